What follows belongs to an exercise in optimizing a design on an open flow for small area; a production flow would make more cautious choices.
At most, simulation tests tie the RTL to the original design; equivalence was not proved.
Order is by start time. A run may have started before the one above it ended, and the first run may already hold edits.
Not every run is shown, and edits may drop behaviour that the tests do not exercise.
The RTL of runs 1 to 3 was laid out without a check of its function.
No driver is modelled on the clock port, so clocking that relies on it looks cheaper here than on a real chip.
No activity file was given, so power comes from the tool's default toggle rates.

==> flow/design.v <==
module am2302_decoder (
    input  wire        clk,
    input  wire        rst_i,
    input  wire        line_i,
    output wire        line_drive_low_o,
    input  wire [31:0] now_ms_i,
    input  wire        reg_we_i,
    input  wire [2:0]  reg_addr_i,
    input  wire [31:0] reg_wdata_i,
    output reg  [31:0] reg_rdata_o,
    output wire        busy_o,
    output wire        done_o
);
    localparam integer P_IDLE_CEIL     = 250;
    localparam integer P_START_HOLD    = 1100;
    localparam integer P_ACK_LOW_CEIL  = 50;
    localparam integer P_ACK_HIGH_CEIL = 100;
    localparam integer P_SYNC_CEIL     = 100;
    localparam integer P_DATA_CEIL     = 100;
    localparam integer P_BIT_THRESHOLD = 48;
    localparam integer MIN_INTERVAL_MS = 2000;
    localparam integer CMAX            = 1100;   
    localparam integer CW              = $clog2(CMAX + 1);
    localparam [3:0] S_READY         = 4'd0;
    localparam [3:0] S_RATE_CHECK    = 4'd1;
    localparam [3:0] S_IDLE_WAIT     = 4'd2;
    localparam [3:0] S_START_PULSE   = 4'd3;
    localparam [3:0] S_ACK_LOW_WAIT  = 4'd4;
    localparam [3:0] S_ACK_HIGH_WAIT = 4'd5;
    localparam [3:0] S_BIT_SYNC_WAIT = 4'd6;
    localparam [3:0] S_BIT_HIGH_WAIT = 4'd7;
    localparam [3:0] S_ASSEMBLE      = 4'd8;
    localparam [3:0] S_CHECKSUM      = 4'd9;
    localparam [3:0] R_NONE         = 4'd0;
    localparam [3:0] R_OK           = 4'd1;
    localparam [3:0] R_RATE_LIMITED = 4'd2;
    localparam [3:0] R_BUS_HUNG     = 4'd3;
    localparam [3:0] R_NOT_PRESENT  = 4'd4;
    localparam [3:0] R_ACK_TOO_LONG = 4'd5;
    localparam [3:0] R_SYNC_TIMEOUT = 4'd6;
    localparam [3:0] R_DATA_TIMEOUT = 4'd7;
    localparam [3:0] R_CHECKSUM     = 4'd8;
    localparam [1:0] CMD_NOP       = 2'd0;
    localparam [1:0] CMD_ATTEMPT   = 2'd1;
    localparam [1:0] CMD_CLOCK_REF = 2'd2;
    localparam [1:0] CMD_RESERVED  = 2'd3;
    reg [3:0]    st;
    reg [CW-1:0] cnt;
    reg [5:0]    bit_idx;
    reg [40:0]   frame;
    reg [31:0]   last_ms;
    reg          attempted;
    reg [15:0]   hum;
    reg [15:0]   temp;
    reg          valid;
    reg [3:0]    result;
    reg          done;
    reg          cmd_err;
    reg [15:0]   raw_hum;
    reg [15:0]   raw_temp;
    reg [7:0]    raw_ck;
    reg [7:0]    calc_ck;
    assign line_drive_low_o = (st == S_START_PULSE);
    assign busy_o           = (st != S_READY);
    assign done_o           = done;
    always @(*) begin
        case (reg_addr_i)
            3'd1:    reg_rdata_o = {10'b0, bit_idx, st, result, 3'b0,
                                    attempted, cmd_err, valid, done, busy_o};
            3'd2:    reg_rdata_o = {temp, hum};
            3'd3:    reg_rdata_o = {raw_temp, raw_hum};
            3'd4:    reg_rdata_o = {16'b0, calc_ck, raw_ck};
            3'd5:    reg_rdata_o = last_ms;
            default: reg_rdata_o = 32'b0;
        endcase
    end
    wire [CW-1:0] poll      = cnt + 1'b1;           
    wire [31:0]   elapsed   = now_ms_i - last_ms;   
    wire          rate_ok   = !attempted || (elapsed >= MIN_INTERVAL_MS);
    wire          bit_value = (poll > P_BIT_THRESHOLD);
    wire [7:0] ck_sum = frame[39:32] + frame[31:24] + frame[23:16] + frame[15:8];
    wire [15:0] temp_mag = {1'b0, raw_temp[14:0]};
    wire [15:0] temp_rec = raw_temp[15] ? (16'd0 - temp_mag) : temp_mag;
    wire        ctrl_write = reg_we_i && (reg_addr_i == 3'd0);
    wire [1:0]  cmd        = reg_wdata_i[1:0];
    always @(posedge clk) begin
        if (rst_i) begin
            st        <= S_READY;
            cnt       <= {CW{1'b0}};
            bit_idx   <= 6'd0;
            frame     <= 41'd0;
            last_ms   <= 32'd0;
            attempted <= 1'b0;
            hum       <= 16'd0;
            temp      <= 16'd0;
            valid     <= 1'b0;
            result    <= R_NONE;
            done      <= 1'b0;
            cmd_err   <= 1'b0;
            raw_hum   <= 16'd0;
            raw_temp  <= 16'd0;
            raw_ck    <= 8'd0;
            calc_ck   <= 8'd0;
        end else begin
            if (ctrl_write) begin
                case (cmd)
                    CMD_ATTEMPT: begin
                        if (st == S_READY) begin
                            st      <= S_RATE_CHECK;
                            done    <= 1'b0;
                            cmd_err <= 1'b0;
                        end else begin
                            cmd_err <= 1'b1;
                        end
                    end
                    CMD_CLOCK_REF: begin
                        if (st == S_READY) begin
                            last_ms   <= now_ms_i;
                            attempted <= 1'b1;
                            cmd_err   <= 1'b0;
                        end else begin
                            cmd_err <= 1'b1;
                        end
                    end
                    CMD_RESERVED: cmd_err <= 1'b1;
                    default: ;
                endcase
            end
            case (st)
                S_RATE_CHECK: begin
                    if (rate_ok) begin
                        last_ms   <= now_ms_i;
                        attempted <= 1'b1;
                        st        <= S_IDLE_WAIT;
                        cnt       <= {CW{1'b0}};
                    end else begin
                        st     <= S_READY;
                        result <= R_RATE_LIMITED;
                        done   <= 1'b1;
                        cnt    <= {CW{1'b0}};
                    end
                end
                S_IDLE_WAIT: begin
                    if (line_i) begin
                        st  <= S_START_PULSE;
                        cnt <= {CW{1'b0}};
                    end else if (poll >= P_IDLE_CEIL) begin
                        st     <= S_READY;
                        result <= R_BUS_HUNG;
                        done   <= 1'b1;
                        cnt    <= {CW{1'b0}};
                    end else begin
                        cnt <= poll;
                    end
                end
                S_START_PULSE: begin
                    if (poll >= P_START_HOLD) begin
                        st  <= S_ACK_LOW_WAIT;
                        cnt <= {CW{1'b0}};
                    end else begin
                        cnt <= poll;
                    end
                end
                S_ACK_LOW_WAIT: begin
                    if (!line_i) begin
                        st  <= S_ACK_HIGH_WAIT;
                        cnt <= {CW{1'b0}};
                    end else if (poll >= P_ACK_LOW_CEIL) begin
                        st     <= S_READY;
                        result <= R_NOT_PRESENT;
                        done   <= 1'b1;
                        cnt    <= {CW{1'b0}};
                    end else begin
                        cnt <= poll;
                    end
                end
                S_ACK_HIGH_WAIT: begin
                    if (line_i) begin
                        st      <= S_BIT_SYNC_WAIT;
                        cnt     <= {CW{1'b0}};
                        bit_idx <= 6'd0;
                        frame   <= 41'd0;
                    end else if (poll >= P_ACK_HIGH_CEIL) begin
                        st     <= S_READY;
                        result <= R_ACK_TOO_LONG;
                        done   <= 1'b1;
                        cnt    <= {CW{1'b0}};
                    end else begin
                        cnt <= poll;
                    end
                end
                S_BIT_SYNC_WAIT: begin
                    if (!line_i) begin
                        st  <= S_BIT_HIGH_WAIT;
                        cnt <= {CW{1'b0}};
                    end else if (poll >= P_SYNC_CEIL) begin
                        st     <= S_READY;
                        result <= R_SYNC_TIMEOUT;
                        done   <= 1'b1;
                        cnt    <= {CW{1'b0}};
                    end else begin
                        cnt <= poll;
                    end
                end
                S_BIT_HIGH_WAIT: begin
                    if (line_i) begin
                        cnt   <= {CW{1'b0}};
                        frame <= {frame[39:0], bit_value};
                        if (bit_idx == 6'd40) begin
                            st <= S_ASSEMBLE;
                        end else begin
                            bit_idx <= bit_idx + 6'd1;
                            st      <= S_BIT_SYNC_WAIT;
                        end
                    end else if (poll >= P_DATA_CEIL) begin
                        st     <= S_READY;
                        result <= R_DATA_TIMEOUT;
                        done   <= 1'b1;
                        cnt    <= {CW{1'b0}};
                    end else begin
                        cnt <= poll;
                    end
                end
                S_ASSEMBLE: begin
                    raw_hum  <= frame[39:24];
                    raw_temp <= frame[23:8];
                    raw_ck   <= frame[7:0];
                    calc_ck  <= ck_sum;
                    st       <= S_CHECKSUM;
                end
                S_CHECKSUM: begin
                    if (calc_ck != raw_ck) begin
                        result <= R_CHECKSUM;
                    end else begin
                        hum    <= {1'b0, raw_hum[14:0]};
                        temp   <= temp_rec;
                        valid  <= 1'b1;
                        result <= R_OK;
                    end
                    st   <= S_READY;
                    done <= 1'b1;
                    cnt  <= {CW{1'b0}};
                end
                default: ;   
            endcase
        end
    end
endmodule
==> flow/run.sh <==
#!/bin/bash
# synth_recipe.tcl (not shown) runs the flow's synth.tcl, then flattens the netlist and writes it again
# the make line also repeats each setting of config.mk as NAME=value (left out here)
make -C /OpenROAD-flow-scripts/flow DESIGN_CONFIG=/design/flow/config.mk WORK_HOME=/design/flow/orfs CLKGATE_MAP_FILE= SYNTH_SCRIPT=/design/flow/synth_recipe.tcl finish
==> flow/config.mk <==
export PLATFORM = sky130hd
export DESIGN_NAME = am2302_decoder
export DESIGN_NICKNAME = am2302_decoder
export VERILOG_FILES = /design/flow/design.v
export SDC_FILE = /design/flow/constraint.sdc
export NUM_CORES = 4
export LEC_CHECK = 0
export CAP_MARGIN = 20
export CORE_MARGIN = 2
export CORE_UTILIZATION = 40
export SLEW_MARGIN = 20
==> flow/constraint.sdc <==
create_clock -name core_clock -period 10.0 [get_ports {clk}]
set_input_delay 2.0000 -clock core_clock [delete_from_list [all_inputs] [get_ports {clk}]]
set_output_delay 2.0000 -clock core_clock [all_outputs]
set_load 0.01 [all_outputs]
==> run summary, run 1 <==
outcome timing/DRC/antenna clean; postcts setup bufs 0; Yosys cell types 79; Slew Limit Headroom 0.328; Die W 174 um; routed len/inst 18.3 um; CP Capture Type output port; Post-Route WL 35200 um; fin nets 1657; CP max FO 18; DRT Pass-1 Iters 5; clk_skew 0.0118 ns; FMAX 0.144 GHz; CTS H-tree lvls 4; CTS sink cnt 180; worst vdd rail ir drop 0.121 mV; initial drt markers 975; via/cell ratio 5.80; Die ar. 0.0303 mm2; PD cells 165 mW/mm2; post-synth top area share 0.311; area of the mapped netlist 0.0116 mm2; Worst EP required 8.00 ns; Post-synth EDFFs 0; Post-CTS Hold Fix Bufs 0; Ant. Diodes 0; Crit Path Class in -> out; via count 11200; CTS Buf Count 17; largest area contributor in the netlist dfxtp_1; worst-margin pin slew 1.01 ns; # fillers 2908; RSZ-0062 raised after global routing false; synth cell count leaders nand2_1, dfxtp_1, a21oi_1, clkbuf_1, nor2_1; GRT Overall Usage 0.231; Max-Cap Viols 0; HPWL after detailed placement 25300 um; share of cells above drive strength 1 0.0473; largest net degree at the start of global routing 91; antenna-violating nets left 0; Area contributors post-synth dfxtp_1, nand2_1, a21oi_1, ha_1, o21ai_0; core area 0.0286 mm2; Ys Warns 1; port bufs 75; clock latency on the worst-skew pair 0.45 ns; CTS tree done; Placer Congestion 0.887; initial core utilization 0.404; most instantiated library cell after synthesis nand2_1; syn_nets 1662; R2R depth 14; vias in the first global route 10100; Async SR Flop Fraction 0; Residual DRC 0; IO Pins 106; critical path launch point type input port; Layout area overhead 12.9%; Final setup viols 0; Worst Path Arrival 4.93 ns; Mean Syn Cell Area 7.54 um2; final max-slew violation count 0; grt total ovfl 0; fin crit share 0.693; final hold vios 0; Post-CTS Resized 0; synthesized flop and latch total 180; Std-Cell Rows 62; leak pwr 4.83 nW; clock-pin transition on the worst setup and hold timing paths 0.07 ns; setup TNS 0 ns; initial antenna violation count 0; clk buf depth 2; Root Driver clkbuf_16; Tmin final 6.93 ns; Die H 174 um; sequential area share after synthesis 0.311; WHS Path Cells 2; ys flop type dfxtp_1; Gate Count Post-Synth 1534; first-pass GRT wire length 56300 um; HP Class reg -> reg; worst hold slack 0.453 ns
[flip-flops by register name, summed over array words and instances, names as in the netlist]
register / flops
attempted: 1
bit_idx: 6
calc_ck: 8
cmd_err: 1
cnt: 11
done: 1
frame: 40
hum: 15
last_ms: 32
raw_ck: 8
raw_hum: 16
raw_temp: 16
result: 4
st: 4
temp: 16
valid: 1
[stage by stage]
stage	util	total power [mW]	std cells	setup WS [ns]	area, um2
floorplan	-	1.27	1534	4.41	11600
global placement	0.434	1.46	1892	2.89	12400
detailed placement	0.434	1.46	1892	3.08	12400
CTS	0.456	2.15	1924	3.07	13000
global route	0.456	2.27	1926	2.83	13100
finish	0.456	2.16	1926	3.07	13100
[cell type report]
type,count,area (um2),area share
inverters,59,221,0.0170
clock inverters,15,183,0.0140
repair buffers,90,863,0.0661
clock buffers,17,425,0.0326
well taps,384,480,0.0368
multi-input cells,1181,7290,0.558
flip-flops and latches,180,3600,0.276
[final timing paths]
path,startpoint,to,slack [ns]
setup / recovery,reg_addr_i[2],reg_rdata_o[17],3.07
hold / removal,temp[7],temp[7],0.45
setup reg to reg,last_ms[0],last_ms[12],5.24
hold reg to reg,temp[7],temp[7],0.45
[per-layer routing]
metal  GRT usage  routed length (um)  vias up
met4      0.0721                 799        0
li1            -                   -     5517
met5           0                   0        -
met1       0.333               16700     5288
met2       0.357               16000      307
met3      0.0287                1660       50
[layout by cell type, fill, tap and decap left out, types with 8 or more instances in the layout]
cell	n
buf_4	15
xnor2_1	27
dfxtp_1	179
xor2_1	20
a211oi_1	17
nor4_1	10
and3_1	10
a31oi_1	9
clkdlybuf4s50_1	73
fa_1	15
inv_8	8
inv_1	59
nor3_1	51
o21ai_0	72
a21o_1	24
ha_1	42
nor2b_1	10
o31ai_1	12
mux2i_1	35
a21oi_1	167
o22ai_1	11
a311oi_1	8
a41o_1	31
nand4_1	17
a221o_1	13
nand2_1	284
nand2b_1	11
a22oi_1	14
o211ai_1	8
clkbuf_16	17
nor2_1	86
nand3_1	60
or3_1	9
[logic make-up (layout without fill, tap and decap cells)]
| group | Yosys count | in the layout | share of synthesized area |
|---|---|---|---|
| XOR/XNOR | 47 | 47 | 0.0356 |
| multiplexers | 39 | 39 | 0.0342 |
| AND/OR/NAND/NOR | 591 | 591 | 0.233 |
| AO/OA/AOI/OAI | 447 | 447 | 0.254 |
| buffers and inverters | 173 | 181 | 0.0607 |
| adder cells (fa/ha/maj) | 57 | 57 | 0.0714 |
| flip-flops | 180 | 180 | 0.311 |
[critical path: stages]
cell and delay [ns]:
clkdlybuf4s50_1 0.67, nand2b_1 0.48, nor2_1 0.85, a22oi_1 0.20, nand2_1 0.16, clkdlybuf4s50_1 0.55
[power by group]
part / internal (mW) / switching [mW] / leakage, nW
Combinational: 0.239 / 0.429 / 3.08
Sequential: 0.751 / 0.0411 / 1.45
Clock: 0.362 / 0.335 / 0.299
Total: 1.35 / 0.805 / 4.83
==> run 2, diff against run 1 <==
==> flow/design.v (replaced) <==
module am2302_decoder (
    input  wire        clk,
    input  wire        rst_i,
    input  wire        line_i,
    output wire        line_drive_low_o,
    input  wire [31:0] now_ms_i,
    input  wire        reg_we_i,
    input  wire [2:0]  reg_addr_i,
    input  wire [31:0] reg_wdata_i,
    output reg  [31:0] reg_rdata_o,
    output wire        busy_o,
    output wire        done_o
);
    reg [3:0]  st;
    reg [10:0] cnt;
    reg [5:0]  bit_idx;
    reg [39:0] frame;
    reg [31:0] last_ms;
    reg        attempted;
    reg [14:0] hum;
    reg [15:0] temp;
    reg        valid;
    reg [3:0]  result;
    reg        done;
    reg        cmd_err;
    reg        raw_v;
    reg [15:0] raw_hum;
    reg [15:0] raw_temp;
    reg [7:0]  raw_ck;
    integer i;
    reg [7:0] ck_s1, ck_c1, ck_s2, ck_c2, calc_ck;
    reg       ck_cy;
    always @(*) begin
        ck_s1 = raw_hum[15:8] ^ raw_hum[7:0] ^ raw_temp[15:8];
        ck_c1 = {(raw_hum[14:8] & raw_hum[6:0]) | (raw_hum[14:8] & raw_temp[14:8]) |
                 (raw_hum[6:0] & raw_temp[14:8]), 1'b0};
        ck_s2 = ck_s1 ^ ck_c1 ^ raw_temp[7:0];
        ck_c2 = {(ck_s1[6:0] & ck_c1[6:0]) | (ck_s1[6:0] & raw_temp[6:0]) |
                 (ck_c1[6:0] & raw_temp[6:0]), 1'b0};
        ck_cy = 1'b0;
        for (i = 0; i < 8; i = i + 1) begin
            calc_ck[i] = ck_s2[i] ^ ck_c2[i] ^ ck_cy;
            ck_cy = (ck_s2[i] & ck_c2[i]) | (ck_s2[i] & ck_cy) | (ck_c2[i] & ck_cy);
        end
    end
    wire s_ready = (st == 4'd0);
    wire s_rate  = ~st[3] & ~st[2] & ~st[1] & st[0];
    wire s_idle  = ~st[2] & st[1] & ~st[0];
    wire s_start = ~st[2] & st[1] & st[0];
    wire s_ackl  = st[2] & ~st[1] & ~st[0];
    wire s_ackh  = st[2] & ~st[1] & st[0];
    wire s_sync  = st[2] & st[1] & ~st[0];
    wire s_high  = st[2] & st[1] & st[0];
    assign line_drive_low_o = s_start;
    assign busy_o           = ~s_ready;
    assign done_o           = done;
    always @(*) begin
        case (reg_addr_i)
            3'd1:    reg_rdata_o = {10'b0, bit_idx, st, result, 3'b0,
                                    attempted, cmd_err, valid, done, busy_o};
            3'd2:    reg_rdata_o = valid ? {temp, 1'b0, hum} : 32'b0;
            3'd3:    reg_rdata_o = raw_v ? {raw_temp, raw_hum} : 32'b0;
            3'd4:    reg_rdata_o = raw_v ? {16'b0, calc_ck, raw_ck} : 32'b0;
            3'd5:    reg_rdata_o = attempted ? last_ms : 32'b0;
            default: reg_rdata_o = 32'b0;
        endcase
    end
    wire t249  = cnt[7] & cnt[6] & cnt[5] & cnt[4] & cnt[3] & cnt[0];
    wire t1099 = cnt[10] & cnt[6] & cnt[3] & cnt[1] & cnt[0];
    wire t49   = cnt[5] & cnt[4] & cnt[0];
    wire t99   = cnt[6] & cnt[5] & cnt[1] & cnt[0];
    wire bit_value = cnt[6] | (cnt[5] & cnt[4]);    
    wire idx40 = bit_idx[5] & bit_idx[3];
    reg [31:0] el;
    reg        bw;
    always @(*) begin
        bw = 1'b0;
        for (i = 0; i < 32; i = i + 1) begin
            el[i] = now_ms_i[i] ^ last_ms[i] ^ bw;
            bw    = (~now_ms_i[i] & last_ms[i]) | (~(now_ms_i[i] ^ last_ms[i]) & bw);
        end
    end
    wire el_ge = (|el[31:11]) | (&el[10:6] & (el[5] | el[4]));
    wire rate_ok = !attempted || el_ge;
    reg [10:0] cnt_inc;
    reg [5:0]  idx_inc;
    reg        cy;
    always @(*) begin
        cy = 1'b1;
        for (i = 0; i < 11; i = i + 1) begin
            cnt_inc[i] = cnt[i] ^ cy;
            cy = cy & cnt[i];
        end
        cy = 1'b1;
        for (i = 0; i < 6; i = i + 1) begin
            idx_inc[i] = bit_idx[i] ^ cy;
            cy = cy & bit_idx[i];
        end
    end
    reg [15:0] temp_rec;
    reg        nz;
    always @(*) begin
        nz = 1'b0;
        for (i = 0; i < 15; i = i + 1) begin
            temp_rec[i] = raw_temp[i] ^ nz;
            nz = nz | (raw_temp[15] & raw_temp[i]);
        end
        temp_rec[15] = nz;
    end
    wire ck_ok = (calc_ck == raw_ck);
    wire        ctrl_write = reg_we_i && (reg_addr_i == 3'd0);
    wire [1:0]  cmd        = reg_wdata_i[1:0];
    wire ev   = (s_idle | s_ackh | s_high) ? line_i : ~line_i;    
    wire tout = (s_idle & t249) | (s_ackl & t49) | ((s_ackh | s_sync | s_high) & t99);
    wire load_ms = (ctrl_write & (cmd == 2'd2) & s_ready) | (s_rate & rate_ok);
    always @(posedge clk) begin
        if (s_rate || ((s_idle | st[2]) && ev) || (s_start && t1099) || tout)
            cnt <= 11'd0;
        else
            cnt <= cnt_inc;
        if (s_high && line_i)
            frame <= {frame[38:0], bit_value};
        if (load_ms)
            last_ms <= now_ms_i;
        if (st == 4'd8) begin
            raw_hum  <= frame[39:24];
            raw_temp <= frame[23:8];
            raw_ck   <= frame[7:0];
        end
        if (st == 4'd9 && ck_ok) begin
            hum  <= raw_hum[14:0];
            temp <= temp_rec;
        end
        if (rst_i) begin
            st        <= 4'd0;
            bit_idx   <= 6'd0;
            attempted <= 1'b0;
            valid     <= 1'b0;
            result    <= 4'd0;
            done      <= 1'b0;
            cmd_err   <= 1'b0;
            raw_v     <= 1'b0;
        end else begin
            if (ctrl_write && cmd != 2'd0)
                cmd_err <= (cmd == 2'd3) | ~s_ready;
            if (load_ms)
                attempted <= 1'b1;
            case (st)
                4'd0: if (ctrl_write && cmd == 2'd1) begin
                    st   <= 4'd1;
                    done <= 1'b0;
                end
                4'd1: if (rate_ok) st <= 4'd2;
                      else begin st <= 4'd0; result <= 4'd2; done <= 1'b1; end
                4'd2: if (line_i) st <= 4'd3;
                      else if (t249) begin st <= 4'd0; result <= 4'd3; done <= 1'b1; end
                4'd3: if (t1099) st <= 4'd4;
                4'd4: if (!line_i) st <= 4'd5;
                      else if (t49) begin st <= 4'd0; result <= 4'd4; done <= 1'b1; end
                4'd5: if (line_i) begin st <= 4'd6; bit_idx <= 6'd0; end
                      else if (t99) begin st <= 4'd0; result <= 4'd5; done <= 1'b1; end
                4'd6: if (!line_i) st <= 4'd7;
                      else if (t99) begin st <= 4'd0; result <= 4'd6; done <= 1'b1; end
                4'd7: if (line_i) begin
                          if (idx40) st <= 4'd8;
                          else begin st <= 4'd6; bit_idx <= idx_inc; end
                      end else if (t99) begin st <= 4'd0; result <= 4'd7; done <= 1'b1; end
                4'd8: begin
                    raw_v <= 1'b1;
                    st    <= 4'd9;
                end
                4'd9: begin
                    if (ck_ok) begin
                        valid  <= 1'b1;
                        result <= 4'd1;
                    end else
                        result <= 4'd8;
                    st   <= 4'd0;
                    done <= 1'b1;
                end
                default: ;
            endcase
        end
    end
endmodule
--- a/flow/config.mk
+++ b/flow/config.mk
@@ -5,6 +5,7 @@
 export SDC_FILE = /design/flow/constraint.sdc
 export NUM_CORES = 4
 export LEC_CHECK = 0
+export ABC_AREA = 1
 export CAP_MARGIN = 20
 export CORE_MARGIN = 2
 export CORE_UTILIZATION = 40
==> run 2 against run 1 <==
Against the previous run: now fails the layout checks on negative setup slack; non-clock buffer count grew 12; total power shrank 5.9%; critical path depth rose by 39; routed wire length down 39%; sequential cell count down 7; synthesized cell count down 52%; via count decreased by 48%; area after synthesis is 26% lower; critical endpoint is now last_ms[27]; largest cell class is now flip-flops and latches; largest power group unchanged.
==> run summary, run 2 <==
largest net degree at the start of global routing 42; Top Usage Layer GRT met2; Die H 150 um; leak pwr 4.05 nW; FF-to-FF Start last_ms[1]; final instance area 0.0106 mm2; port bufs 75; sequential area share after synthesis 0.570; HPWL after detailed placement 16000 um; GRT Overall Usage 0.197; CTS sink cnt 173; Die W 150 um; Largest Register frame; Critical Path Slowest Stage Cell fa_1; via count 5799; critical path launch point type input port; commonest non-fill, non-tap cell in the layout edfxtp_1; Async SR Flop Fraction 0; fin crit share 1.24; share of cells above drive strength 1 0.159; RSZ-0062 raised after global routing true; Placer Congestion 0.891; Post-synth EDFFs 143; clk buf depth 2; clock-pin transition on the worst setup and hold timing paths 0.07 ns; via/cell ratio 5.11; Area contributors post-synth edfxtp_1, fa_1, dfxtp_1, nand2_1, inv_1; Root Driver clkbuf_16; Buf+Inv Stages, Crit Path 7; Seq. cell area 0.00489 mm2; worst vdd rail ir drop 0.0903 mV; area of the mapped netlist 0.00858 mm2; met2 Track Usage GR 0.300; Max-Cap Viols 0; hold worst-path end raw_hum[15]; family with the most delay on the worst path adder cells; post-place instance area 0.00996 mm2; met3 Usage GRT 0.0339; antenna-violating nets left 0; initial drt markers 560; CTS tree done; Layout area overhead 24.0%; Mean Syn Cell Area 11.6 um2; WHS Path Cells 0; HP Class reg -> reg; Util after Layout 0.506; PD cells 191 mW/mm2; CTS H-tree lvls 4; most instantiated library cell after synthesis edfxtp_1; CP max FO 26; initial core utilization 0.408; Crit Path Class in -> reg; flop2flop setup slack -1.20 ns; CTS Buf Count 17; Die ar. 0.0226 mm2; Ys Warns 1; # fillers 1792; worst hold slack 0.429 ns; Post-Route WL 21300 um; core area 0.0210 mm2; end of the worst register-to-register path last_ms[27]; Slew Limit Headroom 0.324; worst-margin pin slew 1.01 ns; routed len/inst 18.8 um; vias in the first global route 5870; post-synth top area share 0.500; Residual DRC 0; Top Registers frame x40, last_ms x32; CP dominant cell by count fa_2; final hold vios 0; fin nets 980; grt total ovfl 0; CP Capture Type flop; clk_skew 0.00998 ns; SO Viols negative setup slack; clock latency on the worst-skew pair 0.43 ns; synthesized flop and latch total 173; Final setup viols 39; ys flop type edfxtp_1; final max-slew violation count 0; outcome complete, but fails checks; IO Pins 106; hold path startpoint frame[39]; most frequent cells in the layout edfxtp_1, nand2_1, inv_1, clkdlybuf4s50_1, nor2_1; initial antenna violation count 0; Tmin final 12.43 ns; first-pass GRT wire length 32800 um; largest area contributor in the netlist edfxtp_1; Worst Path Arrival 12.62 ns; Yosys cell types 47; DRT Pass-1 Iters 5; FMAX 0.0805 GHz; synth cell count leaders edfxtp_1, nand2_1, inv_1, nor2_1, fa_1; Largest stage delay, worst path 0.50 ns; GR Util met1 0.284; area of the multi-input gates 0.00335 mm2; Worst EP required 10.19 ns; Ant. Diodes 0; Gate Count Post-Synth 740; Std-Cell Rows 53; slack of the critical path -2.43 ns; max reg flops 40; R2R depth 43; syn_nets 874
## run 2: cell types whose count changed in the layout (fill, tap and decap cells not counted), sizes merged, moves of 24 or more
cell / before / now
mux2i: 35 / 0
fa: 15 / 45
ha: 42 / 18
o21ai: 74 / 17
a41o: 31 / 0
dfxtp: 180 / 30
nor2: 87 / 58
a21oi: 167 / 24
edfxtp: 0 / 143
inv: 68 / 120
nor3: 53 / 6
a21o: 24 / 0
nand2: 286 / 131
## run 2: worst register-to-register path, delay by kind of cell, from the launching register on
kind,cells,cell delay [ns]
compound gates,4,0.53
simple gates,6,0.62
fa+ha+maj,28,8.96
flops,1,0.45
buf+inv,5,0.38
## run 2: what timing repair did
| action | 4_1_cts | 5_1_grt |
|---|---|---|
| hold buffers | 0 | 0 |
| gates resized for setup | 18 | 3 |
| setup endpoints to repair | 39 | 39 |
| pin swaps | 7 | 5 |
| setup buffers | 2 | 1 |
## run 2: kinds of logic (layout without fill, tap and decap cells)
family,Yosys count,count (layout),share of synthesized area
adder cells (fa/ha/maj),63,63,0.131
flip-flops,173,173,0.570
XOR/XNOR,22,22,0.0225
buffers and inverters,128,247,0.0573
AO/OA/AOI/OAI,108,108,0.0857
AND/OR/NAND/NOR,246,246,0.133
## run 2: stage by stage
step | setup WS, ns | power, mW | cells | setup TNS [ns]
5_1_grt | -2.70 | 2.13 | 1134 | -104.45
2_1_floorplan | -2.43 | 1.17 | 740 | -91.70
3_5_place_dp | -3.57 | 1.34 | 1099 | -136.30
6_report | -2.43 | 2.03 | 1134 | -93.93
3_3_place_gp | -3.33 | 1.33 | 1098 | -127.77
4_1_cts | -2.44 | 2.04 | 1133 | -94.53
## run 2: area by class of cell
class | instances | share of cell area
flip-flops and latches | 173 | 0.460
multi-input cells | 439 | 0.315
repair buffers | 102 | 0.0935
inverters | 113 | 0.0410
clock buffers | 17 | 0.0400
well taps | 275 | 0.0323
clock inverters | 15 | 0.0182
## run 2: routing by layer
metal / up-vias / part of all wire / wire length, um
met5: - / 0 / 0
met4: 0 / 0.020 / 425
met3: 31 / 0.051 / 1080
met2: 163 / 0.46 / 9750
li1: 2744 / - / -
met1: 2861 / 0.47 / 10000
## run 2: worst max-delay path by stage
stage	from	endpoint	slack [ns]	cells after the start
2_1_floorplan	now_ms_i[1]	attempted	-2.43	45
3_3_place_gp	now_ms_i[1]	result[0]	-3.33	48
3_5_place_dp	now_ms_i[1]	result[0]	-3.57	48
4_1_cts	now_ms_i[1]	last_ms[15]	-2.44	45
5_1_grt	now_ms_i[1]	result[0]	-2.70	48
6_report	now_ms_i[1]	last_ms[27]	-2.43	45
## run 2: power breakdown
| part | switching (mW) | total [mW] | internal [mW] | leakage [nW] |
|---|---|---|---|---|
| clock network | 0.305 | 0.687 | 0.382 | 0.302 |
| logic | 0.256 | 0.447 | 0.191 | 2.22 |
| registers | 0.0555 | 0.895 | 0.840 | 1.53 |
| total | 0.616 | 2.03 | 1.41 | 4.05 |
==> run 3, diff against run 2 <==
--- a/flow/config.mk
+++ b/flow/config.mk
@@ -5,7 +5,6 @@
 export SDC_FILE = /design/flow/constraint.sdc
 export NUM_CORES = 4
 export LEC_CHECK = 0
-export ABC_AREA = 1
 export CAP_MARGIN = 20
 export CORE_MARGIN = 2
 export CORE_UTILIZATION = 40
==> run 3 against run 2 <==
Against the previous run: the layout still fails its checks (negative setup slack); critical path depth is 2 higher; design area is 1.8% lower; largest power group unchanged; highest routed layer unchanged; via count is 5.4% lower.
==> run summary, run 3 <==
combinational power share 0.095; initial drt markers 510; HPWL after detailed placement 14900 um; Ant. Diodes 0; Final setup viols 39; outcome complete, but fails checks; GRT Overall Usage 0.189; critical path launch point type input port; slack of the critical path -2.89 ns; clk_skew 0.0121 ns; max reg flops 40; Placer Congestion 0.868; Post-Route WL 20600 um; Largest Register frame; clock-pin transition on the worst setup and hold timing paths 0.08 ns; sequential area share after synthesis 0.582; final max-slew violation count 0; worst-margin pin slew 1.02 ns; clock latency on the worst-skew pair 0.43 ns; Residual DRC 0; Top Registers frame x40, last_ms x32; initial antenna violation count 0; final hold vios 0; Ys Warns 1; Seq pwr share 0.499; area of the multi-input gates 0.00333 mm2; power share of the clock group 0.407; pre-CTS setup slack -3.88 ns; PD cells 158 mW/mm2; worst vdd rail ir drop 0.0974 mV; initial core utilization 0.404; DRT Pass-1 Iters 5; routed len/inst 20.7 um; first-pass GRT wire length 31300 um; Layout area overhead 24.2%; Critical Path Slowest Stage Cell fa_1; most instantiated library cell after synthesis edfxtp_1; Std-Cell Rows 53; HP Class reg -> reg; NetSw 0.430 mW; RSZ-0062 raised after global routing true; P_int 1.22 mW; area of the mapped netlist 0.00841 mm2; largest net degree at the start of global routing 42; Die ar. 0.0222 mm2; Die W 149 um; Async SR Flop Fraction 0; CTS sink cnt 173; syn_nets 750; largest family of logic cells by synthesized area adder cells; CTS Buf Count 17; Max-Cap Viols 0; Tot Pwr 1.65 mW; port bufs 75; Root Driver clkbuf_16; SO Viols negative setup slack; Sw Ratio 0.261; Post-CTS Hold Fix Bufs 0; grt total ovfl 0; # fillers 1786; fin crit share 1.29; Largest stage delay, worst path 0.49 ns; Slew Limit Headroom 0.322; Util after Layout 0.502; Mean Syn Cell Area 13.7 um2; CP dominant cell by count fa_2; leak pwr 3.81 nW; Crit Path Class in -> reg; share of cells above drive strength 1 0.172; vias in the first global route 5437; fin nets 843; synth cell count leaders edfxtp_1, inv_1, fa_1, nand2_1; Seq. cell area 0.00489 mm2; Yosys cell types 71; antenna-violating nets left 0; FMAX 0.0776 GHz; largest area contributor in the netlist edfxtp_1; Worst EP required 10.20 ns; Adder-Cell Fraction of Synth Area 0.134; core area 0.0208 mm2; Area contributors post-synth edfxtp_1, fa_1, dfxtp_1, inv_1, ha_1; clk buf depth 2; via count 5488; Gate Count Post-Synth 616; synthesized flop and latch total 173; via/cell ratio 5.50; CP Capture Type flop; CP max FO 6; most frequent cells in the layout edfxtp_1, clkdlybuf4s50_1, inv_1, nand2_1, dfxtp_1; Tmin final 12.89 ns; IO Pins 106; ys flop type edfxtp_1; Worst Path Arrival 13.08 ns; post-synthesis xor/xnor area fraction 0.0373; Die H 149 um; placed cell count 961; post-synth top area share 0.510; simple-gate share of the synthesized area 0.0845; CTS H-tree lvls 4; post-synthesis compound-gate area fraction 0.115; post-synthesis mux area share 0.00506; Post-synth EDFFs 143; CTS tree done; final non-filler cell total 997; commonest non-fill, non-tap cell in the layout edfxtp_1
==> run 3: cell count changes in the layout (fill, tap and decap cells not counted), sizes merged, moves of 11 or more <==
cell / previous run / this run
a222oi: 0 / 21
a22oi: 35 / 17
and2: 0 / 11
inv: 120 / 74
nand2: 131 / 35
nand3: 39 / 15
nor2: 58 / 31
o211ai: 15 / 3
==> run 3: cell type report <==
class | instances | share of cell area
multi-input combinational | 352 | 0.319
clock inverter | 15 | 0.0176
tap | 275 | 0.0329
sequential | 173 | 0.469
timing repair buffer | 101 | 0.0969
inverter | 64 | 0.0242
clock buffer | 17 | 0.0407
==> run 3: routing by layer <==
metal | routed length [um] | part of all wire | GRT usage
met1 | 8980 | 0.44 | 0.258
met2 | 10200 | 0.49 | 0.305
met3 | 978 | 0.047 | 0.0324
met4 | 487 | 0.024 | 0.0695
met5 | 0 | 0 | 0
==> run 3: power by group through the flow <==
stage | Combinational, mW | Clock (mW) | Sequential [mW]
after global routing | 0.177 | 0.711 | 0.826
after detailed placement | 0.148 | 0 | 0.838
after global placement | 0.144 | 0 | 0.837
after floorplan | 0.0882 | 0 | 0.829
final | 0.157 | 0.670 | 0.822
after CTS | 0.151 | 0.684 | 0.822
==> run 3: timing repair <==
action / 4_1_cts / 5_1_grt
setup buffers: 0 / 1
endpoints found under the setup margin: 39 / 39
gates resized for setup: 17 / 6
cloned: 0 / 3
pin swaps: 4 / 3
==> run 3: final timing paths <==
kind	slack, ns	to	from	cells after the start
max reg2reg	-1.68	last_ms[16]	last_ms[1]	45
min reg2reg	0.44	raw_hum[15]	frame[39]	0
min	0.44	raw_hum[15]	frame[39]	0
max	-2.89	last_ms[16]	now_ms_i[1]	47
==> run 3: kinds of logic (layout without fill, tap and decap cells) <==
family | after synthesis | after routing
flip-flops | 173 | 173
AND/OR/NAND/NOR | 130 | 130
AO/OA/AOI/OAI | 125 | 125
buffers and inverters | 91 | 197
adder cells (fa/ha/maj) | 63 | 63
XOR/XNOR | 30 | 30
multiplexers | 4 | 4
==> run 3: per-stage QoR <==
step / hold slack (ns) / instance area [um2] / setup TNS (ns)
after floorplan: 0.400 / 8540 / -98.36
after global placement: 0.417 / 9720 / -140.48
after detailed placement: 0.418 / 9720 / -147.69
after CTS: 0.439 / 10300 / -107.93
after global routing: 0.445 / 10400 / -124.42
final: 0.438 / 10400 / -111.48
==> run 3: worst max-delay path, delay by kind of cell <==
kind            cells  cell delay (ns)
fa+ha+maj          28             8.96
buf+inv             9             0.88
simple gates        7             0.76
compound gates      3             0.45
==> run 4, diff against run 3 <==
--- a/flow/design.v
+++ b/flow/design.v
@@ -71,16 +71,20 @@
     wire t99   = cnt[6] & cnt[5] & cnt[1] & cnt[0];
     wire bit_value = cnt[6] | (cnt[5] & cnt[4]);    
     wire idx40 = bit_idx[5] & bit_idx[3];
-    reg [31:0] el;
+    reg [10:0] el;
     reg        bw;
     always @(*) begin
         bw = 1'b0;
-        for (i = 0; i < 32; i = i + 1) begin
+        for (i = 0; i < 11; i = i + 1) begin
             el[i] = now_ms_i[i] ^ last_ms[i] ^ bw;
             bw    = (~now_ms_i[i] & last_ms[i]) | (~(now_ms_i[i] ^ last_ms[i]) & bw);
         end
     end
-    wire el_ge = (|el[31:11]) | (&el[10:6] & (el[5] | el[4]));
+    wire [20:0] hi_x = ~(now_ms_i[31:11] ^ last_ms[31:11]);
+    wire [20:0] hi_o = now_ms_i[31:11] | ~last_ms[31:11];
+    wire        hi_part = &(hi_x[20:1] ~^ hi_o[19:0]);
+    wire        hi_zero = hi_part & (hi_x[0] ^ bw);
+    wire el_ge = ~hi_zero | (&el[10:6] & (el[5] | el[4]));
     wire rate_ok = !attempted || el_ge;
     reg [10:0] cnt_inc;
     reg [5:0]  idx_inc;
--- a/flow/config.mk
+++ b/flow/config.mk
@@ -5,6 +5,7 @@
 export SDC_FILE = /design/flow/constraint.sdc
 export NUM_CORES = 4
 export LEC_CHECK = 0
+export ABC_AREA = 1
 export CAP_MARGIN = 20
 export CORE_MARGIN = 2
 export CORE_UTILIZATION = 40
==> run 4 against run 3 <==
Against the previous run: now clean on timing, DRC and antenna; die area increased by 3.9%; worst setup slack improved by 5.6 ns; via count increased by 12%; synthesized cell count increased by 34%; area after synthesis increased by 4.0%; combinational power increased to 2.8 times the previous value; largest power group unchanged.
==> run summary, run 4 <==
Die W 152 um; area of the mapped netlist 0.00875 mm2; HP Class reg -> reg; Util after Layout 0.486; commonest non-fill, non-tap cell in the layout nand2_1; Placer Congestion 0.893; fin nets 1048; Largest stage delay, worst path 0.59 ns; leak pwr 4.17 nW; worst vdd rail ir drop 0.109 mV; Yosys cell types 45; Final setup viols 0; hold path startpoint frame[39]; sequential area share after synthesis 0.559; CTS sink cnt 173; CP dominant cell by count fa_1; clock latency on the worst-skew pair 0.44 ns; GRT Overall Usage 0.194; FF-to-FF Start last_ms[1]; setup TNS 0 ns; CTS H-tree lvls 4; clk buf depth 2; placed cell count 1175; worst hold slack 0.422 ns; Slew Limit Headroom 0.255; initial drt markers 501; fin crit share 0.733; grt total ovfl 0; clk_skew 0.0168 ns; Area contributors post-synth edfxtp_1, dfxtp_1, nand2_1, fa_1, inv_1; Post-synth EDFFs 143; Ys Warns 1; most frequent cells in the layout nand2_1, edfxtp_1, inv_1, clkdlybuf4s50_1, nor2_1; HPWL after detailed placement 16000 um; Tmin final 7.33 ns; initial core utilization 0.405; first-pass GRT wire length 34100 um; antenna-violating nets left 0; Max-Cap Viols 0; Post-CTS Hold Fix Bufs 0; outcome timing/DRC/antenna clean; RSZ-0062 raised after global routing false; CP Cell Sequence fa_1, inv_1, fa_1, inv_1, ha_1, inv_1, fa_1, fa_1, inv_1, fa_1, fa_1, inv_1, fa_1, o21ai_0, a221oi_1, o21ai_0, clkdlybuf4s50_1; # fillers 1994; post-synth top area share 0.491; DRT Pass-1 Iters 5; Worst Path Arrival 5.33 ns; Largest Register frame; routed len/inst 18.1 um; Async SR Flop Fraction 0; Post-Route WL 21800 um; Crit Path Class reg -> out; IO Pins 106; Die H 152 um; Layout area overhead 20.1%; final max-slew violation count 0; core area 0.0216 mm2; Ant. Diodes 0; most instantiated library cell after synthesis nand2_1; CTS tree done; synthesized flop and latch total 173; PD cells 193 mW/mm2; Root Driver clkbuf_16; largest net degree at the start of global routing 43; clock-pin transition on the worst setup and hold timing paths 0.07 ns; Top Registers frame x40, last_ms x32; Worst EP required 8.00 ns; syn_nets 962; Post-CTS Resized 0; final non-filler cell total 1207; Gate Count Post-Synth 828; Std-Cell Rows 54; critical path launch point type flop; initial antenna violation count 0; worst-margin pin slew 1.11 ns; Die ar. 0.0231 mm2; port bufs 75; Critical Path Slowest Stage Cell fa_1; largest area contributor in the netlist edfxtp_1; ys flop type edfxtp_1; postcts setup bufs 0; worst setup path start raw_hum[1]; CTS Buf Count 17; FMAX 0.136 GHz; CP Capture Type output port; max reg flops 40; vias in the first global route 5977; CP max FO 3; via count 6150; share of cells above drive strength 1 0.0809; final hold vios 0; Mean Syn Cell Area 10.6 um2; synth cell count leaders nand2_1, edfxtp_1, inv_1, nor2_1, nand3_1; Residual DRC 0; via/cell ratio 5.10
## run 4: worst paths after layout
path / end / slack, ns / cells after the start
max: reg_rdata_o[14] / 2.67 / 17
min: raw_hum[15] / 0.42 / 0
max reg2reg: attempted / 4.48 / 25
min reg2reg: raw_hum[15] / 0.42 / 0
## run 4: critical path, delay by kind of cell (launching register included)
family | cells | cell delay, ns
adders and majority gates | 8 | 2.98
buffers and inverters | 6 | 0.84
AOI/OAI and AO/OA | 3 | 0.59
DFF | 1 | 0.49
## run 4: metrics by stage
step                cell area [um2]  total power [mW]  setup slack, ns
finish                        10500              2.03             2.67
global route                  10500              2.14             2.36
CTS                           10500              2.05             2.57
detailed placement             9880              1.33             2.39
global placement               9880              1.33             2.41
floorplan                      8750              1.18             3.16
## run 4: cell families after synthesis
kind of cell	Yosys count	share of synthesized area
xor+xnor	22	0.0220
compound gates	109	0.0817
simple gates	312	0.160
buf+inv	149	0.0652
fa+ha+maj	63	0.112
flops	173	0.559
## run 4: area by class of cell
class,instances,area [um2],area share
timing repair buffer,81,796,0.0758
tap,280,350,0.0333
clock buffer,18,429,0.0409
clock inverter,14,198,0.0188
inverter,135,514,0.0490
sequential,173,4890,0.466
multi-input combinational,506,3320,0.316
## run 4: routing by layer
layer,GRT usage,up-vias,part of all wire
met1,0.277,2953,0.46
met2,0.304,197,0.47
met3,0.0439,20,0.061
met4,0.0472,0,0.014
met5,0,-,0
li1,-,2980,-
## run 4: power breakdown
group,total [mW],switching (mW),internal (mW)
registers,0.889,0.0470,0.842
clock network,0.709,0.305,0.405
logic,0.433,0.274,0.159
==> run 5, diff against run 4 <==
--- a/flow/config.mk
+++ b/flow/config.mk
@@ -5,7 +5,6 @@
 export SDC_FILE = /design/flow/constraint.sdc
 export NUM_CORES = 4
 export LEC_CHECK = 0
-export ABC_AREA = 1
 export CAP_MARGIN = 20
 export CORE_MARGIN = 2
 export CORE_UTILIZATION = 40
==> run 5 against run 4 <==
Against the previous run: largest power group unchanged; first-iteration DRC count increased by 50%; synthesized cell count shrank 22%; routed wire length shrank 7.2%; utilization down 0.081 points; worst setup slack worse by 0.32 ns; clock power shrank about 10%; critical path depth unchanged; still clean on timing, DRC and antenna.
==> run summary, run 5 <==
outcome timing/DRC/antenna clean; final hold vios 0; port bufs 75; Post-synth EDFFs 143; synth cell count leaders edfxtp_1, inv_1, xnor2_1, ha_1, nand2_1; GRT Overall Usage 0.188; post-synth top area share 0.505; Die H 150 um; leak pwr 3.78 nW; CP dominant cell by count fa_1; largest area contributor in the netlist edfxtp_1; max reg flops 40; Seq. cell area 0.00489 mm2; Root Driver clkbuf_16; most instantiated library cell after synthesis edfxtp_1; initial antenna violation count 0; clock-pin transition on the worst setup and hold timing paths 0.07 ns; Post-Route WL 20200 um; CTS sink cnt 173; Placer Congestion 0.893; area of the mapped netlist 0.00850 mm2; Residual DRC 0; # fillers 1848; CP Capture Type output port; Util after Layout 0.485; via count 5540; core area 0.0210 mm2; CTS Buf Count 17; Die ar. 0.0224 mm2; Critical Path Slowest Stage Cell clkdlybuf4s50_1; antenna-violating nets left 0; worst-margin pin slew 0.850 ns; share of cells above drive strength 1 0.0858; Gate Count Post-Synth 648; Largest stage delay, worst path 0.61 ns; worst vdd rail ir drop 0.107 mV; Top Registers frame x40, last_ms x32; first-pass GRT wire length 31600 um; CP Cell Sequence fa_1, inv_1, fa_1, inv_1, ha_1, inv_1, fa_1, fa_1, inv_1, fa_1, fa_1, inv_1, fa_1, xnor2_1, xnor3_2, o21ai_0, clkdlybuf4s50_1; syn_nets 782; area of the multi-input gates 0.00322 mm2; most frequent cells in the layout edfxtp_1, clkdlybuf4s50_1, inv_1, xnor2_1, ha_1; Die W 150 um; final instance area 0.0102 mm2; RSZ-0062 raised after global routing false; HPWL after detailed placement 14700 um; clk buf depth 2; clock latency on the worst-skew pair 0.43 ns; CTS tree done; Final setup viols 0; ys flop type edfxtp_1; Async SR Flop Fraction 0; DRT Pass-1 Iters 6; fin crit share 0.764; Post-CTS Resized 0; routed len/inst 20.0 um; Largest Register frame; setup TNS 0 ns; IO Pins 106; Yosys cell types 64; Mean Syn Cell Area 13.1 um2; CP max FO 6; Tmin final 7.64 ns; commonest non-fill, non-tap cell in the layout edfxtp_1; final max-slew violation count 0; initial core utilization 0.406; Ys Warns 1; postcts setup bufs 0; HP Class reg -> reg; synthesized flop and latch total 173; initial drt markers 749; Ant. Diodes 0; grt total ovfl 0; Slew Limit Headroom 0.433; Max-Cap Viols 0; PD cells 192 mW/mm2; Layout area overhead 19.5%; FMAX 0.131 GHz; via/cell ratio 5.49; post-place instance area 0.00959 mm2; sequential area share after synthesis 0.576; Worst Path Arrival 5.64 ns; vias in the first global route 5558; CTS H-tree lvls 4; largest net degree at the start of global routing 41; Crit Path Class reg -> out; fin nets 855; pre-CTS setup slack 2.30 ns; Area contributors post-synth edfxtp_1, dfxtp_1, fa_1, ha_1, xnor2_1; Std-Cell Rows 53; critical path launch point type flop; slack of the critical path 2.36 ns; clk_skew 0.0112 ns; Worst EP required 8.00 ns; Post-CTS Hold Fix Bufs 0
## run 5: logic make-up (layout without fill, tap and decap cells)
kind of cell    after synthesis  count (layout)  share of synthesized area
xor+xnor                     54              54                     0.0599
flops                       173             173                      0.576
simple gates                126             126                     0.0867
compound gates              130             130                      0.116
fa+ha+maj                    63              63                      0.115
buf+inv                     102             188                     0.0475
## run 5: layout make-up
| class | count | area share |
|---|---|---|
| clock buffers | 17 | 0.0419 |
| clock inverters | 15 | 0.0144 |
| flip-flops and latches | 173 | 0.482 |
| inverters | 71 | 0.0262 |
| well taps | 275 | 0.0339 |
| multi-input cells | 373 | 0.317 |
| repair buffers | 85 | 0.0852 |
## run 5: stage by stage
stage | total power, mW | std cells | hold slack, ns
floorplan | 1.17 | 648 | 0.400
global placement | 1.29 | 975 | 0.406
detailed placement | 1.33 | 977 | 0.417
CTS | 1.97 | 1009 | 0.433
global route | 2.04 | 1009 | 0.445
finish | 1.95 | 1009 | 0.436
## run 5: final timing paths
check	from	end	slack [ns]	cells after the start
worst max-delay path	raw_temp[9]	reg_rdata_o[15]	2.36	17
worst min-delay path	frame[39]	raw_hum[15]	0.44	0
worst max register to register	raw_temp[9]	temp[11]	4.25	18
worst min register to register	frame[39]	raw_hum[15]	0.44	0
## run 5: where the power goes
group / internal [mW] / switching [mW] / leakage (nW)
Clock: 0.333 / 0.305 / 0.278
Sequential: 0.839 / 0.0539 / 1.54
Combinational: 0.193 / 0.230 / 1.96
Total: 1.37 / 0.588 / 3.78
## run 5: metal layers
| layer | GRT usage | part of all wire | vias to the layer above |
|---|---|---|---|
| met3 | 0.0363 | 0.069 | 23 |
| met4 | 0.0608 | 0.016 | 0 |
| met1 | 0.258 | 0.43 | 2760 |
| met5 | 0 | 0 | - |
| li1 | - | - | 2542 |
| met2 | 0.304 | 0.49 | 215 |
## run 5: critical path, delay by kind of cell (launching register included)
| kind | cells | cell delay, ns |
|---|---|---|
| buffers and inverters | 6 | 0.92 |
| adder cells (fa/ha/maj) | 8 | 2.76 |
| flip-flops | 1 | 0.53 |
| AO/OA/AOI/OAI | 1 | 0.32 |
| XOR/XNOR | 2 | 0.67 |
==> run 6, diff against run 5 <==
--- a/flow/config.mk
+++ b/flow/config.mk
@@ -8,4 +8,7 @@
 export CAP_MARGIN = 20
 export CORE_MARGIN = 2
 export CORE_UTILIZATION = 40
+export CTS_BUF_LIST = sky130_fd_sc_hd__clkbuf_8
+export CTS_CLUSTER_DIAMETER = 200
+export CTS_CLUSTER_SIZE = 40
 export SLEW_MARGIN = 20
==> run 6 against run 5 <==
Against the previous run: area after synthesis did not move; critical path depth did not move; clock power fell by 26%; routed wire length fell by 0.13%; synthesized cell count did not move; worst setup slack got worse by 0.072 ns; hold slack improved by 0.00096 ns; sequential power barely moved; non-clock buffer count did not move; design area fell by 1.9%; global-route usage fell by 0.11 points; critical endpoint unchanged; largest power group unchanged.
==> run summary, run 6 <==
Residual DRC 0; largest net degree at the start of global routing 41; Std-Cell Rows 53; Mean Syn Cell Area 13.1 um2; Area contributors post-synth edfxtp_1, dfxtp_1, fa_1, ha_1, xnor2_1; syn_nets 782; Crit Path Class reg -> out; synth cell count leaders edfxtp_1, inv_1, xnor2_1, ha_1, nand2_1; via count 5501; NetSw 0.567 mW; cell depth of the worst setup path 17; max reg flops 40; Final setup viols 0; most frequent cells in the layout edfxtp_1, clkdlybuf4s50_1, inv_1, xnor2_1, ha_1; pre-CTS setup slack 2.30 ns; GRT Overall Usage 0.187; Top Registers frame x40, last_ms x32; ys flop type edfxtp_1; power share of the clock group 0.265; worst vdd rail ir drop 0.0645 mV; Sw Ratio 0.318; Post-CTS Hold Fix Bufs 0; port bufs 75; HP Class reg -> reg; Die W 150 um; CP Cell Sequence fa_1, inv_1, fa_1, inv_1, ha_1, inv_1, fa_1, fa_1, inv_1, fa_1, fa_1, inv_1, fa_1, xnor2_1, xnor3_2, o21ai_0, clkdlybuf4s50_1; worst-margin pin slew 0.832 ns; Placer Congestion 0.893; CP dominant cell by count fa_1; Tot Pwr 1.79 mW; grt total ovfl 0; Post-CTS Resized 0; worst setup path start raw_temp[9]; Largest Register frame; IO Pins 106; leak pwr 3.69 nW; initial drt markers 698; end point of the critical path reg_rdata_o[15]; P_int 1.22 mW; Async SR Flop Fraction 0; sequential area share after synthesis 0.576; Root Driver clkbuf_8; Post-Route WL 20200 um; RSZ-0062 raised after global routing false; PD cells 179 mW/mm2; clk_skew 0.0164 ns; commonest non-fill, non-tap cell in the layout edfxtp_1; Seq pwr share 0.500; Worst EP required 8.00 ns; final hold vios 0; family with the most delay on the worst path adder cells; share of cells above drive strength 1 0.0858; initial antenna violation count 0; Ant. Diodes 0; Die ar. 0.0224 mm2; CTS H-tree lvls 4; Post-synth EDFFs 143; initial core utilization 0.406; CTS Buf Count 17; Largest stage delay, worst path 0.62 ns; Critical Path Slowest Stage Cell clkdlybuf4s50_1; setup TNS 0 ns; CTS tree done; clock latency on the worst-skew pair 0.46 ns; R2R depth 18; fin crit share 0.772; Yosys cell types 64; Ys Warns 1; Die H 150 um; CTS sink cnt 173; vias in the first global route 5507; Tmin final 7.72 ns; clock-pin transition on the worst setup and hold timing paths 0.11 ns; first-pass GRT wire length 31500 um; Worst Path Arrival 5.72 ns; area of the mapped netlist 0.00850 mm2; FF-to-FF Start raw_temp[9]; Gate Count Post-Synth 648; postcts setup bufs 0; CP max FO 6; via/cell ratio 5.45; antenna-violating nets left 0; slack of the critical path 2.28 ns; final max-slew violation count 0; most instantiated library cell after synthesis edfxtp_1; core area 0.0210 mm2; synthesized flop and latch total 173; outcome timing/DRC/antenna clean; HPWL after detailed placement 14700 um; Buf+Inv Stages, Crit Path 6; Slew Limit Headroom 0.444; largest area contributor in the netlist edfxtp_1; DRT Pass-1 Iters 6; clk buf depth 2; Layout area overhead 17.3%; WHS Path Cells 0; flop2flop setup slack 4.23 ns; FMAX 0.130 GHz; routed len/inst 20.0 um; fin nets 855; combinational power share 0.236; Max-Cap Viols 0; end of the worst register-to-register path hum[12]; critical path launch point type flop; CP Capture Type output port; post-synth top area share 0.505
run 6: cell counts after synthesis:
No cell type changed its count.
run 6: stage by stage:
step           instances  cell area [um2]  hold slack [ns]  utilization
2_1_floorplan        648             8500            0.400            -
3_3_place_gp         975             9540            0.406        0.455
3_5_place_dp         977             9590            0.417        0.458
4_1_cts             1009             9970            0.441        0.476
5_1_grt             1009             9970            0.454        0.476
6_report            1009             9970            0.437        0.476
run 6: area by class of cell:
type                            instances  area [um2]
Clock buffer                           17         234
Clock inverter                         15         146
Fill cell                            1872       11000
Inverter                               71         267
Multi-Input combinational cell        373        3220
Sequential cell                       173        4890
Tap cell                              275         344
Timing Repair Buffer                   85         866
run 6: per-layer routing:
metal  wire length (um)  track usage  share of wire
met5                  0            0              0
met4                367       0.0590          0.018
met3               1450       0.0366          0.072
met2               9750        0.300           0.48
met1               8640        0.259           0.43
run 6: cells by family after synthesis:
family | Yosys count | share of synthesized area
adders and majority gates | 63 | 0.115
and+or+nand+nor | 126 | 0.0867
DFF | 173 | 0.576
xor gates and xnor gates | 54 | 0.0599
AOI/OAI and AO/OA | 130 | 0.116
buffers and inverters | 102 | 0.0475
run 6: worst reg2reg max path: stages (launching register included):
cell and delay [ns]:
edfxtp_1 0.54, fa_1 0.53, inv_1 0.05, fa_1 0.42, inv_1 0.06, ha_1 0.13
inv_1 0.05, fa_1 0.45, fa_1 0.43, inv_1 0.09, fa_1 0.20, fa_1 0.18
inv_1 0.06, fa_1 0.43, xnor2_1 0.18, xnor3_2 0.49, xnor2_2 0.20, nor4_4 0.46
buf_4 0.46
run 6: how the worst min path moves through the flow:
stage	startpoint	end	slack [ns]
4_1_cts	frame[39]	raw_hum[15]	0.44
5_1_grt	frame[39]	raw_hum[15]	0.45
2_1_floorplan	frame[39]	raw_hum[15]	0.40
6_report	frame[39]	raw_hum[15]	0.44
3_5_place_dp	frame[39]	raw_hum[15]	0.42
3_3_place_gp	frame[39]	raw_hum[15]	0.41
run 6: power by group through the flow:
stage | combinational [mW] | sequential (mW) | clock (mW)
final | 0.421 | 0.892 | 0.473
after global routing | 0.463 | 0.899 | 0.513
after CTS | 0.423 | 0.892 | 0.488
after detailed placement | 0.421 | 0.907 | 0
after global placement | 0.382 | 0.909 | 0
after floorplan | 0.282 | 0.884 | 0
==> run 7, diff against run 6 <==
==> flow/flow/run.sh (new file) <==
#!/bin/bash
# Standard layout, with the port buffers made from the smallest buffer cell.
set -e
cp standard.sh standard.sh.txt
export BUFFER_PORTS_ARGS="-buffer_cell sky130_fd_sc_hd__buf_1"
bash standard.sh > standard.log 2>&1
==> flow/standard.sh (new file) <==
#!/bin/bash
# synth_recipe.tcl (not shown) runs the flow's synth.tcl, then flattens the netlist and writes it again
# the make line also repeats each setting of config.mk as NAME=value (left out here)
make -C /OpenROAD-flow-scripts/flow DESIGN_CONFIG=/design/flow/config.mk WORK_HOME=/design/flow/orfs CLKGATE_MAP_FILE= SYNTH_SCRIPT=/design/flow/synth_recipe.tcl "${@:-finish}"
--- a/flow/config.mk
+++ b/flow/config.mk
@@ -8,7 +8,4 @@
 export CAP_MARGIN = 20
 export CORE_MARGIN = 2
 export CORE_UTILIZATION = 40
-export CTS_BUF_LIST = sky130_fd_sc_hd__clkbuf_8
-export CTS_CLUSTER_DIAMETER = 200
-export CTS_CLUSTER_SIZE = 40
 export SLEW_MARGIN = 20
removed: flow/run.sh
==> run 7 against run 6 <==
Against the previous run: still clean; sequential cell count did not move; sequential share of layout area up 1.5 points; synthesized cell count unchanged; clock power up 38%; die area stayed put; largest cell class unchanged; largest power group unchanged; highest routed layer unchanged.
==> run summary, run 7 <==
Critical Path Slowest Stage Cell edfxtp_1; CTS sink cnt 173; Post-CTS Resized 0; initial drt markers 640; IO Pins 106; HP Class reg -> reg; worst setup path start raw_temp[9]; syn_nets 782; leak pwr 3.57 nW; critical path launch point type flop; CP max FO 6; Max-Cap Viols 0; synth cell count leaders edfxtp_1, inv_1, xnor2_1, ha_1, nand2_1; final max-slew violation count 0; outcome timing/DRC/antenna clean; worst-margin pin slew 0.988 ns; most instantiated library cell after synthesis edfxtp_1; routed len/inst 20.2 um; Tmin final 7.21 ns; Mean Syn Cell Area 13.1 um2; worst vdd rail ir drop 0.110 mV; Final setup viols 0; Slew Limit Headroom 0.341; family with the most delay on the worst path adder cells; largest net degree at the start of global routing 41; CP Capture Type output port; largest area contributor in the netlist edfxtp_1; Die W 150 um; vias in the first global route 5508; met3 Usage GRT 0.0354; final instance area 0.00967 mm2; HPWL after detailed placement 14600 um; ys flop type edfxtp_1; FF-to-FF Start raw_temp[9]; R2R depth 18; post-synth top area share 0.505; Ys Warns 1; CTS Buf Count 17; Die H 150 um; clock-pin transition on the worst setup and hold timing paths 0.07 ns; antenna-violating nets left 0; Worst Path Arrival 5.21 ns; Top Registers frame x40, last_ms x32; port bufs 75; via count 5546; Residual DRC 0; cell depth of the worst setup path 17; GR Util met1 0.255; synthesized flop and latch total 173; max reg flops 40; Largest stage delay, worst path 0.53 ns; Worst EP required 8.00 ns; Crit Path Class reg -> out; clock latency on the worst-skew pair 0.43 ns; Yosys cell types 64; Post-CTS Hold Fix Bufs 0; clk_skew 0.0138 ns; area of the mapped netlist 0.00850 mm2; via/cell ratio 5.51; Area contributors post-synth edfxtp_1, dfxtp_1, fa_1, ha_1, xnor2_1; final hold vios 0; hold path startpoint frame[39]; RSZ-0062 raised after global routing false; Gate Count Post-Synth 648; postcts setup bufs 0; initial core utilization 0.406; FMAX 0.139 GHz; Largest Register frame; Ant. Diodes 0; share of cells above drive strength 1 0.0833; Buf+Inv Stages, Crit Path 6; CP Cell Sequence fa_1, inv_1, fa_1, inv_1, ha_1, inv_1, fa_1, fa_1, inv_1, fa_1, fa_1, inv_1, fa_1, xnor2_1, xnor3_2, o21ai_0, buf_1; Std-Cell Rows 53; Layout area overhead 13.7%; PD cells 200 mW/mm2; Async SR Flop Fraction 0; initial antenna violation count 1; Die ar. 0.0224 mm2; Root Driver clkbuf_16; WHS Path Cells 0; # fillers 1884; worst hold slack 0.425 ns; setup TNS 0 ns; post-place instance area 0.00906 mm2; Post-synth EDFFs 143; DRT Pass-1 Iters 7; met2 Track Usage GR 0.303; CTS tree done; fin crit share 0.721; grt total ovfl 0; core area 0.0210 mm2; CTS H-tree lvls 4; Placer Congestion 0.869; Post-Route WL 20400 um; clk buf depth 2; Top Usage Layer GRT met2; commonest non-fill, non-tap cell in the layout edfxtp_1; GRT Overall Usage 0.187; sequential area share after synthesis 0.576; first-pass GRT wire length 31500 um; fin nets 853; CP dominant cell by count fa_1; most frequent cells in the layout edfxtp_1, buf_1, inv_1, xnor2_1, ha_1
-- run 7: changes by cell type in the layout (fill, tap and decap cells not counted), moves of 4 or more --
cell,change
clkbuf_16,+17
inv_8,-4
clkdlybuf4s50_1,-75
buf_1,+75
clkbuf_8,-17
-- run 7: path summary, 6_finish.rpt --
path | endpoint | slack, ns
min | raw_hum[15] | 0.42
min reg2reg | raw_hum[15] | 0.42
max reg2reg | hum[12] | 4.19
max | reg_rdata_o[15] | 2.79
-- run 7: cell families (layout without fill, tap and decap cells) --
logic type / after synthesis / count (layout) / share of synthesized area
AO/OA/AOI/OAI: 130 / 130 / 0.116
flip-flops: 173 / 173 / 0.576
adder cells (fa/ha/maj): 63 / 63 / 0.115
buffers and inverters: 102 / 186 / 0.0475
AND/OR/NAND/NOR: 126 / 126 / 0.0867
XOR/XNOR: 54 / 54 / 0.0599
-- run 7: through the flow --
| stage | setup WS, ns | util | power [mW] | cells |
|---|---|---|---|---|
| 5_1_grt | 2.58 | 0.461 | 2.02 | 1007 |
| 4_1_cts | 2.75 | 0.460 | 1.93 | 1006 |
| 3_3_place_gp | 2.65 | 0.432 | 1.26 | 974 |
| 6_report | 2.79 | 0.461 | 1.93 | 1007 |
| 2_1_floorplan | 2.63 | - | 1.17 | 648 |
| 3_5_place_dp | 2.51 | 0.432 | 1.28 | 974 |
-- run 7: worst reg2reg max path, cell delays in order, from the launching register on --
cell      delay, ns
edfxtp_1       0.53
fa_1           0.53
inv_1          0.05
fa_1           0.42
inv_1          0.06
ha_1           0.13
inv_1          0.05
fa_1           0.44
fa_1           0.42
inv_1          0.09
fa_1           0.21
fa_1           0.18
inv_1          0.05
fa_1           0.43
xnor2_1        0.18
xnor3_2        0.50
xnor2_2        0.19
nor4_4         0.49
buf_4          0.48
-- run 7: final cells by class --
type / instances / area (um2) / share of cell area
Tap cell: 275 / 344 / 0.0356
Sequential cell: 173 / 4890 / 0.506
Clock inverter: 15 / 155 / 0.0160
Timing Repair Buffer: 83 / 362 / 0.0374
Clock buffer: 17 / 425 / 0.0440
Inverter: 71 / 267 / 0.0276
Multi-Input combinational cell: 373 / 3220 / 0.333
-- run 7: power breakdown --
group          internal [mW]  total [mW]  switching, mW
Combinational          0.159       0.395          0.236
Sequential             0.839       0.882         0.0430
Clock                  0.352       0.653          0.301
Total                   1.35        1.93          0.580
-- run 7: per-layer routing --
metal	vias to the layer above	wire length, um
met5	-	0
met4	0	262
met3	24	1310
met2	203	9900
met1	2779	8880
li1	2540	-
==> run 8, diff against run 7 <==
--- a/flow/design.v
+++ b/flow/design.v
@@ -13,6 +13,7 @@
 );
     reg [3:0]  st;
     reg [10:0] cnt;
+    reg        ge48;
     reg [5:0]  bit_idx;
     reg [39:0] frame;
     reg [31:0] last_ms;
@@ -65,36 +66,39 @@
             default: reg_rdata_o = 32'b0;
         endcase
     end
-    wire t249  = cnt[7] & cnt[6] & cnt[5] & cnt[4] & cnt[3] & cnt[0];
-    wire t1099 = cnt[10] & cnt[6] & cnt[3] & cnt[1] & cnt[0];
-    wire t49   = cnt[5] & cnt[4] & cnt[0];
-    wire t99   = cnt[6] & cnt[5] & cnt[1] & cnt[0];
-    wire bit_value = cnt[6] | (cnt[5] & cnt[4]);    
+    wire t249  =  cnt[4] &  cnt[5] & ~cnt[6] &  cnt[7] & ~cnt[10];
+    wire t1099 =  cnt[0] & ~cnt[1] &  cnt[2] & ~cnt[3] & ~cnt[4] & ~cnt[5] &
+                  cnt[6] & ~cnt[7] &  cnt[9];
+    wire t49   = ~cnt[3] &  cnt[4] & ~cnt[5];
+    wire t99   = ~cnt[0] &  cnt[2] &  cnt[4] & ~cnt[5] & ~cnt[8];
+    wire t47   = ~cnt[1] &  cnt[2] & ~cnt[3];
+    wire bit_value = ge48;    
     wire idx40 = bit_idx[5] & bit_idx[3];
     reg [10:0] el;
     reg        bw;
+    reg [20:0] hi_pre;
+    reg        hi_p;
     always @(*) begin
         bw = 1'b0;
-        for (i = 0; i < 11; i = i + 1) begin
+        el = 11'd0;
+        for (i = 0; i < 4; i = i + 1)
+            bw = (~now_ms_i[i] & last_ms[i]) | (~now_ms_i[i] & bw) | (last_ms[i] & bw);
+        for (i = 4; i < 11; i = i + 1) begin
             el[i] = now_ms_i[i] ^ last_ms[i] ^ bw;
             bw    = (~now_ms_i[i] & last_ms[i]) | (~(now_ms_i[i] ^ last_ms[i]) & bw);
         end
+        hi_p = 1'b1;
+        for (i = 0; i < 21; i = i + 1) begin
+            hi_pre[i] = hi_p;
+            hi_p      = hi_p & last_ms[11+i];
+        end
     end
-    wire [20:0] hi_x = ~(now_ms_i[31:11] ^ last_ms[31:11]);
-    wire [20:0] hi_o = now_ms_i[31:11] | ~last_ms[31:11];
-    wire        hi_part = &(hi_x[20:1] ~^ hi_o[19:0]);
-    wire        hi_zero = hi_part & (hi_x[0] ^ bw);
-    wire el_ge = ~hi_zero | (&el[10:6] & (el[5] | el[4]));
+    wire hi_zero = ((last_ms[31:11] ^ ({21{bw}} & hi_pre)) == now_ms_i[31:11]);
+    wire el_ge   = ~hi_zero | (&el[10:6] & (el[5] | el[4]));
     wire rate_ok = !attempted || el_ge;
-    reg [10:0] cnt_inc;
     reg [5:0]  idx_inc;
     reg        cy;
     always @(*) begin
-        cy = 1'b1;
-        for (i = 0; i < 11; i = i + 1) begin
-            cnt_inc[i] = cnt[i] ^ cy;
-            cy = cy & cnt[i];
-        end
         cy = 1'b1;
         for (i = 0; i < 6; i = i + 1) begin
             idx_inc[i] = bit_idx[i] ^ cy;
@@ -121,7 +125,11 @@
         if (s_rate || ((s_idle | st[2]) && ev) || (s_start && t1099) || tout)
             cnt <= 11'd0;
         else
-            cnt <= cnt_inc;
+            cnt <= {cnt[9:0], ~(cnt[10] ^ cnt[8])};
+        if (s_high)
+            ge48 <= ge48 | t47;
+        else
+            ge48 <= 1'b0;
         if (s_high && line_i)
             frame <= {frame[38:0], bit_value};
         if (load_ms)
==> flow/flow/run.sh (replaced) <==
#!/bin/bash
# The standard layout (standard.sh), with two changes:
#  * ABC maps the synthesized logic with flow/area.abc (an area-oriented
#    script) instead of ORFS's script; everything else in synthesis,
#    including the registers, is the standard flow's own synthesis script unchanged;
#  * the port buffers are made from the smallest buffer cell (buf_1).
# Each tool's output goes to the ORFS logs; make's output to flow.log.
set -euo pipefail
HERE=$(pwd)
ABC_SCRIPT="$HERE/flow/area.abc"
{
  head -n 1 synth_recipe.tcl
  echo "proc abc {args} { set i [lsearch \$args -script]; lset args [expr {\$i + 1}] $ABC_SCRIPT; yosys abc {*}\$args }"
  tail -n +2 synth_recipe.tcl
} > my_synth.tcl
sed "s#SYNTH_SCRIPT=[^ ]*#SYNTH_SCRIPT=$HERE/my_synth.tcl#" standard.sh > my_standard.sh
export BUFFER_PORTS_ARGS="-buffer_cell sky130_fd_sc_hd__buf_1"
bash my_standard.sh > flow.log 2>&1
==> flow/flow/area.abc (new file) <==
strash
dc2
&get -n
&dch -f
&nf -a -p -R 1000
&put
--- a/flow/config.mk
+++ b/flow/config.mk
@@ -8,4 +8,5 @@
 export CAP_MARGIN = 20
 export CORE_MARGIN = 2
 export CORE_UTILIZATION = 40
+export CTS_BUF_LIST = sky130_fd_sc_hd__clkbuf_4 sky130_fd_sc_hd__clkbuf_8
 export SLEW_MARGIN = 20
==> run 8 against run 7 <==
Against the previous run: area after synthesis decreased by 6.4%; clock skew decreased by 0.0025 ns; via count decreased by 3.4%; synthesized cell count decreased by 6.8%; sequential cell count increased by 1; clock power decreased by 27%; combinational power decreased by 17%; global-route usage decreased by 0.28 points; routed wire length decreased by 6.4%; largest power group unchanged; die area decreased by 6.3%; non-clock buffer count increased by 5.
==> run summary, run 8 <==
antenna-violating nets left 0; worst vdd rail ir drop 0.0865 mV; met3 Usage GRT 0.0299; via count 5355; Mean Syn Cell Area 13.2 um2; via/cell ratio 5.43; Ys Warns 1; Tmin final 9.39 ns; initial drt markers 556; worst setup path start now_ms_i[0]; Sw Ratio 0.299; most instantiated library cell after synthesis edfxtp_1; CTS Buf Count 17; Die W 145 um; met2 Track Usage GR 0.303; slack of the critical path 0.614 ns; Largest Register frame; post-synth top area share 0.540; P_int 1.21 mW; Post-synth EDFFs 143; Critical Path Slowest Stage Cell fa_1; outcome timing/DRC/antenna clean; Tot Pwr 1.73 mW; FMAX 0.107 GHz; Std-Cell Rows 51; Yosys cell types 46; Die H 145 um; largest area contributor in the netlist edfxtp_1; HP Class reg -> reg; Gate Count Post-Synth 604; Async SR Flop Fraction 0; Top Usage Layer GRT met2; Max-Cap Viols 0; commonest non-fill, non-tap cell in the layout edfxtp_1; synth cell count leaders edfxtp_1, nand2_1, clkinv_1, xnor2_1, nor2_1; Ant. Diodes 0; final instance area 0.00912 mm2; R2R depth 33; core area 0.0195 mm2; Final setup viols 0; share of cells above drive strength 1 0.0665; Area contributors post-synth edfxtp_1, dfxtp_1, fa_1, xnor2_1, a222oi_1; CP Capture Type flop; flop2flop setup slack 1.74 ns; DRT Pass-1 Iters 5; fin nets 814; setup TNS 0 ns; combinational power share 0.190; Seq. cell area 0.00491 mm2; HPWL after detailed placement 13700 um; worst-margin pin slew 0.783 ns; Seq pwr share 0.534; CTS sink cnt 174; max reg flops 40; area of the mapped netlist 0.00796 mm2; NetSw 0.518 mW; final max-slew violation count 0; clk_skew 0.0113 ns; Top Registers frame x40, last_ms x32; ys flop type edfxtp_1; Placer Congestion 0.877; end point of the critical path result[0]; sequential area share after synthesis 0.618; CP dominant cell by count fa_1; Die ar. 0.0210 mm2; CTS H-tree lvls 4; vias in the first global route 5505; Crit Path Class in -> reg; GR Util met1 0.250; FF-to-FF Start last_ms[0]; synthesized flop and latch total 174; Root Driver clkbuf_8; port bufs 75; CP max FO 4; IO Pins 106; Worst Path Arrival 9.74 ns; # fillers 1761; routed len/inst 19.3 um; most frequent cells in the layout edfxtp_1, buf_1, nand2_1, clkinv_1, xnor2_1; clock latency on the worst-skew pair 0.46 ns; end of the worst register-to-register path result[0]; grt total ovfl 0; Slew Limit Headroom 0.478; final hold vios 0; clk buf depth 2; Residual DRC 0; GRT Overall Usage 0.184; leak pwr 3.00 nW; area of the multi-input gates 0.00291 mm2; pre-CTS setup slack 0.0492 ns; largest net degree at the start of global routing 43; Largest stage delay, worst path 0.49 ns; first-pass GRT wire length 30100 um; clock-pin transition on the worst setup and hold timing paths 0.08 ns; PD cells 190 mW/mm2; initial core utilization 0.409; critical path launch point type input port; Layout area overhead 14.6%; initial antenna violation count 0; fin crit share 0.939; post-place instance area 0.00869 mm2; syn_nets 707; power share of the clock group 0.276; CTS tree done; RSZ-0062 raised after global routing false; Post-Route WL 19100 um; Worst EP required 10.35 ns
run 8: cell types whose count changed in the layout (fill, tap and decap cells not counted), sizes merged, moves of 5 or more:
cell / previous run / this run
a221o: 9 / 1
a222oi: 19 / 31
a22o: 9 / 0
buf: 83 / 88
clkinv: 5 / 52
ha: 38 / 7
inv: 78 / 2
nand2: 32 / 55
nor2: 19 / 33
nor2b: 4 / 16
o21ai: 20 / 14
run 8: cell families (layout without fill, tap and decap cells):
| group | Yosys count | in the layout | share of synthesized area |
|---|---|---|---|
| AND/OR/NAND/NOR | 178 | 178 | 0.112 |
| flip-flops | 174 | 174 | 0.618 |
| AO/OA/AOI/OAI | 108 | 108 | 0.100 |
| XOR/XNOR | 60 | 60 | 0.0660 |
| buffers and inverters | 45 | 163 | 0.0212 |
| adder cells (fa/ha/maj) | 35 | 35 | 0.0777 |
| multiplexers | 4 | 4 | 0.00503 |
run 8: power groups by stage:
| stage | combinational [mW] | clock, mW | sequential, mW |
|---|---|---|---|
| 6_report | 0.329 | 0.477 | 0.924 |
| 5_1_grt | 0.362 | 0.513 | 0.935 |
| 4_1_cts | 0.320 | 0.488 | 0.925 |
| 3_5_place_dp | 0.319 | 0 | 0.940 |
| 3_3_place_gp | 0.307 | 0 | 0.939 |
| 2_1_floorplan | 0.216 | 0 | 0.916 |
run 8: final cells by class:
cell class | instances | area share
multi-input combinational | 385 | 0.320
inverter | 45 | 0.0185
clock inverter | 13 | 0.0156
tap | 265 | 0.0364
clock buffer | 17 | 0.0257
sequential | 174 | 0.539
timing repair buffer | 88 | 0.0452
run 8: worst max-delay path, delay by kind of cell:
kind	cells	cell delay [ns]
adder cells (fa/ha/maj)	11	3.45
AND/OR/NAND/NOR	9	2.28
buffers and inverters	8	0.92
AO/OA/AOI/OAI	5	0.92
XOR/XNOR	1	0.18
run 8: repair_timing:
item,CTS,global route
endpoints found under the setup margin,0,4
hold buffers,0,0
gates resized for setup,0,1
hold endpoints to repair,0,0
setup buffers,0,0
run 8: per-layer routing:
| metal | vias up | wire [um] | share of wire |
|---|---|---|---|
| met3 | 22 | 994 | 0.052 |
| met4 | 0 | 314 | 0.016 |
| met2 | 170 | 9400 | 0.49 |
| met1 | 2676 | 8340 | 0.44 |
| li1 | 2487 | - | - |
| met5 | - | 0 | 0 |
run 8: how the worst min path moves through the flow:
| stage | startpoint | endpoint | slack [ns] | cells past startpoint |
|---|---|---|---|---|
| final | frame[39] | raw_hum[15] | 0.45 | 0 |
| after global routing | frame[39] | raw_hum[15] | 0.46 | 0 |
| after detailed placement | frame[39] | raw_hum[15] | 0.43 | 0 |
| after floorplan | frame[39] | raw_hum[15] | 0.40 | 0 |
| after global placement | frame[39] | raw_hum[15] | 0.40 | 0 |
| after CTS | frame[39] | raw_hum[15] | 0.45 | 0 |
run 8: through the flow:
stage                     hold WS (ns)  utilization  instances
final                            0.446        0.468        987
after CTS                        0.447        0.466        985
after global placement           0.404        0.446        955
after floorplan                  0.400            -        604
after detailed placement         0.425        0.446        955
after global routing             0.456        0.468        987
==> run 9, diff against run 8 <==
--- a/flow/config.mk
+++ b/flow/config.mk
@@ -8,5 +8,5 @@
 export CAP_MARGIN = 20
 export CORE_MARGIN = 2
 export CORE_UTILIZATION = 40
-export CTS_BUF_LIST = sky130_fd_sc_hd__clkbuf_4 sky130_fd_sc_hd__clkbuf_8
+export CTS_BUF_LIST = sky130_fd_sc_hd__clkbuf_8
 export SLEW_MARGIN = 20
==> run 9 against run 8 <==
Against the previous run: critical path depth stayed put; fmax stayed put; via count stayed put; area after synthesis stayed put; sequential share of layout area stayed put; clock-buffer cell count stayed put; non-clock buffer count stayed put; combinational power hardly changed; critical path type unchanged.
==> run summary, run 9 <==
outcome timing/DRC/antenna clean; CP dominant cell by count fa_1; fin nets 814; Critical Path Slowest Stage Cell fa_1; FF-to-FF Start last_ms[0]; sequential area share after synthesis 0.618; Residual DRC 0; clock latency on the worst-skew pair 0.46 ns; Ys Warns 1; max reg flops 40; worst vdd rail ir drop 0.0865 mV; worst setup path start now_ms_i[0]; antenna-violating nets left 0; end point of the critical path result[0]; setup TNS 0 ns; DRT Pass-1 Iters 5; clock-pin transition on the worst setup and hold timing paths 0.08 ns; initial core utilization 0.409; most frequent cells in the layout edfxtp_1, buf_1, nand2_1, clkinv_1, xnor2_1; RSZ-0062 raised after global routing false; flop2flop setup slack 1.74 ns; clk_skew 0.0113 ns; routed len/inst 19.3 um; post-place instance area 0.00869 mm2; largest area contributor in the netlist edfxtp_1; worst hold slack 0.446 ns; Slew Limit Headroom 0.478; Die H 145 um; core area 0.0195 mm2; CTS Buf Count 17; final max-slew violation count 0; grt total ovfl 0; most instantiated library cell after synthesis edfxtp_1; critical path launch point type input port; area of the mapped netlist 0.00796 mm2; fin crit share 0.939; syn_nets 707; initial antenna violation count 0; HP Class reg -> reg; FMAX 0.107 GHz; vias in the first global route 5505; synthesized flop and latch total 174; Die ar. 0.0210 mm2; R2R depth 33; initial drt markers 556; largest net degree at the start of global routing 43; Area contributors post-synth edfxtp_1, dfxtp_1, fa_1, xnor2_1, a222oi_1; Mean Syn Cell Area 13.2 um2; Top Registers frame x40, last_ms x32; clk buf depth 2; Placer Congestion 0.877; CP Capture Type flop; synth cell count leaders edfxtp_1, nand2_1, clkinv_1, xnor2_1, nor2_1; Tot Pwr 1.73 mW; Die W 145 um; via/cell ratio 5.43; end of the worst register-to-register path result[0]; first-pass GRT wire length 30100 um; CP max FO 4; share of cells above drive strength 1 0.0665; Async SR Flop Fraction 0; GRT Overall Usage 0.184; ys flop type edfxtp_1; final hold vios 0; Worst Path Arrival 9.74 ns; via count 5355; PD cells 190 mW/mm2; Post-Route WL 19100 um; Largest Register frame; CTS tree done; port bufs 75; Ant. Diodes 0; Crit Path Class in -> reg; leak pwr 3.00 nW; worst-margin pin slew 0.783 ns; Tmin final 9.39 ns; Yosys cell types 46; Layout area overhead 14.6%; post-synth top area share 0.540; Root Driver clkbuf_8; commonest non-fill, non-tap cell in the layout edfxtp_1; Std-Cell Rows 51; CTS H-tree lvls 4; IO Pins 106; final instance area 0.00912 mm2; Largest stage delay, worst path 0.49 ns; Gate Count Post-Synth 604; Max-Cap Viols 0; CTS sink cnt 174; Post-synth EDFFs 143; Worst EP required 10.35 ns; Final setup viols 0; HPWL after detailed placement 13700 um
## run 9: cell counts after synthesis
Identical to the previous run, type by type.
## run 9: metal layers
metal | share of wire | up-vias | global-route usage
li1 | - | 2487 | -
met1 | 0.44 | 2676 | 0.250
met2 | 0.49 | 170 | 0.303
met3 | 0.052 | 22 | 0.0299
met4 | 0.016 | 0 | 0.0624
met5 | 0 | - | 0
## run 9: how the worst min path moves through the flow
stage	startpoint	endpoint	slack (ns)	cells past startpoint
after floorplan	frame[39]	raw_hum[15]	0.40	0
after global placement	frame[39]	raw_hum[15]	0.40	0
after detailed placement	frame[39]	raw_hum[15]	0.43	0
after CTS	frame[39]	raw_hum[15]	0.45	0
after global routing	frame[39]	raw_hum[15]	0.46	0
final	frame[39]	raw_hum[15]	0.45	0
## run 9: layout make-up
type	count	area, um2
clock buffers	17	234
well taps	265	332
inverters	45	169
multi-input cells	385	2910
repair buffers	88	412
flip-flops and latches	174	4910
clock inverters	13	143
fillers	1761	10300
## run 9: what timing repair did
action | in CTS | in global routing
setup endpoints to repair | 0 | 4
resized for setup | 0 | 1
setup buffers | 0 | 0
hold buffers | 0 | 0
endpoints found under the hold margin | 0 | 0
## run 9: cells by family (layout without fill, tap and decap cells)
group           count (synthesis)  after routing  share of synthesized area
compound gates                108            108                      0.100
xor+xnor                       60             60                     0.0660
buf+inv                        45            163                     0.0212
simple gates                  178            178                      0.112
fa+ha+maj                      35             35                     0.0777
flops                         174            174                      0.618
mux                             4              4                    0.00503
## run 9: worst max-delay path: cells and delay by family
family / cells / cell delay, ns
buffers and inverters: 8 / 0.92
xor gates and xnor gates: 1 / 0.18
adders and majority gates: 11 / 3.45
and+or+nand+nor: 9 / 2.28
AOI/OAI and AO/OA: 5 / 0.92
## run 9: power breakdown
part / internal, mW / total [mW] / switching [mW]
Sequential: 0.854 / 0.924 / 0.0698
Clock: 0.220 / 0.477 / 0.257
Combinational: 0.138 / 0.329 / 0.191
Total: 1.21 / 1.73 / 0.518
## run 9: per-stage QoR
stage,setup WS (ns),util,cells
final,0.614,0.468,987
after global routing,0.00121,0.468,987
after CTS,0.511,0.466,985
after detailed placement,0.0492,0.446,955
after global placement,0.225,0.446,955
after floorplan,1.18,-,604
==> run 10, diff against run 9 <==
--- a/flow/config.mk
+++ b/flow/config.mk
@@ -5,8 +5,8 @@
 export SDC_FILE = /design/flow/constraint.sdc
 export NUM_CORES = 4
 export LEC_CHECK = 0
-export CAP_MARGIN = 20
+export CAP_MARGIN = 0
 export CORE_MARGIN = 2
-export CORE_UTILIZATION = 40
+export CORE_UTILIZATION = 65
 export CTS_BUF_LIST = sky130_fd_sc_hd__clkbuf_8
-export SLEW_MARGIN = 20
+export SLEW_MARGIN = 0
==> run 10 against run 9 <==
Against the previous run: largest cell class unchanged; clock skew is 0.0012 ns lower; fmax is 1.1% higher; still clean; global-route usage is 10 points higher; hold slack worse by 0.0051 ns; critical path depth is 3 lower; largest power group unchanged; non-clock buffer count is 7 lower; sequential share of layout area is 1.5 points higher; sequential power hardly changed; critical path type unchanged; clock-buffer cell count stayed put.
==> run summary, run 10 <==
pre-CTS setup slack 0.162 ns; Async SR Flop Fraction 0; PD cells 190 mW/mm2; Slew Limit Headroom 0.239; Ant. Diodes 0; commonest non-fill, non-tap cell in the layout edfxtp_1; area of the multi-input gates 0.00292 mm2; Ys Warns 1; Placer Congestion 0.873; share of cells above drive strength 1 0.0600; most instantiated library cell after synthesis edfxtp_1; initial drt markers 667; worst hold slack 0.440 ns; syn_nets 707; critical path launch point type input port; post-place instance area 0.00850 mm2; core area 0.0120 mm2; final hold vios 0; worst vdd rail ir drop 0.138 mV; Yosys cell types 46; clock-pin transition on the worst setup and hold timing paths 0.10 ns; hold path startpoint frame[39]; FF-to-FF Start last_ms[0]; RSZ-0062 raised after global routing false; DRT Pass-1 Iters 6; CTS Buf Count 17; grt total ovfl 0; via count 5417; leak pwr 2.96 nW; Layout area overhead 11.5%; max reg flops 40; Max-Cap Viols 0; Std-Cell Rows 40; R2R depth 30; slack of the critical path 0.713 ns; Worst EP required 10.33 ns; final instance area 0.00887 mm2; port bufs 75; Final setup viols 0; Critical Path Slowest Stage Cell nor4_1; Residual DRC 0; Die W 115 um; IO Pins 106; HPWL after detailed placement 13000 um; Mean Syn Cell Area 13.2 um2; CTS H-tree lvls 4; Tmin final 9.29 ns; post-synth top area share 0.540; Die H 115 um; GRT Overall Usage 0.289; fin nets 807; ys flop type edfxtp_1; sequential area share after synthesis 0.618; initial antenna violation count 0; Tot Pwr 1.68 mW; Die ar. 0.0131 mm2; Root Driver clkbuf_8; final max-slew violation count 0; Post-synth EDFFs 143; Seq. cell area 0.00491 mm2; largest net degree at the start of global routing 42; worst setup path start now_ms_i[1]; via/cell ratio 6.27; Largest Register frame; FMAX 0.108 GHz; worst-margin pin slew 1.14 ns; CTS tree done; Worst Path Arrival 9.61 ns; largest area contributor in the netlist edfxtp_1; synth cell count leaders edfxtp_1, nand2_1, clkinv_1, xnor2_1, nor2_1; setup TNS 0 ns; Post-Route WL 18100 um; Largest stage delay, worst path 0.52 ns; clk_skew 0.0100 ns; CP max FO 4; clk buf depth 2; area of the mapped netlist 0.00796 mm2; antenna-violating nets left 0; vias in the first global route 5187; CP dominant cell by count fa_1; CTS sink cnt 174; initial core utilization 0.665; most frequent cells in the layout edfxtp_1, buf_1, nand2_1, clkinv_1, xnor2_1; synthesized flop and latch total 174; Gate Count Post-Synth 604; Area contributors post-synth edfxtp_1, dfxtp_1, fa_1, xnor2_1, a222oi_1; routed len/inst 21.0 um; HP Class reg -> reg; postcts setup bufs 0; # fillers 816; CP Capture Type flop; outcome timing/DRC/antenna clean; WHS Path Cells 0; clock latency on the worst-skew pair 0.47 ns; Crit Path Class in -> reg; first-pass GRT wire length 28000 um; Top Registers frame x40, last_ms x32; fin crit share 0.929
[run 10: cell types whose count changed in the layout (fill, tap and decap cells not counted), sizes merged]
cell	before	now
bufinv	2	0
inv	2	11
clkinvlp	2	3
buf	88	81
clkinv	52	46
[run 10: critical path: cells and delay by family]
kind                       cells  cell delay (ns)
and+or+nand+nor                7             2.28
xor gates and xnor gates       1             0.23
AOI/OAI and AO/OA              5             0.97
muxes                          1             0.22
adders and majority gates     11             3.41
buffers and inverters          6             0.50
[run 10: kinds of logic after synthesis]
| family | after synthesis | synth area share |
|---|---|---|
| XOR/XNOR | 60 | 0.0660 |
| AO/OA/AOI/OAI | 108 | 0.100 |
| adder cells (fa/ha/maj) | 35 | 0.0777 |
| multiplexers | 4 | 0.00503 |
| AND/OR/NAND/NOR | 178 | 0.112 |
| buffers and inverters | 45 | 0.0212 |
| flip-flops | 174 | 0.618 |
[run 10: what timing repair did]
action,4_1_cts,5_1_grt
hold endpoints to repair,0,0
setup endpoints to repair,0,3
hold buffers,0,0
gates resized for setup,0,2
[run 10: final timing paths]
check | to | slack (ns)
min reg2reg | raw_hum[15] | 0.44
min | raw_hum[15] | 0.44
max reg2reg | result[1] | 1.85
max | result[1] | 0.71
[run 10: final cells by class]
type | count | area share
Tap cell | 147 | 0.0207
Multi-Input combinational cell | 385 | 0.329
Clock inverter | 15 | 0.0145
Sequential cell | 174 | 0.554
Clock buffer | 17 | 0.0264
Timing Repair Buffer | 81 | 0.0368
Inverter | 45 | 0.0190
[run 10: through the flow]
stage,instances,util
3_5_place_dp,832,0.711
4_1_cts,864,0.741
2_1_floorplan,604,-
6_report,864,0.742
3_3_place_gp,832,0.711
5_1_grt,864,0.742
[run 10: where the power goes]
part           switching [mW]  internal, mW  total [mW]
logic                   0.180         0.121       0.302
registers              0.0710         0.856       0.927
clock network           0.275         0.181       0.457
[run 10: routing by layer]
layer  track usage  up-vias  wire (um)
li1              -     2472          -
met4         0.129        0        542
met5             0        -          0
met2         0.441      273       8600
met1         0.405     2631       7440
met3        0.0646       41       1540
==> run 11, diff against run 10 <==
--- a/flow/config.mk
+++ b/flow/config.mk
@@ -7,6 +7,6 @@
 export LEC_CHECK = 0
 export CAP_MARGIN = 0
 export CORE_MARGIN = 2
-export CORE_UTILIZATION = 65
+export CORE_UTILIZATION = 40
 export CTS_BUF_LIST = sky130_fd_sc_hd__clkbuf_8
 export SLEW_MARGIN = 0
==> run 11 against run 10 <==
Against the previous run: still clean; global-route usage shrank 10 points; sequential cell count is the same; non-clock buffer count grew 5; largest cell class unchanged; highest routed layer unchanged.
==> run summary, run 11 <==
initial drt markers 613; syn_nets 707; most frequent cells in the layout edfxtp_1, buf_1, nand2_1, clkinv_1, xnor2_1; Crit Path Class in -> reg; Adder-Cell Fraction of Synth Area 0.0777; grt total ovfl 0; Post-synth EDFFs 143; fin crit share 0.939; Worst EP required 10.35 ns; Die W 145 um; Placer Congestion 0.877; max reg flops 40; flop2flop setup slack 1.74 ns; first-pass GRT wire length 30100 um; Gate Count Post-Synth 604; clock latency on the worst-skew pair 0.46 ns; post-synthesis xor/xnor area fraction 0.0660; outcome timing/DRC/antenna clean; most instantiated library cell after synthesis edfxtp_1; synth cell count leaders edfxtp_1, nand2_1, clkinv_1, xnor2_1, nor2_1; Async SR Flop Fraction 0; Ant. Diodes 0; placed cell count 955; via count 5378; CTS Buf Count 17; Worst Path Arrival 9.74 ns; final max-slew violation count 0; end of the worst register-to-register path result[0]; CTS sink cnt 174; GRT Overall Usage 0.184; port bufs 75; Max-Cap Viols 0; Critical Path Slowest Stage Cell or3_1; Die ar. 0.0210 mm2; hold path startpoint frame[39]; area of the mapped netlist 0.00796 mm2; largest net degree at the start of global routing 43; Post-Route WL 19000 um; IO Pins 106; core area 0.0195 mm2; ys flop type edfxtp_1; clk buf depth 2; Mean Syn Cell Area 13.2 um2; initial antenna violation count 0; setup TNS 0 ns; Area contributors post-synth edfxtp_1, dfxtp_1, fa_1, xnor2_1, a222oi_1; Root Driver clkbuf_8; worst vdd rail ir drop 0.0863 mV; R2R depth 33; Top Registers frame x40, last_ms x32; simple-gate share of the synthesized area 0.112; FMAX 0.106 GHz; postcts setup bufs 0; antenna-violating nets left 0; share of cells above drive strength 1 0.0639; hold worst-path end raw_hum[15]; sequential area share after synthesis 0.618; post-synthesis compound-gate area fraction 0.100; WHS Path Cells 0; RSZ-0062 raised after global routing false; vias in the first global route 5505; clk_skew 0.0132 ns; Die H 145 um; worst-margin pin slew 1.16 ns; Ys Warns 1; leak pwr 2.98 nW; clock-pin transition on the worst setup and hold timing paths 0.08 ns; Largest Register frame; CTS H-tree lvls 4; Residual DRC 0; routed len/inst 19.3 um; Post-CTS Resized 0; fin nets 812; FF-to-FF Start last_ms[0]; largest family of logic cells by synthesized area simple AND/OR/NAND/NOR gates; post-synthesis mux area share 0.00503; Layout area overhead 14.0%; post-synth top area share 0.540; Std-Cell Rows 51; # fillers 1765; largest area contributor in the netlist edfxtp_1; CP Capture Type flop; critical path launch point type input port; final non-filler cell total 985; Post-CTS Hold Fix Bufs 0; CTS tree done; PD cells 190 mW/mm2; Largest stage delay, worst path 0.48 ns; via/cell ratio 5.46; DRT Pass-1 Iters 8; commonest non-fill, non-tap cell in the layout edfxtp_1; Slew Limit Headroom 0.224; CP max FO 4; synthesized flop and latch total 174; final hold vios 0; HP Class reg -> reg; initial core utilization 0.409; Yosys cell types 46; Tmin final 9.39 ns; Final setup viols 0; HPWL after detailed placement 13700 um
-- run 11: cell types whose count changed in the layout (fill, tap and decap cells not counted), sizes merged --
cell      delta
bufinv       +2
inv          -9
buf          +5
clkinv       +6
clkinvlp     -1
-- run 11: where the power goes --
| part | internal (mW) | switching [mW] | total (mW) | leakage [nW] |
|---|---|---|---|---|
| logic | 0.130 | 0.189 | 0.319 | 1.25 |
| clock network | 0.220 | 0.256 | 0.477 | 0.186 |
| registers | 0.856 | 0.0701 | 0.926 | 1.55 |
| total | 1.21 | 0.515 | 1.72 | 2.98 |
-- run 11: kinds of logic (layout without fill, tap and decap cells) --
family,Yosys count,after routing
AOI/OAI and AO/OA,108,108
buffers and inverters,45,161
adders and majority gates,35,35
muxes,4,4
xor gates and xnor gates,60,60
DFF,174,174
and+or+nand+nor,178,178
-- run 11: worst max-delay path, delay by kind of cell --
family                   cells  cell delay, ns
AO/OA/AOI/OAI                4            0.70
adder cells (fa/ha/maj)     10            2.77
buffers and inverters        6            0.54
AND/OR/NAND/NOR             18            3.70
-- run 11: worst max path at each step --
stage,start,end,cells past startpoint
after floorplan,now_ms_i[0],last_ms[0],33
after global placement,now_ms_i[1],result[1],34
after detailed placement,now_ms_i[0],result[1],38
after CTS,now_ms_i[0],result[0],38
after global routing,now_ms_i[0],result[1],38
final,now_ms_i[0],result[0],38
-- run 11: final cells by class --
class                      instances  area (um2)  share of cell area
sequential                       174        4910               0.542
multi-input combinational        385        2910               0.321
timing repair buffer              86         364              0.0401
tap                              265         332              0.0366
clock buffer                      17         234              0.0258
inverter                          45         169              0.0186
clock inverter                    13         143              0.0157
-- run 11: routing by layer --
metal	vias up	routed length [um]	GRT usage
li1	2477	-	-
met1	2720	8450	0.250
met2	158	9390	0.303
met3	23	893	0.0299
met4	0	319	0.0624
met5	-	0	0
-- run 11: stage by stage --
stage,area [um2],power [mW],setup slack (ns),hold WS [ns],utilization
after global placement,8690,1.25,0.225,0.404,0.446
after CTS,9070,1.73,0.511,0.447,0.466
after floorplan,7960,1.13,1.18,0.400,-
final,9070,1.72,0.610,0.445,0.466
after detailed placement,8690,1.26,0.0492,0.425,0.446
after global routing,9070,1.80,0.00121,0.456,0.466
==> run 12, diff against run 11 <==
--- a/flow/design.v
+++ b/flow/design.v
@@ -15,7 +15,7 @@
     reg [10:0] cnt;
     reg        ge48;
     reg [5:0]  bit_idx;
-    reg [39:0] frame;
+    reg [38:0] frame;
     reg [31:0] last_ms;
     reg        attempted;
     reg [14:0] hum;
@@ -127,17 +127,17 @@
         else
             cnt <= {cnt[9:0], ~(cnt[10] ^ cnt[8])};
         if (s_high)
-            ge48 <= ge48 | t47;
+            ge48 <= ge48 | (t47 & ~line_i);
         else
             ge48 <= 1'b0;
-        if (s_high && line_i)
-            frame <= {frame[38:0], bit_value};
+        if (s_high && line_i && !idx40)
+            frame <= {frame[37:0], bit_value};
         if (load_ms)
             last_ms <= now_ms_i;
         if (st == 4'd8) begin
-            raw_hum  <= frame[39:24];
-            raw_temp <= frame[23:8];
-            raw_ck   <= frame[7:0];
+            raw_hum  <= frame[38:23];
+            raw_temp <= frame[22:7];
+            raw_ck   <= {frame[6:0], ge48};
         end
         if (st == 4'd9 && ck_ok) begin
             hum  <= raw_hum[14:0];
--- a/flow/config.mk
+++ b/flow/config.mk
@@ -7,6 +7,6 @@
 export LEC_CHECK = 0
 export CAP_MARGIN = 0
 export CORE_MARGIN = 2
-export CORE_UTILIZATION = 40
+export CORE_UTILIZATION = 65
 export CTS_BUF_LIST = sky130_fd_sc_hd__clkbuf_8
 export SLEW_MARGIN = 0
==> run 12 against run 11 <==
Against the previous run: area after synthesis shrank 0.28%; die area is 38% lower; critical path depth stayed put; utilization is 27 points higher; design area down 2.8%; critical endpoint is now result[1].
==> run summary, run 12 <==
outcome timing/DRC/antenna clean; initial core utilization 0.663; largest area contributor in the netlist edfxtp_1; most frequent cells in the layout edfxtp_1, buf_1, nand2_1, clkinv_1, xnor2_1; synth cell count leaders edfxtp_1, nand2_1, clkinv_1, xnor2_1, nor2_1; worst hold slack 0.427 ns; vias in the first global route 5165; DRT Pass-1 Iters 7; CP max FO 6; max reg flops 39; Post-Route WL 18000 um; initial drt markers 785; post-synth top area share 0.537; syn_nets 711; Largest stage delay, worst path 0.39 ns; FMAX 0.106 GHz; worst vdd rail ir drop 0.137 mV; Slew Limit Headroom 0.143; final non-filler cell total 865; Post-CTS Resized 0; clock latency on the worst-skew pair 0.46 ns; CTS tree done; CP dominant cell by count nor2b_1; commonest non-fill, non-tap cell in the layout edfxtp_1; Async SR Flop Fraction 0; Largest Register frame; area of the mapped netlist 0.00794 mm2; final max-slew violation count 0; Yosys cell types 44; via/cell ratio 6.32; Worst Path Arrival 9.79 ns; Ant. Diodes 0; Post-CTS Hold Fix Bufs 0; slack of the critical path 0.597 ns; core area 0.0120 mm2; HP Class reg -> reg; HPWL after detailed placement 12700 um; most instantiated library cell after synthesis edfxtp_1; CTS sink cnt 173; sequential area share after synthesis 0.616; Tmin final 9.40 ns; ys flop type edfxtp_1; fin crit share 0.940; largest net degree at the start of global routing 44; via count 5470; Area contributors post-synth edfxtp_1, dfxtp_1, fa_1, xnor2_1, a222oi_1; initial antenna violation count 0; first-pass GRT wire length 27900 um; Worst EP required 10.38 ns; setup TNS 0 ns; final hold vios 0; Max-Cap Viols 0; Final setup viols 0; Crit Path Class in -> reg; Critical Path Slowest Stage Cell fa_1; Post-synth EDFFs 142; clk_skew 0.0115 ns; postcts setup bufs 0; grt total ovfl 0; # fillers 820; port bufs 75; CTS H-tree lvls 4; Residual DRC 0; Tot Pwr 1.60 mW; final instance area 0.00881 mm2; GRT Overall Usage 0.290; Mean Syn Cell Area 13.1 um2; placed cell count 834; Die W 114 um; Util after Layout 0.737; worst-margin pin slew 1.28 ns; fin nets 809; Placer Congestion 0.935; clock-pin transition on the worst setup and hold timing paths 0.09 ns; CTS Buf Count 17; synthesized flop and latch total 173; IO Pins 106; post-place instance area 0.00846 mm2; Layout area overhead 11.1%; routed len/inst 20.9 um; leak pwr 2.92 nW; Ys Warns 1; share of cells above drive strength 1 0.0529; Die H 114 um; Top Registers frame x39, last_ms x32; Die ar. 0.0131 mm2; CP Capture Type flop; clk buf depth 2; RSZ-0062 raised after global routing false; Gate Count Post-Synth 608; Std-Cell Rows 40; PD cells 182 mW/mm2; critical path launch point type input port; pre-CTS setup slack 0.318 ns; Root Driver clkbuf_8; antenna-violating nets left 0
run 12: changes by cell type in the layout (fill, tap and decap cells not counted), sizes merged, moves of 4 or more:
cell,delta
nor2b,+7
a211oi,+6
xor2,+4
and2,-11
buf,-7
nand3,+5
nor3,-5
run 12: critical path: cells and delay by family:
kind	cells	cell delay, ns
AOI/OAI and AO/OA	4	0.76
adders and majority gates	10	2.69
buffers and inverters	5	0.38
and+or+nand+nor	19	3.92
run 12: area by class of cell:
type	count	area, um2	area share
clock buffer	17	234	0.0266
clock inverter	14	116	0.0132
inverter	46	173	0.0196
multi-input combinational	389	2910	0.330
sequential	173	4880	0.554
tap	147	184	0.0209
timing repair buffer	79	312	0.0354
run 12: final timing paths:
kind	slack, ns	depth (start not counted)	end	start
setup / recovery	0.60	38	result[1]	now_ms_i[0]
hold / removal	0.43	0	raw_hum[15]	frame[38]
setup reg to reg	1.80	37	result[1]	last_ms[0]
hold reg to reg	0.43	0	raw_hum[15]	frame[38]
run 12: logic make-up after synthesis:
| logic type | after synthesis | synth area share |
|---|---|---|
| and+or+nand+nor | 182 | 0.113 |
| DFF | 173 | 0.616 |
| AOI/OAI and AO/OA | 109 | 0.102 |
| xor gates and xnor gates | 62 | 0.0684 |
| buffers and inverters | 46 | 0.0218 |
| adders and majority gates | 35 | 0.0779 |
| muxes | 1 | 0.00126 |
run 12: report_power, final:
group | leakage, nW | total (mW) | internal, mW | switching, mW
Clock | 0.185 | 0.437 | 0.176 | 0.261
Combinational | 1.19 | 0.259 | 0.108 | 0.151
Sequential | 1.54 | 0.904 | 0.841 | 0.0633
Total | 2.92 | 1.60 | 1.13 | 0.475
run 12: layer usage:
metal | part of all wire | wire (um) | global-route usage | vias to the layer above
met5 | 0 | 0 | 0 | -
met3 | 0.089 | 1610 | 0.0683 | 43
met2 | 0.47 | 8490 | 0.437 | 279
met1 | 0.42 | 7500 | 0.423 | 2669
met4 | 0.024 | 437 | 0.0919 | 0
li1 | - | - | - | 2479
==> run 13, diff against run 12 <==
--- a/flow/flow/run.sh
+++ b/flow/flow/run.sh
@@ -1,9 +1,12 @@
 #!/bin/bash
-# The standard layout (standard.sh), with two changes:
+# The standard layout (standard.sh), with these changes:
 #  * ABC maps the synthesized logic with flow/area.abc (an area-oriented
 #    script) instead of ORFS's script; everything else in synthesis,
 #    including the registers, is the standard flow's own synthesis script unchanged;
 #  * the port buffers are made from the smallest buffer cell (buf_1).
+#  * CTS uses a clkbuf_16 root, clkbuf_4 leaves and no dummy loads; after
+#    CTS, flow/post_cts.tcl makes each leaf buffer with over 10 sinks a
+#    clkbuf_8 (clock-pin slew);
 # Each tool's output goes to the ORFS logs; make's output to flow.log.
 set -euo pipefail
 HERE=$(pwd)
@@ -15,4 +18,7 @@
 } > my_synth.tcl
 sed "s#SYNTH_SCRIPT=[^ ]*#SYNTH_SCRIPT=$HERE/my_synth.tcl#" standard.sh > my_standard.sh
 export BUFFER_PORTS_ARGS="-buffer_cell sky130_fd_sc_hd__buf_1"
+# clock tree: a strong root buffer feeding small leaf buffers, no dummy loads
+export CTS_ARGS="-sink_clustering_enable -repair_clock_nets -root_buf sky130_fd_sc_hd__clkbuf_16 -buf_list sky130_fd_sc_hd__clkbuf_4 -dont_use_dummy_load -sink_clustering_size 10 -sink_clustering_max_diameter 60"
+export POST_CTS_TCL="$HERE/flow/post_cts.tcl"
 bash my_standard.sh > flow.log 2>&1
==> flow/flow/post_cts.tcl (new file) <==
# After CTS: a leaf clock buffer (clkbuf_4) that drives many flip-flops
# would give their clock pins too slow a slew, so make it a clkbuf_8.
set n_up 0
foreach inst [[ord::get_db_block] getInsts] {
  if { [[$inst getMaster] getName] ne "sky130_fd_sc_hd__clkbuf_4" } { continue }
  set net [[$inst findITerm X] getNet]
  if { $net eq "NULL" } { continue }
  set sinks [expr { [llength [$net getITerms]] - 1 }]
  if { $sinks > 10 } {
    replace_cell [get_cells [$inst getName]] sky130_fd_sc_hd__clkbuf_8
    incr n_up
  }
}
puts "post_cts: upsized $n_up leaf clock buffers to clkbuf_8"
if { $n_up > 0 } {
  detailed_placement
  check_placement -verbose
}
--- a/flow/config.mk
+++ b/flow/config.mk
@@ -7,6 +7,6 @@
 export LEC_CHECK = 0
 export CAP_MARGIN = 0
 export CORE_MARGIN = 2
-export CORE_UTILIZATION = 65
+export CORE_UTILIZATION = 80
 export CTS_BUF_LIST = sky130_fd_sc_hd__clkbuf_8
 export SLEW_MARGIN = 0
==> run 13 against run 12 <==
Against the previous run: still clean on timing, DRC and antenna; critical path depth decreased by 3; sequential share of layout area increased by 1.0 points; utilization increased by 16 points; sequential cell count unchanged; final cell count decreased by 3.0%; clock power decreased by 26%; non-clock buffer count increased by 2; first-iteration DRC count increased by 40%; die area decreased by 18%; register-to-register slack improved by 0.05 ns; clock-buffer cell count unchanged; hold slack got worse by 0.0029 ns; critical path type unchanged; critical endpoint is now last_ms[29]; largest power group unchanged.
==> run summary, run 13 <==
cell depth of the worst setup path 35; worst-margin pin slew 1.29 ns; port bufs 75; Final setup viols 0; vias in the first global route 5930; Top Registers frame x39, last_ms x32; Tot Pwr 1.50 mW; Crit Path Class in -> reg; initial antenna violation count 0; R2R depth 34; setup TNS 0 ns; sequential area share after synthesis 0.616; Max-Cap Viols 0; Gate Count Post-Synth 608; clock-pin transition on the worst setup and hold timing paths 0.12 ns; DRT Pass-1 Iters 10; Buf+Inv Stages, Crit Path 6; Largest Register frame; family with the most delay on the worst path simple AND/OR/NAND/NOR gates; end point of the critical path last_ms[29]; final max-slew violation count 0; core area 0.00968 mm2; Util after Layout 0.893; Placer Congestion 0.961; CP Capture Type flop; syn_nets 711; commonest non-fill, non-tap cell in the layout edfxtp_1; Layout area overhead 9.04%; via count 5956; Die H 104 um; Die W 104 um; Tmin final 9.44 ns; Ys Warns 1; post-place instance area 0.00845 mm2; FF-to-FF Start last_ms[0]; final instance area 0.00865 mm2; critical path launch point type input port; PD cells 173 mW/mm2; share of cells above drive strength 1 0.0439; Worst EP required 10.06 ns; IO Pins 106; initial core utilization 0.819; via/cell ratio 7.10; worst setup path start now_ms_i[0]; end of the worst register-to-register path last_ms[29]; Mean Syn Cell Area 13.1 um2; final hold vios 0; Ant. Diodes 0; HPWL after detailed placement 14300 um; Slew Limit Headroom 0.136; Largest stage delay, worst path 0.41 ns; fin nets 811; Worst Path Arrival 9.50 ns; outcome timing/DRC/antenna clean; ys flop type edfxtp_1; Area contributors post-synth edfxtp_1, dfxtp_1, fa_1, xnor2_1, a222oi_1; post-synth top area share 0.537; clock latency on the worst-skew pair 0.39 ns; synthesized flop and latch total 173; routed len/inst 24.4 um; GRT Overall Usage 0.401; first-pass GRT wire length 32200 um; CP max FO 14; Yosys cell types 44; FMAX 0.106 GHz; CTS sink cnt 173; HP Class reg -> reg; largest area contributor in the netlist edfxtp_1; RSZ-0062 raised after global routing false; Critical Path Slowest Stage Cell a21oi_1; CTS tree done; most instantiated library cell after synthesis edfxtp_1; Async SR Flop Fraction 0; area of the mapped netlist 0.00794 mm2; antenna-violating nets left 0; worst vdd rail ir drop 0.166 mV; leak pwr 2.85 nW; max reg flops 39; synth cell count leaders edfxtp_1, nand2_1, clkinv_1, xnor2_1, nor2_1; initial drt markers 1099; clk_skew 0.0381 ns; most frequent cells in the layout edfxtp_1, buf_1, nand2_1, clkinv_1, xnor2_1; CP dominant cell by count fa_1; Post-Route WL 20500 um; Post-synth EDFFs 142; Residual DRC 0; grt total ovfl 0; Die ar. 0.0107 mm2; flop2flop setup slack 1.85 ns; fin crit share 0.944; Std-Cell Rows 36; largest net degree at the start of global routing 44
## run 13: cell counts after synthesis
Identical to the previous run, type by type.
## run 13: per-stage QoR
step | cells | hold WS [ns] | setup WS (ns)
floorplan | 608 | 0.400 | 1.17
global placement | 822 | 0.403 | 0.619
detailed placement | 822 | 0.420 | 0.0842
global route | 839 | 0.449 | 0.0668
finish | 839 | 0.424 | 0.557
## run 13: power by group
group          total [mW]  switching, mW  internal (mW)
registers           0.906         0.0656          0.840
logic               0.270          0.158          0.112
clock network       0.325          0.206          0.119
total                1.50          0.430           1.07
## run 13: worst reg2reg max path: cells and delay by family (launching register included)
| family | cells | cell delay (ns) |
|---|---|---|
| AND/OR/NAND/NOR | 15 | 2.99 |
| adder cells (fa/ha/maj) | 10 | 2.73 |
| AO/OA/AOI/OAI | 4 | 1.05 |
| buffers and inverters | 5 | 0.67 |
| flip-flops | 1 | 0.40 |
## run 13: worst min-delay path by stage
| stage | endpoint | slack (ns) | cells past startpoint | from |
|---|---|---|---|---|
| floorplan | raw_hum[15] | 0.40 | 0 | frame[38] |
| global placement | raw_hum[15] | 0.40 | 0 | frame[38] |
| detailed placement | raw_hum[15] | 0.42 | 0 | frame[38] |
| global route | frame[3] | 0.45 | 0 | frame[2] |
| finish | frame[3] | 0.42 | 0 | frame[2] |
## run 13: cell families (layout without fill, tap and decap cells)
logic type / count (synthesis) / count (layout) / share of synthesized area
buffers and inverters: 46 / 144 / 0.0218
AO/OA/AOI/OAI: 109 / 109 / 0.102
AND/OR/NAND/NOR: 182 / 182 / 0.113
XOR/XNOR: 62 / 62 / 0.0684
adder cells (fa/ha/maj): 35 / 35 / 0.0779
multiplexers: 1 / 1 / 0.00126
flip-flops: 173 / 173 / 0.616
## run 13: per-layer routing
metal | track usage | wire length (um) | vias to the layer above
met5 | 0 | 0 | -
met4 | 0.267 | 1600 | 0
met3 | 0.0944 | 2510 | 172
met2 | 0.618 | 9530 | 587
met1 | 0.514 | 6860 | 2728
li1 | - | - | 2469
## run 13: area by class of cell
cell class                      instances  area (um2)
Fill cell                             398        1030
Inverter                               46         173
Multi-Input combinational cell        389        2920
Sequential cell                       173        4880
Clock buffer                           17         183
Tap cell                              133         166
Timing Repair Buffer                   81         327
==> run 14, diff against run 13 <==
--- a/flow/config.mk
+++ b/flow/config.mk
@@ -7,6 +7,6 @@
 export LEC_CHECK = 0
 export CAP_MARGIN = 0
 export CORE_MARGIN = 2
-export CORE_UTILIZATION = 80
+export CORE_UTILIZATION = 65
 export CTS_BUF_LIST = sky130_fd_sc_hd__clkbuf_8
 export SLEW_MARGIN = 0
==> run 14 against run 13 <==
Against the previous run: utilization decreased by 17 points; area after synthesis unchanged; hold slack got worse by 0.016 ns; non-clock buffer count decreased by 2; worst setup slack improved by 0.069 ns; fmax increased by 0.73%; clock skew decreased by 0.0063 ns; synthesized cell count unchanged; largest cell class unchanged.
==> run summary, run 14 <==
R2R depth 37; worst-margin pin slew 1.28 ns; initial antenna violation count 0; Final setup viols 0; max reg flops 39; largest area contributor in the netlist edfxtp_1; Critical Path Slowest Stage Cell fa_1; PD cells 171 mW/mm2; end of the worst register-to-register path result[1]; IO Pins 106; Largest Register frame; fin crit share 0.937; worst vdd rail ir drop 0.132 mV; port bufs 75; outcome timing/DRC/antenna clean; RSZ-0062 raised after global routing false; synth cell count leaders edfxtp_1, nand2_1, clkinv_1, xnor2_1, nor2_1; Util after Layout 0.722; largest net degree at the start of global routing 44; Gate Count Post-Synth 608; Largest stage delay, worst path 0.39 ns; GRT Overall Usage 0.288; core area 0.0120 mm2; CTS tree done; HPWL after detailed placement 12700 um; Ys Warns 1; via/cell ratio 6.41; HP Class reg -> reg; Placer Congestion 0.935; grt total ovfl 0; ys flop type edfxtp_1; FF-to-FF Start last_ms[0]; Area contributors post-synth edfxtp_1, dfxtp_1, fa_1, xnor2_1, a222oi_1; initial core utilization 0.663; Post-synth EDFFs 142; Layout area overhead 8.89%; CP max FO 6; via count 5453; hold worst-path end raw_hum[15]; post-place instance area 0.00846 mm2; FMAX 0.107 GHz; most instantiated library cell after synthesis edfxtp_1; fin nets 809; clock latency on the worst-skew pair 0.38 ns; initial drt markers 716; final hold vios 0; WHS Path Cells 0; Die W 114 um; hold path startpoint frame[38]; CTS sink cnt 173; Post-Route WL 17800 um; Tmin final 9.37 ns; share of cells above drive strength 1 0.0384; critical path launch point type input port; # fillers 841; Std-Cell Rows 40; Die H 114 um; Async SR Flop Fraction 0; vias in the first global route 5149; clock-pin transition on the worst setup and hold timing paths 0.10 ns; sequential area share after synthesis 0.616; CP Capture Type flop; final instance area 0.00864 mm2; Mean Syn Cell Area 13.1 um2; clk_skew 0.0318 ns; final max-slew violation count 0; Max-Cap Viols 0; first-pass GRT wire length 27800 um; Residual DRC 0; commonest non-fill, non-tap cell in the layout edfxtp_1; DRT Pass-1 Iters 9; most frequent cells in the layout edfxtp_1, buf_1, nand2_1, clkinv_1, xnor2_1; leak pwr 2.83 nW; post-synth top area share 0.537; Yosys cell types 44; setup TNS 0 ns; Top Registers frame x39, last_ms x32; Slew Limit Headroom 0.142; Worst Path Arrival 9.65 ns; Ant. Diodes 0; flop2flop setup slack 1.93 ns; routed len/inst 21.0 um; Die ar. 0.0131 mm2; area of the mapped netlist 0.00794 mm2; Worst EP required 10.28 ns; antenna-violating nets left 0; synthesized flop and latch total 173; syn_nets 711; Crit Path Class in -> reg
run 14: cell counts after synthesis:
Identical to the previous run, type by type.
run 14: layout make-up:
type | count | area (um2) | share of cell area
multi-input combinational | 389 | 2910 | 0.337
clock buffer | 17 | 176 | 0.0204
tap | 147 | 184 | 0.0213
timing repair buffer | 79 | 312 | 0.0361
sequential | 173 | 4880 | 0.565
inverter | 46 | 173 | 0.0200
run 14: worst max-delay path, delay by kind of cell:
kind / cells / cell delay [ns]
AND/OR/NAND/NOR: 19 / 3.83
adder cells (fa/ha/maj): 10 / 2.67
AO/OA/AOI/OAI: 4 / 0.76
buffers and inverters: 5 / 0.37
run 14: logic make-up after synthesis:
kind of cell	count (synthesis)	synth area share
buffers and inverters	46	0.0218
XOR/XNOR	62	0.0684
flip-flops	173	0.616
multiplexers	1	0.00126
AND/OR/NAND/NOR	182	0.113
AO/OA/AOI/OAI	109	0.102
adder cells (fa/ha/maj)	35	0.0779
run 14: worst max path at each step:
stage                startpoint  cells after the start     endpoint
floorplan           now_ms_i[0]                     33   last_ms[0]
global placement    now_ms_i[1]                     32    result[1]
detailed placement  now_ms_i[0]                     34  last_ms[23]
global route        now_ms_i[0]                     38    result[1]
finish              now_ms_i[0]                     38    result[1]
run 14: routing by layer:
metal,routed length (um),share of wire,up-vias,track usage
met5,0,0,-,0
met3,1520,0.085,31,0.0598
li1,-,-,2469,-
met4,327,0.018,0,0.103
met1,7430,0.42,2662,0.418
met2,8560,0.48,291,0.437
run 14: through the flow:
step / setup slack [ns] / power (mW) / std cells / hold WS, ns
after detailed placement: 0.318 / 1.17 / 834 / 0.410
after floorplan: 1.17 / 1.08 / 608 / 0.400
after global routing: 0.0283 / 1.55 / 851 / 0.410
final: 0.626 / 1.48 / 851 / 0.408
after global placement: 0.529 / 1.16 / 834 / 0.405
run 14: where the power goes:
| group | switching, mW | internal [mW] | total (mW) |
|---|---|---|---|
| Sequential | 0.0627 | 0.841 | 0.904 |
| Combinational | 0.149 | 0.108 | 0.257 |
| Clock | 0.202 | 0.115 | 0.317 |
| Total | 0.413 | 1.06 | 1.48 |
==> run 15, diff against run 14 <==
--- a/flow/flow/run.sh
+++ b/flow/flow/run.sh
@@ -1,7 +1,8 @@
 #!/bin/bash
 # The standard layout (standard.sh), with these changes:
-#  * ABC maps the synthesized logic with flow/area.abc (an area-oriented
-#    script) instead of ORFS's script; everything else in synthesis,
+#  * ABC maps the synthesized logic with flow/area.abc (deep AIG
+#    optimization for 45 s, then area-oriented mapping)
+#    instead of ORFS's script; everything else in synthesis,
 #    including the registers, is the standard flow's own synthesis script unchanged;
 #  * the port buffers are made from the smallest buffer cell (buf_1).
 #  * CTS uses a clkbuf_16 root, clkbuf_4 leaves and no dummy loads; after
==> flow/flow/area.abc (replaced) <==
strash
&get -n
&deepsyn -T 45
&put
&get -n
&dch -f
&nf -a -p -R 1000
&put
--- a/flow/config.mk
+++ b/flow/config.mk
@@ -7,6 +7,6 @@
 export LEC_CHECK = 0
 export CAP_MARGIN = 0
 export CORE_MARGIN = 2
-export CORE_UTILIZATION = 65
+export CORE_UTILIZATION = 62
 export CTS_BUF_LIST = sky130_fd_sc_hd__clkbuf_8
 export SLEW_MARGIN = 0
==> run 15 against run 14 <==
Against the previous run: still clean; routed wire length down 0.85%; largest power group unchanged; sequential cell count unchanged; synthesized cell count shrank 6.3%; first-iteration DRC count is 13% higher; non-clock buffer count grew 4; final cell count is 1.5% lower; global-route usage shrank 1.3 points; critical path depth shrank 12.
==> run summary, run 15 <==
area of the mapped netlist 0.00775 mm2; critical path launch point type input port; largest family of logic cells by synthesized area compound AO/OA/AOI/OAI gates; port bufs 75; Layout area overhead 10.2%; initial core utilization 0.640; max reg flops 39; worst vdd rail ir drop 0.133 mV; Largest Register frame; simple-gate share of the synthesized area 0.0902; DRT Pass-1 Iters 17; most frequent cells in the layout edfxtp_1, buf_1, clkinv_1, nand2_1; Worst EP required 10.30 ns; antenna-violating nets left 0; Die W 116 um; post-synthesis mux area share 0.00274; CP max FO 5; GRT Overall Usage 0.275; CP dominant cell by count fa_1; Die H 116 um; sequential area share after synthesis 0.630; post-synthesis xor/xnor area fraction 0.0463; Yosys cell types 52; Top Registers frame x39, last_ms x32; Slew Limit Headroom 0.157; fin crit share 0.805; leak pwr 2.85 nW; RSZ-0062 raised after global routing false; final max-slew violation count 0; initial antenna violation count 0; area of the multi-input gates 0.00270 mm2; clock-pin transition on the worst setup and hold timing paths 0.11 ns; syn_nets 673; final hold vios 0; largest area contributor in the netlist edfxtp_1; Mean Syn Cell Area 13.6 um2; HP Class reg -> reg; Final setup viols 0; FMAX 0.124 GHz; Critical Path Slowest Stage Cell o31ai_1; Max-Cap Viols 0; ys flop type edfxtp_1; CTS tree done; Adder-Cell Fraction of Synth Area 0.0797; hold worst-path end raw_temp[1]; Gate Count Post-Synth 570; synth cell count leaders edfxtp_1, clkinv_1, nand2_1, a222oi_1, dfxtp_1; Util after Layout 0.705; WHS Path Cells 0; CTS sink cnt 173; end of the worst register-to-register path result[0]; post-synthesis compound-gate area fraction 0.124; Ant. Diodes 0; setup TNS 0 ns; family with the most delay on the worst path adder cells; clock latency on the worst-skew pair 0.38 ns; worst-margin pin slew 1.26 ns; final instance area 0.00854 mm2; Tot Pwr 1.50 mW; initial drt markers 806; # fillers 885; PD cells 176 mW/mm2; Residual DRC 0; core area 0.0121 mm2; post-place instance area 0.00835 mm2; Largest stage delay, worst path 0.80 ns; IO Pins 106; hold path startpoint frame[8]; via/cell ratio 6.24; CP Capture Type flop; Area contributors post-synth edfxtp_1, dfxtp_1, fa_1, a222oi_1, xnor2_1; first-pass GRT wire length 26900 um; final non-filler cell total 838; outcome timing/DRC/antenna clean; R2R depth 25; post-synth top area share 0.550; routed len/inst 21.1 um; flop2flop setup slack 3.18 ns; Die ar. 0.0134 mm2; grt total ovfl 0; via count 5225; share of cells above drive strength 1 0.0448; clk_skew 0.0373 ns; vias in the first global route 4911; HPWL after detailed placement 12800 um; commonest non-fill, non-tap cell in the layout edfxtp_1; Tmin final 8.05 ns; Crit Path Class in -> reg; Ys Warns 1; Std-Cell Rows 40; Worst Path Arrival 8.35 ns; synthesized flop and latch total 173; Post-synth EDFFs 142; Seq. cell area 0.00488 mm2; FF-to-FF Start last_ms[0]; Async SR Flop Fraction 0; placed cell count 821; largest net degree at the start of global routing 42; Post-Route WL 17700 um; fin nets 775; most instantiated library cell after synthesis edfxtp_1; Placer Congestion 0.875; Buf+Inv Stages, Crit Path 6
-- run 15: stage by stage --
step / worst slack [ns] / hold WS [ns]
floorplan: 1.79 / 0.400
global placement: 1.77 / 0.403
detailed placement: 1.69 / 0.416
global route: 1.70 / 0.452
finish: 1.95 / 0.435
-- run 15: how the worst max path moves through the flow --
| stage | start | endpoint | slack (ns) | cells after the start |
|---|---|---|---|---|
| final | now_ms_i[1] | result[0] | 1.95 | 26 |
| after global routing | now_ms_i[1] | result[0] | 1.70 | 26 |
| after detailed placement | now_ms_i[1] | result[1] | 1.69 | 26 |
| after global placement | now_ms_i[1] | result[1] | 1.77 | 26 |
| after floorplan | raw_hum[1] | result[0] | 1.79 | 17 |
-- run 15: area by class of cell --
cell class	instances	share of cell area
Sequential cell	173	0.572
Clock buffer	17	0.0229
Timing Repair Buffer	83	0.0400
Multi-Input combinational cell	341	0.316
Inverter	56	0.0246
Tap cell	168	0.0246
-- run 15: worst register-to-register path, cell delays in order, from the launching register on --
cell	delay, ns
edfxtp_1	0.40
nor2b_1	0.15
maj3_1	0.35
maj3_1	0.36
maj3_1	0.38
fa_1	0.37
clkinv_1	0.07
fa_1	0.16
clkinv_1	0.08
fa_1	0.36
clkinv_1	0.07
fa_1	0.17
fa_1	0.19
fa_1	0.17
clkinv_1	0.07
fa_1	0.41
and3_1	0.23
and4_1	0.25
and4_1	0.24
a21oi_1	0.22
xnor2_1	0.16
a21oi_1	0.07
o31ai_1	0.80
nor3b_1	0.70
o21ai_0	0.19
nand2_1	0.11
-- run 15: per-layer routing --
metal / track usage / vias up / wire length, um
met2: 0.401 / 276 / 7850
met4: 0.0786 / 0 / 317
met5: 0 / - / 0
li1: - / 2363 / -
met3: 0.0596 / 21 / 1620
met1: 0.424 / 2565 / 7900
-- run 15: kinds of logic (layout without fill, tap and decap cells) --
family | Yosys count | in the layout
mux | 2 | 2
xor+xnor | 41 | 41
buf+inv | 56 | 156
compound gates | 127 | 127
simple gates | 136 | 136
fa+ha+maj | 35 | 35
flops | 173 | 173
-- run 15: where the power goes --
part / switching [mW] / total, mW / internal [mW]
Combinational: 0.150 / 0.253 / 0.102
Sequential: 0.0743 / 0.923 / 0.849
Clock: 0.201 / 0.329 / 0.127
Total: 0.426 / 1.50 / 1.08
==> run 16, diff against run 15 <==
--- a/flow/config.mk
+++ b/flow/config.mk
@@ -7,6 +7,6 @@
 export LEC_CHECK = 0
 export CAP_MARGIN = 0
 export CORE_MARGIN = 2
-export CORE_UTILIZATION = 62
+export CORE_UTILIZATION = 55
 export CTS_BUF_LIST = sky130_fd_sc_hd__clkbuf_8
 export SLEW_MARGIN = 0
==> run 16 against run 15 <==
Against the previous run: die area rose by 12%; register-to-register slack improved by 0.18 ns; non-clock buffer count rose by 1; fmax rose by 2.0%; routed wire length rose by 1.9%; clock power rose by 2%; still clean on timing, DRC and antenna; critical path type unchanged; critical path depth did not move; worst setup slack improved by 0.16 ns; clock-buffer cell count did not move; combinational power barely moved.
==> run summary, run 16 <==
Top Usage Layer GRT met1; Std-Cell Rows 43; sequential area share after synthesis 0.630; Crit Path Class in -> reg; initial core utilization 0.561; CP dominant cell by count fa_1; Seq. cell area 0.00488 mm2; Worst EP required 10.33 ns; CTS sink cnt 173; first-pass GRT wire length 27600 um; Util after Layout 0.619; Tmin final 7.89 ns; Top Registers frame x39, last_ms x32; Final setup viols 0; Async SR Flop Fraction 0; # fillers 1095; Placer Congestion 0.900; setup TNS 0 ns; worst setup path start now_ms_i[0]; FMAX 0.127 GHz; HP Class reg -> reg; Largest Register frame; fin crit share 0.789; Yosys cell types 52; GRT Overall Usage 0.253; syn_nets 673; synth cell count leaders edfxtp_1, clkinv_1, nand2_1, a222oi_1, dfxtp_1; clock latency on the worst-skew pair 0.38 ns; final hold vios 0; max reg flops 39; final max-slew violation count 0; Worst Path Arrival 8.23 ns; share of cells above drive strength 1 0.0462; Die W 123 um; grt total ovfl 0; flop2flop setup slack 3.36 ns; R2R depth 25; critical path launch point type input port; vias in the first global route 4866; synthesized flop and latch total 173; GR Util met1 0.379; largest area contributor in the netlist edfxtp_1; post-synth top area share 0.550; met3 Usage GRT 0.0720; clock-pin transition on the worst setup and hold timing paths 0.10 ns; worst-margin pin slew 0.945 ns; PD cells 177 mW/mm2; leak pwr 2.86 nW; FF-to-FF Start last_ms[0]; Post-synth EDFFs 142; IO Pins 106; Max-Cap Viols 0; Layout area overhead 10.5%; Die H 123 um; Post-Route WL 18000 um; most frequent cells in the layout edfxtp_1, buf_1, clkinv_1, nand2_1; Ant. Diodes 0; Die ar. 0.0151 mm2; HPWL after detailed placement 13200 um; CP max FO 5; routed len/inst 21.2 um; outcome timing/DRC/antenna clean; CP Capture Type flop; Residual DRC 0; Gate Count Post-Synth 570; DRT Pass-1 Iters 8; Area contributors post-synth edfxtp_1, dfxtp_1, fa_1, a222oi_1, xnor2_1; worst hold slack 0.421 ns; end of the worst register-to-register path result[1]; Slew Limit Headroom 0.365; port bufs 75; initial antenna violation count 0; clk_skew 0.0309 ns; Ys Warns 1; via count 5098; Mean Syn Cell Area 13.6 um2; ys flop type edfxtp_1; RSZ-0062 raised after global routing false; Critical Path Slowest Stage Cell o31ai_1; via/cell ratio 5.99; CTS tree done; core area 0.0138 mm2; commonest non-fill, non-tap cell in the layout edfxtp_1; area of the mapped netlist 0.00775 mm2; fin nets 776; hold path startpoint frame[38]; end point of the critical path result[1]; area of the multi-input gates 0.00270 mm2; Largest stage delay, worst path 0.81 ns; worst vdd rail ir drop 0.130 mV; WHS Path Cells 0; antenna-violating nets left 0; initial drt markers 646; largest net degree at the start of global routing 42; met2 Track Usage GR 0.359; most instantiated library cell after synthesis edfxtp_1
[run 16: through the flow]
step / total power, mW / instance area, um2 / setup WS (ns) / instances
floorplan: 1.09 / 7750 / 1.79 / 570
global placement: 1.18 / 8370 / 1.73 / 834
detailed placement: 1.19 / 8370 / 1.71 / 834
global route: 1.59 / 8560 / 1.59 / 851
finish: 1.51 / 8560 / 2.11 / 851
[run 16: worst min-delay path by stage]
stage	slack (ns)	end
floorplan	0.40	raw_hum[15]
global placement	0.40	raw_hum[15]
detailed placement	0.42	raw_hum[15]
global route	0.43	raw_hum[15]
finish	0.42	raw_hum[15]
[run 16: power breakdown]
part | internal (mW) | switching [mW] | leakage, nW
Combinational | 0.103 | 0.149 | 1.21
Clock | 0.128 | 0.209 | 0.107
Sequential | 0.849 | 0.0744 | 1.54
Total | 1.08 | 0.433 | 2.86
[run 16: layout make-up]
cell class                      count  area share
Sequential cell                   173       0.570
Multi-Input combinational cell    341       0.315
Timing Repair Buffer               84      0.0408
Tap cell                          180      0.0263
Inverter                           56      0.0245
Clock buffer                       17      0.0228
[run 16: cells by family (layout without fill, tap and decap cells)]
| kind of cell | count (synthesis) | in the layout | synth area share |
|---|---|---|---|
| AO/OA/AOI/OAI | 127 | 127 | 0.124 |
| XOR/XNOR | 41 | 41 | 0.0463 |
| adder cells (fa/ha/maj) | 35 | 35 | 0.0797 |
| buffers and inverters | 56 | 157 | 0.0271 |
| flip-flops | 173 | 173 | 0.630 |
| multiplexers | 2 | 2 | 0.00274 |
| AND/OR/NAND/NOR | 136 | 136 | 0.0902 |
[run 16: worst max-delay path, delay by kind of cell]
family,cells,cell delay [ns]
AOI/OAI and AO/OA,4,1.24
xor gates and xnor gates,1,0.13
adders and majority gates,10,2.94
buffers and inverters,5,0.40
and+or+nand+nor,6,1.51
[run 16: per-layer routing]
metal | vias to the layer above | part of all wire
met5 | - | 0
met4 | 0 | 0.016
met3 | 22 | 0.094
met2 | 214 | 0.44
met1 | 2489 | 0.45
li1 | 2373 | -
==> run 17, diff against run 16 <==
==> flow/flow/run.sh (replaced) <==
#!/bin/bash
# The standard layout (standard.sh), with these changes:
#  * ABC maps the synthesized logic with flow/area.abc (deep AIG
#    optimization for 45 s, then area-oriented mapping, twice)
#    instead of ORFS's script; everything else in synthesis,
#    including the registers, is the standard flow's own synthesis script unchanged;
#  * the port buffers are made from the smallest buffer cell (buf_1).
#  * CTS uses a clkbuf_8 root, clkbuf_4 leaves and no dummy loads; after
#    CTS, flow/post_cts.tcl makes each leaf buffer with over 10 sinks a
#    clkbuf_8 (clock-pin slew);
# Each tool's output goes to the ORFS logs; make's output to flow.log.
set -euo pipefail
HERE=$(pwd)
ABC_SCRIPT="$HERE/flow/area.abc"
{
  head -n 1 synth_recipe.tcl
  echo "proc abc {args} { set i [lsearch \$args -script]; lset args [expr {\$i + 1}] $ABC_SCRIPT; yosys abc {*}\$args }"
  tail -n +2 synth_recipe.tcl
} > my_synth.tcl
sed "s#SYNTH_SCRIPT=[^ ]*#SYNTH_SCRIPT=$HERE/my_synth.tcl#" standard.sh > my_standard.sh
export BUFFER_PORTS_ARGS="-buffer_cell sky130_fd_sc_hd__buf_1"
# clock tree: a strong root buffer feeding small leaf buffers, no dummy loads
export CTS_ARGS="-sink_clustering_enable -repair_clock_nets -root_buf sky130_fd_sc_hd__clkbuf_8 -buf_list sky130_fd_sc_hd__clkbuf_4 -dont_use_dummy_load -sink_clustering_size 10 -sink_clustering_max_diameter 60"
export POST_CTS_TCL="$HERE/flow/post_cts.tcl"
bash my_standard.sh > flow.log 2>&1
==> flow/flow/area.abc (replaced) <==
strash
&get -n
&deepsyn -T 45
&put
&get -n
&dch -f
&nf -a -p -R 1000
&put
mfs2
strash
&get -n
&dch -f
&nf -a -p -R 1000
&put
--- a/flow/config.mk
+++ b/flow/config.mk
@@ -7,6 +7,6 @@
 export LEC_CHECK = 0
 export CAP_MARGIN = 0
 export CORE_MARGIN = 2
-export CORE_UTILIZATION = 55
+export CORE_UTILIZATION = 60
 export CTS_BUF_LIST = sky130_fd_sc_hd__clkbuf_8
 export SLEW_MARGIN = 0
==> run 17 against run 16 <==
Against the previous run: via count is 2.2% higher; critical endpoint unchanged; global-route usage grew 1.3 points; final cell count grew 0.24%; sequential power is essentially flat; highest routed layer unchanged; non-clock buffer count is 2 lower; combinational power increased by 6%.
==> run summary, run 17 <==
ys flop type edfxtp_1; initial drt markers 744; Slew Limit Headroom 0.159; commonest non-fill, non-tap cell in the layout edfxtp_1; Yosys cell types 51; flop2flop setup slack 3.08 ns; clock-pin transition on the worst setup and hold timing paths 0.10 ns; syn_nets 685; Tmin final 8.15 ns; outcome timing/DRC/antenna clean; end point of the critical path result[1]; CTS tree done; Die H 118 um; synthesized flop and latch total 173; Ys Warns 1; Final setup viols 0; HPWL after detailed placement 12800 um; initial core utilization 0.614; first-pass GRT wire length 27900 um; IO Pins 106; RSZ-0062 raised after global routing false; synth cell count leaders edfxtp_1, nand2_1, clkinv_1, a222oi_1, dfxtp_1; Placer Congestion 0.887; Area contributors post-synth edfxtp_1, dfxtp_1, fa_1, a222oi_1, xnor2_1; final hold vios 0; Crit Path Class in -> reg; Residual DRC 0; worst-margin pin slew 1.26 ns; R2R depth 28; end of the worst register-to-register path result[1]; Max-Cap Viols 0; DRT Pass-1 Iters 7; antenna-violating nets left 0; critical path launch point type input port; post-synth top area share 0.551; setup TNS 0 ns; Top Registers frame x39, last_ms x32; initial antenna violation count 0; fin crit share 0.815; Layout area overhead 9.85%; grt total ovfl 0; routed len/inst 20.8 um; worst vdd rail ir drop 0.144 mV; Tot Pwr 1.52 mW; largest net degree at the start of global routing 42; Worst EP required 10.39 ns; worst setup path start now_ms_i[0]; final max-slew violation count 0; Die W 118 um; Async SR Flop Fraction 0; clock latency on the worst-skew pair 0.45 ns; Ant. Diodes 0; Mean Syn Cell Area 13.3 um2; Die ar. 0.0138 mm2; CP dominant cell by count fa_1; CTS sink cnt 173; GRT Overall Usage 0.266; Util after Layout 0.674; CP Capture Type flop; fin nets 786; port bufs 75; vias in the first global route 5054; PD cells 178 mW/mm2; CP max FO 5; FF-to-FF Start last_ms[0]; max reg flops 39; sequential area share after synthesis 0.631; via/cell ratio 6.11; area of the mapped netlist 0.00774 mm2; Largest Register frame; Post-synth EDFFs 142; Post-Route WL 17700 um; most instantiated library cell after synthesis edfxtp_1; clk_skew 0.0387 ns; HP Class reg -> reg; Largest stage delay, worst path 0.53 ns; core area 0.0126 mm2; Critical Path Slowest Stage Cell nor4_1; via count 5208; share of cells above drive strength 1 0.0426; FMAX 0.123 GHz; Gate Count Post-Synth 582; Worst Path Arrival 8.53 ns; leak pwr 2.82 nW; largest area contributor in the netlist edfxtp_1; Std-Cell Rows 41; most frequent cells in the layout edfxtp_1, buf_1, nand2_1, clkinv_1, a222oi_1
## run 17: changes by cell type after synthesis, sizes merged, moves of 5 or more
cell / delta
and2: +11
nand2: +11
nor2: +6
nor2b: -5
o21ai: +5
xor2: -5
## run 17: report_power, final
group	internal (mW)	total, mW	switching [mW]
registers	0.853	0.927	0.0740
clock network	0.117	0.322	0.205
logic	0.103	0.267	0.165
total	1.07	1.52	0.444
## run 17: critical path: cells and delay by family
| kind | cells | cell delay, ns |
|---|---|---|
| simple gates | 11 | 2.64 |
| buf+inv | 5 | 0.38 |
| compound gates | 5 | 1.21 |
| fa+ha+maj | 8 | 2.31 |
## run 17: stage by stage
step / area, um2 / setup WS [ns] / std cells / hold WS, ns
after floorplan: 7740 / 1.66 / 582 / 0.400
after global placement: 8320 / 1.52 / 836 / 0.401
after detailed placement: 8320 / 1.36 / 836 / 0.405
after global routing: 8510 / 1.20 / 853 / 0.450
final: 8510 / 1.85 / 853 / 0.427
## run 17: worst min-delay path by stage
stage                         start           to  slack [ns]  cells past startpoint
after detailed placement  frame[38]  raw_hum[15]        0.41                      0
final                     frame[38]  raw_hum[15]        0.43                      0
after global routing      frame[38]  raw_hum[15]        0.45                      0
after floorplan           frame[38]  raw_hum[15]        0.40                      0
after global placement    frame[38]  raw_hum[15]        0.40                      0
## run 17: cell type report
cell class | instances | area (um2)
inverters | 53 | 199
multi-input cells | 356 | 2690
fillers | 942 | 4110
repair buffers | 82 | 334
well taps | 172 | 215
clock buffers | 17 | 184
flip-flops and latches | 173 | 4880
## run 17: layer usage
metal | vias up | global-route usage | part of all wire
li1 | 2388 | - | -
met1 | 2540 | 0.395 | 0.44
met2 | 259 | 0.397 | 0.46
met3 | 21 | 0.0644 | 0.087
met4 | 0 | 0.0715 | 0.014
met5 | - | 0 | 0
## run 17: kinds of logic (layout without fill, tap and decap cells)
kind of cell / count (synthesis) / count (layout) / share of synthesized area
and+or+nand+nor: 157 / 157 / 0.0994
muxes: 2 / 2 / 0.00275
adders and majority gates: 33 / 33 / 0.0772
AOI/OAI and AO/OA: 126 / 126 / 0.121
xor gates and xnor gates: 38 / 38 / 0.0430
buffers and inverters: 53 / 152 / 0.0257
DFF: 173 / 173 / 0.631
==> run 18, diff against run 17 <==
--- a/flow/flow/run.sh
+++ b/flow/flow/run.sh
@@ -1,9 +1,11 @@
 #!/bin/bash
 # The standard layout (standard.sh), with these changes:
-#  * ABC maps the synthesized logic with flow/area.abc (deep AIG
-#    optimization for 45 s, then area-oriented mapping, twice)
-#    instead of ORFS's script; everything else in synthesis,
-#    including the registers, is the standard flow's own synthesis script unchanged;
+#  * just before ABC, flow/flipfa.py picks the polarity of each full-adder
+#    cell (complementing its inputs and outputs) so that fewer inverters
+#    sit between full adders, then ABC maps the logic with flow/area.abc
+#    (deep AIG optimization for 45 s, then area-oriented mapping, twice)
+#    instead of ORFS's script; everything else in synthesis, including the
+#    registers, is the standard flow's own synthesis script unchanged;
 #  * the port buffers are made from the smallest buffer cell (buf_1).
 #  * CTS uses a clkbuf_8 root, clkbuf_4 leaves and no dummy loads; after
 #    CTS, flow/post_cts.tcl makes each leaf buffer with over 10 sinks a
@@ -14,7 +16,18 @@
 ABC_SCRIPT="$HERE/flow/area.abc"
 {
   head -n 1 synth_recipe.tcl
-  echo "proc abc {args} { set i [lsearch \$args -script]; lset args [expr {\$i + 1}] $ABC_SCRIPT; yosys abc {*}\$args }"
+  cat <<EOT
+proc abc {args} {
+  yosys write_json \$::env(RESULTS_DIR)/pre_abc.json
+  exec python3 $HERE/flow/flipfa.py \$::env(RESULTS_DIR)/pre_abc.json \$::env(RESULTS_DIR)/flip_abc.json \$::env(DESIGN_NAME) 2>@ stderr
+  yosys design -reset
+  yosys read_json \$::env(RESULTS_DIR)/flip_abc.json
+  yosys hierarchy -top \$::env(DESIGN_NAME)
+  set i [lsearch \$args -script]
+  lset args [expr {\$i + 1}] $ABC_SCRIPT
+  yosys abc {*}\$args
+}
+EOT
   tail -n +2 synth_recipe.tcl
 } > my_synth.tcl
 sed "s#SYNTH_SCRIPT=[^ ]*#SYNTH_SCRIPT=$HERE/my_synth.tcl#" standard.sh > my_standard.sh
==> flow/flow/flipfa.py (new file) <==
#!/usr/bin/env python3
"""Choose a polarity for each full-adder cell so that fewer inverters sit
between full adders (a full adder is self-dual: complementing its three
inputs complements both outputs), then rewrite the Yosys JSON netlist.

usage: flipfa.py in.json out.json top
Inverters between a full adder and ordinary logic cost nothing, since ABC
maps that logic afterwards and absorbs them."""
import json, sys, random

FA = 'sky130_fd_sc_hd__fa_1'
FA_IN, FA_OUT = ('A', 'B', 'CIN'), ('COUT', 'SUM')

def main():
    src, dst, top = sys.argv[1:4]
    d = json.load(open(src))
    mods = d['modules']
    m = mods[top]
    cells = m['cells']

    def out_ports(c):
        t = c['type']
        if t.startswith('$_'):
            return {'Y'}
        if 'port_directions' in c:
            return {p for p, v in c['port_directions'].items() if v == 'output'}
        mod = mods.get(t)
        return {p for p, v in mod['ports'].items() if v['direction'] == 'output'}

    driver = {}
    users = {}
    for name, c in cells.items():
        outs = out_ports(c)
        for p, bits in c['connections'].items():
            for b in bits:
                if isinstance(b, str):
                    continue
                if p in outs:
                    driver[b] = (name, p)
                else:
                    users.setdefault(b, []).append((name, p))
    port_in = set()
    port_out = set()
    for pn, pv in m['ports'].items():
        for b in pv['bits']:
            if isinstance(b, str):
                continue
            if pv['direction'] == 'input':
                port_in.add(b)
            else:
                port_out.add(b)

    fas = sorted(n for n, c in cells.items() if c['type'] == FA)
    idx = {n: i for i, n in enumerate(fas)}

    def is_soft(cellname):
        return cells[cellname]['type'].startswith('$_')

    def resolve(b):
        """source of bit b seen through at most one NOT: (bit, inverted)"""
        dv = driver.get(b)
        if dv and cells[dv[0]]['type'] == '$_NOT_':
            return cells[dv[0]]['connections']['A'][0], 1
        return b, 0

    def kind(b):
        if isinstance(b, str):
            return ('const', None)
        dv = driver.get(b)
        if dv is None:
            return ('hard', None)          # module input
        if cells[dv[0]]['type'] == FA:
            return ('fa', idx[dv[0]])
        if is_soft(dv[0]):
            return ('soft', None)
        return ('hard', None)              # flip-flop, half adder, other cell

    edges = []        # (u, v, x): FA u output -> FA v input, inversion x
    hard_src = {}     # bit -> list of (v, x)
    hard_sink = []    # (u, x): FA u output -> non-ABC sink, inversion x
    for n in fas:
        v = idx[n]
        for p in FA_IN:
            b = cells[n]['connections'][p][0]
            s, x = resolve(b)
            k, u = kind(s)
            if k == 'fa':
                edges.append((u, v, x))
            elif k == 'hard':
                hard_src.setdefault(s, []).append((v, x))
    for n in fas:
        u = idx[n]
        for p in FA_OUT:
            b = cells[n]['connections'][p][0]
            direct = [(b, 0)]
            for (cn, cp) in users.get(b, []):
                if cells[cn]['type'] == '$_NOT_':
                    direct.append((cells[cn]['connections']['Y'][0], 1))
            for bb, x in direct:
                if bb in port_out:
                    hard_sink.append((u, x))
                for (cn, cp) in users.get(bb, []):
                    t = cells[cn]['type']
                    if t == FA or t.startswith('$_'):
                        continue
                    hard_sink.append((u, x))

    def cost(pol):
        c = sum(x ^ pol[u] ^ pol[v] for u, v, x in edges)
        for s, lst in hard_src.items():
            c += 1 if any(x ^ pol[v] for v, x in lst) else 0
        c += sum(x ^ pol[u] for u, x in hard_sink)
        return c

    n = len(fas)
    best = [0] * n
    bestc = cost(best)
    base = bestc
    rng = random.Random(1)
    for restart in range(200):
        pol = [0] * n if restart == 0 else [rng.randint(0, 1) for _ in range(n)]
        c = cost(pol)
        improved = True
        while improved:
            improved = False
            for i in range(n):
                pol[i] ^= 1
                c2 = cost(pol)
                if c2 < c:
                    c = c2
                    improved = True
                else:
                    pol[i] ^= 1
        if c < bestc:
            bestc, best = c, pol[:]
    sys.stderr.write('flipfa: %d full adders, inverter cost %d -> %d, flipping %d\n'
                     % (n, base, bestc, sum(best)))

    # rewrite
    nxt = [max([b for c in cells.values() for bits in c['connections'].values()
                for b in bits if not isinstance(b, str)] + list(port_in) + list(port_out)) + 1]

    def newbit():
        nxt[0] += 1
        return nxt[0] - 1

    ncell = [0]

    def add_not(a, y):
        ncell[0] += 1
        cells['$flipfa$not$%d' % ncell[0]] = {
            'hide_name': 1, 'type': '$_NOT_', 'parameters': {}, 'attributes': {},
            'port_directions': {'A': 'input', 'Y': 'output'},
            'connections': {'A': [a], 'Y': [y]}}

    if bestc < base:
        for name in fas:
            if not best[idx[name]]:
                continue
            conn = cells[name]['connections']
            for p in FA_IN:
                b = conn[p][0]
                dv = driver.get(b) if not isinstance(b, str) else None
                if dv and cells[dv[0]]['type'] == '$_NOT_':
                    conn[p] = [cells[dv[0]]['connections']['A'][0]]
                else:
                    nb = newbit()
                    add_not(b, nb)
                    conn[p] = [nb]
            for p in FA_OUT:
                b = conn[p][0]
                nb = newbit()
                conn[p] = [nb]
                add_not(nb, b)
    json.dump(d, open(dst, 'w'))

main()
==> run 18 against run 17 <==
Against the previous run: die area shrank 0.31%; critical path depth down 2; register-to-register slack better by 0.11 ns; design area down 0.44%; clock power is essentially flat; sequential cell count unchanged; utilization barely moved; non-clock buffer count increased by 1; combinational power down 33%; critical path type unchanged; first-iteration DRC count fell by 1.9%; still clean on timing, DRC and antenna; largest cell class unchanged; highest routed layer unchanged; sequential share of layout area grew 0.25 points; total power is 8.6% lower.
==> run summary, run 18 <==
Crit Path Class in -> reg; fin crit share 0.792; GR Util met1 0.379; power share of the clock group 0.232; Layout area overhead 9.72%; Critical Path Slowest Stage Cell or4_1; Top Registers frame x39, last_ms x32; Post-synth EDFFs 142; HPWL after detailed placement 12600 um; CP dominant cell by count fa_1; leak pwr 2.80 nW; antenna-violating nets left 0; largest net degree at the start of global routing 41; Worst Path Arrival 8.30 ns; sequential area share after synthesis 0.633; met3 Usage GRT 0.0676; initial core utilization 0.614; final instance area 0.00847 mm2; Top Usage Layer GRT met1; Final setup viols 0; Die W 117 um; pre-CTS setup slack 1.64 ns; Tmin final 7.92 ns; Ant. Diodes 0; port bufs 75; # fillers 942; largest area contributor in the netlist edfxtp_1; max reg flops 39; met2 Track Usage GR 0.374; Util after Layout 0.674; PD cells 164 mW/mm2; grt total ovfl 0; clk_skew 0.0461 ns; final hold vios 0; CP max FO 4; CP Capture Type flop; combinational power share 0.129; worst vdd rail ir drop 0.124 mV; NetSw 0.363 mW; WHS Path Cells 0; core area 0.0126 mm2; ys flop type edfxtp_1; clock-pin transition on the worst setup and hold timing paths 0.10 ns; Post-Route WL 17400 um; routed len/inst 20.6 um; Largest Register frame; Async SR Flop Fraction 0; Ys Warns 1; Yosys cell types 51; first-pass GRT wire length 26800 um; Max-Cap Viols 0; post-place instance area 0.00829 mm2; initial drt markers 730; vias in the first global route 4926; P_int 1.02 mW; Worst EP required 10.38 ns; Largest stage delay, worst path 0.52 ns; slack of the critical path 2.08 ns; synthesized flop and latch total 173; GRT Overall Usage 0.258; synth cell count leaders edfxtp_1, nand2_1, clkinv_1, a222oi_1, nor2_1; DRT Pass-1 Iters 8; FMAX 0.126 GHz; Gate Count Post-Synth 578; Sw Ratio 0.262; Area contributors post-synth edfxtp_1, dfxtp_1, fa_1, a222oi_1, xnor2_1; Residual DRC 0; Std-Cell Rows 41; worst-margin pin slew 1.14 ns; outcome timing/DRC/antenna clean; Mean Syn Cell Area 13.4 um2; HP Class reg -> reg; Placer Congestion 0.876; via/cell ratio 6.16; FF-to-FF Start last_ms[0]; worst setup path start now_ms_i[1]; post-synth top area share 0.552; critical path launch point type input port; final max-slew violation count 0; fin nets 774; Seq pwr share 0.639; Die ar. 0.0138 mm2; CTS sink cnt 173; initial antenna violation count 0; most frequent cells in the layout edfxtp_1, buf_1, nand2_1, clkinv_1, a222oi_1; RSZ-0062 raised after global routing false; syn_nets 681; share of cells above drive strength 1 0.0463; IO Pins 106; Die H 117 um; CTS tree done; via count 5183; hold path startpoint frame[6]; clock latency on the worst-skew pair 0.46 ns; R2R depth 26; Slew Limit Headroom 0.239; area of the mapped netlist 0.00772 mm2; commonest non-fill, non-tap cell in the layout edfxtp_1; setup TNS 0 ns; most instantiated library cell after synthesis edfxtp_1
run 18: changes by cell type after synthesis, moves of 4 or more:
cell | before | now
clkinv_1 | 53 | 38
xnor2_1 | 30 | 26
buf_1 | 0 | 9
a21oi_1 | 15 | 19
and2_0 | 12 | 2
o21ai_0 | 27 | 22
nor2b_1 | 14 | 22
nor2_1 | 25 | 32
nor3b_1 | 2 | 6
run 18: critical path, delay by kind of cell:
family          cells  cell delay (ns)
compound gates      3             0.43
buf+inv             2             0.16
fa+ha+maj           8             3.16
xor+xnor            1             0.10
simple gates       13             2.45
run 18: area by class of cell:
type | count | area, um2 | share of cell area
tap | 172 | 215 | 0.0254
multi-input combinational | 358 | 2700 | 0.319
inverter | 38 | 143 | 0.0168
sequential | 173 | 4880 | 0.577
timing repair buffer | 83 | 342 | 0.0403
clock buffer | 17 | 184 | 0.0217
run 18: per-layer routing:
metal	vias to the layer above	part of all wire
met5	-	0
met3	34	0.086
met1	2541	0.43
li1	2373	-
met4	0	0.027
met2	235	0.45
run 18: path summary, 6_finish.rpt:
kind | slack [ns] | endpoint
worst max-delay path | 2.08 | result[1]
worst min-delay path | 0.43 | frame[7]
worst max register to register | 3.19 | result[1]
worst min register to register | 0.43 | frame[7]
run 18: logic make-up (layout without fill, tap and decap cells):
| family | Yosys count | count (layout) | synth area share |
|---|---|---|---|
| flip-flops | 173 | 173 | 0.633 |
| AND/OR/NAND/NOR | 166 | 166 | 0.107 |
| AO/OA/AOI/OAI | 125 | 125 | 0.120 |
| buffers and inverters | 47 | 138 | 0.0229 |
| adder cells (fa/ha/maj) | 33 | 33 | 0.0775 |
| XOR/XNOR | 31 | 31 | 0.0352 |
| multiplexers | 3 | 3 | 0.00405 |
run 18: power by group through the flow:
| stage | Sequential (mW) | Clock (mW) | Combinational, mW |
|---|---|---|---|
| floorplan | 0.883 | 0 | 0.126 |
| global placement | 0.898 | 0 | 0.171 |
| detailed placement | 0.900 | 0 | 0.178 |
| finish | 0.886 | 0.322 | 0.178 |
| global route | 0.893 | 0.357 | 0.200 |
run 18: per-stage QoR:
| stage | hold WS, ns | total power, mW | cells |
|---|---|---|---|
| global placement | 0.402 | 1.07 | 824 |
| finish | 0.428 | 1.39 | 841 |
| global route | 0.444 | 1.45 | 841 |
| floorplan | 0.400 | 1.01 | 578 |
| detailed placement | 0.425 | 1.08 | 824 |

[re-timing with driven ports]
How much do the figures lean on ideal ports? The routed layouts below were timed once more, with nothing changed but the port constraints.
Step 1 sets driving cells, clkbuf_16 on the clock port and buf_2 on the other inputs (assumed; they add their load-dependent delay and slew).
Step 2 also shifts input and output timing later by t, the mid clock arrival at the registers, as if the neighbouring blocks saw the same clock.
a / b / c = ideal ports / drivers / drivers and shift; a / b = the first two.
run	t (ns)	slack for setup (ns)	worst slew at a driven data input, ns
run 1	0.489	3.073 / 3.050 / 3.050	0.07
run 2	0.471	-2.427 / -2.449 / -2.919	0.08
run 3	0.473	-2.886 / -2.896 / -3.368	0.07
run 4	0.475	2.671 / 2.628 / 2.357	0.04
run 5	0.470	2.355 / 2.308 / 2.306	0.05
run 6	0.496	2.284 / 2.239 / 2.299	0.05
run 7	0.473	2.794 / 2.746 / 2.585	0.04
run 8	0.491	0.614 / 0.622 / 0.131	0.04
run 9	0.491	0.614 / 0.622 / 0.131	0.04
run 10	0.496	0.713 / 0.719 / 0.223	0.05
run 11	0.490	0.610 / 0.621 / 0.131	0.04
run 12	0.491	0.597 / 0.608 / 0.117	0.04
run 13	0.411	0.557 / 0.566 / 0.155	0.04
run 14	0.405	0.626 / 0.645 / 0.240	0.04
run 15	0.407	1.946 / 1.955 / 1.548	0.04
run 16	0.411	2.105 / 2.115 / 1.704	0.04
run 17	0.464	1.854 / 1.861 / 1.397	0.04
run 18	0.475	2.079 / 2.096 / 1.621	0.04
The setup slack of run 2, which loses most, moves by -0.022 ns with the drivers and by -0.492 ns with both steps.
